Source: an optimization exercise on an open RTL-to-GDS flow (aim: small area). Production flows keep margins and buffers that such runs may drop.
At most, simulation tests tie the RTL to the original design; equivalence was not proved.
Order is by start time. A run may have started before the one above it ended, and the first run may already hold edits.
The series may have gaps, and a smaller design here may also do less where the tests do not look.
Only the layout flow was run in runs 3, 7 and 8; the RTL was not checked for function there.

==> flow/design.v <==
module ook_core (
    input  wire        clk,
    input  wire        rst,               
    input  wire        edge_valid,        
    input  wire        edge_carrier,      
    input  wire [31:0] edge_duration,     
    input  wire        tick,              
    input  wire        service,           
    input  wire [31:0] cfg_pulse_min,
    input  wire [31:0] cfg_pulse_max,
    input  wire [31:0] cfg_eop_min,
    input  wire [31:0] cfg_pre_min,
    input  wire [31:0] cfg_zero_min,
    input  wire [31:0] cfg_zero_max,
    input  wire [31:0] cfg_one_min,
    input  wire [31:0] cfg_one_max,
    input  wire [7:0]  cfg_confirm_threshold,
    input  wire [31:0] cfg_window_ticks,
    input  wire [31:0] cfg_idle_ticks,
    input  wire        cfg_fallback,
    input  wire [31:0] cfg_frame_timeout_ticks,
    input  wire        cfg_temp_signed,
    output reg         reading_valid,
    output reg  [31:0] reading,           
    output reg         err_valid,         
    output reg  [2:0]  err_reason,
    output reg         noconf_valid       
);
    localparam [2:0] SYM_PULSE = 3'd0, SYM_PREAMBLE = 3'd1, SYM_ZERO = 3'd2,
                     SYM_ONE   = 3'd3, SYM_EOP      = 3'd4, SYM_NOISE = 3'd5;
    localparam [2:0] ST_IDLE = 3'd0, ST_INPRE = 3'd1, ST_COLLECT = 3'd2;
    localparam [2:0] R_NOISE = 3'd1, R_PREMATURE = 3'd2, R_TIMEOUT = 3'd3,
                     R_ORDER = 3'd4;
    localparam QDEPTH = 4;
    reg [2:0]  asm_state;
    reg [35:0] frame_bits;                
    reg [5:0]  frame_count;
    reg [31:0] frame_timer;
    reg [36*QDEPTH-1:0] q_data;           
    reg [2:0]  q_len;
    reg        rec_valid;
    reg [35:0] rec_raw;
    reg [7:0]  rec_count;
    reg [31:0] win_timer;
    reg [31:0] idle_timer;
    reg [2:0] sym;
    always @* begin
        if (edge_carrier) begin
            if (cfg_pulse_min <= edge_duration && edge_duration <= cfg_pulse_max)
                sym = SYM_PULSE;
            else
                sym = SYM_NOISE;
        end else begin
            if (edge_duration > cfg_eop_min)
                sym = SYM_EOP;
            else if (edge_duration > cfg_pre_min)
                sym = SYM_PREAMBLE;
            else if (cfg_zero_min <= edge_duration && edge_duration <= cfg_zero_max)
                sym = SYM_ZERO;
            else if (cfg_one_min <= edge_duration && edge_duration <= cfg_one_max)
                sym = SYM_ONE;
            else
                sym = SYM_NOISE;
        end
    end
    function [30:0] decode;
        input [35:0] p;
        input        temp_signed;
        reg   [12:0] temp;
        reg   [6:0]  hum;
        begin
            if (temp_signed)
                temp = {p[23], p[23:12]};
            else
                temp = {1'b0, p[23:12]};
            if (p[7:0] > 8'd100)
                hum = 7'd100;
            else
                hum = p[6:0];
            decode = {p[35:28], p[27], p[25:24], temp, hum};
        end
    endfunction
    reg [2:0]  n_asm_state;
    reg [35:0] n_frame_bits;
    reg [5:0]  n_frame_count;
    reg [31:0] n_frame_timer;
    reg [36*QDEPTH-1:0] n_q;
    reg [2:0]  n_q_len;
    reg        n_rec_valid;
    reg [35:0] n_rec_raw;
    reg [7:0]  n_rec_count;
    reg [31:0] n_win_timer;
    reg [31:0] n_idle_timer;
    reg        n_reading_valid;
    reg [31:0] n_reading;
    reg        n_err_valid;
    reg [2:0]  n_err_reason;
    reg        n_noconf_valid;
    reg [35:0] payload;
    reg [35:0] head;
    reg [7:0]  thr;
    integer    i;
    always @* begin
        n_asm_state   = asm_state;
        n_frame_bits  = frame_bits;
        n_frame_count = frame_count;
        n_frame_timer = frame_timer;
        n_q           = q_data;
        n_q_len       = q_len;
        n_rec_valid   = rec_valid;
        n_rec_raw     = rec_raw;
        n_rec_count   = rec_count;
        n_win_timer   = win_timer;
        n_idle_timer  = idle_timer;
        n_reading_valid = 1'b0;
        n_reading       = 32'd0;
        n_err_valid     = 1'b0;
        n_err_reason    = 3'd0;
        n_noconf_valid  = 1'b0;
        payload = 36'd0;
        head    = 36'd0;
        thr     = (cfg_confirm_threshold == 8'd0) ? 8'd1 : cfg_confirm_threshold;
        if (edge_valid) begin
            n_frame_timer = 32'd0;
            if (sym == SYM_PREAMBLE)
                n_idle_timer = 32'd0;
            case (sym)
                SYM_PULSE: begin
                    if (asm_state == ST_INPRE)
                        n_asm_state = ST_COLLECT;
                end
                SYM_PREAMBLE: begin
                    if (asm_state == ST_COLLECT) begin
                        n_err_valid  = 1'b1;
                        n_err_reason = R_ORDER;
                    end else begin
                        n_asm_state   = ST_INPRE;
                        n_frame_bits  = 36'd0;
                        n_frame_count = 6'd0;
                    end
                end
                SYM_ZERO, SYM_ONE: begin
                    if (asm_state == ST_INPRE) begin
                        n_err_valid  = 1'b1;
                        n_err_reason = R_ORDER;
                    end else if (asm_state == ST_COLLECT) begin
                        n_frame_bits[frame_count] = (sym == SYM_ONE);
                        n_frame_count = frame_count + 6'd1;
                        if (n_frame_count == 6'd36) begin
                            for (i = 0; i < 36; i = i + 1)
                                payload[35 - i] = n_frame_bits[i];
                            if (n_q_len == QDEPTH) begin
                                n_q = {payload, n_q[36*QDEPTH-1:36]};
                            end else begin
                                n_q[36*n_q_len[1:0] +: 36] = payload;
                                n_q_len = n_q_len + 3'd1;
                            end
                            n_asm_state   = ST_IDLE;
                            n_frame_bits  = 36'd0;
                            n_frame_count = 6'd0;
                        end
                    end
                end
                SYM_EOP: begin
                    if (asm_state != ST_IDLE) begin
                        n_err_valid  = 1'b1;
                        n_err_reason = R_PREMATURE;
                    end
                end
                default: begin
                    n_err_valid  = 1'b1;
                    n_err_reason = R_NOISE;
                end
            endcase
            if (n_err_valid) begin
                n_asm_state   = ST_IDLE;
                n_frame_bits  = 36'd0;
                n_frame_count = 6'd0;
            end
        end
        if (service && n_q_len != 3'd0) begin
            head = n_q[35:0];
            n_q  = {36'd0, n_q[36*QDEPTH-1:36]};
            n_q_len = n_q_len - 3'd1;
            if (n_rec_valid && n_rec_raw == head) begin
                n_rec_count = n_rec_count + 8'd1;
            end else begin
                if (!n_rec_valid) begin
                    n_win_timer  = 32'd0;
                    n_idle_timer = 32'd0;
                end
                n_rec_raw   = head;
                n_rec_valid = 1'b1;
                n_rec_count = 8'd1;
            end
            if (n_rec_count >= thr) begin
                n_reading_valid = 1'b1;
                n_reading       = {1'b0, decode(n_rec_raw, cfg_temp_signed)};
                n_rec_valid  = 1'b0;
                n_rec_raw    = 36'd0;
                n_rec_count  = 8'd0;
                n_win_timer  = 32'd0;
                n_idle_timer = 32'd0;
            end
        end
        if (tick) begin
            if (n_asm_state != ST_IDLE && cfg_frame_timeout_ticks != 32'd0) begin
                n_frame_timer = n_frame_timer + 32'd1;
                if (n_frame_timer >= cfg_frame_timeout_ticks) begin
                    n_err_valid   = 1'b1;
                    n_err_reason  = R_TIMEOUT;
                    n_asm_state   = ST_IDLE;
                    n_frame_bits  = 36'd0;
                    n_frame_count = 6'd0;
                    n_frame_timer = 32'd0;
                end
            end
            if (n_rec_valid) begin
                if (cfg_window_ticks != 32'd0)
                    n_win_timer = n_win_timer + 32'd1;
                if (cfg_idle_ticks != 32'd0)
                    n_idle_timer = n_idle_timer + 32'd1;
                if ((cfg_window_ticks != 32'd0 && n_win_timer >= cfg_window_ticks) ||
                    (cfg_idle_ticks   != 32'd0 && n_idle_timer >= cfg_idle_ticks)) begin
                    if (cfg_fallback) begin
                        n_reading_valid = 1'b1;
                        n_reading       = {1'b1, decode(n_rec_raw, cfg_temp_signed)};
                    end else begin
                        n_noconf_valid  = 1'b1;
                    end
                    n_rec_valid  = 1'b0;
                    n_rec_raw    = 36'd0;
                    n_rec_count  = 8'd0;
                    n_win_timer  = 32'd0;
                    n_idle_timer = 32'd0;
                end
            end
        end
        if (n_asm_state == ST_IDLE)
            n_frame_timer = 32'd0;
    end
    always @(posedge clk) begin
        if (rst) begin
            asm_state     <= ST_IDLE;
            frame_bits    <= 36'd0;
            frame_count   <= 6'd0;
            frame_timer   <= 32'd0;
            q_data        <= {36*QDEPTH{1'b0}};
            q_len         <= 3'd0;
            rec_valid     <= 1'b0;
            rec_raw       <= 36'd0;
            rec_count     <= 8'd0;
            win_timer     <= 32'd0;
            idle_timer    <= 32'd0;
            reading_valid <= 1'b0;
            reading       <= 32'd0;
            err_valid     <= 1'b0;
            err_reason    <= 3'd0;
            noconf_valid  <= 1'b0;
        end else begin
            asm_state     <= n_asm_state;
            frame_bits    <= n_frame_bits;
            frame_count   <= n_frame_count;
            frame_timer   <= n_frame_timer;
            q_data        <= n_q;
            q_len         <= n_q_len;
            rec_valid     <= n_rec_valid;
            rec_raw       <= n_rec_raw;
            rec_count     <= n_rec_count;
            win_timer     <= n_win_timer;
            idle_timer    <= n_idle_timer;
            reading_valid <= n_reading_valid;
            reading       <= n_reading;
            err_valid     <= n_err_valid;
            err_reason    <= n_err_reason;
            noconf_valid  <= n_noconf_valid;
        end
    end
endmodule
==> flow/run.sh <==
#!/bin/bash
# synth_recipe.tcl (not shown) runs the flow's synth.tcl, then flattens the netlist and writes it again
# the make line also repeats each setting of config.mk as NAME=value (left out here)
make -C /OpenROAD-flow-scripts/flow DESIGN_CONFIG=/design/flow/config.mk WORK_HOME=/design/flow/orfs CLKGATE_MAP_FILE= SYNTH_SCRIPT=/design/flow/synth_recipe.tcl finish
==> flow/config.mk <==
export PLATFORM = sky130hd
export DESIGN_NAME = ook_core
export DESIGN_NICKNAME = ook_core
export VERILOG_FILES = /design/flow/design.v
export SDC_FILE = /design/flow/constraint.sdc
export NUM_CORES = 4
export LEC_CHECK = 0
export CAP_MARGIN = 20
export CORE_MARGIN = 2
export CORE_UTILIZATION = 40
export PLACE_DENSITY = 0.6
export SLEW_MARGIN = 20
==> flow/constraint.sdc <==
create_clock -name core_clock -period 20.0 [get_ports {clk}]
set_input_delay 4.0000 -clock core_clock [delete_from_list [all_inputs] [get_ports {clk}]]
set_output_delay 4.0000 -clock core_clock [all_outputs]
set_load 0.01 [all_outputs]
==> results.txt, run 1 <==
Run status -> timing/DRC/antenna clean
Most frequently used flop master after synthesis -> dfxtp_1
Total CTS buffers -> 46
Synthesized flop and latch total -> 371
Number of cells on the worst reg-to-reg path -> 53
Root buffer cell -> clkbuf_16
Residual DRC -> 0
Seq/Total Area, Yosys -> 22.8%
Share of synthesized area spent on multiplexers -> 0.835%
Fraction of layout instances using a drive strength above 1 -> 5.27%
Yosys top cell area share -> 22.8%
Max stage delay on crit path -> 0.86 ns
Proportion of register bits with asynchronous set or reset after synthesis -> 0%
Pin count of the biggest net entering global routing -> 78
Hold buffers post-CTS -> 0
Clk sink count -> 371
Clock tree buffer depth -> 3
Complex-gate fraction of the synthesized area -> 27.8%
Number of vias per cell -> 6.13
Setup violation total in the final timing report -> 0
FMAX -> 0.0563 GHz
Flop2flop setup slack -> 6.40 ns
Die ar. -> 83600 um^2
Height of the die -> 289 um
Worst path required time -> 20.53 ns
Worst flop-to-flop path startpoint -> q_len[0]$_SDFF_PP0_
H-tree Lvls -> 2
Final period util -> 88.8%
Relative slew slack -> 20.5%
Initial Util -> 40.4%
Global-route wire length before repair -> 228000 um
Yosys warnings -> 1
Endpoint of the worst hold-timing path -> frame_bits[19]$_SDFF_PP0_
Netlist cell types -> 94
TNS Setup -> 0 ns
Area share of and/or/nand/nor cells after synthesis -> 24.0%
DR pass1 iterations -> 8
Mean Syn Cell Area -> 7.16 um^2
Cells after synthesis -> 4545
Unrepaired setup endpoints after global routing -> no
Half-perimeter wire length after placement -> 123000 um
Number of cell rows -> 104
Number of max-cap violations -> 0
Fin. Hold Viols -> 0
Maximum fanout encountered on the critical timing path -> 25
Most frequent standard cell in the layout excluding fill and tap cells -> nor2_1
Synthesized Nets -> 5322
Setup Buffers After CTS -> 0
RePlAce Congestion -> 1.07
Worst reg2reg path endpoint -> idle_timer[22]$_SDFF_PP0_
Vias in the first global route -> 34322
CTS tree -> done
WHS Path Cells -> 2
GR Util All Layers -> 36.2%
Final ANT Viol Nets -> 0
Clock-pin slew reported for the worst setup and hold paths after clock tree synthesis -> 0.06 ns
Number of gates given a new drive strength after cts -> 0
Final critical path time including I/O delays and setup -> 17.76 ns
Worst hold path class -> reg -> reg
GR Overflow Total -> 0
Signal arrival time at the worst endpoint -> 18.29 ns
Boundary Pins -> 438
Number of DRC violations after detailed-routing iteration 0 -> 3953
Count of buffers inserted at the top-level ports -> 437
Type of origin of the critical path -> input port
Start-to-end type of the worst setup path -> in -> reg
Core outline area -> 80500 um^2
Cell taking the most area after synthesis -> dfxtp_1
Area share of fa/ha/maj cells after synthesis -> 14.5%
Cell types with the largest area share after synthesis -> dfxtp_1 (23%), ha_1 (14%), nor2_1 (7.4%), a21oi_1 (6.5%), nand2_1 (4.5%)
Layout net count -> 5661
Xor and xnor fraction of the mapped netlist area -> 3.10%
Number of enable flip-flop cells after synthesis -> 0
Insertion delay to the later sink of the worst-skew pair -> 0.61 ns
Commonest non-fill, non-tap cells in the layout -> nor2_1 (631), clkdlybuf4s50_1 (435), a21oi_1 (424)
CP dominant cell by count -> a21o_1
Die X-Extent -> 289 um
Post-Route WL -> 158000 um
Worst setup skew after layout -> 0.0369 ns
Kind of end point of the critical path -> flop
Max stage delay cell, worst path -> nor4_1
Main combinational cell family by area after synthesis -> compound AO/OA/AOI/OAI gates
Post-Synthesis Cell Area -> 32500 um^2
Origin of the worst setup path -> edge_duration[30]
Synthesis-to-finish area growth -> 22.1%
Count of pins over their slew limit -> 0
Vias post-DR -> 36771
Worst-margin pin slew -> 1.18 ns
Hold Path Origin -> frame_bits[19]$_SDFF_PP0_
Per-cell routed wire length -> 26.3 um
Initial antenna violation count -> 23
through the flow:
step / hold slack (ns) / utilization, % / std cells / worst slack (ns) / area (um^2)
2_1_floorplan: 0.445 / - / 4545 / 4.48 / 32500
3_3_place_gp: 0.456 / 47.4 / 5895 / 2.07 / 38200
3_5_place_dp: 0.464 / 47.4 / 5895 / 1.68 / 38200
4_1_cts: 0.473 / 49.2 / 5978 / 2.22 / 39700
5_1_grt: 0.501 / 49.3 / 5994 / 1.20 / 39700
6_report: 0.472 / 49.3 / 5996 / 2.24 / 39700
cell families (layout without fill, tap and decap cells):
family / after synthesis / after routing
xor+xnor: 115 / 115
other cells: 0 / 17
simple gates: 1686 / 1686
flops: 371 / 371
compound gates: 1379 / 1379
buf+inv: 591 / 965
fa+ha+maj: 377 / 377
mux: 26 / 26
Yosys cell counts, drive strengths merged, types with 38 or more instances:
library cell  count
nor2            638
a211oi          119
dfxtp           371
a21oi           424
ha              377
xnor2            53
buf              46
nor3            109
clkbuf          200
a22oi           151
nand2           392
nand3           105
or3              42
nor4             56
o21ai           222
a31oi            42
and2             38
xor2             62
inv             344
nor2b            48
nand4           115
a21o            103
worst max path at each step:
stage                                     end  depth (start not counted)
global placement       reading[19]$_SDFF_PP0_                         52
finish              idle_timer[22]$_SDFF_PP0_                         55
detailed placement     reading[19]$_SDFF_PP0_                         52
floorplan              reading[19]$_SDFF_PP0_                         56
global route         win_timer[29]$_SDFF_PP0_                         55
CTS                    reading[19]$_SDFF_PP0_                         52
critical path, delay by kind of cell:
family | cells | cell delay (ns)
AOI/OAI and AO/OA | 22 | 5.11
buffers and inverters | 6 | 1.83
adders and majority gates | 4 | 1.15
muxes | 1 | 0.65
xor gates and xnor gates | 2 | 0.28
and+or+nand+nor | 20 | 5.20
sequential cells by signal (all words and copies together), names as in the netlist, 3 cells and up:
signal       cells
q_data         144
frame_bits      36
rec_raw         36
frame_timer     32
idle_timer      32
reading         32
win_timer       32
rec_count        8
frame_count      6
asm_state        3
err_reason       3
q_len            3
layer usage:
metal	GRT usage, %	part of all wire, %	vias to the layer above	wire length [um]
met5	0	0.047	-	74
met4	19.4	5.9	14	9270
met3	7.66	9.4	427	14800
met2	54.8	42	1835	66700
li1	-	-	17165	-
met1	48.0	42	17330	66800
area by class of cell:
class / instances / area [um^2]
clock inverters: 20 / 214
inverters: 345 / 1290
well taps: 1060 / 1330
multi-input cells: 3583 / 23000
diodes: 17 / 42.5
fillers: 8194 / 40800
flip-flops and latches: 371 / 7430
repair buffers: 537 / 5120
clock buffers: 63 / 1290
Power of run 1 is not shown: the default activity estimate is doubtful for this run.
==> inputs of run 2 (changes only) <==
==> flow/design.v (replaced) <==
module ook_core (
    input  wire        clk,
    input  wire        rst,               
    input  wire        edge_valid,        
    input  wire        edge_carrier,      
    input  wire [31:0] edge_duration,     
    input  wire        tick,              
    input  wire        service,           
    input  wire [31:0] cfg_pulse_min,
    input  wire [31:0] cfg_pulse_max,
    input  wire [31:0] cfg_eop_min,
    input  wire [31:0] cfg_pre_min,
    input  wire [31:0] cfg_zero_min,
    input  wire [31:0] cfg_zero_max,
    input  wire [31:0] cfg_one_min,
    input  wire [31:0] cfg_one_max,
    input  wire [7:0]  cfg_confirm_threshold,
    input  wire [31:0] cfg_window_ticks,
    input  wire [31:0] cfg_idle_ticks,
    input  wire        cfg_fallback,
    input  wire [31:0] cfg_frame_timeout_ticks,
    input  wire        cfg_temp_signed,
    output reg         reading_valid,
    output wire [31:0] reading,           
    output reg         err_valid,         
    output wire [2:0]  err_reason,
    output reg         noconf_valid       
);
    localparam [1:0] ST_IDLE = 2'd0, ST_INPRE = 2'd1, ST_COLLECT = 2'd2;
    localparam [5:0] CNT_START = 6'b000001, CNT_LAST = 6'b001011;
    localparam [1:0] E_NOISE = 2'd1, E_PREMATURE = 2'd2, E_TIMEOUT = 2'd3,
                     E_ORDER = 2'd0;
    function ge32;
        input [31:0] a;
        input [31:0] b;
        integer k;
        reg c;
        begin
            c = 1'b1;
            for (k = 0; k < 32; k = k + 1)
                c = (a[k] & ~b[k]) | ((a[k] | ~b[k]) & c);
            ge32 = c;
        end
    endfunction
    function [31:0] dec32;
        input [31:0] a;
        integer k;
        reg z;
        begin
            z = 1'b1;
            for (k = 0; k < 32; k = k + 1) begin
                dec32[k] = a[k] ^ z;
                z = z & ~a[k];
            end
        end
    endfunction
    reg [1:0]   asm_state;
    reg [5:0]   frame_cnt;
    reg [35:0]  frame_sr;                
    reg [31:0]  frame_rem;               
    reg [143:0] q_data;                  
    reg [1:0]   q_rp;
    reg [2:0]   q_len;
    reg         rec_valid;
    reg [35:0]  rec_raw;                 
    reg [7:0]   rec_count;
    reg [31:0]  win_rem;
    reg [31:0]  idle_rem;
    reg         low_conf;
    reg         temp_signed_q;
    reg [1:0]   err_code;
    wire [31:0] d = edge_duration;
    wire in_pulse = ge32(d, cfg_pulse_min) & ge32(cfg_pulse_max, d);
    wire is_eop   = ~ge32(cfg_eop_min, d);
    wire is_pre   = ~ge32(cfg_pre_min, d);
    wire in_zero  = ge32(d, cfg_zero_min) & ge32(cfg_zero_max, d);
    wire in_one   = ge32(d, cfg_one_min) & ge32(cfg_one_max, d);
    wire s_pulse  = edge_carrier & in_pulse;
    wire s_pre    = ~edge_carrier & ~is_eop & is_pre;
    wire s_eop    = ~edge_carrier & is_eop;
    wire s_bit    = ~edge_carrier & ~is_eop & ~is_pre & (in_zero | in_one);
    wire s_noise  = edge_carrier ? ~in_pulse : (~is_eop & ~is_pre & ~in_zero & ~in_one);
    wire bit_val  = ~in_zero;
    wire st_idle    = (asm_state == ST_IDLE);
    wire st_inpre   = (asm_state == ST_INPRE);
    wire st_collect = (asm_state == ST_COLLECT);
    wire e_order    = (s_pre & st_collect) | (s_bit & st_inpre);
    wire e_prem     = s_eop & ~st_idle;
    wire e_err      = edge_valid & (s_noise | e_order | e_prem);
    wire append     = edge_valid & s_bit & st_collect;
    wire complete   = append & (frame_cnt == CNT_LAST);
    wire [35:0] payload = {frame_sr[34:0], bit_val};
    reg [1:0] st1;                       
    always @* begin
        st1 = asm_state;
        if (edge_valid) begin
            if (e_err | complete)
                st1 = ST_IDLE;
            else if (s_pre)
                st1 = ST_INPRE;
            else if (s_pulse & st_inpre)
                st1 = ST_COLLECT;
        end
    end
    wire        q_full  = q_len[2];
    wire        q_empty = (q_len == 3'd0);
    wire [1:0]  q_wp    = q_rp + q_len[1:0];
    wire [1:0]  rp1     = (complete & q_full) ? q_rp + 2'd1 : q_rp;
    wire [2:0]  len1    = (complete & ~q_full) ? q_len + 3'd1 : q_len;
    wire        pop     = service & (len1 != 3'd0);
    reg [35:0] slot;
    always @* begin
        case (rp1)
            2'd0: slot = q_data[35:0];
            2'd1: slot = q_data[71:36];
            2'd2: slot = q_data[107:72];
            default: slot = q_data[143:108];
        endcase
    end
    wire [35:0] head = q_empty ? payload : slot;
    wire        match   = rec_valid & (head == rec_raw);
    wire [7:0]  cnt1    = match ? rec_count + 8'd1 : 8'd1;
    wire [7:0]  thr     = (cfg_confirm_threshold == 8'd0) ? 8'd1 : cfg_confirm_threshold;
    wire        confirm = pop & (cnt1 == thr);
    wire        opening = pop & ~rec_valid;
    wire        rv1     = pop ? ~confirm : rec_valid;
    wire [31:0] f_base   = edge_valid ? cfg_frame_timeout_ticks : frame_rem;
    wire        f_nz     = |f_base;
    wire        f_one    = f_nz & ~|f_base[31:1];
    wire        f_run    = tick & (st1 != ST_IDLE) & f_nz;
    wire        timeout  = f_run & f_one;
    wire [31:0] w_base   = opening ? cfg_window_ticks : win_rem;
    wire        w_nz     = |w_base;
    wire        w_run    = tick & rv1 & w_nz;
    wire        w_fire   = w_run & ~|w_base[31:1];
    wire [31:0] i_base   = (opening | (edge_valid & s_pre)) ? cfg_idle_ticks : idle_rem;
    wire        i_nz     = |i_base;
    wire        i_run    = tick & rv1 & i_nz;
    wire        i_fire   = i_run & ~|i_base[31:1];
    wire        close    = w_fire | i_fire;
    always @(posedge clk) begin
        if (append)
            frame_sr <= payload;
        if (edge_valid & s_pre)
            frame_cnt <= CNT_START;
        else if (append)
            frame_cnt <= {frame_cnt[4:0], frame_cnt[5] ^ frame_cnt[4]};
        frame_rem <= f_run ? dec32(f_base) : f_base;
        if (complete) begin
            case (q_wp)
                2'd0: q_data[35:0]    <= payload;
                2'd1: q_data[71:36]   <= payload;
                2'd2: q_data[107:72]  <= payload;
                default: q_data[143:108] <= payload;
            endcase
        end
        if (pop) begin
            rec_raw   <= head;
            rec_count <= cnt1;
        end
        win_rem   <= w_run ? dec32(w_base) : w_base;
        idle_rem  <= i_run ? dec32(i_base) : i_base;
        low_conf  <= rv1;
        temp_signed_q <= cfg_temp_signed;
        err_code  <= timeout ? E_TIMEOUT :
                     (s_noise ? E_NOISE : (e_prem ? E_PREMATURE : E_ORDER));
        if (rst) begin
            asm_state     <= ST_IDLE;
            q_rp          <= 2'd0;
            q_len         <= 3'd0;
            rec_valid     <= 1'b0;
            reading_valid <= 1'b0;
            err_valid     <= 1'b0;
            noconf_valid  <= 1'b0;
        end else begin
            asm_state     <= timeout ? ST_IDLE : st1;
            q_rp          <= pop ? rp1 + 2'd1 : rp1;
            q_len         <= pop ? len1 - 3'd1 : len1;
            rec_valid     <= rv1 & ~close;
            reading_valid <= confirm | (close & cfg_fallback);
            err_valid     <= e_err | timeout;
            noconf_valid  <= close & ~cfg_fallback;
        end
    end
    wire [35:0] p = rec_raw;
    wire [6:0]  hum = (p[7:0] > 8'd100) ? 7'd100 : p[6:0];
    assign reading = {low_conf, p[35:28], p[27], p[25:24],
                      temp_signed_q & p[23], p[23:12], hum};
    assign err_reason = {err_code == 2'd0, err_code};
endmodule
==> results.txt, run 2 <==
Run status -> timing/DRC/antenna clean
Post-Synthesis Cell Area -> 21400 um^2
Cell types with the largest area share after synthesis -> edfxtp_1 (31%), dfxtp_1 (11%), mux2i_1 (7.5%), ha_1 (5.9%), maj3_1 (3.8%)
Height of the die -> 235 um
Clock tree buffer depth -> 3
Clk sink count -> 340
Commonest cells in the netlist -> edfxtp_1 (223), mux2i_1 (160), nor2_1 (149)
Post-Route WL -> 77000 um
Library cell with the highest instance count after synthesis -> edfxtp_1
Max stage delay on crit path -> 0.55 ns
Fin. Hold Viols -> 0
RePlAce Congestion -> 0.948
Fraction of layout instances using a drive strength above 1 -> 4.77%
Met1 GRT Util -> 31.7%
Core outline area -> 52800 um^2
Number of DRC violations after detailed-routing iteration 0 -> 1561
Vias post-DR -> 18818
Worst hold path class -> reg -> reg
GR Overflow Total -> 0
Count of pins over their slew limit -> 0
Mean Syn Cell Area -> 10.2 um^2
Flip-flop count of the largest register after layout -> 144
Die ar. -> 55400 um^2
Initial Util -> 40.6%
Pin count of the biggest net entering global routing -> 61
Most frequently used flop master after synthesis -> edfxtp_1
Number of enable flip-flop cells after synthesis -> 223
Cell taking the most area after synthesis -> edfxtp_1
Worst path required time -> 20.46 ns
DR pass1 iterations -> 6
Grt met2 use -> 48.1%
Cells after synthesis -> 2094
Yosys warnings -> 1
Synthesized Nets -> 2595
Boundary Pins -> 438
Netlist cell types -> 94
Number of max-cap violations -> 0
Signal arrival time at the worst endpoint -> 15.80 ns
Half-perimeter wire length after placement -> 59400 um
Start-to-end type of the worst setup path -> in -> reg
Setup Buffers After CTS -> 0
Setup violation total in the final timing report -> 0
Type of origin of the critical path -> input port
Unrepaired setup endpoints after global routing -> no
CP dominant cell by count -> ha_1
Final critical path time including I/O delays and setup -> 15.33 ns
Worst setup skew after layout -> 0.0140 ns
Number of vias per cell -> 5.87
Global-route wire length before repair -> 115000 um
Synthesis-to-finish area growth -> 28.4%
Total CTS buffers -> 39
Seq/Total Area, Yosys -> 42.2%
Hold buffers post-CTS -> 0
Top Usage Layer GRT -> met2
Synthesized flop and latch total -> 340
Residual DRC -> 0
TNS Setup -> 0 ns
Maximum fanout encountered on the critical timing path -> 36
Layout net count -> 2967
Per-cell routed wire length -> 24.0 um
FMAX -> 0.0652 GHz
Count of buffers inserted at the top-level ports -> 437
Proportion of register bits with asynchronous set or reset after synthesis -> 0%
Root buffer cell -> clkbuf_16
Initial antenna violation count -> 29
Final core utilization -> 52.1%
Clock-pin slew reported for the worst setup and hold paths after clock tree synthesis -> 0.06 ns
CTS tree -> done
H-tree Lvls -> 2
Registers with the most flip-flops -> q_data x144, rec_raw x36, frame_sr x35
Worst-margin pin slew -> 1.04 ns
Kind of end point of the critical path -> flop
Max stage delay cell, worst path -> clkdlybuf4s50_1
Number of gates given a new drive strength after cts -> 0
Met3 layer usage reported by global route -> 5.10%
Total of fill cells in the finished design -> 4807
Most flops, register -> q_data
Final period util -> 76.7%
Number of cell rows -> 84
Insertion delay to the later sink of the worst-skew pair -> 0.55 ns
Commonest non-fill, non-tap cells in the layout -> clkdlybuf4s50_1 (436), edfxtp_1 (223), mux2i_1 (160)
GR Util All Layers -> 27.0%
Die X-Extent -> 235 um
Most frequent standard cell in the layout excluding fill and tap cells -> clkdlybuf4s50_1
Yosys top cell area share -> 31.3%
Relative slew slack -> 30.7%
Final ANT Viol Nets -> 0
Vias in the first global route -> 19017
==> run 2: cell types whose count changed in the layout (fill, tap and decap cells not counted), moves of 90 or more <==
cell	change
nor3_1	-90
dfxtp_1	-253
inv_1	-220
a22oi_1	-132
ha_1	-278
a21oi_1	-373
nor2_1	-485
mux2i_1	+143
nand2_1	-295
edfxtp_1	+223
o21ai_0	-149
==> run 2: area by class of cell <==
| cell class | count | area (um^2) | area share (%) |
|---|---|---|---|
| clock inverter | 16 | 164 | 0.596 |
| sequential | 340 | 9040 | 32.9 |
| multi-input combinational | 1495 | 11300 | 40.9 |
| tap | 688 | 861 | 3.13 |
| inverter | 135 | 507 | 1.84 |
| clock buffer | 55 | 1100 | 3.99 |
| timing repair buffer | 455 | 4500 | 16.4 |
| antenna | 24 | 60.1 | 0.218 |
==> run 2: stage by stage <==
step / cell area, um^2 / cells / hold slack (ns) / worst slack, ns
after floorplan: 21400 / 2094 / 0.436 / 5.54
after global placement: 26200 / 3113 / 0.447 / 4.39
after detailed placement: 26200 / 3113 / 0.448 / 4.13
after CTS: 27400 / 3184 / 0.456 / 4.68
after global routing: 27500 / 3205 / 0.477 / 3.98
final: 27500 / 3208 / 0.456 / 4.67
==> run 2: critical path, delay by kind of cell <==
family	cells	cell delay, ns
buffers and inverters	3	1.36
AND/OR/NAND/NOR	5	1.04
AO/OA/AOI/OAI	5	1.29
adder cells (fa/ha/maj)	35	7.44
multiplexers	3	0.62
==> run 2: cells by family after synthesis <==
logic type | after synthesis | share of synthesized area, %
flops | 340 | 42.2
fa+ha+maj | 184 | 9.79
buf+inv | 259 | 5.56
xor+xnor | 31 | 1.33
mux | 161 | 7.55
compound gates | 518 | 18.7
simple gates | 601 | 14.9
==> run 2: worst paths after layout <==
kind / from / endpoint / slack [ns] / depth (start not counted)
worst min-delay path: frame_cnt[5]$_SDFFE_PP0P_ / frame_cnt[5]$_SDFFE_PP0P_ / 0.46 / 2
worst min register to register: frame_cnt[5]$_SDFFE_PP0P_ / frame_cnt[5]$_SDFFE_PP0P_ / 0.46 / 2
worst max-delay path: edge_duration[0] / idle_rem[30]$_DFF_P_ / 4.67 / 51
worst max register to register: frame_cnt[4]$_SDFFE_PP0P_ / idle_rem[30]$_DFF_P_ / 9.96 / 46
==> run 2: per-layer routing <==
metal | vias up | routed length [um]
met4 | 12 | 2620
met1 | 9168 | 30200
met2 | 668 | 39300
met3 | 119 | 4820
met5 | - | 81
li1 | 8851 | -
Power of run 2 is not shown: the default activity estimate is doubtful for this run.
==> inputs of run 3 (changes only) <==
--- a/flow/design.v
+++ b/flow/design.v
@@ -30,51 +30,49 @@
     localparam [5:0] CNT_START = 6'b000001, CNT_LAST = 6'b001011;
     localparam [1:0] E_NOISE = 2'd1, E_PREMATURE = 2'd2, E_TIMEOUT = 2'd3,
                      E_ORDER = 2'd0;
-    function ge32;
+    function [31:0] inc32;
         input [31:0] a;
-        input [31:0] b;
         integer k;
         reg c;
         begin
             c = 1'b1;
-            for (k = 0; k < 32; k = k + 1)
-                c = (a[k] & ~b[k]) | ((a[k] | ~b[k]) & c);
-            ge32 = c;
-        end
-    endfunction
-    function [31:0] dec32;
-        input [31:0] a;
-        integer k;
-        reg z;
-        begin
-            z = 1'b1;
             for (k = 0; k < 32; k = k + 1) begin
-                dec32[k] = a[k] ^ z;
-                z = z & ~a[k];
+                inc32[k] = a[k] ^ c;
+                c = c & a[k];
             end
         end
     endfunction
     reg [1:0]   asm_state;
     reg [5:0]   frame_cnt;
     reg [35:0]  frame_sr;                
-    reg [31:0]  frame_rem;               
+    reg [31:0]  frame_tm;                
     reg [143:0] q_data;                  
     reg [1:0]   q_rp;
     reg [2:0]   q_len;
     reg         rec_valid;
     reg [35:0]  rec_raw;                 
     reg [7:0]   rec_count;
-    reg [31:0]  win_rem;
-    reg [31:0]  idle_rem;
+    reg [31:0]  win_tm;
+    reg [31:0]  idle_tm;
     reg         low_conf;
     reg         temp_signed_q;
     reg [1:0]   err_code;
-    wire [31:0] d = edge_duration;
-    wire in_pulse = ge32(d, cfg_pulse_min) & ge32(cfg_pulse_max, d);
-    wire is_eop   = ~ge32(cfg_eop_min, d);
-    wire is_pre   = ~ge32(cfg_pre_min, d);
-    wire in_zero  = ge32(d, cfg_zero_min) & ge32(cfg_zero_max, d);
-    wire in_one   = ge32(d, cfg_one_min) & ge32(cfg_one_max, d);
+    wire [31:0] d  = edge_duration;
+    wire [31:0] nd = ~edge_duration;
+    wire ge_pmin, ge_pmax, gt_eop, gt_pre, ge_zmin, ge_zmax, ge_omin, ge_omax;
+    ook_ge_lo u_pmin (.nd(nd), .a(cfg_pulse_min), .ge(ge_pmin));    
+    ook_ge_hi u_pmax (.nd(nd), .a(cfg_pulse_max), .ge(ge_pmax));    
+    ook_ge_lo u_zmin (.nd(nd), .a(cfg_zero_min),  .ge(ge_zmin));
+    ook_ge_hi u_zmax (.nd(nd), .a(cfg_zero_max),  .ge(ge_zmax));
+    ook_ge_lo u_omin (.nd(nd), .a(cfg_one_min),   .ge(ge_omin));
+    ook_ge_hi u_omax (.nd(nd), .a(cfg_one_max),   .ge(ge_omax));
+    ook_ge_hi u_eop  (.nd(nd), .a(cfg_eop_min),   .ge(gt_eop));     
+    ook_ge_hi u_pre  (.nd(nd), .a(cfg_pre_min),   .ge(gt_pre));
+    wire in_pulse = ge_pmin & ge_pmax;
+    wire is_eop   = ~gt_eop;
+    wire is_pre   = ~gt_pre;
+    wire in_zero  = ge_zmin & ge_zmax;
+    wire in_one   = ge_omin & ge_omax;
     wire s_pulse  = edge_carrier & in_pulse;
     wire s_pre    = ~edge_carrier & ~is_eop & is_pre;
     wire s_eop    = ~edge_carrier & is_eop;
@@ -124,19 +122,18 @@
     wire        confirm = pop & (cnt1 == thr);
     wire        opening = pop & ~rec_valid;
     wire        rv1     = pop ? ~confirm : rec_valid;
-    wire [31:0] f_base   = edge_valid ? cfg_frame_timeout_ticks : frame_rem;
-    wire        f_nz     = |f_base;
-    wire        f_one    = f_nz & ~|f_base[31:1];
-    wire        f_run    = tick & (st1 != ST_IDLE) & f_nz;
-    wire        timeout  = f_run & f_one;
-    wire [31:0] w_base   = opening ? cfg_window_ticks : win_rem;
-    wire        w_nz     = |w_base;
-    wire        w_run    = tick & rv1 & w_nz;
-    wire        w_fire   = w_run & ~|w_base[31:1];
-    wire [31:0] i_base   = (opening | (edge_valid & s_pre)) ? cfg_idle_ticks : idle_rem;
-    wire        i_nz     = |i_base;
-    wire        i_run    = tick & rv1 & i_nz;
-    wire        i_fire   = i_run & ~|i_base[31:1];
+    wire [31:0] f_base   = edge_valid ? 32'd0 : frame_tm;
+    wire [31:0] f_inc    = inc32(f_base);
+    wire        f_run    = tick & (st1 != ST_IDLE) & (|cfg_frame_timeout_ticks);
+    wire        timeout  = f_run & (f_inc == cfg_frame_timeout_ticks);
+    wire [31:0] w_base   = opening ? 32'd0 : win_tm;
+    wire [31:0] w_inc    = inc32(w_base);
+    wire        w_run    = tick & rv1 & (|cfg_window_ticks);
+    wire        w_fire   = w_run & (w_inc == cfg_window_ticks);
+    wire [31:0] i_base   = (opening | (edge_valid & s_pre)) ? 32'd0 : idle_tm;
+    wire [31:0] i_inc    = inc32(i_base);
+    wire        i_run    = tick & rv1 & (|cfg_idle_ticks);
+    wire        i_fire   = i_run & (i_inc == cfg_idle_ticks);
     wire        close    = w_fire | i_fire;
     always @(posedge clk) begin
         if (append)
@@ -145,7 +142,7 @@
             frame_cnt <= CNT_START;
         else if (append)
             frame_cnt <= {frame_cnt[4:0], frame_cnt[5] ^ frame_cnt[4]};
-        frame_rem <= f_run ? dec32(f_base) : f_base;
+        frame_tm  <= f_run ? f_inc : f_base;
         if (complete) begin
             case (q_wp)
                 2'd0: q_data[35:0]    <= payload;
@@ -158,8 +155,8 @@
             rec_raw   <= head;
             rec_count <= cnt1;
         end
-        win_rem   <= w_run ? dec32(w_base) : w_base;
-        idle_rem  <= i_run ? dec32(i_base) : i_base;
+        win_tm    <= w_run ? w_inc : w_base;
+        idle_tm   <= i_run ? i_inc : i_base;
         low_conf  <= rv1;
         temp_signed_q <= cfg_temp_signed;
         err_code  <= timeout ? E_TIMEOUT :
@@ -188,3 +185,41 @@
                       temp_signed_q & p[23], p[23:12], hum};
     assign err_reason = {err_code == 2'd0, err_code};
 endmodule
+module ook_maj (
+    input  wire a,
+    input  wire b,
+    input  wire c,
+    output wire y
+);
+    assign y = (a & b) | (c & (a | b));
+endmodule
+module ook_ge_lo (
+    input  wire [31:0] nd,
+    input  wire [31:0] a,
+    output wire        ge
+);
+    wire [32:1] n;
+    assign n[1] = nd[0] & a[0];
+    genvar k;
+    generate
+        for (k = 1; k < 32; k = k + 1) begin : g
+            ook_maj m (.a(nd[k]), .b(a[k]), .c(n[k]), .y(n[k+1]));
+        end
+    endgenerate
+    assign ge = ~n[32];
+endmodule
+module ook_ge_hi (
+    input  wire [31:0] nd,
+    input  wire [31:0] a,
+    output wire        ge
+);
+    wire [32:1] c;
+    assign c[1] = a[0] | nd[0];
+    genvar k;
+    generate
+        for (k = 1; k < 32; k = k + 1) begin : g
+            ook_maj m (.a(a[k]), .b(nd[k]), .c(c[k]), .y(c[k+1]));
+        end
+    endgenerate
+    assign ge = c[32];
+endmodule
--- a/flow/config.mk
+++ b/flow/config.mk
@@ -10,3 +10,4 @@
 export CORE_UTILIZATION = 40
 export PLACE_DENSITY = 0.6
 export SLEW_MARGIN = 20
+export SYNTH_HIERARCHICAL = 1
==> results.txt, run 3 <==
Number of DRC violations after detailed-routing iteration 0 -> 1034
Worst-margin pin slew -> 0.886 ns
Netlist cell types -> 71
Die ar. -> 52800 um^2
Stages on the worst setup path -> 83
Worst setup skew after layout -> 0.0178 ns
Number of enable flip-flop cells after synthesis -> 223
Clk sink count -> 340
CP dominant cell by count -> maj3_2
Cell total after placement -> 2876
Critical path's top delay family -> adder cells
Number of cells on the worst reg-to-reg path -> 49
Post-Route WL -> 66800 um
Root buffer cell -> clkbuf_16
Pre-CTS setup slack -> -2.31 ns
Sum of met3 wire segment lengths after detailed routing -> 3400 um
Hold buffers post-CTS -> 0
Commonest non-fill, non-tap cells in the layout -> clkdlybuf4s50_1 (430), maj3_2 (248), edfxtp_1 (223)
Height of the die -> 230 um
Final period util -> 106%
DR pass1 iterations -> 8
Vias in the first global route -> 16812
GR Overflow Total -> 0
Count of pins over their slew limit -> 0
Boundary Pins -> 438
Mean Syn Cell Area -> 11.7 um^2
Initial antenna violation count -> 8
Kind of end point of the critical path -> flop
SO Viols -> setup timing
Die X-Extent -> 230 um
Post-Synthesis Cell Area -> 20400 um^2
Worst hold path class -> reg -> reg
Most frequently used flop master after synthesis -> edfxtp_1
Synthesis-to-finish area growth -> 39.8%
Synthesized flop and latch total -> 340
Residual DRC -> 0
Layout net count -> 2756
Final critical path time including I/O delays and setup -> 21.27 ns
Signal arrival time at the worst endpoint -> 21.68 ns
Insertion delay to the later sink of the worst-skew pair -> 0.55 ns
Total of fill cells in the finished design -> 4286
Proportion of register bits with asynchronous set or reset after synthesis -> 0%
WHS Path Cells -> 2
Start-to-end type of the worst setup path -> in -> reg
Number of cell rows -> 82
M1 WL -> 27800 um
Cells after synthesis -> 1749
Run status -> complete, but fails checks
Flip-flop count of the largest register after layout -> 144
Setup violation total in the final timing report -> 10
Commonest cells in the netlist -> maj3_2 (248), edfxtp_1 (223), dfxtp_1 (117)
Count of buffers inserted at the top-level ports -> 437
Unrepaired setup endpoints after global routing -> yes
Fin. Hold Viols -> 0
Worst path required time -> 20.41 ns
Final ANT Viol Nets -> 0
Final core utilization -> 56.7%
Fraction of layout instances using a drive strength above 1 -> 25.7%
Yosys top cell area share -> 32.8%
Cell taking the most area after synthesis -> edfxtp_1
Met2 wire length -> 34100 um
Vias post-DR -> 16128
Seq/Total Area, Yosys -> 44.3%
Non-filler cells, final -> 2964
Maximum fanout encountered on the critical timing path -> 5
Synthesized Nets -> 2250
RePlAce Congestion -> 0.946
Library cell with the highest instance count after synthesis -> maj3_2
Registers with the most flip-flops -> q_data x144, rec_raw x36, frame_sr x35
Cell types with the largest area share after synthesis -> edfxtp_1 (33%), maj3_2 (14%), dfxtp_1 (11%), ha_1 (6.2%), xnor2_1 (3.3%)
CP bufs+invs -> 1
Clock-pin slew reported for the worst setup and hold paths after clock tree synthesis -> 0.06 ns
Yosys warnings -> 7
H-tree Lvls -> 2
GR Util All Layers -> 25.0%
Initial Util -> 40.6%
Pin count of the biggest net entering global routing -> 60
Number of max-cap violations -> 0
Setup ws final -> -1.27 ns
Total CTS buffers -> 40
Most frequent standard cell in the layout excluding fill and tap cells -> clkdlybuf4s50_1
Global-route wire length before repair -> 101000 um
Most flops, register -> q_data
Type of origin of the critical path -> input port
Number of vias per cell -> 5.44
Clock tree buffer depth -> 3
CTS tree -> done
Half-perimeter wire length after placement -> 51400 um
Per-cell routed wire length -> 22.5 um
Highest metal layer with signal wires -> met5
Max stage delay cell, worst path -> clkdlybuf4s50_1
FMAX -> 0.0470 GHz
Core outline area -> 50300 um^2
Relative slew slack -> 40.9%
Max stage delay on crit path -> 0.38 ns
run 3: cell types whose count changed after synthesis, sizes merged, moves of 40 or more:
cell    before  now
mux2         1   60
nor2       150   37
inv        129   74
xnor2       20   78
a222oi      55   15
mux2i      160    3
maj3        83  248
a211oi      73   31
run 3: kinds of logic (layout without fill, tap and decap cells):
kind of cell | Yosys count | after routing | synth area share (%)
buffers and inverters | 164 | 702 | 4.13
flip-flops | 340 | 340 | 44.3
adder cells (fa/ha/maj) | 349 | 349 | 19.9
XOR/XNOR | 122 | 122 | 5.24
multiplexers | 63 | 63 | 3.46
other | 0 | 5 | 0
AND/OR/NAND/NOR | 447 | 447 | 13.1
AO/OA/AOI/OAI | 264 | 264 | 9.92
run 3: path summary, 6_finish.rpt:
path | from | to | slack (ns)
max reg2reg | asm_state[0]$_SDFF_PP0_ | noconf_valid$_SDFF_PP0_ | 11.80
min reg2reg | frame_cnt[5]$_SDFFE_PP0P_ | frame_cnt[5]$_SDFFE_PP0P_ | 0.46
max | cfg_zero_max[0] | noconf_valid$_SDFF_PP0_ | -1.27
min | frame_cnt[5]$_SDFFE_PP0P_ | frame_cnt[5]$_SDFFE_PP0P_ | 0.46
run 3: what timing repair did:
item	4_1_cts	5_1_grt
setup buffers	1	8
pin swaps	8	84
resized for setup	7	33
endpoints found under the setup margin	17	19
run 3: worst register-to-register path, delay by kind of cell (launching register included):
kind                       cells  cell delay, ns
AOI/OAI and AO/OA              3            0.50
adders and majority gates     32            4.99
muxes                          1            0.10
xor gates and xnor gates       2            0.30
DFF                            1            0.36
and+or+nand+nor               11            1.78
run 3: through the flow:
step | hold WS, ns | instance area, um^2 | TNS, ns
3_3_place_gp | 0.441 | 26900 | -29.35
2_1_floorplan | 0.434 | 21300 | -6.59
6_report | 0.464 | 28500 | -5.63
5_1_grt | 0.473 | 28500 | -10.86
3_5_place_dp | 0.451 | 26900 | -24.41
4_1_cts | 0.466 | 28300 | -8.54
run 3: per-layer routing:
| layer | GRT usage, % | vias to the layer above |
|---|---|---|
| met4 | 6.98 | 2 |
| li1 | - | 7639 |
| met1 | 30.8 | 7897 |
| met2 | 45.1 | 507 |
| met3 | 3.83 | 83 |
| met5 | 0 | - |
run 3: per-module statistics from Yosys (local to each module, per instance):
module | flip-flops and latches | area [um^2] | copies in the design
ook_ge_hi | 0 | 6.26 | 5
ook_ge_lo | 0 | 10.0 | 3
ook_maj | 0 | 11.3 | 248
ook_core | 340 | 17500 | 1
run 3: layout make-up:
class / instances / area (um^2) / area share (%)
timing repair buffer: 553 / 5410 / 19.0
clock buffer: 54 / 1110 / 3.91
clock inverter: 20 / 295 / 1.04
tap: 672 / 841 / 2.95
antenna: 5 / 12.5 / 0.0439
sequential: 340 / 9040 / 31.7
inverter: 75 / 297 / 1.04
multi-input combinational: 1245 / 11500 / 40.4
Power of run 3 is not shown: the default activity estimate is doubtful for this run.
==> inputs of run 4 (changes only) <==
--- a/flow/design.v
+++ b/flow/design.v
@@ -116,24 +116,34 @@
         endcase
     end
     wire [35:0] head = q_empty ? payload : slot;
-    wire        match   = rec_valid & (head == rec_raw);
-    wire [7:0]  cnt1    = match ? rec_count + 8'd1 : 8'd1;
-    wire [7:0]  thr     = (cfg_confirm_threshold == 8'd0) ? 8'd1 : cfg_confirm_threshold;
-    wire        confirm = pop & (cnt1 == thr);
+    wire        eq_hi   = (head[35:1] == rec_raw[35:1]);
+    wire        match   = rec_valid & eq_hi & (head[0] == rec_raw[0]);
+    wire [7:0]  cnt_inc = rec_count + 8'd1;
+    wire [7:0]  cnt1    = match ? cnt_inc : 8'd1;
+    wire        thr_le1 = ~|cfg_confirm_threshold[7:1];
+    wire        conf_m  = (cnt_inc == cfg_confirm_threshold);
+    wire        confirm = pop & (match ? conf_m : thr_le1);
     wire        opening = pop & ~rec_valid;
     wire        rv1     = pop ? ~confirm : rec_valid;
-    wire [31:0] f_base   = edge_valid ? 32'd0 : frame_tm;
-    wire [31:0] f_inc    = inc32(f_base);
-    wire        f_run    = tick & (st1 != ST_IDLE) & (|cfg_frame_timeout_ticks);
-    wire        timeout  = f_run & (f_inc == cfg_frame_timeout_ticks);
-    wire [31:0] w_base   = opening ? 32'd0 : win_tm;
-    wire [31:0] w_inc    = inc32(w_base);
-    wire        w_run    = tick & rv1 & (|cfg_window_ticks);
-    wire        w_fire   = w_run & (w_inc == cfg_window_ticks);
-    wire [31:0] i_base   = (opening | (edge_valid & s_pre)) ? 32'd0 : idle_tm;
-    wire [31:0] i_inc    = inc32(i_base);
-    wire        i_run    = tick & rv1 & (|cfg_idle_ticks);
-    wire        i_fire   = i_run & (i_inc == cfg_idle_ticks);
+    wire [31:0] f_inc    = inc32(frame_tm);
+    wire        f_hiz    = ~|cfg_frame_timeout_ticks[31:1];
+    wire        f_run    = tick & (st1 != ST_IDLE) & (cfg_frame_timeout_ticks[0] | ~f_hiz);
+    wire        timeout  = f_run & (edge_valid ? (cfg_frame_timeout_ticks[0] & f_hiz)
+                                               : (f_inc == cfg_frame_timeout_ticks));
+    wire [31:0] f_next   = edge_valid ? {31'd0, f_run} : (f_run ? f_inc : frame_tm);
+    wire [31:0] w_inc    = inc32(win_tm);
+    wire        w_hiz    = ~|cfg_window_ticks[31:1];
+    wire        w_run    = tick & rv1 & (cfg_window_ticks[0] | ~w_hiz);
+    wire        w_fire   = w_run & (opening ? (cfg_window_ticks[0] & w_hiz)
+                                            : (w_inc == cfg_window_ticks));
+    wire [31:0] w_next   = opening ? {31'd0, w_run} : (w_run ? w_inc : win_tm);
+    wire        i_clr    = opening | (edge_valid & s_pre);
+    wire [31:0] i_inc    = inc32(idle_tm);
+    wire        i_hiz    = ~|cfg_idle_ticks[31:1];
+    wire        i_run    = tick & rv1 & (cfg_idle_ticks[0] | ~i_hiz);
+    wire        i_fire   = i_run & (i_clr ? (cfg_idle_ticks[0] & i_hiz)
+                                          : (i_inc == cfg_idle_ticks));
+    wire [31:0] i_next   = i_clr ? {31'd0, i_run} : (i_run ? i_inc : idle_tm);
     wire        close    = w_fire | i_fire;
     always @(posedge clk) begin
         if (append)
@@ -142,7 +152,7 @@
             frame_cnt <= CNT_START;
         else if (append)
             frame_cnt <= {frame_cnt[4:0], frame_cnt[5] ^ frame_cnt[4]};
-        frame_tm  <= f_run ? f_inc : f_base;
+        frame_tm  <= f_next;
         if (complete) begin
             case (q_wp)
                 2'd0: q_data[35:0]    <= payload;
@@ -155,8 +165,8 @@
             rec_raw   <= head;
             rec_count <= cnt1;
         end
-        win_tm    <= w_run ? w_inc : w_base;
-        idle_tm   <= i_run ? i_inc : i_base;
+        win_tm    <= w_next;
+        idle_tm   <= i_next;
         low_conf  <= rv1;
         temp_signed_q <= cfg_temp_signed;
         err_code  <= timeout ? E_TIMEOUT :
==> results.txt, run 4 <==
Initial Util -> 40.3%
Run status -> timing/DRC/antenna clean
Number of max-cap violations -> 0
Kind of end point of the critical path -> flop
Area share of and/or/nand/nor cells after synthesis -> 12.0%
Library cell with the highest instance count after synthesis -> maj3_2
Relative slew slack -> 25.2%
Xor and xnor fraction of the mapped netlist area -> 5.54%
Cell taking the most area after synthesis -> edfxtp_1
Clk sink count -> 340
Global-route wire length before repair -> 96600 um
H-tree Lvls -> 2
Share of synthesized area spent on multiplexers -> 3.54%
CTS tree -> done
Layout net count -> 2677
Number of DRC violations after detailed-routing iteration 0 -> 800
Root buffer cell -> clkbuf_16
Max stage delay on crit path -> 0.49 ns
M1 WL -> 24400 um
Complex-gate fraction of the synthesized area -> 9.51%
Unrepaired setup endpoints after global routing -> no
Synthesized Nets -> 2272
Commonest cells in the netlist -> maj3_2 (248), edfxtp_1 (226), nand2_1 (151)
Core outline area -> 49900 um^2
Type of origin of the critical path -> input port
Final ANT Viol Nets -> 0
Fraction of layout instances using a drive strength above 1 -> 16.3%
Half-perimeter wire length after placement -> 49700 um
Post-Route WL -> 64100 um
Final period util -> 95.8%
Fin. Hold Viols -> 0
Die X-Extent -> 228 um
FMAX -> 0.0522 GHz
Clock tree buffer depth -> 3
Flip-flop count of the largest register after layout -> 144
Initial antenna violation count -> 8
Number of gates given a new drive strength after cts -> 0
Netlist cell types -> 72
Signal arrival time at the worst endpoint -> 19.39 ns
Worst path required time -> 20.24 ns
GR Overflow Total -> 0
Area share of fa/ha/maj cells after synthesis -> 20.2%
Synthesis-to-finish area growth -> 30.9%
Start-to-end type of the worst setup path -> in -> reg
Residual DRC -> 0
Total CTS buffers -> 38
Vias post-DR -> 15609
Number of enable flip-flop cells after synthesis -> 226
Final critical path time including I/O delays and setup -> 19.15 ns
Sum of met3 wire segment lengths after detailed routing -> 3390 um
Count of pins over their slew limit -> 0
Proportion of register bits with asynchronous set or reset after synthesis -> 0%
Worst setup skew after layout -> 0.0229 ns
RePlAce Congestion -> 0.878
Hold buffers post-CTS -> 0
Number of cell rows -> 82
CP bufs+invs -> 5
Count of buffers inserted at the top-level ports -> 437
Commonest non-fill, non-tap cells in the layout -> clkdlybuf4s50_1 (437), maj3_2 (248), edfxtp_1 (226)
Most frequently used flop master after synthesis -> edfxtp_1
Critical path's top delay family -> adder cells
Post-Synthesis Cell Area -> 20100 um^2
Insertion delay to the later sink of the worst-skew pair -> 0.53 ns
Mean Syn Cell Area -> 11.3 um^2
Main combinational cell family by area after synthesis -> adder cells
CP dominant cell by count -> maj3_2
Worst-margin pin slew -> 1.12 ns
Most flops, register -> q_data
Highest metal layer with signal wires -> met4
Max stage delay cell, worst path -> or4_1
Height of the die -> 228 um
DR pass1 iterations -> 5
Clock-pin slew reported for the worst setup and hold paths after clock tree synthesis -> 0.06 ns
Maximum fanout encountered on the critical timing path -> 32
Cell types with the largest area share after synthesis -> edfxtp_1 (34%), maj3_2 (14%), dfxtp_1 (11%), ha_1 (6.3%), xnor2_1 (4.1%)
Seq/Total Area, Yosys -> 45.2%
Cells after synthesis -> 1771
Die ar. -> 52000 um^2
Registers with the most flip-flops -> q_data x144, rec_raw x36, frame_sr x35
Number of vias per cell -> 5.41
TNS Setup -> 0 ns
Synthesized flop and latch total -> 340
Per-cell routed wire length -> 22.2 um
Most frequent standard cell in the layout excluding fill and tap cells -> clkdlybuf4s50_1
Setup violation total in the final timing report -> 0
Worst hold path class -> reg -> reg
Yosys top cell area share -> 33.8%
GR Util All Layers -> 24.1%
Pin count of the biggest net entering global routing -> 84
Setup Buffers After CTS -> 0
Met2 wire length -> 34700 um
Vias in the first global route -> 16349
Yosys warnings -> 7
Total of fill cells in the finished design -> 4511
Boundary Pins -> 438
-- run 4: worst paths after layout --
check | slack [ns] | to | from | cells after the start
worst max-delay path | 0.85 | idle_tm[0]$_DFFE_PP_ | edge_duration[0] | 53
worst max register to register | 12.20 | noconf_valid$_SDFF_PP0_ | win_tm[0]$_DFFE_PP_ | 37
worst min register to register | 0.47 | idle_tm[16]$_SDFFE_PN0P_ | idle_tm[16]$_SDFFE_PN0P_ | 2
worst min-delay path | 0.47 | idle_tm[16]$_SDFFE_PN0P_ | idle_tm[16]$_SDFFE_PN0P_ | 2
-- run 4: worst min-delay path, cell delays in order (launching register included) --
cell and delay, ns:
dfxtp_1 0.31, nand2_1 0.05, mux2i_1 0.05
-- run 4: routing by layer --
| layer | track usage, % | vias up |
|---|---|---|
| met2 | 46.9 | 498 |
| met4 | 7.48 | 0 |
| li1 | - | 7430 |
| met1 | 26.7 | 7590 |
| met3 | 3.88 | 91 |
| met5 | 0 | - |
-- run 4: through the flow --
stage	std cells	utilization (%)	hold WS, ns	instance area [um^2]	worst slack (ns)
global route	2884	52.7	0.486	26300	0.286
CTS	2877	52.6	0.467	26300	0.703
finish	2884	52.7	0.465	26300	0.846
global placement	2807	50.1	0.447	25000	0.367
detailed placement	2808	50.1	0.459	25000	0.168
floorplan	1771	-	0.436	20100	1.24
-- run 4: Yosys stat by module, one instance, submodules excluded --
module     cell area, um^2  cells inside  flip-flops and latches
ook_core             17200          1512                     340
ook_maj               11.3             1                       0
ook_ge_lo             10.0             2                       0
ook_ge_hi             6.26             1                       0
-- run 4: cell families (layout without fill, tap and decap cells) --
group,count (synthesis),count (layout)
AND/OR/NAND/NOR,455,455
adder cells (fa/ha/maj),349,349
flip-flops,340,340
AO/OA/AOI/OAI,268,268
buffers and inverters,161,595
XOR/XNOR,127,127
multiplexers,71,71
other,0,7
-- run 4: final cells by class --
cell class                 count  area, um^2  area share (%)
clock buffer                  52        1080            4.11
timing repair buffer         462        4600            17.5
tap                          672         841            3.20
inverter                      64         240           0.914
sequential                   340        9070            34.5
multi-input combinational   1270       10200            39.0
antenna                        7        17.5          0.0667
clock inverter                17         184           0.700
Power of run 4 is not shown: the default activity estimate is doubtful for this run.
==> inputs of run 5 (changes only) <==
==> flow/flow/run.sh (new file) <==
#!/bin/bash
# Standard ORFS layout, with the port buffers made of the smallest buffer cell.
set -euo pipefail
bash standard.sh "BUFFER_PORTS_ARGS=-buffer_cell sky130_fd_sc_hd__buf_1" finish > orfs_flow.log 2>&1
==> flow/standard.sh (new file) <==
#!/bin/bash
# synth_recipe.tcl (not shown) runs the flow's synth.tcl, then flattens the netlist and writes it again
# the make line also repeats each setting of config.mk as NAME=value (left out here)
make -C /OpenROAD-flow-scripts/flow DESIGN_CONFIG=/design/flow/config.mk WORK_HOME=/design/flow/orfs CLKGATE_MAP_FILE= SYNTH_SCRIPT=/design/flow/synth_recipe.tcl "${@:-finish}"
removed: flow/run.sh
==> results.txt, run 5 <==
Run status -> timing/DRC/antenna clean
Complex-gate fraction of the synthesized area -> 9.51%
Count of pins over their slew limit -> 0
Number of max-cap violations -> 0
Max stage delay cell, worst path -> or4_1
Setup violation total in the final timing report -> 0
Initial antenna violation count -> 7
Initial Util -> 40.3%
Per-cell routed wire length -> 21.7 um
Relative slew slack -> 28.6%
Final critical path time including I/O delays and setup -> 18.94 ns
Unrepaired setup endpoints after global routing -> no
Yosys warnings -> 7
Share of synthesized area spent on multiplexers -> 3.54%
Most frequent standard cell in the layout excluding fill and tap cells -> buf_1
Registers with the most flip-flops -> q_data x144, rec_raw x36, frame_sr x35
Post-place instance area -> 22200 um^2
Proportion of register bits with asynchronous set or reset after synthesis -> 0%
Cell taking the most area after synthesis -> edfxtp_1
Clock-pin slew reported for the worst setup and hold paths after clock tree synthesis -> 0.06 ns
Clk sink count -> 340
Vias in the first global route -> 16148
Most flops, register -> q_data
Xor and xnor fraction of the mapped netlist area -> 5.54%
TNS Setup -> 0 ns
Post-Synthesis Cell Area -> 20100 um^2
Setup Buffers After CTS -> 0
Commonest cells in the netlist -> maj3_2 (248), edfxtp_1 (226), nand2_1 (151)
Seq/Total Area, Yosys -> 45.2%
Vias post-DR -> 15662
Height of the die -> 228 um
Worst hold path class -> reg -> reg
FMAX -> 0.0528 GHz
Worst setup skew after layout -> 0.0302 ns
Synthesized flop and latch total -> 340
Boundary Pins -> 438
Layout net count -> 2676
Cell total after placement -> 2807
Maximum fanout encountered on the critical timing path -> 32
Core outline area -> 49900 um^2
Fin. Hold Viols -> 0
Main combinational cell family by area after synthesis -> adder cells
Yosys top cell area share -> 33.8%
Post-Route WL -> 62600 um
Area share of fa/ha/maj cells after synthesis -> 20.2%
Worst path required time -> 20.25 ns
Half-perimeter wire length after placement -> 47500 um
Final cell area excluding filler cells -> 23500 um^2
Cells after synthesis -> 1771
GR Util All Layers -> 23.4%
Fraction of layout instances using a drive strength above 1 -> 16.5%
Clock tree buffer depth -> 3
Non-filler cells, final -> 2880
H-tree Lvls -> 2
Pin count of the biggest net entering global routing -> 84
Mean Syn Cell Area -> 11.3 um^2
DR pass1 iterations -> 7
Global-route wire length before repair -> 94100 um
Number of DRC violations after detailed-routing iteration 0 -> 954
Synthesis-to-finish area growth -> 17.1%
Synthesized Nets -> 2272
Worst-margin pin slew -> 1.07 ns
Max stage delay on crit path -> 0.48 ns
Netlist cell types -> 72
Area share of and/or/nand/nor cells after synthesis -> 12.0%
Residual DRC -> 0
Total CTS buffers -> 37
Number of enable flip-flop cells after synthesis -> 226
Insertion delay to the later sink of the worst-skew pair -> 0.56 ns
Most frequently used flop master after synthesis -> edfxtp_1
Number of cell rows -> 82
Number of vias per cell -> 5.44
Flip-flop count of the largest register after layout -> 144
Signal arrival time at the worst endpoint -> 19.19 ns
Root buffer cell -> clkbuf_16
Final period util -> 94.7%
Number of gates given a new drive strength after cts -> 0
Count of buffers inserted at the top-level ports -> 437
Type of origin of the critical path -> input port
CP dominant cell by count -> maj3_2
RePlAce Congestion -> 0.949
CTS tree -> done
Die ar. -> 52000 um^2
Start-to-end type of the worst setup path -> in -> reg
Kind of end point of the critical path -> flop
GR Overflow Total -> 0
Final ANT Viol Nets -> 0
Library cell with the highest instance count after synthesis -> maj3_2
Cell types with the largest area share after synthesis -> edfxtp_1 (34%), maj3_2 (14%), dfxtp_1 (11%), ha_1 (6.3%), xnor2_1 (4.1%)
Hold buffers post-CTS -> 0
Die X-Extent -> 228 um
Commonest non-fill, non-tap cells in the layout -> buf_1 (437), maj3_2 (248), edfxtp_1 (226)
[run 5: cell count changes in the layout (fill, tap and decap cells not counted), moves of 2 or more]
cell	before	now
buf_1	0	437
clkdlybuf4s50_1	437	0
clkinv_1	6	2
buf_12	3	1
clkbuf_16	39	37
clkinv_2	5	7
clkinvlp_4	1	3
diode_2	7	5
[run 5: worst paths after layout]
path | startpoint | endpoint | slack (ns) | cells past startpoint
hold / removal | idle_tm[18]$_SDFFE_PN0P_ | idle_tm[18]$_SDFFE_PN0P_ | 0.46 | 2
setup reg to reg | frame_tm[0]$_DFFE_PP_ | asm_state[1]$_SDFF_PP0_ | 12.19 | 38
setup / recovery | edge_duration[0] | idle_tm[0]$_DFFE_PP_ | 1.06 | 55
hold reg to reg | idle_tm[18]$_SDFFE_PN0P_ | idle_tm[18]$_SDFFE_PN0P_ | 0.46 | 2
[run 5: cells by family after synthesis]
| kind of cell | count (synthesis) |
|---|---|
| flip-flops | 340 |
| AO/OA/AOI/OAI | 268 |
| AND/OR/NAND/NOR | 455 |
| adder cells (fa/ha/maj) | 349 |
| multiplexers | 71 |
| buffers and inverters | 161 |
| XOR/XNOR | 127 |
[run 5: per-layer routing]
metal	vias up	GRT usage [%]	routed length, um
li1	7424	-	-
met1	7601	26.8	24400
met2	518	43.1	32200
met3	119	3.56	3260
met4	0	10.1	2760
met5	-	0	0
[run 5: worst max-delay path: cells and delay by family]
kind	cells	cell delay, ns
AO/OA/AOI/OAI	5	1.19
buffers and inverters	7	1.16
adder cells (fa/ha/maj)	32	9.96
XOR/XNOR	1	0.37
AND/OR/NAND/NOR	10	2.48
[run 5: Yosys stat by module, one instance, submodules excluded]
module     copies in the design  area, um^2
ook_core                      1       17200
ook_maj                     248        11.3
ook_ge_lo                     3        10.0
ook_ge_hi                     5        6.26
[run 5: cell type report]
class                      instances  area [um^2]
antenna                            5         12.5
clock buffer                      49         1020
clock inverter                    18          221
fill                            4658        26400
inverter                          64          240
multi-input combinational       1270        10200
sequential                       340         9070
tap                              672          841
timing repair buffer             462         1860
[run 5: through the flow]
step | worst slack, ns | util [%] | hold slack, ns
after global routing | 0.466 | 47.1 | 0.481
after detailed placement | 0.390 | 44.6 | 0.459
final | 1.06 | 47.1 | 0.461
after global placement | 0.653 | 44.6 | 0.448
after floorplan | 1.24 | - | 0.436
after CTS | 0.923 | 47.1 | 0.467
Power of run 5 is not shown: the default activity estimate is doubtful for this run.
==> inputs of run 6 (changes only) <==
--- a/flow/config.mk
+++ b/flow/config.mk
@@ -8,6 +8,7 @@
 export CAP_MARGIN = 20
 export CORE_MARGIN = 2
 export CORE_UTILIZATION = 40
+export CTS_BUF_LIST = sky130_fd_sc_hd__clkbuf_4
 export PLACE_DENSITY = 0.6
 export SLEW_MARGIN = 20
 export SYNTH_HIERARCHICAL = 1
==> results.txt, run 6 <==
Run status -> timing/DRC/antenna clean
Number of cells on the worst reg-to-reg path -> 38
Unrepaired setup endpoints after global routing -> no
Clock-pin slew reported for the worst setup and hold paths after clock tree synthesis -> 0.07 ns
Vias in the first global route -> 16718
Hold buffers post-CTS -> 0
Worst hold path class -> reg -> reg
Synthesized flop and latch total -> 340
Count of buffers inserted at the top-level ports -> 437
Type of origin of the critical path -> input port
Final critical path time including I/O delays and setup -> 18.69 ns
Relative slew slack -> 28.4%
Netlist cell types -> 72
Worst setup skew after layout -> 0.0739 ns
GR Overflow Total -> 0
Most frequently used flop master after synthesis -> edfxtp_1
Fraction of layout instances using a drive strength above 1 -> 19.8%
Number of gates given a new drive strength after cts -> 0
Cell taking the most area after synthesis -> edfxtp_1
Commonest non-fill, non-tap cells in the layout -> buf_1 (437), maj3_2 (248), edfxtp_1 (226)
Worst path required time -> 20.46 ns
RePlAce Congestion -> 0.949
Number of vias per cell -> 5.37
Area of the multi-input gates -> 10200 um^2
Max stage delay cell, worst path -> or4_1
CP dominant cell by count -> maj3_2
Xor and xnor fraction of the mapped netlist area -> 5.54%
H-tree Lvls -> 3
FMAX -> 0.0535 GHz
Per-cell routed wire length -> 21.1 um
Core outline area -> 49900 um^2
Seq/Total Area, Yosys -> 45.2%
Origin of the worst setup path -> edge_duration[0]
Yosys top cell area share -> 33.8%
Synthesized Nets -> 2272
DR pass1 iterations -> 5
Clk sink count -> 340
Number of DRC violations after detailed-routing iteration 0 -> 909
Vias post-DR -> 16014
Registers with the most flip-flops -> q_data x144, rec_raw x36, frame_sr x35
Synthesis-to-finish area growth -> 17.0%
CP bufs+invs -> 7
Die ar. -> 52000 um^2
Most frequent standard cell in the layout excluding fill and tap cells -> buf_1
Final ANT Viol Nets -> 0
Setup Buffers After CTS -> 0
WHS Path Cells -> 2
Non-filler cells, final -> 2983
Initial Util -> 40.3%
Post-Synthesis Cell Area -> 20100 um^2
Library cell with the highest instance count after synthesis -> maj3_2
Height of the die -> 228 um
Mean Syn Cell Area -> 11.3 um^2
Clock tree buffer depth -> 3
Max stage delay on crit path -> 0.48 ns
Cell types with the largest area share after synthesis -> edfxtp_1 (34%), maj3_2 (14%), dfxtp_1 (11%), ha_1 (6.3%), xnor2_1 (4.1%)
Commonest cells in the netlist -> maj3_2 (248), edfxtp_1 (226), nand2_1 (151)
Final core utilization -> 47.1%
Start-to-end type of the worst setup path -> in -> reg
Number of max-cap violations -> 0
Total of fill cells in the finished design -> 4732
Number of enable flip-flop cells after synthesis -> 226
Register area -> 9070 um^2
Setup violation total in the final timing report -> 0
Number of cell rows -> 82
Boundary Pins -> 438
Flip-flop count of the largest register after layout -> 144
Worst-margin pin slew -> 1.07 ns
TNS Setup -> 0 ns
Maximum fanout encountered on the critical timing path -> 32
Setup ws final -> 1.31 ns
Post-Route WL -> 63100 um
Half-perimeter wire length after placement -> 47500 um
GR Util All Layers -> 23.7%
Die X-Extent -> 228 um
Worst flop-to-flop path startpoint -> frame_tm[0]$_DFFE_PP_
Final period util -> 93.4%
Stages on the worst setup path -> 55
Fin. Hold Viols -> 0
Signal arrival time at the worst endpoint -> 19.14 ns
Complex-gate fraction of the synthesized area -> 9.51%
Yosys warnings -> 7
Kind of end point of the critical path -> flop
Pre-CTS setup slack -> 0.390 ns
CTS tree -> done
Area share of fa/ha/maj cells after synthesis -> 20.2%
Area share of and/or/nand/nor cells after synthesis -> 12.0%
Total CTS buffers -> 91
Most flops, register -> q_data
Global-route wire length before repair -> 95000 um
Cells after synthesis -> 1771
Count of pins over their slew limit -> 0
Pin count of the biggest net entering global routing -> 84
Initial antenna violation count -> 8
Share of synthesized area spent on multiplexers -> 3.54%
Layout net count -> 2730
Main combinational cell family by area after synthesis -> adder cells
Hold Path Origin -> idle_tm[18]$_SDFFE_PN0P_
Proportion of register bits with asynchronous set or reset after synthesis -> 0%
Insertion delay to the later sink of the worst-skew pair -> 0.79 ns
Root buffer cell -> clkbuf_4
Critical path's top delay family -> adder cells
Cell total after placement -> 2807
Residual DRC -> 0
[run 6: through the flow]
stage / cell area, um^2 / hold WS [ns]
finish: 23500 / 0.462
global placement: 22200 / 0.448
detailed placement: 22200 / 0.459
global route: 23500 / 0.482
CTS: 23400 / 0.469
floorplan: 20100 / 0.436
[run 6: cells by family (layout without fill, tap and decap cells)]
kind of cell | Yosys count | in the layout
simple gates | 455 | 455
fa+ha+maj | 349 | 349
flops | 340 | 340
compound gates | 268 | 268
buf+inv | 161 | 695
xor+xnor | 127 | 127
mux | 71 | 71
other cells | 0 | 6
[run 6: worst paths after layout]
| check | endpoint | slack [ns] |
|---|---|---|
| setup / recovery | idle_tm[0]$_DFFE_PP_ | 1.31 |
| hold / removal | idle_tm[18]$_SDFFE_PN0P_ | 0.46 |
| setup reg to reg | asm_state[1]$_SDFF_PP0_ | 12.19 |
| hold reg to reg | idle_tm[18]$_SDFFE_PN0P_ | 0.46 |
[run 6: layout make-up]
| type | count | area share [%] |
|---|---|---|
| Clock inverter | 27 | 0.639 |
| Inverter | 64 | 1.02 |
| Timing Repair Buffer | 462 | 7.92 |
| Multi-Input combinational cell | 1270 | 43.6 |
| Tap cell | 672 | 3.58 |
| Clock buffer | 142 | 4.54 |
| Antenna cell | 6 | 0.0639 |
| Sequential cell | 340 | 38.6 |
[run 6: worst reg2reg max path, delay by kind of cell, from the launching register on]
kind	cells	cell delay, ns
AOI/OAI and AO/OA	1	0.10
and+or+nand+nor	6	1.25
adders and majority gates	30	5.66
DFF	1	0.45
xor gates and xnor gates	1	0.16
[run 6: per-layer routing]
| layer | part of all wire, % | global-route usage, % |
|---|---|---|
| met5 | 0 | 0 |
| met4 | 4.4 | 11.7 |
| met3 | 6.1 | 4.60 |
| met2 | 52 | 43.1 |
| met1 | 38 | 26.4 |
[run 6: Yosys stat by module, one instance, submodules excluded]
| module | flip-flops and latches | copies in the design | area [um^2] | cells |
|---|---|---|---|---|
| ook_ge_lo | 0 | 3 | 10.0 | 2 |
| ook_ge_hi | 0 | 5 | 6.26 | 1 |
| ook_maj | 0 | 248 | 11.3 | 1 |
| ook_core | 340 | 1 | 17200 | 1512 |
Power of run 6 is not shown: the default activity estimate is doubtful for this run.
==> inputs of run 7 (changes only) <==
--- a/flow/design.v
+++ b/flow/design.v
@@ -30,30 +30,34 @@
     localparam [5:0] CNT_START = 6'b000001, CNT_LAST = 6'b001011;
     localparam [1:0] E_NOISE = 2'd1, E_PREMATURE = 2'd2, E_TIMEOUT = 2'd3,
                      E_ORDER = 2'd0;
-    function [31:0] inc32;
+    function [31:0] subb32;
         input [31:0] a;
+        input        b;
         integer k;
-        reg c;
+        reg z;
         begin
-            c = 1'b1;
+            z = b;
             for (k = 0; k < 32; k = k + 1) begin
-                inc32[k] = a[k] ^ c;
-                c = c & a[k];
+                subb32[k] = a[k] ^ z;
+                z = z & ~a[k];
             end
         end
     endfunction
     reg [1:0]   asm_state;
     reg [5:0]   frame_cnt;
     reg [35:0]  frame_sr;                
-    reg [31:0]  frame_tm;                
+    reg [31:0]  frame_rem;               
+    reg         frame_p;
     reg [143:0] q_data;                  
     reg [1:0]   q_rp;
     reg [2:0]   q_len;
     reg         rec_valid;
     reg [35:0]  rec_raw;                 
     reg [7:0]   rec_count;
-    reg [31:0]  win_tm;
-    reg [31:0]  idle_tm;
+    reg [31:0]  win_rem;
+    reg         win_p;
+    reg [31:0]  idle_rem;
+    reg         idle_p;
     reg         low_conf;
     reg         temp_signed_q;
     reg [1:0]   err_code;
@@ -106,16 +110,12 @@
     wire [1:0]  rp1     = (complete & q_full) ? q_rp + 2'd1 : q_rp;
     wire [2:0]  len1    = (complete & ~q_full) ? q_len + 3'd1 : q_len;
     wire        pop     = service & (len1 != 3'd0);
-    reg [35:0] slot;
-    always @* begin
-        case (rp1)
-            2'd0: slot = q_data[35:0];
-            2'd1: slot = q_data[71:36];
-            2'd2: slot = q_data[107:72];
-            default: slot = q_data[143:108];
-        endcase
-    end
-    wire [35:0] head = q_empty ? payload : slot;
+    wire [3:0]  rsel = {4{~q_empty}} & (4'b0001 << rp1);
+    wire [35:0] head = ({36{rsel[0]}}   & q_data[35:0])
+                     | ({36{rsel[1]}}   & q_data[71:36])
+                     | ({36{rsel[2]}}   & q_data[107:72])
+                     | ({36{rsel[3]}}   & q_data[143:108])
+                     | ({36{q_empty}}   & payload);
     wire        eq_hi   = (head[35:1] == rec_raw[35:1]);
     wire        match   = rec_valid & eq_hi & (head[0] == rec_raw[0]);
     wire [7:0]  cnt_inc = rec_count + 8'd1;
@@ -125,25 +125,23 @@
     wire        confirm = pop & (match ? conf_m : thr_le1);
     wire        opening = pop & ~rec_valid;
     wire        rv1     = pop ? ~confirm : rec_valid;
-    wire [31:0] f_inc    = inc32(frame_tm);
     wire        f_hiz    = ~|cfg_frame_timeout_ticks[31:1];
-    wire        f_run    = tick & (st1 != ST_IDLE) & (cfg_frame_timeout_ticks[0] | ~f_hiz);
-    wire        timeout  = f_run & (edge_valid ? (cfg_frame_timeout_ticks[0] & f_hiz)
-                                               : (f_inc == cfg_frame_timeout_ticks));
-    wire [31:0] f_next   = edge_valid ? {31'd0, f_run} : (f_run ? f_inc : frame_tm);
-    wire [31:0] w_inc    = inc32(win_tm);
+    wire        f_dec    = tick & (cfg_frame_timeout_ticks[0] | ~f_hiz);
+    wire        f_end    = ~|frame_rem[31:2] & (frame_p ? (frame_rem[1] & ~frame_rem[0])
+                                                        : (~frame_rem[1] & frame_rem[0]));
+    wire        timeout  = f_dec & (st1 != ST_IDLE) &
+                           (edge_valid ? (cfg_frame_timeout_ticks[0] & f_hiz) : f_end);
     wire        w_hiz    = ~|cfg_window_ticks[31:1];
-    wire        w_run    = tick & rv1 & (cfg_window_ticks[0] | ~w_hiz);
-    wire        w_fire   = w_run & (opening ? (cfg_window_ticks[0] & w_hiz)
-                                            : (w_inc == cfg_window_ticks));
-    wire [31:0] w_next   = opening ? {31'd0, w_run} : (w_run ? w_inc : win_tm);
+    wire        w_dec    = tick & (cfg_window_ticks[0] | ~w_hiz);
+    wire        w_end    = ~|win_rem[31:2] & (win_p ? (win_rem[1] & ~win_rem[0])
+                                                    : (~win_rem[1] & win_rem[0]));
+    wire        w_fire   = w_dec & rv1 & (opening ? (cfg_window_ticks[0] & w_hiz) : w_end);
     wire        i_clr    = opening | (edge_valid & s_pre);
-    wire [31:0] i_inc    = inc32(idle_tm);
     wire        i_hiz    = ~|cfg_idle_ticks[31:1];
-    wire        i_run    = tick & rv1 & (cfg_idle_ticks[0] | ~i_hiz);
-    wire        i_fire   = i_run & (i_clr ? (cfg_idle_ticks[0] & i_hiz)
-                                          : (i_inc == cfg_idle_ticks));
-    wire [31:0] i_next   = i_clr ? {31'd0, i_run} : (i_run ? i_inc : idle_tm);
+    wire        i_dec    = tick & (cfg_idle_ticks[0] | ~i_hiz);
+    wire        i_end    = ~|idle_rem[31:2] & (idle_p ? (idle_rem[1] & ~idle_rem[0])
+                                                      : (~idle_rem[1] & idle_rem[0]));
+    wire        i_fire   = i_dec & rv1 & (i_clr ? (cfg_idle_ticks[0] & i_hiz) : i_end);
     wire        close    = w_fire | i_fire;
     always @(posedge clk) begin
         if (append)
@@ -152,7 +150,9 @@
             frame_cnt <= CNT_START;
         else if (append)
             frame_cnt <= {frame_cnt[4:0], frame_cnt[5] ^ frame_cnt[4]};
-        frame_tm  <= f_next;
+        frame_rem <= edge_valid ? cfg_frame_timeout_ticks : subb32(frame_rem, f_dec);
+        if (edge_valid)
+            frame_p <= f_dec;
         if (complete) begin
             case (q_wp)
                 2'd0: q_data[35:0]    <= payload;
@@ -165,8 +165,12 @@
             rec_raw   <= head;
             rec_count <= cnt1;
         end
-        win_tm    <= w_next;
-        idle_tm   <= i_next;
+        win_rem   <= opening ? cfg_window_ticks : subb32(win_rem, w_dec);
+        if (opening)
+            win_p <= w_dec;
+        idle_rem  <= i_clr ? cfg_idle_ticks : subb32(idle_rem, i_dec);
+        if (i_clr)
+            idle_p <= i_dec;
         low_conf  <= rv1;
         temp_signed_q <= cfg_temp_signed;
         err_code  <= timeout ? E_TIMEOUT :
--- a/flow/config.mk
+++ b/flow/config.mk
@@ -8,7 +8,6 @@
 export CAP_MARGIN = 20
 export CORE_MARGIN = 2
 export CORE_UTILIZATION = 40
-export CTS_BUF_LIST = sky130_fd_sc_hd__clkbuf_4
 export PLACE_DENSITY = 0.6
 export SLEW_MARGIN = 20
 export SYNTH_HIERARCHICAL = 1
==> results.txt, run 7 <==
Unrepaired setup endpoints after global routing -> no
Core outline area -> 44400 um^2
Netlist cell types -> 63
Most flops, register -> q_data
Commonest cells in the netlist -> maj3_2 (248), edfxtp_1 (226), inv_1 (145)
Relative slew slack -> 23.6%
Synthesis-to-finish area growth -> 18.6%
Final critical path time including I/O delays and setup -> 18.18 ns
TNS Setup -> 0 ns
Library cell with the highest instance count after synthesis -> maj3_2
Worst path required time -> 20.40 ns
Yosys top cell area share -> 37.5%
Final ANT Viol Nets -> 0
Post-Route WL -> 56300 um
Residual DRC -> 0
Worst hold path class -> reg -> reg
Layout net count -> 2478
Registers with the most flip-flops -> q_data x144, rec_raw x36, frame_sr x35
Synthesized flop and latch total -> 343
Number of cell rows -> 77
Flip-flop count of the largest register after layout -> 144
Vias in the first global route -> 14143
Global-route wire length before repair -> 83800 um
Start-to-end type of the worst setup path -> in -> reg
GR Util All Layers -> 23.6%
Die X-Extent -> 217 um
Mean Syn Cell Area -> 11.6 um^2
Insertion delay to the later sink of the worst-skew pair -> 0.56 ns
Synthesized Nets -> 2060
Height of the die -> 217 um
Half-perimeter wire length after placement -> 42700 um
Cells after synthesis -> 1556
Max stage delay cell, worst path -> ha_1
Type of origin of the critical path -> input port
Commonest non-fill, non-tap cells in the layout -> buf_1 (436), maj3_2 (248), edfxtp_1 (226)
Number of gates given a new drive strength after cts -> 0
Hold buffers post-CTS -> 0
Number of enable flip-flop cells after synthesis -> 226
Clock-pin slew reported for the worst setup and hold paths after clock tree synthesis -> 0.06 ns
Die ar. -> 47000 um^2
Yosys warnings -> 7
Initial Util -> 40.8%
Clk sink count -> 343
Max stage delay on crit path -> 0.99 ns
Fin. Hold Viols -> 0
Maximum fanout encountered on the critical timing path -> 22
Worst-margin pin slew -> 1.15 ns
Setup Buffers After CTS -> 0
Count of pins over their slew limit -> 0
Proportion of register bits with asynchronous set or reset after synthesis -> 0%
Total of fill cells in the finished design -> 4086
Per-cell routed wire length -> 21.6 um
GR Overflow Total -> 0
Clock tree buffer depth -> 3
Root buffer cell -> clkbuf_16
Vias post-DR -> 13762
Setup violation total in the final timing report -> 0
Worst setup skew after layout -> 0.0292 ns
Run status -> timing/DRC/antenna clean
Signal arrival time at the worst endpoint -> 18.58 ns
Seq/Total Area, Yosys -> 50.4%
Number of max-cap violations -> 0
DR pass1 iterations -> 5
CP dominant cell by count -> maj3_2
Number of vias per cell -> 5.28
RePlAce Congestion -> 0.950
Most frequent standard cell in the layout excluding fill and tap cells -> buf_1
CTS tree -> done
FMAX -> 0.0550 GHz
Cell types with the largest area share after synthesis -> edfxtp_1 (37%), maj3_2 (15%), dfxtp_1 (13%), ha_1 (7.2%), inv_1 (3.0%)
Kind of end point of the critical path -> flop
Final period util -> 90.9%
Boundary Pins -> 438
Initial antenna violation count -> 9
Most frequently used flop master after synthesis -> edfxtp_1
Total CTS buffers -> 38
H-tree Lvls -> 2
Post-Synthesis Cell Area -> 18100 um^2
Cell taking the most area after synthesis -> edfxtp_1
Count of buffers inserted at the top-level ports -> 437
Pin count of the biggest net entering global routing -> 67
Fraction of layout instances using a drive strength above 1 -> 16.9%
Number of DRC violations after detailed-routing iteration 0 -> 944
## run 7: cells by family (layout without fill, tap and decap cells)
group,after synthesis,count (layout),share of synthesized area [%]
other cells,0,9,0
flops,343,343,50.4
buf+inv,221,668,5.54
mux,8,8,0.442
xor+xnor,54,54,2.61
compound gates,257,257,8.96
fa+ha+maj,352,352,22.6
simple gates,321,321,9.44
## run 7: cell type report
cell class                 instances  area (um^2)  share of cell area (%)
clock buffer                      52         1060                    4.96
antenna                            9         22.5                   0.105
sequential                       343         9130                    42.5
multi-input combinational        992         8010                    37.3
timing repair buffer             453         1760                    8.20
clock inverter                    17          210                   0.978
inverter                         146          548                    2.55
tap                              592          741                    3.45
## run 7: path summary, 6_finish.rpt
check | from | to | slack, ns | cells after the start
setup reg to reg | idle_rem[0]$_DFF_P_ | idle_rem[31]$_DFF_P_ | 13.51 | 34
setup / recovery | edge_duration[0] | rec_valid$_SDFF_PP0_ | 1.82 | 49
hold / removal | frame_cnt[0]$_SDFFE_PP1P_ | frame_cnt[0]$_SDFFE_PP1P_ | 0.51 | 2
hold reg to reg | frame_cnt[0]$_SDFFE_PP1P_ | frame_cnt[0]$_SDFFE_PP1P_ | 0.51 | 2
## run 7: worst max-delay path, delay by kind of cell
| kind | cells | cell delay (ns) |
|---|---|---|
| buffers and inverters | 3 | 0.62 |
| adder cells (fa/ha/maj) | 32 | 10.75 |
| AO/OA/AOI/OAI | 5 | 1.09 |
| XOR/XNOR | 1 | 0.32 |
| AND/OR/NAND/NOR | 8 | 1.77 |
## run 7: through the flow
stage	setup slack, ns	cells	cell area [um^2]	util (%)	hold slack, ns
2_1_floorplan	0.0434	1556	18100	-	0.457
3_3_place_gp	1.47	2526	20200	45.5	0.477
3_5_place_dp	1.30	2526	20200	45.5	0.489
4_1_cts	1.85	2595	21500	48.3	0.504
5_1_grt	1.23	2604	21500	48.4	0.532
6_report	1.82	2604	21500	48.4	0.508
## run 7: per-module statistics from Yosys (local to each module, per instance)
module / area (um^2) / times used
ook_ge_hi: 6.26 / 5
ook_core: 15300 / 1
ook_ge_lo: 10.0 / 3
ook_maj: 11.3 / 248
## run 7: routing by layer
metal	wire, um	global-route usage [%]
met3	3790	5.10
met4	1950	9.45
met1	21800	27.6
met2	28800	41.9
met5	0	0
Power of run 7 is not shown: the default activity estimate is doubtful for this run.
==> inputs of run 8 (changes only) <==
--- a/flow/config.mk
+++ b/flow/config.mk
@@ -8,6 +8,9 @@
 export CAP_MARGIN = 20
 export CORE_MARGIN = 2
 export CORE_UTILIZATION = 40
+export CTS_BUF_LIST = sky130_fd_sc_hd__clkbuf_16
+export CTS_CLUSTER_DIAMETER = 60
+export CTS_CLUSTER_SIZE = 30
 export PLACE_DENSITY = 0.6
 export SLEW_MARGIN = 20
 export SYNTH_HIERARCHICAL = 1
==> results.txt, run 8 <==
Post-Synthesis Cell Area -> 18100 um^2
Proportion of register bits with asynchronous set or reset after synthesis -> 0%
Synthesized Nets -> 2060
Start-to-end type of the worst setup path -> in -> reg
Layout net count -> 2467
Number of vias per cell -> 5.30
Vias in the first global route -> 13999
Kind of end point of the critical path -> flop
CTS tree -> done
Post-Route WL -> 55900 um
Worst setup skew after layout -> 0.0412 ns
Synthesized flop and latch total -> 343
Fin. Hold Viols -> 0
Flip-flop count of the largest register after layout -> 144
Number of gates given a new drive strength after cts -> 0
Total CTS buffers -> 27
Die X-Extent -> 217 um
Xor and xnor fraction of the mapped netlist area -> 2.61%
Height of the die -> 217 um
Boundary Pins -> 438
Insertion delay to the later sink of the worst-skew pair -> 0.58 ns
Vias post-DR -> 13690
Number of DRC violations after detailed-routing iteration 0 -> 1014
Share of synthesized area spent on multiplexers -> 0.442%
Worst-margin pin slew -> 1.14 ns
Seq/Total Area, Yosys -> 50.4%
Die ar. -> 47000 um^2
H-tree Lvls -> 1
Clock tree buffer depth -> 3
FMAX -> 0.0552 GHz
GR Overflow Total -> 0
Area share of fa/ha/maj cells after synthesis -> 22.6%
Synthesis-to-finish area growth -> 16.8%
Non-filler cells, final -> 2581
Unrepaired setup endpoints after global routing -> no
Relative slew slack -> 23.7%
Clock-pin slew reported for the worst setup and hold paths after clock tree synthesis -> 0.07 ns
Max stage delay cell, worst path -> ha_1
Cells after synthesis -> 1556
Root buffer cell -> clkbuf_16
Number of max-cap violations -> 0
CP dominant cell by count -> maj3_2
Area share of and/or/nand/nor cells after synthesis -> 9.44%
Mean Syn Cell Area -> 11.6 um^2
Hold buffers post-CTS -> 0
Most flops, register -> q_data
Global-route wire length before repair -> 83300 um
Number of cell rows -> 77
Half-perimeter wire length after placement -> 42700 um
Core outline area -> 44400 um^2
Library cell with the highest instance count after synthesis -> maj3_2
Yosys top cell area share -> 37.5%
Cell types with the largest area share after synthesis -> edfxtp_1 (37%), maj3_2 (15%), dfxtp_1 (13%), ha_1 (7.2%), inv_1 (3.0%)
Number of enable flip-flop cells after synthesis -> 226
Worst path required time -> 20.41 ns
Residual DRC -> 0
Cell taking the most area after synthesis -> edfxtp_1
Maximum fanout encountered on the critical timing path -> 22
Most frequent standard cell in the layout excluding fill and tap cells -> buf_1
Per-cell routed wire length -> 21.7 um
Yosys warnings -> 7
DR pass1 iterations -> 5
Netlist cell types -> 63
Minimum hold slack -> 0.512 ns
Initial antenna violation count -> 8
Final critical path time including I/O delays and setup -> 18.11 ns
Most frequently used flop master after synthesis -> edfxtp_1
TNS Setup -> 0 ns
Commonest cells in the netlist -> maj3_2 (248), edfxtp_1 (226), inv_1 (145)
Signal arrival time at the worst endpoint -> 18.52 ns
Max stage delay on crit path -> 0.99 ns
Main combinational cell family by area after synthesis -> adder cells
Final ANT Viol Nets -> 0
Commonest non-fill, non-tap cells in the layout -> buf_1 (436), maj3_2 (248), edfxtp_1 (226)
Type of origin of the critical path -> input port
RePlAce Congestion -> 0.950
Worst hold path class -> reg -> reg
Complex-gate fraction of the synthesized area -> 8.96%
Registers with the most flip-flops -> q_data x144, rec_raw x36, frame_sr x35
Setup Buffers After CTS -> 0
Run status -> timing/DRC/antenna clean
Fraction of layout instances using a drive strength above 1 -> 16.6%
Final period util -> 90.6%
GR Util All Layers -> 23.2%
Count of pins over their slew limit -> 0
Clk sink count -> 343
Initial Util -> 40.8%
Setup violation total in the final timing report -> 0
Cell total after placement -> 2526
Count of buffers inserted at the top-level ports -> 437
Pin count of the biggest net entering global routing -> 67
run 8: changes by cell type in the layout (fill, tap and decap cells not counted), moves of 3 or more:
| cell | before | now |
|---|---|---|
| bufinv_16 | 4 | 0 |
| diode_2 | 9 | 6 |
| clkinv_2 | 6 | 0 |
| inv_6 | 2 | 5 |
| clkbuf_1 | 9 | 0 |
| inv_12 | 0 | 4 |
| clkbuf_8 | 4 | 0 |
| clkbuf_16 | 39 | 28 |
run 8: logic make-up after synthesis:
| kind of cell | after synthesis |
|---|---|
| AO/OA/AOI/OAI | 257 |
| AND/OR/NAND/NOR | 321 |
| adder cells (fa/ha/maj) | 352 |
| flip-flops | 343 |
| XOR/XNOR | 54 |
| buffers and inverters | 221 |
| multiplexers | 8 |
run 8: final cells by class:
class                   count  area, um^2
fillers                  4118       23300
diodes                      6        15.0
repair buffers            453        1760
clock inverters            21         245
inverters                 146         548
flip-flops and latches    343        9130
well taps                 592         741
clock buffers              28         701
multi-input cells         992        8010
run 8: per-module statistics from Yosys (local to each module, per instance):
module     cells inside  flops+latches  times used  cell area, um^2
ook_core           1297            343           1            15300
ook_maj               1              0         248             11.3
ook_ge_lo             2              0           3             10.0
ook_ge_hi             1              0           5             6.26
run 8: layer usage:
layer  up-vias  part of all wire [%]  GRT usage (%)
li1       6529                     -              -
met1      6633                    39           27.8
met2       453                    52           42.3
met3        75                   5.8           3.97
met4         0                   2.7           7.49
met5         -                     0              0
run 8: critical path: cells and delay by family:
kind | cells | cell delay (ns)
AO/OA/AOI/OAI | 5 | 1.08
XOR/XNOR | 1 | 0.32
adder cells (fa/ha/maj) | 32 | 10.75
buffers and inverters | 3 | 0.63
AND/OR/NAND/NOR | 8 | 1.74
run 8: final timing paths:
| kind | start | end | slack (ns) | depth (start not counted) |
|---|---|---|---|---|
| max | edge_duration[0] | rec_valid$_SDFF_PP0_ | 1.89 | 49 |
| min | frame_cnt[0]$_SDFFE_PP1P_ | frame_cnt[0]$_SDFFE_PP1P_ | 0.51 | 2 |
| max reg2reg | frame_rem[0]$_DFF_P_ | frame_rem[31]$_DFF_P_ | 13.54 | 34 |
| min reg2reg | frame_cnt[0]$_SDFFE_PP1P_ | frame_cnt[0]$_SDFFE_PP1P_ | 0.51 | 2 |
run 8: through the flow:
step / cell area (um^2) / util (%) / worst slack (ns)
2_1_floorplan: 18100 / - / 0.0434
3_5_place_dp: 20200 / 45.5 / 1.30
5_1_grt: 21100 / 47.6 / 1.25
6_report: 21100 / 47.6 / 1.89
4_1_cts: 21100 / 47.6 / 1.86
3_3_place_gp: 20200 / 45.5 / 1.47
Power of run 8 is not shown: the default activity estimate is doubtful for this run.
==> inputs of run 9 (changes only) <==
--- a/flow/design.v
+++ b/flow/design.v
@@ -30,23 +30,23 @@
     localparam [5:0] CNT_START = 6'b000001, CNT_LAST = 6'b001011;
     localparam [1:0] E_NOISE = 2'd1, E_PREMATURE = 2'd2, E_TIMEOUT = 2'd3,
                      E_ORDER = 2'd0;
-    function [31:0] subb32;
+    function [31:0] addc32;
         input [31:0] a;
         input        b;
         integer k;
-        reg z;
+        reg c;
         begin
-            z = b;
+            c = b;
             for (k = 0; k < 32; k = k + 1) begin
-                subb32[k] = a[k] ^ z;
-                z = z & ~a[k];
+                addc32[k] = a[k] ^ c;
+                c = c & a[k];
             end
         end
     endfunction
     reg [1:0]   asm_state;
     reg [5:0]   frame_cnt;
     reg [35:0]  frame_sr;                
-    reg [31:0]  frame_rem;               
+    reg [31:0]  frame_nrem;              
     reg         frame_p;
     reg [143:0] q_data;                  
     reg [1:0]   q_rp;
@@ -54,9 +54,9 @@
     reg         rec_valid;
     reg [35:0]  rec_raw;                 
     reg [7:0]   rec_count;
-    reg [31:0]  win_rem;
+    reg [31:0]  win_nrem;
     reg         win_p;
-    reg [31:0]  idle_rem;
+    reg [31:0]  idle_nrem;
     reg         idle_p;
     reg         low_conf;
     reg         temp_signed_q;
@@ -127,20 +127,20 @@
     wire        rv1     = pop ? ~confirm : rec_valid;
     wire        f_hiz    = ~|cfg_frame_timeout_ticks[31:1];
     wire        f_dec    = tick & (cfg_frame_timeout_ticks[0] | ~f_hiz);
-    wire        f_end    = ~|frame_rem[31:2] & (frame_p ? (frame_rem[1] & ~frame_rem[0])
-                                                        : (~frame_rem[1] & frame_rem[0]));
+    wire        f_end    = &frame_nrem[31:2] & (frame_p ? (~frame_nrem[1] & frame_nrem[0])
+                                                        : (frame_nrem[1] & ~frame_nrem[0]));
     wire        timeout  = f_dec & (st1 != ST_IDLE) &
                            (edge_valid ? (cfg_frame_timeout_ticks[0] & f_hiz) : f_end);
     wire        w_hiz    = ~|cfg_window_ticks[31:1];
     wire        w_dec    = tick & (cfg_window_ticks[0] | ~w_hiz);
-    wire        w_end    = ~|win_rem[31:2] & (win_p ? (win_rem[1] & ~win_rem[0])
-                                                    : (~win_rem[1] & win_rem[0]));
+    wire        w_end    = &win_nrem[31:2] & (win_p ? (~win_nrem[1] & win_nrem[0])
+                                                    : (win_nrem[1] & ~win_nrem[0]));
     wire        w_fire   = w_dec & rv1 & (opening ? (cfg_window_ticks[0] & w_hiz) : w_end);
     wire        i_clr    = opening | (edge_valid & s_pre);
     wire        i_hiz    = ~|cfg_idle_ticks[31:1];
     wire        i_dec    = tick & (cfg_idle_ticks[0] | ~i_hiz);
-    wire        i_end    = ~|idle_rem[31:2] & (idle_p ? (idle_rem[1] & ~idle_rem[0])
-                                                      : (~idle_rem[1] & idle_rem[0]));
+    wire        i_end    = &idle_nrem[31:2] & (idle_p ? (~idle_nrem[1] & idle_nrem[0])
+                                                      : (idle_nrem[1] & ~idle_nrem[0]));
     wire        i_fire   = i_dec & rv1 & (i_clr ? (cfg_idle_ticks[0] & i_hiz) : i_end);
     wire        close    = w_fire | i_fire;
     always @(posedge clk) begin
@@ -150,7 +150,7 @@
             frame_cnt <= CNT_START;
         else if (append)
             frame_cnt <= {frame_cnt[4:0], frame_cnt[5] ^ frame_cnt[4]};
-        frame_rem <= edge_valid ? cfg_frame_timeout_ticks : subb32(frame_rem, f_dec);
+        frame_nrem <= edge_valid ? ~cfg_frame_timeout_ticks : addc32(frame_nrem, f_dec);
         if (edge_valid)
             frame_p <= f_dec;
         if (complete) begin
@@ -165,10 +165,10 @@
             rec_raw   <= head;
             rec_count <= cnt1;
         end
-        win_rem   <= opening ? cfg_window_ticks : subb32(win_rem, w_dec);
+        win_nrem  <= opening ? ~cfg_window_ticks : addc32(win_nrem, w_dec);
         if (opening)
             win_p <= w_dec;
-        idle_rem  <= i_clr ? cfg_idle_ticks : subb32(idle_rem, i_dec);
+        idle_nrem <= i_clr ? ~cfg_idle_ticks : addc32(idle_nrem, i_dec);
         if (i_clr)
             idle_p <= i_dec;
         low_conf  <= rv1;
--- a/flow/config.mk
+++ b/flow/config.mk
@@ -8,9 +8,9 @@
 export CAP_MARGIN = 20
 export CORE_MARGIN = 2
 export CORE_UTILIZATION = 40
-export CTS_BUF_LIST = sky130_fd_sc_hd__clkbuf_16
-export CTS_CLUSTER_DIAMETER = 60
-export CTS_CLUSTER_SIZE = 30
+export CTS_BUF_LIST = sky130_fd_sc_hd__clkbuf_8
+export CTS_CLUSTER_DIAMETER = 50
+export CTS_CLUSTER_SIZE = 20
 export PLACE_DENSITY = 0.6
 export SLEW_MARGIN = 20
 export SYNTH_HIERARCHICAL = 1
==> results.txt, run 9 <==
Run status -> timing/DRC/antenna clean
CTS tree -> done
Number of DRC violations after detailed-routing iteration 0 -> 766
Count of buffers inserted at the top-level ports -> 437
Die ar. -> 46600 um^2
Die X-Extent -> 216 um
Flop2flop setup slack -> 13.53 ns
Cell total after placement -> 2447
Kind of end point of the critical path -> flop
Met2 wire length -> 26500 um
Cell types with the largest area share after synthesis -> edfxtp_1 (38%), maj3_2 (16%), dfxtp_1 (13%), ha_1 (7.2%), a22oi_1 (2.3%)
GR Util All Layers -> 21.8%
Insertion delay to the later sink of the worst-skew pair -> 0.62 ns
Fraction of layout instances using a drive strength above 1 -> 18.1%
Netlist cell types -> 63
Final critical path time including I/O delays and setup -> 18.06 ns
Area share of and/or/nand/nor cells after synthesis -> 8.87%
Commonest non-fill, non-tap cells in the layout -> buf_1 (436), maj3_2 (248), edfxtp_1 (226)
DR pass1 iterations -> 5
Flip-flop count of the largest register after layout -> 144
Clk sink count -> 343
Signal arrival time at the worst endpoint -> 18.41 ns
Xor and xnor fraction of the mapped netlist area -> 2.63%
Core outline area -> 44200 um^2
Setup Buffers After CTS -> 0
Cells after synthesis -> 1477
Worst-margin pin slew -> 0.791 ns
Clock-pin slew reported for the worst setup and hold paths after clock tree synthesis -> 0.08 ns
Number of cells on the worst reg-to-reg path -> 34
Number of max-cap violations -> 0
Post-Synthesis Cell Area -> 18000 um^2
Synthesized Nets -> 1981
Share of synthesized area spent on multiplexers -> 2.18%
Relative slew slack -> 47.3%
Yosys top cell area share -> 37.8%
FMAX -> 0.0554 GHz
Total of fill cells in the finished design -> 4098
WHS Path Cells -> 2
Hold buffers post-CTS -> 0
Maximum fanout encountered on the critical timing path -> 29
CP bufs+invs -> 3
Type of origin of the critical path -> input port
Seq/Total Area, Yosys -> 50.9%
Complex-gate fraction of the synthesized area -> 8.36%
Sum of met3 wire segment lengths after detailed routing -> 2630 um
Final period util -> 90.3%
Unrepaired setup endpoints after global routing -> no
Area share of fa/ha/maj cells after synthesis -> 22.8%
Initial antenna violation count -> 9
Worst setup skew after layout -> 0.0441 ns
Boundary Pins -> 438
Library cell with the highest instance count after synthesis -> maj3_2
Non-filler cells, final -> 2520
Per-cell routed wire length -> 20.7 um
Total CTS buffers -> 36
Final ANT Viol Nets -> 0
Synthesized flop and latch total -> 343
Pin count of the biggest net entering global routing -> 67
Yosys warnings -> 7
RePlAce Congestion -> 0.995
Max stage delay on crit path -> 0.76 ns
Root buffer cell -> clkbuf_8
Number of cell rows -> 77
Vias post-DR -> 13283
Fin. Hold Viols -> 0
Global-route wire length before repair -> 78100 um
TNS Setup -> 0 ns
H-tree Lvls -> 2
Initial Util -> 40.6%
Number of gates given a new drive strength after cts -> 0
Registers with the most flip-flops -> q_data x144, rec_raw x36, frame_sr x35
Proportion of register bits with asynchronous set or reset after synthesis -> 0%
M1 WL -> 21000 um
Highest metal layer with signal wires -> met4
Critical path's top delay family -> adder cells
Clock tree buffer depth -> 3
Main combinational cell family by area after synthesis -> adder cells
Worst hold path class -> reg -> reg
Number of vias per cell -> 5.27
Start-to-end type of the worst setup path -> in -> reg
Commonest cells in the netlist -> maj3_2 (248), edfxtp_1 (226), dfxtp_1 (117)
Height of the die -> 216 um
Most flops, register -> q_data
Layout net count -> 2397
Max stage delay cell, worst path -> ha_2
Worst path required time -> 20.35 ns
Synthesis-to-finish area growth -> 16.7%
Most frequently used flop master after synthesis -> edfxtp_1
Cell taking the most area after synthesis -> edfxtp_1
Worst flop-to-flop path startpoint -> idle_nrem[0]$_DFF_P_
Count of pins over their slew limit -> 0
Half-perimeter wire length after placement -> 39200 um
Setup violation total in the final timing report -> 0
Endpoint of the worst hold-timing path -> frame_cnt[5]$_SDFFE_PP0P_
Post-Route WL -> 52100 um
CP dominant cell by count -> maj3_2
Number of enable flip-flop cells after synthesis -> 226
Vias in the first global route -> 13450
Most frequent standard cell in the layout excluding fill and tap cells -> buf_1
Residual DRC -> 0
Mean Syn Cell Area -> 12.2 um^2
Worst reg2reg path endpoint -> idle_nrem[31]$_DFF_P_
Hold Path Origin -> frame_cnt[5]$_SDFFE_PP0P_
GR Overflow Total -> 0
-- run 9: final cells by class --
type                            count  area, um^2  area share [%]
Sequential cell                   343        9130            43.6
Multi-Input combinational cell    971        8080            38.6
Timing Repair Buffer              453        1760            8.41
Tap cell                          592         741            3.54
Clock buffer                       37         509            2.43
Clock inverter                     29         384            1.83
Inverter                           88         330            1.58
Antenna cell                        7        17.5          0.0836
-- run 9: worst max path at each step --
stage	endpoint	slack [ns]	from	cells after the start
after floorplan	idle_p$_DFFE_PP_	0.97	edge_duration[0]	51
after global placement	rec_count[0]$_SDFFCE_PN1P_	1.48	edge_duration[0]	51
after detailed placement	rec_count[0]$_SDFFCE_PN1P_	1.34	edge_duration[0]	49
after CTS	rec_count[0]$_SDFFCE_PN1P_	1.96	edge_duration[0]	51
after global routing	rec_count[0]$_SDFFCE_PN1P_	1.28	edge_duration[0]	51
final	rec_count[0]$_SDFFCE_PN1P_	1.94	edge_duration[0]	49
-- run 9: logic make-up (layout without fill, tap and decap cells) --
logic type      after synthesis  count (layout)
flops                       343             343
buf+inv                     163             607
simple gates                299             299
mux                          39              39
compound gates              227             227
fa+ha+maj                   352             352
other cells                   0               7
xor+xnor                     54              54
-- run 9: worst register-to-register path: cells and delay by family, from the launching register on --
kind | cells | cell delay, ns
compound gates | 1 | 0.05
xor+xnor | 1 | 0.14
fa+ha+maj | 31 | 5.75
flops | 1 | 0.33
simple gates | 1 | 0.09
-- run 9: per-module statistics from Yosys (local to each module, per instance) --
module	flops+latches	area [um^2]
ook_core	343	15100
ook_ge_hi	0	6.26
ook_maj	0	11.3
ook_ge_lo	0	10.0
-- run 9: metrics by stage --
stage / hold WS [ns] / util (%) / cell area (um^2) / setup WS [ns]
6_report: 0.509 / 47.4 / 21000 / 1.94
5_1_grt: 0.528 / 47.4 / 20900 / 1.28
4_1_cts: 0.516 / 47.3 / 20900 / 1.96
3_5_place_dp: 0.491 / 45.3 / 20000 / 1.34
3_3_place_gp: 0.478 / 45.3 / 20000 / 1.48
2_1_floorplan: 0.456 / - / 18000 / 0.968
-- run 9: routing by layer --
metal,track usage (%),vias to the layer above
met5,0,-
met4,8.57,0
met3,3.68,98
met2,39.3,446
met1,25.8,6364
li1,-,6375
Power of run 9 is not shown: the default activity estimate is doubtful for this run.
==> inputs of run 10 (changes only) <==
--- a/flow/config.mk
+++ b/flow/config.mk
@@ -8,9 +8,9 @@
 export CAP_MARGIN = 20
 export CORE_MARGIN = 2
 export CORE_UTILIZATION = 40
-export CTS_BUF_LIST = sky130_fd_sc_hd__clkbuf_8
-export CTS_CLUSTER_DIAMETER = 50
-export CTS_CLUSTER_SIZE = 20
+export CTS_BUF_LIST = sky130_fd_sc_hd__clkbuf_16
+export CTS_CLUSTER_DIAMETER = 60
+export CTS_CLUSTER_SIZE = 30
 export PLACE_DENSITY = 0.6
 export SLEW_MARGIN = 20
 export SYNTH_HIERARCHICAL = 1
==> results.txt, run 10 <==
Insertion delay to the later sink of the worst-skew pair -> 0.56 ns
Global-route wire length before repair -> 77300 um
Per-cell routed wire length -> 20.6 um
Cells after synthesis -> 1477
Number of cell rows -> 77
WHS Path Cells -> 2
Hold Path Origin -> frame_cnt[5]$_SDFFE_PP0P_
Initial antenna violation count -> 9
H-tree Lvls -> 1
CP bufs+invs -> 5
Final period util -> 90.7%
Registers with the most flip-flops -> q_data x144, rec_raw x36, frame_sr x35
Register area -> 9130 um^2
CTS tree -> done
Library cell with the highest instance count after synthesis -> maj3_2
Clock-pin slew reported for the worst setup and hold paths after clock tree synthesis -> 0.08 ns
Number of cells on the worst reg-to-reg path -> 34
Origin of the worst setup path -> edge_duration[0]
TNS Setup -> 0 ns
Clk sink count -> 343
Cell taking the most area after synthesis -> edfxtp_1
Netlist cell types -> 63
Max stage delay on crit path -> 0.52 ns
Boundary Pins -> 438
Hold buffers post-CTS -> 0
Maximum fanout encountered on the critical timing path -> 20
Initial Util -> 40.6%
Synthesized Nets -> 1981
Relative slew slack -> 47.4%
Die X-Extent -> 216 um
Fin. Hold Viols -> 0
Proportion of register bits with asynchronous set or reset after synthesis -> 0%
Total of fill cells in the finished design -> 4078
Pin count of the biggest net entering global routing -> 67
Yosys top cell area share -> 37.8%
Start-to-end type of the worst setup path -> in -> reg
Unrepaired setup endpoints after global routing -> no
Root buffer cell -> clkbuf_16
Worst setup skew after layout -> 0.0202 ns
Layout net count -> 2387
Max stage delay cell, worst path -> or3_1
Vias post-DR -> 13269
GR Util All Layers -> 21.4%
Area of the multi-input gates -> 8080 um^2
Synthesis-to-finish area growth -> 16.7%
Number of gates given a new drive strength after cts -> 0
FMAX -> 0.0551 GHz
RePlAce Congestion -> 0.995
Seq/Total Area, Yosys -> 50.9%
Number of max-cap violations -> 0
Most flops, register -> q_data
Post-Route WL -> 51600 um
Yosys warnings -> 7
Worst path required time -> 20.31 ns
Worst-margin pin slew -> 0.789 ns
Final ANT Viol Nets -> 0
Core outline area -> 44200 um^2
Final critical path time including I/O delays and setup -> 18.14 ns
GR Overflow Total -> 0
DR pass1 iterations -> 5
Commonest non-fill, non-tap cells in the layout -> buf_1 (436), maj3_2 (248), edfxtp_1 (226)
Clock tree buffer depth -> 3
Run status -> timing/DRC/antenna clean
Critical path's top delay family -> adder cells
Kind of end point of the critical path -> flop
Half-perimeter wire length after placement -> 39200 um
Mean Syn Cell Area -> 12.2 um^2
Fraction of layout instances using a drive strength above 1 -> 17.4%
Setup Buffers After CTS -> 0
Worst hold path class -> reg -> reg
Most frequent standard cell in the layout excluding fill and tap cells -> buf_1
Final core utilization -> 47.4%
Most frequently used flop master after synthesis -> edfxtp_1
Commonest cells in the netlist -> maj3_2 (248), edfxtp_1 (226), dfxtp_1 (117)
Count of buffers inserted at the top-level ports -> 437
Count of pins over their slew limit -> 0
Cell types with the largest area share after synthesis -> edfxtp_1 (38%), maj3_2 (16%), dfxtp_1 (13%), ha_1 (7.2%), a22oi_1 (2.3%)
Setup violation total in the final timing report -> 0
Residual DRC -> 0
Vias in the first global route -> 13336
Number of DRC violations after detailed-routing iteration 0 -> 750
Total CTS buffers -> 26
Flip-flop count of the largest register after layout -> 144
Post-Synthesis Cell Area -> 18000 um^2
Number of enable flip-flop cells after synthesis -> 226
Worst flop-to-flop path startpoint -> idle_nrem[0]$_DFF_P_
Height of the die -> 216 um
Number of vias per cell -> 5.30
Type of origin of the critical path -> input port
Die ar. -> 46600 um^2
Signal arrival time at the worst endpoint -> 18.44 ns
Synthesized flop and latch total -> 343
CP dominant cell by count -> maj3_2
Stages on the worst setup path -> 51
## run 10: routing by layer
layer	GRT usage, %	vias to the layer above	part of all wire (%)
li1	-	6359	-
met1	25.9	6414	40
met2	38.9	419	51
met3	2.66	77	5.0
met4	7.82	0	3.3
met5	0	-	0
## run 10: layout make-up
type | count | area share [%]
sequential | 343 | 43.6
multi-input combinational | 971 | 38.5
timing repair buffer | 453 | 8.41
tap | 592 | 3.53
clock buffer | 27 | 3.22
inverter | 88 | 1.58
clock inverter | 21 | 1.08
antenna | 7 | 0.0836
## run 10: final timing paths
check                          endpoint  slack, ns
max          rec_count[0]$_SDFFCE_PN1P_       1.86
min           frame_cnt[5]$_SDFFE_PP0P_       0.51
max reg2reg       idle_nrem[31]$_DFF_P_      13.51
min reg2reg   frame_cnt[5]$_SDFFE_PP0P_       0.51
## run 10: cells by family after synthesis
family                   after synthesis  synth area share, %
adder cells (fa/ha/maj)              352                 22.8
buffers and inverters                163                 4.30
AO/OA/AOI/OAI                        227                 8.36
flip-flops                           343                 50.9
multiplexers                          39                 2.18
XOR/XNOR                              54                 2.63
AND/OR/NAND/NOR                      299                 8.87
## run 10: per-stage QoR
stage,worst slack [ns],hold slack [ns],instances,instance area (um^2)
global route,1.23,0.548,2501,21000
detailed placement,1.34,0.491,2447,20000
floorplan,0.968,0.456,1477,18000
CTS,1.89,0.519,2495,20900
global placement,1.48,0.478,2447,20000
finish,1.86,0.507,2502,21000
## run 10: modules after synthesis, one instance, submodules excluded
module | cells inside | area, um^2
ook_ge_hi | 1 | 6.26
ook_core | 1218 | 15100
ook_ge_lo | 2 | 10.0
ook_maj | 1 | 11.3
## run 10: tightest hold or removal path, delay by kind of cell (launching register included)
family	cells	cell delay, ns
flops	1	0.34
simple gates	1	0.07
mux	1	0.07
Power of run 10 is not shown: the default activity estimate is doubtful for this run.
==> inputs of run 11 (changes only) <==
==> flow/flow/run.sh (replaced) <==
#!/bin/bash
# Own layout flow: the standard ORFS flow (standard.sh), with
#  - port buffers made of the smallest buffer cell,
#  - clock tree synthesis without dummy balancing loads,
#  - combinational cells of the synthesised netlist set to their smallest
#    drive strength before floorplanning (timing repair later upsizes what
#    the paths need). Registers and synthesis are left as they are.
set -euo pipefail
ARGS=("BUFFER_PORTS_ARGS=-buffer_cell sky130_fd_sc_hd__buf_1"
      "CTS_ARGS=-sink_clustering_enable -repair_clock_nets -dont_use_dummy_load -sink_clustering_size 30 -sink_clustering_max_diameter 60 -buf_list sky130_fd_sc_hd__clkbuf_16")
bash standard.sh "${ARGS[@]}" synth > synth.log 2>&1
openroad -no_init -exit flow/downsize_run.tcl > downsize.log 2>&1
bash standard.sh "${ARGS[@]}" finish > layout.log 2>&1
==> flow/flow/downsize.tcl (new file) <==
# Swap every combinational cell to the smallest-area cell of the same function
# family (same name, other drive strength). Registers keep their cell.
proc smallest_variant { master } {
  if { ![regexp {^(sky130_fd_sc_hd__[a-z0-9]+)_([0-9]+)$} $master -> base drive] } { return $master }
  set best $master
  set best_area [get_property [get_lib_cells $master] area]
  foreach d {0 1 2 4} {
    set cand "${base}_$d"
    set lc [get_lib_cells -quiet $cand]
    if { $lc == "" } { continue }
    if { [get_property $lc dont_use] } { continue }
    set a [get_property $lc area]
    if { $a < $best_area } { set best $cand; set best_area $a }
  }
  return $best
}
set n 0
set saved 0.0
foreach inst [get_cells *] {
  set m [get_property $inst ref_name]
  if { [regexp {^sky130_fd_sc_hd__(df|edf|sdf|sedf|dl|conb|tap|fill|decap|diode)} $m] } { continue }
  set lc [get_lib_cells $m]
  set s [smallest_variant $m]
  if { $s != $m } {
    set saved [expr { $saved + [get_property $lc area] - [get_property [get_lib_cells $s] area] }]
    replace_cell $inst $s
    incr n
  }
}
puts "downsize: swapped $n cells, saved [format %.1f $saved] um2"
==> flow/flow/downsize_run.tcl (new file) <==
# Downsize the combinational cells of the standard synthesis result in place.
set plat $::env(FLOW_HOME)/platforms/sky130hd
read_lef $plat/lef/sky130_fd_sc_hd.tlef
read_lef $plat/lef/sky130_fd_sc_hd_merged.lef
read_liberty $plat/lib/sky130_fd_sc_hd__tt_025C_1v80.lib
set res orfs/results/sky130hd/ook_core/base
read_db $res/1_synth.odb
read_sdc $res/1_synth.sdc
report_design_area
source flow/downsize.tcl
report_design_area
write_db $res/1_synth.odb
==> results.txt, run 11 <==
Relative slew slack -> 32.7%
H-tree Lvls -> 1
Initial Util -> 40.5%
Maximum fanout encountered on the critical timing path -> 24
Run status -> timing/DRC/antenna clean
Flip-flop count of the largest register after layout -> 144
Post-Synthesis Cell Area -> 17500 um^2
Height of the die -> 213 um
Per-cell routed wire length -> 24.5 um
Synthesized Nets -> 1981
Clk sink count -> 343
Most frequent standard cell in the layout excluding fill and tap cells -> buf_1
Boundary Pins -> 438
Total of fill cells in the finished design -> 4042
Number of gates given a new drive strength after cts -> 0
Final critical path time including I/O delays and setup -> 19.44 ns
Core outline area -> 43100 um^2
Type of origin of the critical path -> input port
Insertion delay to the later sink of the worst-skew pair -> 0.58 ns
Die X-Extent -> 213 um
Die ar. -> 45300 um^2
Cells after synthesis -> 1477
Half-perimeter wire length after placement -> 48500 um
Start-to-end type of the worst setup path -> in -> reg
Commonest non-fill, non-tap cells in the layout -> buf_1 (436), maj3_1 (248), edfxtp_1 (226)
Setup Buffers After CTS -> 0
Layout net count -> 2405
Unrepaired setup endpoints after global routing -> no
Worst-margin pin slew -> 1.00 ns
Clock-pin slew reported for the worst setup and hold paths after clock tree synthesis -> 0.08 ns
Root buffer cell -> clkbuf_16
Fin. Hold Viols -> 0
Final core utilization -> 47.8%
Vias post-DR -> 13519
TNS Setup -> 0 ns
CP dominant cell by count -> maj3_1
Final period util -> 97.2%
Number of cell rows -> 76
Count of buffers inserted at the top-level ports -> 437
Post-Route WL -> 61000 um
Total CTS buffers -> 27
Minimum hold slack -> 0.490 ns
Number of DRC violations after detailed-routing iteration 0 -> 833
Setup violation total in the final timing report -> 0
FMAX -> 0.0515 GHz
RePlAce Congestion -> 0.972
Worst path required time -> 20.34 ns
Registers with the most flip-flops -> q_data x144, rec_raw x36, frame_sr x35
Max stage delay on crit path -> 0.48 ns
Fraction of layout instances using a drive strength above 1 -> 4.00%
Count of pins over their slew limit -> 0
Max stage delay cell, worst path -> maj3_1
Signal arrival time at the worst endpoint -> 19.77 ns
Mean Syn Cell Area -> 11.8 um^2
Initial antenna violation count -> 7
DR pass1 iterations -> 5
GR Overflow Total -> 0
CTS tree -> done
GR Util All Layers -> 26.6%
Clock tree buffer depth -> 3
Pin count of the biggest net entering global routing -> 67
Synthesis-to-finish area growth -> 17.9%
Most flops, register -> q_data
Yosys warnings -> 7
Final ANT Viol Nets -> 0
Number of max-cap violations -> 0
Worst setup skew after layout -> 0.0684 ns
Area of the multi-input gates -> 7740 um^2
Hold buffers post-CTS -> 0
Vias in the first global route -> 13754
Global-route wire length before repair -> 87600 um
Number of vias per cell -> 5.43
Kind of end point of the critical path -> flop
Register area -> 9130 um^2
Residual DRC -> 0
Worst hold path class -> reg -> reg
run 11: cell type report:
| cell class | instances | share of cell area (%) |
|---|---|---|
| sequential | 343 | 44.3 |
| timing repair buffer | 470 | 9.54 |
| multi-input combinational | 971 | 37.6 |
| inverter | 88 | 1.60 |
| tap | 585 | 3.55 |
| clock buffer | 27 | 3.28 |
| antenna | 6 | 0.0729 |
run 11: path summary, 6_finish.rpt:
kind	start	end	slack (ns)	depth (start not counted)
setup reg to reg	win_nrem[0]$_DFF_P_	win_nrem[31]$_DFF_P_	13.53	34
hold reg to reg	frame_cnt[3]$_SDFFE_PP0P_	frame_cnt[4]$_SDFFE_PP0P_	0.49	2
setup / recovery	edge_duration[0]	rec_count[0]$_SDFFCE_PN1P_	0.56	50
hold / removal	frame_cnt[3]$_SDFFE_PP0P_	frame_cnt[4]$_SDFFE_PP0P_	0.49	2
run 11: per-stage QoR:
stage               worst slack, ns  instance area (um^2)  cells
finish                        0.564                 20600   2490
global route                 0.0223                 20600   2488
CTS                           0.592                 20600   2484
detailed placement           0.0298                 19900   2457
global placement             0.0784                 19900   2457
floorplan                     0.159                 17500   1477
run 11: worst max-delay path: cells and delay by family:
kind	cells	cell delay (ns)
and+or+nand+nor	8	1.60
buffers and inverters	4	0.54
xor gates and xnor gates	1	0.18
adders and majority gates	32	11.96
AOI/OAI and AO/OA	5	1.44
run 11: layer usage:
layer  GRT usage (%)  wire [um]  up-vias  part of all wire (%)
met4            8.10       1580        2                   2.6
met1            33.2      25400     6578                    42
met2            47.5      30800      486                    51
li1                -          -     6375                     -
met3            3.91       3200       78                   5.3
met5               0         12        -                 0.020
Power of run 11 is not shown: the default activity estimate is doubtful for this run.
==> inputs of run 12 (changes only) <==
==> flow/config.mk (replaced) <==
export PLATFORM = sky130hd
export DESIGN_NAME = ook_core
export DESIGN_NICKNAME = ook_core
export VERILOG_FILES = /design/flow/design.v
export SDC_FILE = /design/flow/constraint.sdc
export NUM_CORES = 4
export LEC_CHECK = 0
export CAP_MARGIN = 20
export CORE_MARGIN = 2
export CORE_UTILIZATION = 65
export PLACE_DENSITY = 0.75
export SLEW_MARGIN = 20
export SYNTH_HIERARCHICAL = 1
==> results.txt, run 12 <==
Run status -> timing/DRC/antenna clean
Critical path's top delay family -> adder cells
Cell total after placement -> 2194
DR pass1 iterations -> 5
Type of origin of the critical path -> input port
Stages on the worst setup path -> 50
Registers with the most flip-flops -> q_data x144, rec_raw x36, frame_sr x35
Worst reg2reg path endpoint -> idle_nrem[31]$_DFF_P_
Start-to-end type of the worst setup path -> in -> reg
Yosys warnings -> 7
Clock-pin slew reported for the worst setup and hold paths after clock tree synthesis -> 0.10 ns
GR Overflow Total -> 0
Commonest non-fill, non-tap cells in the layout -> buf_1 (436), maj3_1 (248), edfxtp_1 (226)
Worst hold path class -> reg -> reg
Half-perimeter wire length after placement -> 43000 um
Vias in the first global route -> 13634
Global-route wire length before repair -> 82700 um
Layout net count -> 2390
Core outline area -> 26200 um^2
Worst path required time -> 20.41 ns
Worst flop-to-flop path startpoint -> idle_nrem[0]$_DFF_P_
Number of vias per cell -> 6.38
Most flops, register -> q_data
Clk sink count -> 343
Max stage delay cell, worst path -> maj3_1
Post-Synthesis Cell Area -> 17500 um^2
Signal arrival time at the worst endpoint -> 19.90 ns
Count of pins over their slew limit -> 0
Flip-flop count of the largest register after layout -> 144
Endpoint of the worst hold-timing path -> frame_cnt[4]$_SDFFE_PP0P_
Kind of end point of the critical path -> flop
Height of the die -> 168 um
CTS tree -> done
Count of buffers inserted at the top-level ports -> 437
Total CTS buffers -> 24
Max stage delay on crit path -> 0.46 ns
Relative slew slack -> 21.3%
Worst setup skew after layout -> 0.0638 ns
Non-filler cells, final -> 2223
Initial Util -> 66.6%
Most frequent standard cell in the layout excluding fill and tap cells -> buf_1
Hold Path Origin -> frame_cnt[3]$_SDFFE_PP0P_
Total of fill cells in the finished design -> 1712
RePlAce Congestion -> 1.00
Flop2flop setup slack -> 13.39 ns
Setup violation total in the final timing report -> 0
Worst-margin pin slew -> 1.17 ns
Synthesized Nets -> 1981
CP dominant cell by count -> maj3_1
Unrepaired setup endpoints after global routing -> no
Post-Route WL -> 57100 um
Final ANT Viol Nets -> 0
Clock tree buffer depth -> 3
H-tree Lvls -> 1
Number of cells on the worst reg-to-reg path -> 34
Root buffer cell -> clkbuf_16
Number of max-cap violations -> 0
Final period util -> 97.4%
Insertion delay to the later sink of the worst-skew pair -> 0.54 ns
GR Util All Layers -> 39.5%
Number of cell rows -> 59
Residual DRC -> 0
Per-cell routed wire length -> 25.7 um
FMAX -> 0.0513 GHz
Fraction of layout instances using a drive strength above 1 -> 3.72%
Cells after synthesis -> 1477
Maximum fanout encountered on the critical timing path -> 36
Final critical path time including I/O delays and setup -> 19.49 ns
Synthesis-to-finish area growth -> 15.3%
Vias post-DR -> 14184
Number of DRC violations after detailed-routing iteration 0 -> 1802
Pin count of the biggest net entering global routing -> 67
Initial antenna violation count -> 4
Mean Syn Cell Area -> 11.8 um^2
Die X-Extent -> 168 um
Boundary Pins -> 438
CP bufs+invs -> 4
Die ar. -> 28200 um^2
WHS Path Cells -> 2
Fin. Hold Viols -> 0
==> run 12: tightest hold or removal path, stage by stage, from the launching register on <==
cell and delay (ns):
dfxtp_1 0.34, mux2i_1 0.07, nor2_1 0.08
==> run 12: cell type report <==
cell class                 instances  area (um^2)  share of cell area, %
antenna                            4         10.0                 0.0497
sequential                       343         9130                   45.3
multi-input combinational        971         7810                   38.8
tap                              335          419                   2.08
clock buffer                      24          601                   2.98
timing repair buffer             458         1840                   9.12
inverter                          88          330                   1.64
==> run 12: how the worst max path moves through the flow <==
stage	start	slack, ns	to
6_report	edge_duration[0]	0.51	rec_valid$_SDFF_PP0_
3_5_place_dp	edge_duration[0]	-0.16	rec_valid$_SDFF_PP0_
2_1_floorplan	edge_duration[0]	0.16	idle_p$_DFFE_PP_
4_1_cts	edge_duration[0]	0.33	reading_valid$_SDFF_PP0_
5_1_grt	edge_duration[0]	0.01	rec_valid$_SDFF_PP0_
3_3_place_gp	edge_duration[0]	0.24	reading_valid$_SDFF_PP0_
==> run 12: what timing repair did <==
action                     in CTS  in global routing
gates resized for setup         0                 11
hold buffers                    0                  0
setup endpoints to repair       0                 12
setup buffers                   0                  1
==> run 12: stage by stage <==
stage | TNS, ns | instance area [um^2] | setup slack [ns] | util [%] | hold slack [ns]
finish | 0 | 20100 | 0.511 | 76.8 | 0.476
CTS | 0 | 20000 | 0.333 | 76.5 | 0.482
detailed placement | -0.581 | 19400 | -0.156 | 74.2 | 0.486
global route | 0 | 20100 | 0.00964 | 76.8 | 0.527
floorplan | 0 | 17500 | 0.159 | - | 0.456
global placement | 0 | 19400 | 0.240 | 74.2 | 0.480
==> run 12: metal layers <==
layer  GRT usage (%)  wire [um]  share of wire [%]  vias up
li1                -          -                  -     6339
met3            7.90       6800                 12      108
met1            55.2      22300                 39     6736
met2            63.0      26200                 46      997
met5               0         26              0.046        -
met4            12.1       1670                2.9        4
Power of run 12 is not shown: the default activity estimate is doubtful for this run.
==> inputs of run 13 (changes only) <==
--- a/flow/config.mk
+++ b/flow/config.mk
@@ -5,9 +5,10 @@
 export SDC_FILE = /design/flow/constraint.sdc
 export NUM_CORES = 4
 export LEC_CHECK = 0
-export CAP_MARGIN = 20
+export CAP_MARGIN = 5
 export CORE_MARGIN = 2
 export CORE_UTILIZATION = 65
+export GPL_TIMING_DRIVEN = 0
 export PLACE_DENSITY = 0.75
-export SLEW_MARGIN = 20
+export SLEW_MARGIN = 5
 export SYNTH_HIERARCHICAL = 1
==> results.txt, run 13 <==
Synthesized Nets -> 1981
Yosys warnings -> 7
CTS tree -> done
Global-route wire length before repair -> 86400 um
Type of origin of the critical path -> input port
Max stage delay on crit path -> 0.48 ns
Number of vias per cell -> 6.49
Residual DRC -> 0
Worst-margin pin slew -> 0.813 ns
Number of cell rows -> 59
Cells after synthesis -> 1477
FMAX -> 0.0506 GHz
Final ANT Viol Nets -> 0
Flip-flop count of the largest register after layout -> 144
Synthesis-to-finish area growth -> 18.9%
Height of the die -> 168 um
Worst hold path class -> reg -> reg
Insertion delay to the later sink of the worst-skew pair -> 0.54 ns
Relative slew slack -> 45.8%
CP dominant cell by count -> maj3_1
RePlAce Congestion -> 1.00
Vias in the first global route -> 14381
Die X-Extent -> 168 um
Cell total after placement -> 2258
GR Overflow Total -> 0
Initial Util -> 66.6%
Core outline area -> 26200 um^2
Worst path required time -> 20.40 ns
Registers with the most flip-flops -> q_data x144, rec_raw x36, frame_sr x35
Worst setup skew after layout -> 0.0706 ns
Most frequent standard cell in the layout excluding fill and tap cells -> buf_1
Total CTS buffers -> 21
Layout net count -> 2465
Root buffer cell -> clkbuf_16
Non-filler cells, final -> 2300
Max stage delay cell, worst path -> maj3_1
Initial antenna violation count -> 4
Setup violation total in the final timing report -> 0
Boundary Pins -> 438
Total of fill cells in the finished design -> 1567
GR Util All Layers -> 41.6%
Half-perimeter wire length after placement -> 45600 um
Kind of end point of the critical path -> flop
Worst flop-to-flop path startpoint -> frame_nrem[0]$_DFF_P_
Hold Path Origin -> frame_sr[32]$_DFFE_PP_
Start-to-end type of the worst setup path -> in -> reg
Number of DRC violations after detailed-routing iteration 0 -> 2156
Number of max-cap violations -> 0
Fraction of layout instances using a drive strength above 1 -> 6.74%
Most flops, register -> q_data
Pin count of the biggest net entering global routing -> 33
Post-Synthesis Cell Area -> 17500 um^2
Clock tree buffer depth -> 3
Commonest non-fill, non-tap cells in the layout -> buf_1 (472), maj3_1 (245), edfxtp_1 (226)
Final period util -> 98.9%
Per-cell routed wire length -> 26.4 um
Die ar. -> 28200 um^2
Origin of the worst setup path -> edge_duration[0]
Vias post-DR -> 14931
Count of pins over their slew limit -> 0
Fin. Hold Viols -> 0
Mean Syn Cell Area -> 11.8 um^2
Count of buffers inserted at the top-level ports -> 436
DR pass1 iterations -> 8
H-tree Lvls -> 1
Run status -> timing/DRC/antenna clean
Clock-pin slew reported for the worst setup and hold paths after clock tree synthesis -> 0.11 ns
Post-Route WL -> 60800 um
Signal arrival time at the worst endpoint -> 20.18 ns
Clk sink count -> 343
Maximum fanout encountered on the critical timing path -> 32
Final critical path time including I/O delays and setup -> 19.78 ns
## run 13: cell types whose count changed in the layout (fill, tap and decap cells not counted), moves of 6 or more
cell,previous run,this run
buf_1,436,472
clkbuf_1,0,15
a22oi_1,54,47
a22oi_2,1,8
a31oi_1,31,25
a31oi_2,0,6
buf_6,0,6
clkbuf_2,1,7
## run 13: repair_timing
item,CTS,global route
endpoints found under the hold margin,0,0
resized for setup,46,58
hold buffers,0,0
pin swaps,4,14
setup buffers,4,15
cloned,2,0
setup endpoints to repair,110,77
## run 13: critical path: cells and delay by family
kind / cells / cell delay [ns]
simple gates: 9 / 1.86
buf+inv: 7 / 1.26
fa+ha+maj: 33 / 12.19
compound gates: 3 / 0.62
xor+xnor: 1 / 0.19
## run 13: final cells by class
cell class,instances,area [um^2],share of cell area [%]
antenna,6,15.0,0.0723
buffer,69,340,1.64
clock buffer,21,526,2.53
inverter,88,338,1.63
multi-input combinational,971,8050,38.8
sequential,343,9130,44.0
tap,335,419,2.02
timing repair buffer,467,1950,9.39
## run 13: metal layers
metal	global-route usage [%]	routed length (um)	up-vias
met5	0	23	-
met4	15.9	2450	4
met3	8.23	7560	158
met2	67.9	28500	1201
met1	55.3	22300	7075
li1	-	-	6493
## run 13: path summary, 6_finish.rpt
check	endpoint	slack [ns]	cells after the start
max	rec_valid$_SDFF_PP0_	0.22	53
min	q_data[141]$_DFFE_PP_	0.51	0
max reg2reg	frame_nrem[31]$_DFF_P_	13.30	34
min reg2reg	q_data[141]$_DFFE_PP_	0.51	0
## run 13: metrics by stage
stage                     utilization, %  TNS, ns  hold WS [ns]  setup WS [ns]  area [um^2]
after global routing                79.2   -0.387         0.542         -0.135        20800
after floorplan                        -        0         0.456          0.159        17500
final                               79.2        0         0.511          0.220        20800
after CTS                           78.0        0         0.498         0.0263        20400
after global placement              74.5  -443.75         0.478          -2.94        19500
after detailed placement            75.0  -147.52         0.497          -2.59        19700
Power of run 13 is not shown: the default activity estimate is doubtful for this run.
==> inputs of run 14 (changes only) <==
--- a/flow/flow/run.sh
+++ b/flow/flow/run.sh
@@ -7,7 +7,7 @@
 #    the paths need). Registers and synthesis are left as they are.
 set -euo pipefail
 ARGS=("BUFFER_PORTS_ARGS=-buffer_cell sky130_fd_sc_hd__buf_1"
-      "CTS_ARGS=-sink_clustering_enable -repair_clock_nets -dont_use_dummy_load -sink_clustering_size 30 -sink_clustering_max_diameter 60 -buf_list sky130_fd_sc_hd__clkbuf_16")
+      "CTS_ARGS=-sink_clustering_enable -repair_clock_nets -dont_use_dummy_load -sink_clustering_size 40 -sink_clustering_max_diameter 60 -buf_list sky130_fd_sc_hd__clkbuf_16")
 bash standard.sh "${ARGS[@]}" synth > synth.log 2>&1
 openroad -no_init -exit flow/downsize_run.tcl > downsize.log 2>&1
 bash standard.sh "${ARGS[@]}" finish > layout.log 2>&1
==> flow/config.mk (replaced) <==
export PLATFORM = sky130hd
export DESIGN_NAME = ook_core
export DESIGN_NICKNAME = ook_core
export VERILOG_FILES = /design/flow/design.v
export SDC_FILE = /design/flow/constraint.sdc
export NUM_CORES = 4
export LEC_CHECK = 0
export CAP_MARGIN = 20
export CORE_MARGIN = 2
export CORE_UTILIZATION = 65
export PLACE_DENSITY = 0.75
export SLEW_MARGIN = 20
export SYNTH_HIERARCHICAL = 1
==> results.txt, run 14 <==
Run status -> timing/DRC/antenna clean
Grt met2 use -> 63.0%
Cells after synthesis -> 1477
Worst hold path class -> reg -> reg
Relative slew slack -> 21.3%
Fin. Hold Viols -> 0
Kind of end point of the critical path -> flop
Clock-pin slew reported for the worst setup and hold paths after clock tree synthesis -> 0.10 ns
Max stage delay on crit path -> 0.46 ns
H-tree Lvls -> 1
Count of buffers inserted at the top-level ports -> 437
Vias in the first global route -> 13634
Total CTS buffers -> 24
Per-cell routed wire length -> 25.7 um
Type of origin of the critical path -> input port
Most flops, register -> q_data
Insertion delay to the later sink of the worst-skew pair -> 0.54 ns
Layout net count -> 2390
Boundary Pins -> 438
Final ANT Viol Nets -> 0
Final critical path time including I/O delays and setup -> 19.49 ns
FMAX -> 0.0513 GHz
Met1 GRT Util -> 55.2%
GR Overflow Total -> 0
Residual DRC -> 0
Max stage delay cell, worst path -> maj3_1
Global-route wire length before repair -> 82700 um
Post-Synthesis Cell Area -> 17500 um^2
Number of DRC violations after detailed-routing iteration 0 -> 1802
Setup violation total in the final timing report -> 0
Registers with the most flip-flops -> q_data x144, rec_raw x36, frame_sr x35
Critical path's top delay family -> adder cells
Count of pins over their slew limit -> 0
Die X-Extent -> 168 um
Start-to-end type of the worst setup path -> in -> reg
Commonest non-fill, non-tap cells in the layout -> buf_1 (436), maj3_1 (248), edfxtp_1 (226)
Mean Syn Cell Area -> 11.8 um^2
Post-place instance area -> 19400 um^2
CP dominant cell by count -> maj3_1
Number of max-cap violations -> 0
Root buffer cell -> clkbuf_16
Top Usage Layer GRT -> met2
Worst setup skew after layout -> 0.0638 ns
CP bufs+invs -> 4
Clk sink count -> 343
Half-perimeter wire length after placement -> 43000 um
Met3 layer usage reported by global route -> 7.90%
Synthesized Nets -> 1981
Final period util -> 97.4%
Clock tree buffer depth -> 3
Initial antenna violation count -> 4
Worst-margin pin slew -> 1.17 ns
Number of vias per cell -> 6.38
Number of cell rows -> 59
Unrepaired setup endpoints after global routing -> no
Maximum fanout encountered on the critical timing path -> 36
Vias post-DR -> 14184
Final core utilization -> 76.8%
Flip-flop count of the largest register after layout -> 144
DR pass1 iterations -> 5
Initial Util -> 66.6%
Die ar. -> 28200 um^2
Core outline area -> 26200 um^2
GR Util All Layers -> 39.5%
RePlAce Congestion -> 1.00
Synthesis-to-finish area growth -> 15.3%
Yosys warnings -> 7
Most frequent standard cell in the layout excluding fill and tap cells -> buf_1
Final cell area excluding filler cells -> 20100 um^2
Pin count of the biggest net entering global routing -> 67
Post-Route WL -> 57100 um
Worst path required time -> 20.41 ns
Fraction of layout instances using a drive strength above 1 -> 3.72%
Signal arrival time at the worst endpoint -> 19.90 ns
Height of the die -> 168 um
CTS tree -> done
## run 14: layout make-up
class | instances | area (um^2)
Multi-Input combinational cell | 971 | 7810
Sequential cell | 343 | 9130
Clock buffer | 24 | 601
Antenna cell | 4 | 10.0
Timing Repair Buffer | 458 | 1840
Tap cell | 335 | 419
Inverter | 88 | 330
Fill cell | 1712 | 6070
## run 14: worst reg2reg max path, delay by kind of cell, from the launching register on
family,cells,cell delay [ns]
fa+ha+maj,31,5.84
flops,1,0.34
xor+xnor,1,0.14
simple gates,1,0.10
compound gates,1,0.06
## run 14: final timing paths
kind / from / end / slack, ns / cells after the start
max: edge_duration[0] / rec_valid$_SDFF_PP0_ / 0.51 / 50
min: frame_cnt[3]$_SDFFE_PP0P_ / frame_cnt[4]$_SDFFE_PP0P_ / 0.48 / 2
max reg2reg: idle_nrem[0]$_DFF_P_ / idle_nrem[31]$_DFF_P_ / 13.39 / 34
min reg2reg: frame_cnt[3]$_SDFFE_PP0P_ / frame_cnt[4]$_SDFFE_PP0P_ / 0.48 / 2
## run 14: per-layer routing
| layer | routed length (um) | vias up | part of all wire, % |
|---|---|---|---|
| met5 | 26 | - | 0.046 |
| met4 | 1670 | 4 | 2.9 |
| met3 | 6800 | 108 | 12 |
| met2 | 26200 | 997 | 46 |
| met1 | 22300 | 6736 | 39 |
| li1 | - | 6339 | - |
## run 14: what timing repair did
| action | in CTS | in global routing |
|---|---|---|
| hold endpoints to repair | 0 | 0 |
| setup buffers | 0 | 1 |
| setup endpoints to repair | 0 | 12 |
| hold buffers | 0 | 0 |
| resized for setup | 0 | 11 |
## run 14: per-stage QoR
stage / setup TNS, ns / worst slack, ns / hold slack, ns / std cells
final: 0 / 0.511 / 0.476 / 2223
after global routing: 0 / 0.00964 / 0.527 / 2221
after CTS: 0 / 0.333 / 0.482 / 2218
after detailed placement: -0.581 / -0.156 / 0.486 / 2194
after global placement: 0 / 0.240 / 0.480 / 2194
after floorplan: 0 / 0.159 / 0.456 / 1477
Power of run 14 is not shown: the default activity estimate is doubtful for this run.
==> inputs of run 15 (changes only) <==
--- a/flow/flow/run.sh
+++ b/flow/flow/run.sh
@@ -7,7 +7,7 @@
 #    the paths need). Registers and synthesis are left as they are.
 set -euo pipefail
 ARGS=("BUFFER_PORTS_ARGS=-buffer_cell sky130_fd_sc_hd__buf_1"
-      "CTS_ARGS=-sink_clustering_enable -repair_clock_nets -dont_use_dummy_load -sink_clustering_size 40 -sink_clustering_max_diameter 60 -buf_list sky130_fd_sc_hd__clkbuf_16")
+      "CTS_ARGS=-sink_clustering_enable -repair_clock_nets -dont_use_dummy_load -sink_clustering_size 35 -sink_clustering_max_diameter 45 -buf_list sky130_fd_sc_hd__clkbuf_16")
 bash standard.sh "${ARGS[@]}" synth > synth.log 2>&1
 openroad -no_init -exit flow/downsize_run.tcl > downsize.log 2>&1
 bash standard.sh "${ARGS[@]}" finish > layout.log 2>&1
==> results.txt, run 15 <==
Vias in the first global route -> 13780
DR pass1 iterations -> 6
Worst-margin pin slew -> 1.10 ns
Kind of end point of the critical path -> flop
Final period util -> 98.2%
Die X-Extent -> 168 um
Type of origin of the critical path -> input port
Max stage delay on crit path -> 0.56 ns
Insertion delay to the later sink of the worst-skew pair -> 0.52 ns
Clk sink count -> 343
Worst hold path class -> reg -> reg
FMAX -> 0.0509 GHz
RePlAce Congestion -> 1.00
Clock-pin slew reported for the worst setup and hold paths after clock tree synthesis -> 0.07 ns
Run status -> timing/DRC/antenna clean
Post-place instance area -> 19400 um^2
Post-Route WL -> 57400 um
Cells after synthesis -> 1477
Per-cell routed wire length -> 25.7 um
Most flops, register -> q_data
Max stage delay cell, worst path -> o2111ai_1
Die ar. -> 28200 um^2
GR Overflow Total -> 0
Critical path's top delay family -> adder cells
Global-route wire length before repair -> 83700 um
Number of cell rows -> 59
Setup violation total in the final timing report -> 0
Count of buffers inserted at the top-level ports -> 437
CP dominant cell by count -> maj3_1
Vias post-DR -> 14320
Final ANT Viol Nets -> 0
Total CTS buffers -> 34
Height of the die -> 168 um
Synthesis-to-finish area growth -> 16.8%
Relative slew slack -> 25.9%
Yosys warnings -> 7
Fraction of layout instances using a drive strength above 1 -> 4.28%
CP bufs+invs -> 4
Boundary Pins -> 438
Number of DRC violations after detailed-routing iteration 0 -> 1668
CTS tree -> done
Pin count of the biggest net entering global routing -> 67
Initial antenna violation count -> 3
Flip-flop count of the largest register after layout -> 144
Final core utilization -> 77.8%
Worst path required time -> 20.46 ns
Unrepaired setup endpoints after global routing -> no
Residual DRC -> 0
Fin. Hold Viols -> 0
Initial Util -> 66.6%
Signal arrival time at the worst endpoint -> 20.11 ns
Count of pins over their slew limit -> 0
Registers with the most flip-flops -> q_data x144, rec_raw x36, frame_sr x35
Layout net count -> 2400
Post-Synthesis Cell Area -> 17500 um^2
Start-to-end type of the worst setup path -> in -> reg
Number of max-cap violations -> 0
Maximum fanout encountered on the critical timing path -> 36
Final cell area excluding filler cells -> 20400 um^2
Number of vias per cell -> 6.42
Root buffer cell -> clkbuf_16
GR Util All Layers -> 40.0%
H-tree Lvls -> 2
Worst setup skew after layout -> 0.0711 ns
Mean Syn Cell Area -> 11.8 um^2
Final critical path time including I/O delays and setup -> 19.64 ns
Most frequent standard cell in the layout excluding fill and tap cells -> buf_1
Half-perimeter wire length after placement -> 43000 um
Clock tree buffer depth -> 3
Commonest non-fill, non-tap cells in the layout -> buf_1 (436), maj3_1 (248), edfxtp_1 (226)
Core outline area -> 26200 um^2
Synthesized Nets -> 1981
run 15: changes by cell type in the layout (fill, tap and decap cells not counted):
cell / previous run / this run
clkbuf_16: 24 / 34
diode_2: 4 / 2
nor4_1: 34 / 33
nor4_2: 1 / 2
run 15: cell type report:
class,instances,area (um^2)
antenna,2,5.00
timing repair buffer,458,1840
multi-input combinational,971,7810
inverter,88,330
sequential,343,9130
fill,1682,5820
clock buffer,34,851
tap,335,419
run 15: path summary, 6_finish.rpt:
kind / start / endpoint / slack (ns) / cells past startpoint
hold / removal: frame_cnt[3]$_SDFFE_PP0P_ / frame_cnt[4]$_SDFFE_PP0P_ / 0.49 / 2
setup reg to reg: idle_nrem[0]$_DFF_P_ / idle_nrem[31]$_DFF_P_ / 13.31 / 34
setup / recovery: edge_duration[0] / reading_valid$_SDFF_PP0_ / 0.36 / 49
hold reg to reg: frame_cnt[3]$_SDFFE_PP0P_ / frame_cnt[4]$_SDFFE_PP0P_ / 0.49 / 2
run 15: worst register-to-register path: cells and delay by family (launching register included):
kind,cells,cell delay [ns]
xor gates and xnor gates,1,0.14
adders and majority gates,31,5.89
AOI/OAI and AO/OA,1,0.06
and+or+nand+nor,1,0.12
DFF,1,0.33
run 15: routing by layer:
metal,part of all wire [%],global-route usage (%),vias to the layer above
met5,0.019,0,-
met4,3.4,12.5,2
met3,12,8.93,122
met2,46,63.5,1018
met1,39,55.3,6812
li1,-,-,6366
run 15: timing repair:
action	in CTS	in global routing
hold buffers	0	0
endpoints found under the setup margin	0	12
setup buffers	0	1
gates resized for setup	0	12
run 15: metrics by stage:
stage	hold WS [ns]	setup TNS [ns]	worst slack [ns]	cells
after detailed placement	0.486	-0.581	-0.156	2194
after floorplan	0.456	0	0.159	1477
after CTS	0.485	0	0.263	2228
final	0.488	0	0.355	2231
after global placement	0.480	0	0.240	2194
after global routing	0.549	0	0.0255	2230
Power of run 15 is not shown: the default activity estimate is doubtful for this run.
==> inputs of run 16 (changes only) <==
--- a/flow/flow/run.sh
+++ b/flow/flow/run.sh
@@ -7,7 +7,7 @@
 #    the paths need). Registers and synthesis are left as they are.
 set -euo pipefail
 ARGS=("BUFFER_PORTS_ARGS=-buffer_cell sky130_fd_sc_hd__buf_1"
-      "CTS_ARGS=-sink_clustering_enable -repair_clock_nets -dont_use_dummy_load -sink_clustering_size 35 -sink_clustering_max_diameter 45 -buf_list sky130_fd_sc_hd__clkbuf_16")
+      "CTS_ARGS=-sink_clustering_enable -repair_clock_nets -dont_use_dummy_load -sink_clustering_size 30 -sink_clustering_max_diameter 75 -buf_list sky130_fd_sc_hd__clkbuf_16")
 bash standard.sh "${ARGS[@]}" synth > synth.log 2>&1
 openroad -no_init -exit flow/downsize_run.tcl > downsize.log 2>&1
 bash standard.sh "${ARGS[@]}" finish > layout.log 2>&1
==> results.txt, run 16 <==
Core outline area -> 26200 um^2
Residual DRC -> 0
Cells after synthesis -> 1477
Boundary Pins -> 438
Final period util -> 97.6%
Top Usage Layer GRT -> met2
Kind of end point of the critical path -> flop
Yosys warnings -> 7
Root buffer cell -> clkbuf_16
Clock-pin slew reported for the worst setup and hold paths after clock tree synthesis -> 0.11 ns
DR pass1 iterations -> 6
Post-Synthesis Cell Area -> 17500 um^2
Vias in the first global route -> 13554
Count of pins over their slew limit -> 0
Worst-margin pin slew -> 1.13 ns
Worst setup skew after layout -> 0.0667 ns
Layout net count -> 2382
Max stage delay on crit path -> 0.46 ns
Final ANT Viol Nets -> 0
Number of max-cap violations -> 0
Non-filler cells, final -> 2213
Number of vias per cell -> 6.38
Pin count of the biggest net entering global routing -> 67
RePlAce Congestion -> 1.00
Grt met2 use -> 62.4%
Number of DRC violations after detailed-routing iteration 0 -> 1631
Clk sink count -> 343
Insertion delay to the later sink of the worst-skew pair -> 0.53 ns
Fin. Hold Viols -> 0
Start-to-end type of the worst setup path -> in -> reg
Met3 layer usage reported by global route -> 7.71%
Max stage delay cell, worst path -> maj3_1
Initial antenna violation count -> 3
Clock tree buffer depth -> 3
Number of cell rows -> 59
Initial Util -> 66.6%
Total CTS buffers -> 16
Vias post-DR -> 14130
Met1 GRT Util -> 54.6%
Half-perimeter wire length after placement -> 43000 um
Per-cell routed wire length -> 25.5 um
H-tree Lvls -> 1
CP dominant cell by count -> maj3_1
Global-route wire length before repair -> 82000 um
Registers with the most flip-flops -> q_data x144, rec_raw x36, frame_sr x35
GR Overflow Total -> 0
Post-Route WL -> 56500 um
Most frequent standard cell in the layout excluding fill and tap cells -> buf_1
Critical path's top delay family -> adder cells
Signal arrival time at the worst endpoint -> 19.96 ns
CP bufs+invs -> 4
Count of buffers inserted at the top-level ports -> 437
Die ar. -> 28200 um^2
CTS tree -> done
Synthesis-to-finish area growth -> 14.1%
Worst hold path class -> reg -> reg
Cell total after placement -> 2194
Relative slew slack -> 23.9%
Height of the die -> 168 um
Fraction of layout instances using a drive strength above 1 -> 3.30%
Flip-flop count of the largest register after layout -> 144
FMAX -> 0.0512 GHz
Run status -> timing/DRC/antenna clean
Hold buffers post-CTS -> 0
GR Util All Layers -> 39.2%
Worst path required time -> 20.43 ns
Final critical path time including I/O delays and setup -> 19.52 ns
Type of origin of the critical path -> input port
Die X-Extent -> 168 um
Commonest non-fill, non-tap cells in the layout -> buf_1 (436), maj3_1 (248), edfxtp_1 (226)
Most flops, register -> q_data
Synthesized Nets -> 1981
Maximum fanout encountered on the critical timing path -> 36
Mean Syn Cell Area -> 11.8 um^2
Setup violation total in the final timing report -> 0
==> run 16: timing repair <==
item                                    in CTS  in global routing
endpoints found under the setup margin       0                 12
resized for setup                            0                 11
setup buffers                                0                  1
==> run 16: tightest hold or removal path: cells and delay by family, from the launching register on <==
kind             cells  cell delay (ns)
muxes                1             0.07
and+or+nand+nor      1             0.08
DFF                  1             0.34
==> run 16: cell type report <==
class | count | area (um^2)
antenna | 2 | 5.00
sequential | 343 | 9130
timing repair buffer | 458 | 1840
tap | 335 | 419
multi-input combinational | 971 | 7810
inverter | 88 | 330
fill | 1756 | 6280
clock buffer | 16 | 400
==> run 16: per-stage QoR <==
step	area, um^2	setup TNS [ns]	util (%)	hold slack [ns]	setup WS, ns
2_1_floorplan	17500	0	-	0.456	0.159
3_5_place_dp	19400	-0.581	74.2	0.486	-0.156
4_1_cts	19800	0	75.7	0.494	0.335
5_1_grt	19900	-0.0739	76.0	0.547	-0.0422
6_report	19900	0	76.0	0.496	0.475
3_3_place_gp	19400	0	74.2	0.480	0.240
==> run 16: path summary, 6_finish.rpt <==
path              cells after the start                       from                        end  slack (ns)
setup / recovery                     50           edge_duration[0]       rec_valid$_SDFF_PP0_        0.48
hold / removal                        2  frame_cnt[3]$_SDFFE_PP0P_  frame_cnt[4]$_SDFFE_PP0P_        0.50
setup reg to reg                     34       idle_nrem[0]$_DFF_P_      idle_nrem[31]$_DFF_P_       13.35
hold reg to reg                       2  frame_cnt[3]$_SDFFE_PP0P_  frame_cnt[4]$_SDFFE_PP0P_        0.50
==> run 16: per-layer routing <==
layer | vias up | wire [um]
met1 | 6716 | 22500
met5 | - | 10
met3 | 118 | 6420
li1 | 6317 | -
met4 | 2 | 1890
met2 | 977 | 25700
Power of run 16 is not shown: the default activity estimate is doubtful for this run.
==> inputs of run 17 (changes only) <==
==> flow/flow/run.sh (replaced) <==
#!/bin/bash
# Own layout flow: the standard ORFS flow (standard.sh), with
#  - port buffers made of the smallest buffer cell,
#  - clock tree synthesis without dummy balancing loads,
#  - the top module's combinational logic mapped by ABC for area (own_synth.tcl,
#    otherwise the standard synthesis script),
#  - combinational cells of the synthesised netlist set to their smallest
#    drive strength before floorplanning (timing repair later upsizes what
#    the paths need). Registers and synthesis are left as they are.
set -euo pipefail
ARGS=("BUFFER_PORTS_ARGS=-buffer_cell sky130_fd_sc_hd__buf_1"
      "CTS_ARGS=-sink_clustering_enable -repair_clock_nets -dont_use_dummy_load -sink_clustering_size 30 -sink_clustering_max_diameter 75 -buf_list sky130_fd_sc_hd__clkbuf_16")
export OWN_WORK_DIR=$PWD OWN_FLOW_DIR=$PWD/flow
bash standard.sh "${ARGS[@]}" "SYNTH_SCRIPT=$PWD/flow/own_synth.tcl" synth > synth.log 2>&1
openroad -no_init -exit flow/downsize_run.tcl > downsize.log 2>&1
bash standard.sh "${ARGS[@]}" finish > layout.log 2>&1
==> flow/flow/own_synth.tcl (new file) <==
# The standard synthesis (synth_recipe.tcl: ORFS synth.tcl without the fsm
# and share passes, flattened, function nets renamed), except that the
# combinational logic of the top module is mapped by ABC with an area-oriented
# script. Registers are mapped before ABC runs, so they are the standard ones.
proc abc {args} {
  set i [lsearch -exact $args -script]
  set top_args [lreplace $args [expr {$i + 1}] [expr {$i + 1}] $::env(OWN_FLOW_DIR)/top_area.abc]
  yosys abc {*}$top_args ook_core
  yosys abc {*}$args ook_maj ook_ge_lo ook_ge_hi
}
source $::env(OWN_WORK_DIR)/synth_recipe.tcl
==> flow/flow/top_area.abc (new file) <==
strash
dc2
dch -f
amap
topo
==> results.txt, run 17 <==
Fraction of layout instances using a drive strength above 1 -> 6.21%
Worst path required time -> 20.45 ns
Kind of end point of the critical path -> flop
Synthesis-to-finish area growth -> 17.6%
Max stage delay on crit path -> 0.50 ns
Post-Route WL -> 51000 um
Worst hold path class -> reg -> reg
FMAX -> 0.0508 GHz
Count of buffers inserted at the top-level ports -> 437
Pre-CTS setup slack -> -0.180 ns
DR pass1 iterations -> 8
Cells after synthesis -> 1459
Die ar. -> 27100 um^2
Number of max-cap violations -> 0
Maximum fanout encountered on the critical timing path -> 12
Hold buffers post-CTS -> 0
Insertion delay to the later sink of the worst-skew pair -> 0.52 ns
Initial Util -> 66.5%
Vias post-DR -> 14073
Boundary Pins -> 438
Number of vias per cell -> 6.20
Residual DRC -> 0
Start-to-end type of the worst setup path -> in -> reg
Type of origin of the critical path -> input port
Initial antenna violation count -> 13
Clock tree buffer depth -> 3
Per-cell routed wire length -> 22.4 um
Commonest non-fill, non-tap cells in the layout -> buf_1 (437), maj3_1 (226), edfxtp_1 (226)
Flip-flop count of the largest register after layout -> 144
Core outline area -> 25300 um^2
Mean Syn Cell Area -> 11.5 um^2
Worst setup skew after layout -> 0.0508 ns
Cell total after placement -> 2238
Setup ws final -> 0.309 ns
Yosys warnings -> 7
Run status -> timing/DRC/antenna clean
Count of pins over their slew limit -> 0
Layout net count -> 2439
GR Util All Layers -> 36.6%
CTS tree -> done
Synthesized Nets -> 1963
Total CTS buffers -> 16
Final critical path time including I/O delays and setup -> 19.69 ns
CP dominant cell by count -> maj3_1
Pin count of the biggest net entering global routing -> 73
Vias in the first global route -> 13437
Most frequent standard cell in the layout excluding fill and tap cells -> buf_1
Die X-Extent -> 165 um
Registers with the most flip-flops -> q_data x144, rec_raw x36, frame_sr x35
RePlAce Congestion -> 1.03
Post-Synthesis Cell Area -> 16800 um^2
Height of the die -> 165 um
Worst-margin pin slew -> 1.04 ns
Half-perimeter wire length after placement -> 39900 um
Signal arrival time at the worst endpoint -> 20.14 ns
Number of cell rows -> 58
Final period util -> 98.5%
Final ANT Viol Nets -> 0
Most flops, register -> q_data
Setup violation total in the final timing report -> 0
Clock-pin slew reported for the worst setup and hold paths after clock tree synthesis -> 0.11 ns
Max stage delay cell, worst path -> or4_4
Clk sink count -> 343
Non-filler cells, final -> 2271
Relative slew slack -> 30.0%
TNS Setup -> 0 ns
GR Overflow Total -> 0
Root buffer cell -> clkbuf_16
Fin. Hold Viols -> 0
Minimum hold slack -> 0.468 ns
H-tree Lvls -> 1
Global-route wire length before repair -> 74200 um
Number of DRC violations after detailed-routing iteration 0 -> 1569
[run 17: repair_timing]
| item | CTS | global route |
|---|---|---|
| resized for setup | 0 | 17 |
| setup endpoints to repair | 0 | 11 |
| setup buffers | 0 | 9 |
[run 17: layout make-up]
| cell class | count | area [um^2] |
|---|---|---|
| Inverter | 106 | 427 |
| Multi-Input combinational cell | 986 | 7370 |
| Tap cell | 330 | 413 |
| Fill cell | 1726 | 5510 |
| Timing Repair Buffer | 482 | 1990 |
| Sequential cell | 343 | 9130 |
| Antenna cell | 8 | 20.0 |
| Clock buffer | 16 | 400 |
[run 17: metrics by stage]
step | area (um^2) | utilization [%]
after floorplan | 16900 | -
after global placement | 19200 | 76.0
after detailed placement | 19200 | 76.0
after CTS | 19600 | 77.6
after global routing | 19700 | 78.2
final | 19700 | 78.2
[run 17: critical path, delay by kind of cell]
kind	cells	cell delay [ns]
AOI/OAI and AO/OA	8	1.65
adders and majority gates	32	11.55
and+or+nand+nor	15	2.16
buffers and inverters	7	0.77
[run 17: layer usage]
layer | vias to the layer above | part of all wire, % | global-route usage (%)
met2 | 788 | 48 | 59.9
met1 | 6694 | 38 | 47.7
met5 | - | 0.039 | 0
li1 | 6445 | - | -
met4 | 4 | 4.6 | 15.9
met3 | 142 | 9.5 | 7.28
[run 17: path summary, 6_finish.rpt]
| check | start | endpoint | slack [ns] | depth (start not counted) |
|---|---|---|---|---|
| min | frame_cnt[1]$_SDFFE_PP0P_ | frame_cnt[2]$_SDFFE_PP0P_ | 0.47 | 2 |
| max reg2reg | frame_nrem[0]$_DFF_P_ | frame_nrem[31]$_DFF_P_ | 13.42 | 35 |
| max | edge_duration[0] | noconf_valid$_SDFF_PP0_ | 0.31 | 62 |
| min reg2reg | frame_cnt[1]$_SDFFE_PP0P_ | frame_cnt[2]$_SDFFE_PP0P_ | 0.47 | 2 |
Power of run 17 is not shown: the default activity estimate is doubtful for this run.
==> inputs of run 18 (changes only) <==
==> flow/flow/run.sh (replaced) <==
#!/bin/bash
# Own layout flow: the standard ORFS flow (standard.sh), with
#  - port buffers made of the smallest buffer cell,
#  - clock tree synthesis without dummy balancing loads,
#  - the top module's combinational logic mapped by ABC for area (own_synth.tcl,
#    otherwise the standard synthesis script),
#  - combinational cells of the synthesised netlist set to their smallest
#    drive strength before floorplanning (timing repair later upsizes what
#    the paths need). Registers stay as the standard synthesis makes them.
set -euo pipefail
export OWN_WORK_DIR=$PWD OWN_FLOW_DIR=$PWD/flow
ARGS=("SYNTH_SCRIPT=$PWD/flow/own_synth.tcl"
      "BUFFER_PORTS_ARGS=-buffer_cell sky130_fd_sc_hd__buf_1"
      "CTS_ARGS=-sink_clustering_enable -repair_clock_nets -dont_use_dummy_load -sink_clustering_size 30 -sink_clustering_max_diameter 75 -buf_list sky130_fd_sc_hd__clkbuf_16")
bash standard.sh "${ARGS[@]}" synth > synth.log 2>&1
openroad -no_init -exit flow/downsize_run.tcl > downsize.log 2>&1
bash standard.sh "${ARGS[@]}" finish > layout.log 2>&1
==> results.txt, run 18 <==
Run status -> timing/DRC/antenna clean
GR Overflow Total -> 0
CTS tree -> done
Type of origin of the critical path -> input port
Residual DRC -> 0
Hold buffers post-CTS -> 0
WHS Path Cells -> 2
Final ANT Viol Nets -> 0
CP dominant cell by count -> maj3_1
Final core utilization -> 78.2%
Endpoint of the worst hold-timing path -> frame_cnt[2]$_SDFFE_PP0P_
Most flops, register -> q_data
Half-perimeter wire length after placement -> 39900 um
Most frequent standard cell in the layout excluding fill and tap cells -> buf_1
Clock tree buffer depth -> 3
Height of the die -> 165 um
Worst flop-to-flop path startpoint -> frame_nrem[0]$_DFF_P_
Vias in the first global route -> 13437
Kind of end point of the critical path -> flop
DR pass1 iterations -> 8
Number of cell rows -> 58
FMAX -> 0.0508 GHz
Vias post-DR -> 14073
Post-Route WL -> 51000 um
Post-Synthesis Cell Area -> 16800 um^2
Worst path required time -> 20.45 ns
Relative slew slack -> 30.0%
Count of pins over their slew limit -> 0
Die ar. -> 27100 um^2
Clock-pin slew reported for the worst setup and hold paths after clock tree synthesis -> 0.11 ns
Post-place instance area -> 19200 um^2
Hold Path Origin -> frame_cnt[1]$_SDFFE_PP0P_
Root buffer cell -> clkbuf_16
Maximum fanout encountered on the critical timing path -> 12
Cells after synthesis -> 1459
Boundary Pins -> 438
H-tree Lvls -> 1
Worst-margin pin slew -> 1.04 ns
Initial antenna violation count -> 13
Fin. Hold Viols -> 0
Worst hold path class -> reg -> reg
Total CTS buffers -> 16
Number of DRC violations after detailed-routing iteration 0 -> 1569
Final period util -> 98.5%
Clk sink count -> 343
Final critical path time including I/O delays and setup -> 19.69 ns
Flop2flop setup slack -> 13.42 ns
Per-cell routed wire length -> 22.4 um
Core outline area -> 25300 um^2
TNS Setup -> 0 ns
Final cell area excluding filler cells -> 19700 um^2
Max stage delay on crit path -> 0.50 ns
Initial Util -> 66.5%
Start-to-end type of the worst setup path -> in -> reg
Flip-flop count of the largest register after layout -> 144
Setup violation total in the final timing report -> 0
Pin count of the biggest net entering global routing -> 73
Mean Syn Cell Area -> 11.5 um^2
Layout net count -> 2439
Worst setup skew after layout -> 0.0508 ns
Fraction of layout instances using a drive strength above 1 -> 6.21%
Minimum hold slack -> 0.468 ns
Signal arrival time at the worst endpoint -> 20.14 ns
Insertion delay to the later sink of the worst-skew pair -> 0.52 ns
Number of max-cap violations -> 0
Commonest non-fill, non-tap cells in the layout -> buf_1 (437), maj3_1 (226), edfxtp_1 (226)
Count of buffers inserted at the top-level ports -> 437
Synthesized Nets -> 1963
Number of cells on the worst reg-to-reg path -> 35
Max stage delay cell, worst path -> or4_4
RePlAce Congestion -> 1.03
Yosys warnings -> 7
Registers with the most flip-flops -> q_data x144, rec_raw x36, frame_sr x35
Die X-Extent -> 165 um
Worst reg2reg path endpoint -> frame_nrem[31]$_DFF_P_
Global-route wire length before repair -> 74200 um
Synthesis-to-finish area growth -> 17.6%
Number of vias per cell -> 6.20
GR Util All Layers -> 36.6%
run 18: area by class of cell:
| class | count | area, um^2 |
|---|---|---|
| Clock buffer | 16 | 400 |
| Antenna cell | 8 | 20.0 |
| Inverter | 106 | 427 |
| Tap cell | 330 | 413 |
| Multi-Input combinational cell | 986 | 7370 |
| Sequential cell | 343 | 9130 |
| Timing Repair Buffer | 482 | 1990 |
| Fill cell | 1726 | 5510 |
run 18: worst max-delay path: cells and delay by family:
kind	cells	cell delay [ns]
buffers and inverters	7	0.77
AOI/OAI and AO/OA	8	1.65
and+or+nand+nor	15	2.16
adders and majority gates	32	11.55
run 18: layer usage:
metal	vias up	wire length, um	track usage (%)
li1	6445	-	-
met1	6694	19300	47.7
met2	788	24500	59.9
met3	142	4850	7.28
met4	4	2350	15.9
met5	-	20	0
run 18: worst max-delay path by stage:
stage	startpoint	end
CTS	edge_duration[0]	noconf_valid$_SDFF_PP0_
detailed placement	edge_duration[0]	noconf_valid$_SDFF_PP0_
floorplan	edge_duration[0]	noconf_valid$_SDFF_PP0_
global placement	edge_duration[0]	noconf_valid$_SDFF_PP0_
finish	edge_duration[0]	noconf_valid$_SDFF_PP0_
global route	edge_duration[0]	noconf_valid$_SDFF_PP0_
run 18: repair_timing:
| item | 4_1_cts | 5_1_grt |
|---|---|---|
| resized for setup | 0 | 17 |
| setup buffers | 0 | 9 |
| endpoints found under the setup margin | 0 | 11 |
run 18: stage by stage:
step,worst slack (ns),instances
finish,0.309,2271
global route,-0.141,2271
CTS,0.266,2254
detailed placement,-0.180,2238
global placement,0.197,2238
floorplan,0.0319,1459
Power of run 18 is not shown: the default activity estimate is doubtful for this run.
==> inputs of run 19 (changes only) <==
--- a/flow/flow/run.sh
+++ b/flow/flow/run.sh
@@ -11,7 +11,7 @@
 export OWN_WORK_DIR=$PWD OWN_FLOW_DIR=$PWD/flow
 ARGS=("SYNTH_SCRIPT=$PWD/flow/own_synth.tcl"
       "BUFFER_PORTS_ARGS=-buffer_cell sky130_fd_sc_hd__buf_1"
-      "CTS_ARGS=-sink_clustering_enable -repair_clock_nets -dont_use_dummy_load -sink_clustering_size 30 -sink_clustering_max_diameter 75 -buf_list sky130_fd_sc_hd__clkbuf_16")
+      "CTS_ARGS=-sink_clustering_enable -repair_clock_nets -dont_use_dummy_load -sink_clustering_size 20 -sink_clustering_max_diameter 60 -buf_list sky130_fd_sc_hd__clkbuf_8")
 bash standard.sh "${ARGS[@]}" synth > synth.log 2>&1
 openroad -no_init -exit flow/downsize_run.tcl > downsize.log 2>&1
 bash standard.sh "${ARGS[@]}" finish > layout.log 2>&1
==> results.txt, run 19 <==
Worst-margin pin slew -> 0.997 ns
H-tree Lvls -> 1
Clk sink count -> 343
Yosys warnings -> 7
Most frequent standard cell in the layout excluding fill and tap cells -> buf_1
Vias post-DR -> 13953
Layout net count -> 2447
Non-filler cells, final -> 2280
Type of origin of the critical path -> input port
Global-route wire length before repair -> 73900 um
Final ANT Viol Nets -> 0
Fraction of layout instances using a drive strength above 1 -> 6.49%
TNS Setup -> 0 ns
Cell total after placement -> 2238
CP dominant cell by count -> maj3_1
Count of pins over their slew limit -> 0
Met3 layer usage reported by global route -> 7.28%
Number of cells on the worst reg-to-reg path -> 35
Worst setup skew after layout -> 0.0679 ns
Final critical path time including I/O delays and setup -> 19.60 ns
Per-cell routed wire length -> 22.2 um
Start-to-end type of the worst setup path -> in -> reg
Number of max-cap violations -> 0
Commonest non-fill, non-tap cells in the layout -> buf_1 (437), maj3_1 (226), edfxtp_1 (226)
Initial Util -> 66.5%
Initial antenna violation count -> 13
RePlAce Congestion -> 1.03
Top Usage Layer GRT -> met2
Total CTS buffers -> 23
Number of cell rows -> 58
Die X-Extent -> 165 um
Cells after synthesis -> 1459
Count of buffers inserted at the top-level ports -> 437
Registers with the most flip-flops -> q_data x144, rec_raw x36, frame_sr x35
Met1 GRT Util -> 47.7%
Max stage delay on crit path -> 0.40 ns
Most flops, register -> q_data
Final period util -> 98.0%
Synthesis-to-finish area growth -> 17.2%
Synthesized Nets -> 1963
Worst hold path class -> reg -> reg
Mean Syn Cell Area -> 11.5 um^2
Vias in the first global route -> 13412
Stages on the worst setup path -> 64
Critical path's top delay family -> adder cells
Pin count of the biggest net entering global routing -> 73
Core outline area -> 25300 um^2
FMAX -> 0.0510 GHz
Fin. Hold Viols -> 0
Run status -> timing/DRC/antenna clean
Number of DRC violations after detailed-routing iteration 0 -> 1651
Number of vias per cell -> 6.12
Setup ws final -> 0.395 ns
Post-Synthesis Cell Area -> 16800 um^2
Half-perimeter wire length after placement -> 39900 um
Maximum fanout encountered on the critical timing path -> 11
Boundary Pins -> 438
CP bufs+invs -> 11
Residual DRC -> 0
Kind of end point of the critical path -> flop
CTS tree -> done
Grt met2 use -> 59.5%
Insertion delay to the later sink of the worst-skew pair -> 0.58 ns
Post-Route WL -> 50600 um
Max stage delay cell, worst path -> a222oi_1
GR Overflow Total -> 0
WHS Path Cells -> 2
Setup violation total in the final timing report -> 0
Pre-CTS setup slack -> -0.180 ns
Signal arrival time at the worst endpoint -> 20.05 ns
Flip-flop count of the largest register after layout -> 144
Worst path required time -> 20.44 ns
Die ar. -> 27100 um^2
GR Util All Layers -> 36.4%
Clock-pin slew reported for the worst setup and hold paths after clock tree synthesis -> 0.09 ns
DR pass1 iterations -> 5
Clock tree buffer depth -> 3
Relative slew slack -> 32.9%
Height of the die -> 165 um
Root buffer cell -> clkbuf_8
## run 19: final cells by class
type                    count  area, um^2
flip-flops and latches    343        9130
multi-input cells         986        7350
fillers                  1740        5580
repair buffers            483        2010
inverters                 106         425
well taps                 330         413
clock buffers              23         317
diodes                      9        22.5
## run 19: stage by stage
| stage | hold slack, ns | utilization (%) | instance area, um^2 |
|---|---|---|---|
| after global routing | 0.496 | 77.9 | 19700 |
| after global placement | 0.452 | 76.0 | 19200 |
| after floorplan | 0.433 | - | 16900 |
| after CTS | 0.472 | 77.2 | 19500 |
| after detailed placement | 0.457 | 76.0 | 19200 |
| final | 0.473 | 77.9 | 19700 |
## run 19: final timing paths
path | start | to | slack (ns)
setup / recovery | edge_duration[0] | reading_valid$_SDFF_PP0_ | 0.40
setup reg to reg | frame_nrem[0]$_DFF_P_ | frame_nrem[31]$_DFF_P_ | 13.42
hold reg to reg | frame_cnt[1]$_SDFFE_PP0P_ | frame_cnt[2]$_SDFFE_PP0P_ | 0.47
hold / removal | frame_cnt[1]$_SDFFE_PP0P_ | frame_cnt[2]$_SDFFE_PP0P_ | 0.47
## run 19: layer usage
layer,share of wire (%),vias to the layer above
li1,-,6455
met1,38,6545
met2,48,817
met3,10,132
met4,4.3,4
met5,0.051,-
## run 19: worst register-to-register path, delay by kind of cell, from the launching register on
| kind | cells | cell delay [ns] |
|---|---|---|
| flops | 1 | 0.34 |
| simple gates | 2 | 0.20 |
| compound gates | 2 | 0.11 |
| fa+ha+maj | 31 | 5.85 |
## run 19: what timing repair did
action	4_1_cts	5_1_grt
resized for setup	0	12
setup endpoints to repair	0	7
hold buffers	0	0
setup buffers	0	10
Power of run 19 is not shown: the default activity estimate is doubtful for this run.
==> inputs of run 20 (changes only) <==
--- a/flow/flow/run.sh
+++ b/flow/flow/run.sh
@@ -11,7 +11,7 @@
 export OWN_WORK_DIR=$PWD OWN_FLOW_DIR=$PWD/flow
 ARGS=("SYNTH_SCRIPT=$PWD/flow/own_synth.tcl"
       "BUFFER_PORTS_ARGS=-buffer_cell sky130_fd_sc_hd__buf_1"
-      "CTS_ARGS=-sink_clustering_enable -repair_clock_nets -dont_use_dummy_load -sink_clustering_size 20 -sink_clustering_max_diameter 60 -buf_list sky130_fd_sc_hd__clkbuf_8")
+      "CTS_ARGS=-sink_clustering_enable -repair_clock_nets -dont_use_dummy_load -sink_clustering_size 20 -sink_clustering_max_diameter 45 -buf_list sky130_fd_sc_hd__clkbuf_8")
 bash standard.sh "${ARGS[@]}" synth > synth.log 2>&1
 openroad -no_init -exit flow/downsize_run.tcl > downsize.log 2>&1
 bash standard.sh "${ARGS[@]}" finish > layout.log 2>&1
==> results.txt, run 20 <==
Worst setup skew after layout -> 0.0774 ns
Final core utilization -> 78.8%
Run status -> timing/DRC/antenna clean
Cells after synthesis -> 1459
CP dominant cell by count -> maj3_1
Root buffer cell -> clkbuf_8
Boundary Pins -> 438
Number of max-cap violations -> 0
Synthesis-to-finish area growth -> 18.5%
Post-Synthesis Cell Area -> 16800 um^2
Highest metal layer with signal wires -> met5
Worst path required time -> 20.40 ns
Maximum fanout encountered on the critical timing path -> 11
Clock tree buffer depth -> 3
Residual DRC -> 0
Final ANT Viol Nets -> 0
Fin. Hold Viols -> 0
Non-filler cells, final -> 2301
Vias post-DR -> 14093
Worst hold path class -> reg -> reg
Clock-pin slew reported for the worst setup and hold paths after clock tree synthesis -> 0.08 ns
Max stage delay cell, worst path -> a222oi_1
Most frequent standard cell in the layout excluding fill and tap cells -> buf_1
Insertion delay to the later sink of the worst-skew pair -> 0.56 ns
FMAX -> 0.0508 GHz
Yosys warnings -> 7
Global-route wire length before repair -> 74500 um
Most flops, register -> q_data
Flip-flop count of the largest register after layout -> 144
Post-Route WL -> 51400 um
Signal arrival time at the worst endpoint -> 20.07 ns
Die ar. -> 27100 um^2
Commonest non-fill, non-tap cells in the layout -> buf_1 (437), edfxtp_1 (226), maj3_1 (225)
Mean Syn Cell Area -> 11.5 um^2
Vias in the first global route -> 13540
Cell total after placement -> 2238
Number of vias per cell -> 6.12
Pin count of the biggest net entering global routing -> 73
Die X-Extent -> 165 um
Minimum hold slack -> 0.474 ns
Met2 wire length -> 24400 um
Number of cell rows -> 58
GR Util All Layers -> 36.8%
Total CTS buffers -> 34
Per-cell routed wire length -> 22.3 um
DR pass1 iterations -> 8
Initial antenna violation count -> 14
Initial Util -> 66.5%
Clk sink count -> 343
Synthesized Nets -> 1963
CTS tree -> done
Type of origin of the critical path -> input port
Max stage delay on crit path -> 0.41 ns
Core outline area -> 25300 um^2
Relative slew slack -> 34.7%
M1 WL -> 19200 um
Sum of met3 wire segment lengths after detailed routing -> 5450 um
Kind of end point of the critical path -> flop
Height of the die -> 165 um
Worst-margin pin slew -> 0.971 ns
GR Overflow Total -> 0
Number of DRC violations after detailed-routing iteration 0 -> 1558
RePlAce Congestion -> 1.03
Half-perimeter wire length after placement -> 39900 um
Start-to-end type of the worst setup path -> in -> reg
Final critical path time including I/O delays and setup -> 19.67 ns
Registers with the most flip-flops -> q_data x144, rec_raw x36, frame_sr x35
Setup violation total in the final timing report -> 0
Final period util -> 98.3%
Fraction of layout instances using a drive strength above 1 -> 7.45%
Layout net count -> 2465
H-tree Lvls -> 2
Count of pins over their slew limit -> 0
Count of buffers inserted at the top-level ports -> 437
==> run 20: worst max-delay path, delay by kind of cell <==
kind            cells  cell delay, ns
simple gates       13            1.53
compound gates      8            1.67
buf+inv            11            1.34
fa+ha+maj          32           11.50
==> run 20: final timing paths <==
| kind | startpoint | endpoint | slack (ns) | cells after the start |
|---|---|---|---|---|
| setup / recovery | edge_duration[0] | reading_valid$_SDFF_PP0_ | 0.33 | 64 |
| hold reg to reg | frame_cnt[5]$_SDFFE_PP0P_ | frame_cnt[5]$_SDFFE_PP0P_ | 0.47 | 2 |
| setup reg to reg | frame_nrem[0]$_DFF_P_ | frame_nrem[31]$_DFF_P_ | 13.37 | 35 |
| hold / removal | frame_cnt[5]$_SDFFE_PP0P_ | frame_cnt[5]$_SDFFE_PP0P_ | 0.47 | 2 |
==> run 20: what timing repair did <==
item	CTS	global route
hold buffers	0	0
gates resized for setup	0	15
setup buffers	0	17
setup endpoints to repair	0	10
==> run 20: area by class of cell <==
cell class / count / area (um^2)
Clock buffer: 34 / 468
Antenna cell: 12 / 30.0
Fill cell: 1707 / 5360
Multi-Input combinational cell: 986 / 7360
Sequential cell: 343 / 9130
Tap cell: 330 / 413
Timing Repair Buffer: 490 / 2080
Inverter: 106 / 425
==> run 20: layer usage <==
metal / global-route usage (%) / up-vias
met5: 0 / -
met2: 60.2 / 854
met3: 8.16 / 131
met4: 16.6 / 4
li1: - / 6501
met1: 47.2 / 6603
==> run 20: stage by stage <==
step,setup TNS (ns),worst slack [ns],area (um^2)
2_1_floorplan,0,0.0319,16900
3_3_place_gp,0,0.197,19200
3_5_place_dp,-0.361,-0.180,19200
4_1_cts,0,0.313,19700
5_1_grt,-0.380,-0.144,19900
6_report,0,0.332,19900
Power of run 20 is not shown: the default activity estimate is doubtful for this run.
==> inputs of run 21 (changes only) <==
--- a/flow/flow/run.sh
+++ b/flow/flow/run.sh
@@ -11,7 +11,7 @@
 export OWN_WORK_DIR=$PWD OWN_FLOW_DIR=$PWD/flow
 ARGS=("SYNTH_SCRIPT=$PWD/flow/own_synth.tcl"
       "BUFFER_PORTS_ARGS=-buffer_cell sky130_fd_sc_hd__buf_1"
-      "CTS_ARGS=-sink_clustering_enable -repair_clock_nets -dont_use_dummy_load -sink_clustering_size 20 -sink_clustering_max_diameter 45 -buf_list sky130_fd_sc_hd__clkbuf_8")
+      "CTS_ARGS=-sink_clustering_enable -repair_clock_nets -dont_use_dummy_load -sink_clustering_size 16 -sink_clustering_max_diameter 60 -buf_list sky130_fd_sc_hd__clkbuf_8")
 bash standard.sh "${ARGS[@]}" synth > synth.log 2>&1
 openroad -no_init -exit flow/downsize_run.tcl > downsize.log 2>&1
 bash standard.sh "${ARGS[@]}" finish > layout.log 2>&1
==> results.txt, run 21 <==
Clock tree buffer depth -> 3
Synthesized Nets -> 1963
Minimum hold slack -> 0.473 ns
Kind of end point of the critical path -> flop
Total CTS buffers -> 25
Registers with the most flip-flops -> q_data x144, rec_raw x36, frame_sr x35
Die X-Extent -> 165 um
Layout net count -> 2450
Final period util -> 97.9%
Half-perimeter wire length after placement -> 39900 um
Global-route wire length before repair -> 75000 um
Setup violation total in the final timing report -> 0
Count of buffers inserted at the top-level ports -> 437
Initial Util -> 66.5%
Final ANT Viol Nets -> 0
Post-Synthesis Cell Area -> 16800 um^2
H-tree Lvls -> 1
Setup ws final -> 0.418 ns
Die ar. -> 27100 um^2
FMAX -> 0.0511 GHz
Fraction of layout instances using a drive strength above 1 -> 6.84%
Relative slew slack -> 34.4%
Residual DRC -> 0
Flop2flop setup slack -> 13.44 ns
RePlAce Congestion -> 1.03
Clock-pin slew reported for the worst setup and hold paths after clock tree synthesis -> 0.10 ns
Initial antenna violation count -> 13
Worst reg2reg path endpoint -> frame_nrem[31]$_DFF_P_
Commonest non-fill, non-tap cells in the layout -> buf_1 (437), maj3_1 (226), edfxtp_1 (226)
Vias in the first global route -> 13488
Cells after synthesis -> 1459
Termination of the worst setup path -> noconf_valid$_SDFF_PP0_
Number of cell rows -> 58
Post-Route WL -> 51600 um
CP dominant cell by count -> maj3_1
Worst hold path class -> reg -> reg
Worst path required time -> 20.51 ns
Type of origin of the critical path -> input port
Yosys warnings -> 7
Worst-margin pin slew -> 0.975 ns
GR Util All Layers -> 37.0%
DR pass1 iterations -> 8
Final critical path time including I/O delays and setup -> 19.58 ns
Final core utilization -> 78.1%
Height of the die -> 165 um
Hold buffers post-CTS -> 0
Insertion delay to the later sink of the worst-skew pair -> 0.58 ns
Vias post-DR -> 14062
Number of vias per cell -> 6.15
Fin. Hold Viols -> 0
Core outline area -> 25300 um^2
Pin count of the biggest net entering global routing -> 73
Flip-flop count of the largest register after layout -> 144
Run status -> timing/DRC/antenna clean
Mean Syn Cell Area -> 11.5 um^2
Count of pins over their slew limit -> 0
Number of cells on the worst reg-to-reg path -> 35
Total of fill cells in the finished design -> 1716
GR Overflow Total -> 0
Root buffer cell -> clkbuf_8
Max stage delay cell, worst path -> or4_4
CTS tree -> done
Maximum fanout encountered on the critical timing path -> 8
Max stage delay on crit path -> 0.50 ns
Number of DRC violations after detailed-routing iteration 0 -> 1648
Synthesis-to-finish area growth -> 17.5%
Start-to-end type of the worst setup path -> in -> reg
Worst flop-to-flop path startpoint -> frame_nrem[0]$_DFF_P_
Most frequent standard cell in the layout excluding fill and tap cells -> buf_1
Most flops, register -> q_data
Worst setup skew after layout -> 0.0322 ns
Number of max-cap violations -> 0
TNS Setup -> 0 ns
Clk sink count -> 343
Boundary Pins -> 438
Signal arrival time at the worst endpoint -> 20.10 ns
Per-cell routed wire length -> 22.6 um
Origin of the worst setup path -> edge_duration[0]
Pre-CTS setup slack -> -0.180 ns
run 21: cell count changes in the layout (fill, tap and decap cells not counted), sizes merged:
cell and change:
buf -7, clkbuf -9, diode -1, inv +1
run 21: per-layer routing:
layer	global-route usage, %	up-vias	wire [um]
met5	0	-	25
met4	17.2	4	2300
met1	47.7	6642	19600
met3	7.03	121	5150
met2	60.9	827	24500
li1	-	6468	-
run 21: stage by stage:
step / instance area, um^2 / cells
floorplan: 16900 / 1459
global placement: 19200 / 2238
detailed placement: 19200 / 2238
CTS: 19500 / 2263
global route: 19700 / 2282
finish: 19700 / 2285
run 21: area by class of cell:
type                       instances  area, um^2  share of cell area [%]
antenna                           11        27.5                   0.140
clock buffer                      25         344                    1.74
inverter                         106         425                    2.16
multi-input combinational        986        7380                    37.4
sequential                       343        9130                    46.3
tap                              330         413                    2.09
timing repair buffer             483        2000                    10.1
timing repair inverter             1        8.76                  0.0444
run 21: repair_timing:
action,CTS,global route
gates resized for setup,0,18
endpoints found under the setup margin,0,11
setup buffers,0,10
endpoints found under the hold margin,0,0
run 21: worst min-delay path by stage:
| stage | start | endpoint | slack, ns | depth (start not counted) |
|---|---|---|---|---|
| finish | frame_cnt[1]$_SDFFE_PP0P_ | frame_cnt[2]$_SDFFE_PP0P_ | 0.47 | 2 |
| floorplan | frame_cnt[1]$_SDFFE_PP0P_ | frame_cnt[2]$_SDFFE_PP0P_ | 0.43 | 2 |
| CTS | frame_cnt[1]$_SDFFE_PP0P_ | frame_cnt[2]$_SDFFE_PP0P_ | 0.47 | 2 |
| global route | frame_cnt[5]$_SDFFE_PP0P_ | frame_cnt[5]$_SDFFE_PP0P_ | 0.50 | 2 |
| detailed placement | frame_cnt[1]$_SDFFE_PP0P_ | frame_cnt[2]$_SDFFE_PP0P_ | 0.46 | 2 |
| global placement | frame_cnt[1]$_SDFFE_PP0P_ | frame_cnt[2]$_SDFFE_PP0P_ | 0.45 | 2 |
run 21: worst max-delay path, delay by kind of cell:
kind            cells  cell delay (ns)
buf+inv             5             0.57
simple gates       16             2.65
compound gates      8             1.34
fa+ha+maj          32            11.52
Power of run 21 is not shown: the default activity estimate is doubtful for this run.

==> re-timing with driven ports <==
The results above use ideal ports. As a check the final layouts listed here were re-extracted and re-timed, cells and wires unchanged. Step 1 assumes that a clkbuf_16 drives the clock port and a buf_2 every other input. Step 2 times the ports against the registers' clock, not the clock port: input delays grow and output delays shrink by t, the midpoint of the rising clock arrivals with the driver on. a / b / c = ideal ports / drivers / drivers and shift; a / b = the first two.
run | t (ns) | setup WS [ns] | clock arrival spread, ns
run 1 | 0.667 | 2.241 / 2.287 / 1.621 | 0.037 / 0.037
run 2 | 0.604 | 4.666 / 4.666 / 4.062 | 0.016 / 0.016
run 3 | 0.598 | -1.269 / -1.265 / -1.863 | 0.018 / 0.018
run 4 | 0.575 | 0.846 / 0.874 / 0.299 | 0.023 / 0.023
run 5 | 0.602 | 1.062 / 1.093 / 0.491 | 0.031 / 0.030
run 6 | 0.802 | 1.312 / 1.343 / 0.540 | 0.075 / 0.075
run 7 | 0.595 | 1.822 / 1.855 / 1.259 | 0.029 / 0.029
run 8 | 0.614 | 1.887 / 1.921 / 1.307 | 0.043 / 0.042
run 9 | 0.643 | 1.940 / 1.958 / 1.315 | 0.044 / 0.045
run 10 | 0.607 | 1.865 / 1.889 / 1.282 | 0.020 / 0.020
run 11 | 0.596 | 0.564 / 0.588 / -0.008 | 0.086 / 0.087
run 12 | 0.569 | 0.511 / 0.544 / -0.025 | 0.069 / 0.068
run 13 | 0.569 | 0.220 / 0.247 / -0.321 | 0.099 / 0.099
run 14 | 0.569 | 0.511 / 0.544 / -0.025 | 0.069 / 0.068
run 15 | 0.534 | 0.355 / 0.379 / -0.156 | 0.073 / 0.073
run 16 | 0.551 | 0.475 / 0.506 / -0.045 | 0.068 / 0.068
run 17 | 0.534 | 0.309 / 0.325 / -0.209 | 0.051 / 0.052
run 18 | 0.534 | 0.309 / 0.325 / -0.209 | 0.051 / 0.052
run 19 | 0.582 | 0.395 / 0.405 / -0.177 | 0.069 / 0.069
run 20 | 0.558 | 0.332 / 0.327 / -0.231 | 0.078 / 0.078
run 21 | 0.603 | 0.418 / 0.432 / -0.170 | 0.033 / 0.033
With both steps, setup timing fails in 11 of these runs, where it was met with ideal ports. For run 6, which loses most, drivers alone change the setup slack by +0.031 ns; drivers and shift together by -0.772 ns.
